Source: an optimization exercise on an open RTL-to-GDS flow (aim: small area, a short achievable clock period and few clock cycles per item). Production flows keep margins and buffers that such runs may drop.
At most, simulation tests tie the RTL to the original design; equivalence was not proved.
Order is by start time. A run may have started before the one above it ended, and the first run may already hold edits.
Not every run is shown, and edits may drop behaviour that the tests do not exercise.
The RTL of runs 8, 9, 11, 15, 16, 18, 19, 21 and 23 was laid out without a check of its function.

==> flow/config.mk <==
export PLATFORM = sky130hd
export DESIGN_NAME = fcodec_rx
export DESIGN_NICKNAME = fcodec_rx
export VERILOG_FILES = /design/flow/design.v
export SDC_FILE = /design/flow/constraint.sdc
export NUM_CORES = 4
export LEC_CHECK = 0
export CAP_MARGIN = 20
export CORE_MARGIN = 2
export CORE_UTILIZATION = 40
export PLACE_DENSITY = 0.6
export SLEW_MARGIN = 20
==> flow/constraint.sdc <==
create_clock -name core_clock -period 10.0 [get_ports {clk}]
set_input_delay 2.0000 -clock core_clock [delete_from_list [all_inputs] [get_ports {clk}]]
set_output_delay 2.0000 -clock core_clock [all_outputs]
set_load 0.01 [all_outputs]
==> flow/design.v <==
module fcodec_rx (
    input  wire        clk,
    input  wire        rst,
    input  wire        host_req,
    input  wire        host_we,
    input  wire [11:0] host_addr,
    input  wire [15:0] host_wdata,
    output wire        host_ack,
    output reg  [15:0] host_rdata,
    input  wire        rx_valid,
    input  wire        rx_fail,
    input  wire [7:0]  rx_data,
    output wire        rx_ready
);
    localparam [1:0] PH_IDLE   = 2'd0;
    localparam [1:0] PH_RECV   = 2'd1;
    localparam [1:0] PH_FAILED = 2'd2;
    localparam [1:0] PH_DEC    = 2'd3;
    localparam [3:0] ST_OK     = 4'h0;
    localparam [3:0] ST_TRUNC  = 4'h2;
    localparam [3:0] ST_INTEG  = 4'h3;
    localparam [3:0] ST_XPORT  = 4'h4;
    localparam [3:0] ST_BADHDR = 4'h5;
    localparam [3:0] ST_BADLEN = 4'h6;
    localparam [3:0] ST_INPROG = 4'hE;
    localparam [3:0] ST_NONE   = 4'hF;
    localparam [3:0] OP_NOP      = 4'h0;
    localparam [3:0] OP_ENCODE   = 4'h1;
    localparam [3:0] OP_TRANSMIT = 4'h2;
    localparam [3:0] OP_CHECKSUM = 4'h3;
    localparam [3:0] OP_RECEIVE  = 4'h4;
    localparam [3:0] OP_DECODE   = 4'h5;
    localparam [3:0] OP_RESET    = 4'hF;
    reg [1:0] phase;
    reg [2:0] operr;
    reg [3:0] rx_status;
    reg [8:0] rx_nbytes;
    reg [8:0] rx_count;
    reg [8:0] rx_need;
    reg [7:0] rx_len, rx_cmd, rx_ctrl, rx_plen, rx_csum_exp, rx_csum_rcv;
    reg       rx_valid_r;
    reg [7:0] rxf [0:258];
    reg       dec_first;
    reg [8:0] dec_idx;
    reg [7:0] dec_sum;
    assign host_ack = host_req && !rst && (phase != PH_DEC);
    assign rx_ready = !rst && (phase == PH_RECV);
    wire host_wr   = host_ack && host_we;
    wire rx_step   = rx_valid && rx_ready;
    wire step_byte = rx_step && !rx_fail;
    wire step_fail = rx_step && rx_fail;
    wire       is_rxf_addr = (host_addr[11:9] == 3'b010) && (host_addr[8:0] <= 9'd258);
    wire [8:0] rxf_index   = host_addr[8:0];
    wire [8:0] count_inc    = rx_count + 9'd1;
    wire       frame_done   = step_byte && (count_inc != 9'd3) && (count_inc == rx_need);
    wire [3:0] op_code  = host_wdata[3:0];
    wire       op_write = host_wr && (host_addr == 12'h000);
    wire       op_legal = (host_wdata[15:4] == 12'd0) &&
                          ((op_code <= OP_DECODE) || (op_code == OP_RESET));
    always @(posedge clk) begin
        if (step_byte)
            rxf[rx_count] <= rx_data;
        else if (host_wr && is_rxf_addr && phase == PH_IDLE)
            rxf[rxf_index] <= host_wdata[7:0];
    end
    wire [7:0] hdr0   = rxf[0];
    wire [7:0] hdr1   = rxf[1];
    wire [7:0] len_b  = rxf[2];
    wire [8:0] flen   = {1'b0, len_b} + 9'd4;
    wire [7:0] dec_byte = rxf[dec_idx];
    wire [7:0] csum_exp = 8'd0 - dec_sum;
    task automatic publish_fail(input [3:0] code);
        begin
            rx_len      <= 8'd0;
            rx_cmd      <= 8'd0;
            rx_ctrl     <= 8'd0;
            rx_plen     <= 8'd0;
            rx_csum_exp <= 8'd0;
            rx_csum_rcv <= 8'd0;
            rx_valid_r  <= 1'b0;
            rx_status   <= code;
            phase       <= PH_IDLE;
        end
    endtask
    always @(posedge clk) begin
        if (rst) begin
            phase       <= PH_IDLE;
            operr       <= 3'd0;
            rx_status   <= ST_NONE;
            rx_nbytes   <= 9'd0;
            rx_count    <= 9'd0;
            rx_need     <= 9'd3;
            rx_len      <= 8'd0;
            rx_cmd      <= 8'd0;
            rx_ctrl     <= 8'd0;
            rx_plen     <= 8'd0;
            rx_csum_exp <= 8'd0;
            rx_csum_rcv <= 8'd0;
            rx_valid_r  <= 1'b0;
            dec_first   <= 1'b0;
            dec_idx     <= 9'd0;
            dec_sum     <= 8'd0;
        end else begin
            if (step_byte) begin
                rx_count <= count_inc;
                if (count_inc == 9'd3)
                    rx_need <= {1'b0, rx_data} + 9'd4;
                if (frame_done) begin
                    rx_nbytes <= count_inc;
                    phase     <= PH_DEC;
                    dec_first <= 1'b1;
                end
            end else if (step_fail) begin
                rx_nbytes <= rx_count;
                phase     <= PH_FAILED;
                rx_status <= ST_XPORT;
            end
            if (phase == PH_DEC) begin
                if (dec_first) begin
                    dec_first <= 1'b0;
                    dec_idx   <= 9'd3;
                    dec_sum   <= 8'd0;
                    if (rx_nbytes < 9'd6)
                        publish_fail(ST_TRUNC);
                    else if (hdr0 != 8'hAA || hdr1 != 8'hAA)
                        publish_fail(ST_BADHDR);
                    else if (len_b < 8'd2)
                        publish_fail(ST_BADLEN);
                    else if (rx_nbytes < flen)
                        publish_fail(ST_TRUNC);
                    else if (rx_nbytes > flen)
                        publish_fail(ST_BADLEN);
                end else if (dec_idx == rx_nbytes - 9'd1) begin
                    rx_csum_exp <= csum_exp;
                    rx_csum_rcv <= dec_byte;
                    phase       <= PH_IDLE;
                    if (csum_exp == dec_byte) begin
                        rx_len     <= len_b;
                        rx_cmd     <= rxf[3];
                        rx_ctrl    <= rxf[4];
                        rx_plen    <= len_b - 8'd2;
                        rx_valid_r <= 1'b1;
                        rx_status  <= ST_OK;
                    end else begin
                        rx_len     <= 8'd0;
                        rx_cmd     <= 8'd0;
                        rx_ctrl    <= 8'd0;
                        rx_plen    <= 8'd0;
                        rx_valid_r <= 1'b0;
                        rx_status  <= ST_INTEG;
                    end
                end else begin
                    dec_sum <= dec_sum + dec_byte;
                    dec_idx <= dec_idx + 9'd1;
                end
            end
            if (host_wr && host_addr == 12'h00A && phase == PH_IDLE)
                rx_nbytes <= (host_wdata[8:0] > 9'd259) ? 9'd259 : host_wdata[8:0];
            if (op_write) begin
                if (!op_legal) begin
                    operr <= 3'd1;
                end else if (op_code == OP_RESET) begin
                    operr       <= 3'd0;
                    phase       <= PH_IDLE;
                    rx_status   <= ST_NONE;
                    rx_nbytes   <= 9'd0;
                    rx_count    <= 9'd0;
                    rx_need     <= 9'd3;
                    rx_len      <= 8'd0;
                    rx_cmd      <= 8'd0;
                    rx_ctrl     <= 8'd0;
                    rx_plen     <= 8'd0;
                    rx_csum_exp <= 8'd0;
                    rx_csum_rcv <= 8'd0;
                    rx_valid_r  <= 1'b0;
                    dec_first   <= 1'b0;
                end else if (op_code == OP_RECEIVE || op_code == OP_DECODE) begin
                    if (phase == PH_RECV) begin
                        operr <= 3'd2;
                    end else if (phase == PH_FAILED) begin
                        operr <= 3'd3;
                    end else begin
                        operr <= 3'd0;
                        if (op_code == OP_RECEIVE) begin
                            rx_count    <= 9'd0;
                            rx_need     <= 9'd3;
                            rx_len      <= 8'd0;
                            rx_cmd      <= 8'd0;
                            rx_ctrl     <= 8'd0;
                            rx_plen     <= 8'd0;
                            rx_csum_exp <= 8'd0;
                            rx_csum_rcv <= 8'd0;
                            rx_valid_r  <= 1'b0;
                            rx_status   <= ST_INPROG;
                            phase       <= PH_RECV;
                        end else begin
                            phase     <= PH_DEC;
                            dec_first <= 1'b1;
                        end
                    end
                end else begin
                    operr <= 3'd0;
                end
            end
        end
    end
    always @(*) begin
        host_rdata = 16'h0000;
        if (is_rxf_addr) begin
            host_rdata = {8'h00, rxf[rxf_index]};
        end else begin
            case (host_addr)
                12'h001: host_rdata = {9'd0, operr, (phase == PH_FAILED), 1'b0,
                                       (phase == PH_RECV || phase == PH_DEC), 1'b0};
                12'h003: host_rdata = {12'd0, rx_status};
                12'h00A: host_rdata = {7'd0, rx_nbytes};
                12'h00B: host_rdata = {7'd0, rx_count};
                12'h00C: host_rdata = {8'd0, rx_len};
                12'h00D: host_rdata = {8'd0, rx_cmd};
                12'h00E: host_rdata = {8'd0, rx_ctrl};
                12'h00F: host_rdata = {8'd0, rx_plen};
                12'h010: host_rdata = {8'd0, rx_csum_exp};
                12'h011: host_rdata = {8'd0, rx_csum_rcv};
                12'h012: host_rdata = {15'd0, rx_valid_r};
                default: host_rdata = 16'h0000;
            endcase
        end
    end
endmodule
==> flow/run.sh <==
#!/bin/bash
# synth_recipe.tcl (not shown) runs the flow's synth.tcl, then flattens the netlist and writes it again
# the make line also repeats each setting of config.mk as NAME=value (left out here)
make -C /OpenROAD-flow-scripts/flow DESIGN_CONFIG=/design/flow/config.mk WORK_HOME=/design/flow/orfs CLKGATE_MAP_FILE= SYNTH_SCRIPT=/design/flow/synth_recipe.tcl finish
==> impl_metrics.csv, run 1 <==
group,metric,value,unit
sta,period_share,0.886,
sta,relSlewSlack,0.145,
worst_setup_path,endpoint_kind,"output port",
worst_setup_path,worstPathMaxFanout,46,
worst_hold_path,whs_path_depth,1,
routing,drt-initial-drc-count,10232,
routing,drc_errors,0,
clock_tree,cts_hold_buffers,0,
sta,grt_setup_unrepaired,"no",
global_routing,grt_max_degree,137,
cells_and_area,drive_above_1_share,0.326,
floorplan,fp.coreArea,0.263,sq mm
sta,drv_slew,0,
routing,drtAntennaViolNets,0,
routing,wl_per_cell,39.3,um
outcome,status,"no timing/DRC/antenna violations",
floorplan,dieArea,0.269,sq mm
cells_and_area,final_nets,5889,
routing,via_count,64772,
synth,ys_dominant_reg_cell,"edfxtp_1",
global_routing,track_usage,0.275,
cells_and_area,syn_to_final_growth,12.9,%
worst_setup_path,worstPathArrival,6860,ps
sta,setup_viol,0,
clock_tree,clk_pin_slew,60,ps
sta,tns,0,ps
floorplan,initial_core_util,0.403,
worst_hold_path,hold_path_class,"reg -> reg",
synth,syn_inst,5684,
floorplan,pin_count,60,
worst_setup_path,required,8000,ps
worst_setup_path,rr_worst_depth,16,
cells_and_area,final_common_cell,"edfxtp_1",
sta,fin_crit,8860,ps
global_routing,antenna_found_initial,28,
sta,hold_viol_final,0,
synth,synth_cell_types,81,
floorplan,rows,188,
synth,ys_seq_area_frac,0.620,
clock_tree,cts_tree,"built",
clock_tree,clock-sinks,2223,
synth,ys_ff_latch,2223,
synth,synthesis.area,0.106,sq mm
routing,drtPass1Iterations,8,
sta,fmax,113,MHz
clock_tree,ctsResizeCount,0,
synth,avgSynthCellArea,18.6,sq um
routing,totalWireLength,375000,um
global_routing,grt_pass1_vias,62801,
sta,finClkSkew,66.0,ps
clock_tree,clk_path_buf_depth,3,
clock_tree,cts_setup_buffers,0,
global_routing,grt_overflow,0,
worst_setup_path,crit_type,"in -> out",
clock_tree,cts-root-buf,"clkbuf_16",
clock_tree,cts_buffers,230,
clock_tree,ctsHtreeMaxLevel,4,
placement,dpl.hpwl,244000,um
synth,yosys_warnings,1,
placement,portBuffers,52,
placement,gp_congestion,0.936,
synth,synth_edf_count,2112,
clock_tree,insertion_delay,920,ps
routing,viasPerCell,6.78,
floorplan,die_w,518,um
sta,tightest_slew,1280,ps
synth,async_reset_ff_frac,0,
cells_and_area,final_cell_mix,"edfxtp_1 (2112), mux4_2 (1193), nor2_1 (376)",
run,max_cap_viol_count,0,
floorplan,die_y,518,um
worst_setup_path,cp-start-kind,"input pin",
global_routing,grt_pass1_wl,517000,um
## sequential cells by signal (all words and copies together), names as in the netlist, named ones only
| signal | cells |
|---|---|
| dec_first | 1 |
| dec_idx | 9 |
| dec_sum | 8 |
| operr | 2 |
| phase | 2 |
| rx_cmd | 8 |
| rx_count | 9 |
| rx_csum_exp | 8 |
| rx_csum_rcv | 8 |
| rx_ctrl | 8 |
| rx_len | 8 |
| rx_nbytes | 9 |
| rx_need | 9 |
| rx_plen | 8 |
| rx_status | 4 |
| rx_valid_r | 1 |
| rxf | 2112 |
## layer usage
| layer | vias to the layer above | GRT usage | part of all wire |
|---|---|---|---|
| met3 | 746 | 0.0789 | 0.12 |
| met1 | 34872 | 0.371 | 0.37 |
| li1 | 24468 | - | - |
| met4 | 24 | 0.116 | 0.048 |
| met2 | 4662 | 0.417 | 0.46 |
| met5 | - | 0 | 0.00039 |
## cell usage after synthesis (all sizes together), types with 33 or more instances
master  number  area share
mux2i      173       0.016
a21oi       78      0.0037
inv         52      0.0018
nand2      206      0.0073
edfxtp    2112        0.60
mux4      1193        0.25
nor2       408       0.014
dfxtp      111       0.021
clkbuf     237      0.0084
nand3       82      0.0039
a22oi      131      0.0093
xnor2       37      0.0031
mux2        33      0.0035
o21ai       71      0.0034
buf        215       0.011
## through the flow
stage,utilization,hold slack [ps],instances,setup slack [ps],instance area (sq um)
after floorplan,-,427,5690,1180,106000
after global placement,0.425,443,9089,1280,112000
after detailed placement,0.425,447,9096,1260,112000
after CTS,0.454,457,9528,1240,119000
after global routing,0.455,478,9532,1120,119000
final,0.455,466,9550,1140,119000
## cells by family (layout without fill, tap and decap cells)
| family | Yosys count | count (layout) | synth area share |
|---|---|---|---|
| and+or+nand+nor | 893 | 893 | 0.0377 |
| muxes | 1399 | 1399 | 0.274 |
| adders and majority gates | 32 | 32 | 0.00385 |
| xor gates and xnor gates | 68 | 68 | 0.00563 |
| DFF | 2223 | 2223 | 0.620 |
| other | 1 | 27 | 0.0000354 |
| buffers and inverters | 510 | 835 | 0.0211 |
| AOI/OAI and AO/OA | 558 | 558 | 0.0379 |
## worst paths after layout
| path | start | slack (ps) | endpoint |
|---|---|---|---|
| hold / removal | rx_plen[7] | 470 | rx_plen[7] |
| setup / recovery | host_addr[3] | 1140 | host_rdata[1] |
| hold reg to reg | rx_plen[7] | 470 | rx_plen[7] |
| setup reg to reg | flip-flop | 2700 | rx_cmd[3] |
## layout make-up
cell class / instances / area (sq um)
multi-input cells: 2957 / 38300
well taps: 3515 / 4400
diodes: 20 / 50.0
inverters: 58 / 225
clock buffers: 287 / 6050
fillers: 22206 / 143000
flip-flops and latches: 2223 / 65700
repair buffers: 345 / 3230
clock inverters: 145 / 1590
## worst max-delay path, stage by stage
cell and delay (ps):
clkdlybuf4s50_1 730, inv_8 670, buf_4 420, mux4_2 610, mux4_2 640, mux4_2 560
nor2_1 180, a311o_1 180, nand4_1 200, clkdlybuf4s50_1 560
Testbench counts, summed over its fixed seeds: cycles 117,283, frames 960.
Power of run 1 is not shown: the default activity estimate is doubtful for this run.
==> inputs of run 2 (changes only) <==
==> flow/design.v (replaced) <==
module fcodec_rx (
    input  wire        clk,
    input  wire        rst,
    input  wire        host_req,
    input  wire        host_we,
    input  wire [11:0] host_addr,
    input  wire [15:0] host_wdata,
    output wire        host_ack,
    output reg  [15:0] host_rdata,
    input  wire        rx_valid,
    input  wire        rx_fail,
    input  wire [7:0]  rx_data,
    output wire        rx_ready
);
    localparam [1:0] PH_IDLE   = 2'd0;
    localparam [1:0] PH_RECV   = 2'd1;
    localparam [1:0] PH_FAILED = 2'd2;
    localparam [1:0] PH_DEC    = 2'd3;
    localparam [3:0] ST_OK     = 4'h0;
    localparam [3:0] ST_TRUNC  = 4'h2;
    localparam [3:0] ST_INTEG  = 4'h3;
    localparam [3:0] ST_XPORT  = 4'h4;
    localparam [3:0] ST_BADHDR = 4'h5;
    localparam [3:0] ST_BADLEN = 4'h6;
    localparam [3:0] ST_INPROG = 4'hE;
    localparam [3:0] ST_NONE   = 4'hF;
    reg [1:0] phase;
    reg [2:0] operr;
    reg [3:0] rx_status;
    reg [8:0] rx_nbytes;
    reg [8:0] rx_count;
    reg [7:0] rx_len, rx_cmd, rx_ctrl, rx_csum_exp, rx_csum_rcv;
    reg       rx_valid_r;
    reg [8:0] trk_m;
    reg [7:0] trk_sum;
    reg [7:0] trk_last;
    reg [2:0] rot;    
    wire host_ring  = (host_addr[11:8] == 4'b0100) && (host_addr[7:3] != 5'd0);
    wire host_wait  = host_ring && (host_addr[2:0] != rot);
    wire cnt_wait   = !rx_count[8] && (rx_count[7:3] != 5'd0) && (rx_count[2:0] != rot);
    wire walk_wait  = !trk_m[8] && (trk_m[7:3] != 5'd0) && (trk_m[2:0] != rot);
    wire ph_idle = (phase == PH_IDLE);
    wire ph_recv = (phase == PH_RECV);
    wire ph_fail = (phase == PH_FAILED);
    wire ph_dec  = (phase == PH_DEC);
    assign host_ack = !ph_dec && !host_wait;
    assign rx_ready = ph_recv && !cnt_wait;
    wire host_wr   = host_req && host_we && host_ack;
    wire rx_step   = rx_valid && rx_ready;
    wire step_byte = rx_step && !rx_fail;
    wire step_fail = rx_step && rx_fail;
    wire       is_rxf_addr = (host_addr[11:9] == 3'b010) && (host_addr[8:0] <= 9'd258);
    wire       rxf_hwr     = host_wr && is_rxf_addr && ph_idle;
    wire [7:0] hdr0  = lo[0];
    wire [7:0] hdr1  = lo[1];
    wire [7:0] len_b = lo[2];
    wire [8:0] count_inc  = rx_count + 9'd1;
    wire       frame_done = step_byte && (rx_count >= 9'd3) && (rx_count == {1'b0, len_b} + 9'd3);
    reg [7:0] lo [0:7];
    reg [7:0] hi [0:2];
    reg [7:0] ring [0:247];
    wire       buf_we    = ph_recv ? step_byte : rxf_hwr;
    wire [8:0] buf_waddr = ph_recv ? rx_count : host_addr[8:0];
    wire [7:0] buf_wdata = ph_recv ? rx_data : host_wdata[7:0];
    always @(posedge clk) begin
        if (rst)
            rot <= 3'd0;
        else
            rot <= rot + 3'd1;
    end
    always @(posedge clk) begin
        if (buf_we && buf_waddr[8:3] == 6'd0)
            lo[buf_waddr[2:0]] <= buf_wdata;
        if (buf_we && buf_waddr[8] && buf_waddr[7:2] == 6'd0 && buf_waddr[1:0] != 2'd3)
            hi[buf_waddr[1:0]] <= buf_wdata;
    end
    genvar gb, gk;
    generate
        for (gb = 1; gb < 32; gb = gb + 1) begin : g_ring
            for (gk = 0; gk < 7; gk = gk + 1) begin : g_slot
                always @(posedge clk)
                    ring[(gb - 1) * 8 + gk] <= ring[(gb - 1) * 8 + gk + 1];
            end
            always @(posedge clk)
                ring[(gb - 1) * 8 + 7] <= (buf_we && buf_waddr[8:3] == gb) ? buf_wdata
                                                                           : ring[(gb - 1) * 8];
        end
    endgenerate
    wire [8:0] buf_raddr = ph_dec ? trk_m : host_addr[8:0];
    reg  [7:0] buf_rdata;
    always @(*) begin
        if (buf_raddr[8])
            buf_rdata = (buf_raddr[7:2] == 6'd0 && buf_raddr[1:0] != 2'd3) ? hi[buf_raddr[1:0]] : 8'd0;
        else if (buf_raddr[7:3] == 5'd0)
            buf_rdata = lo[buf_raddr[2:0]];
        else
            buf_rdata = ring[(buf_raddr[7:3] - 5'd1) * 8];
    end
    wire       trk_wr    = buf_we || (ph_dec && trk_m != rx_nbytes && !walk_wait);
    wire [8:0] trk_idx   = ph_dec ? trk_m : buf_waddr;
    wire [7:0] trk_byte  = ph_dec ? buf_rdata : buf_wdata;
    wire [8:0] trk_m1    = trk_m - 9'd1;
    wire [8:0] dec_n    = frame_done ? count_inc : rx_nbytes;
    wire [7:0] dec_sumx = frame_done ? (trk_sum + trk_last) : trk_sum;
    wire [7:0] dec_rcv  = frame_done ? rx_data : trk_last;
    wire [8:0] flen     = {1'b0, len_b} + 9'd4;
    wire [7:0] dec_exp  = 8'd0 - dec_sumx;
    reg  [3:0] chk_code;
    reg        chk_fail;
    always @(*) begin
        chk_fail = 1'b1;
        chk_code = ST_OK;
        if (dec_n < 9'd6)                         chk_code = ST_TRUNC;
        else if (hdr0 != 8'hAA || hdr1 != 8'hAA)  chk_code = ST_BADHDR;
        else if (len_b < 8'd2)                    chk_code = ST_BADLEN;
        else if (dec_n < flen)                    chk_code = ST_TRUNC;
        else if (dec_n > flen)                    chk_code = ST_BADLEN;
        else                                      chk_fail = 1'b0;
    end
    task automatic publish;
        begin
            phase <= PH_IDLE;
            if (chk_fail) begin
                rx_len      <= 8'd0;
                rx_cmd      <= 8'd0;
                rx_ctrl     <= 8'd0;
                rx_csum_exp <= 8'd0;
                rx_csum_rcv <= 8'd0;
                rx_valid_r  <= 1'b0;
                rx_status   <= chk_code;
            end else if (dec_exp == dec_rcv) begin
                rx_len      <= len_b;
                rx_cmd      <= lo[3];
                rx_ctrl     <= lo[4];
                rx_csum_exp <= dec_rcv;
                rx_csum_rcv <= dec_rcv;
                rx_valid_r  <= 1'b1;
                rx_status   <= ST_OK;
            end else begin
                rx_len      <= 8'd0;
                rx_cmd      <= 8'd0;
                rx_ctrl     <= 8'd0;
                rx_csum_exp <= dec_exp;
                rx_csum_rcv <= dec_rcv;
                rx_valid_r  <= 1'b0;
                rx_status   <= ST_INTEG;
            end
        end
    endtask
    wire [3:0] op_code  = host_wdata[3:0];
    wire       op_write = host_wr && (host_addr == 12'h000);
    wire       op_legal = (host_wdata[15:4] == 12'd0) &&
                          ((op_code <= 4'h5) || (op_code == 4'hF));
    always @(posedge clk) begin
        if (rst) begin
            phase       <= PH_IDLE;
            operr       <= 3'd0;
            rx_status   <= ST_NONE;
            rx_nbytes   <= 9'd0;
            rx_count    <= 9'd0;
            rx_len      <= 8'd0;
            rx_cmd      <= 8'd0;
            rx_ctrl     <= 8'd0;
            rx_csum_exp <= 8'd0;
            rx_csum_rcv <= 8'd0;
            rx_valid_r  <= 1'b0;
            trk_m       <= 9'd0;
            trk_sum     <= 8'd0;
            trk_last    <= 8'd0;
        end else begin
            if (trk_wr) begin
                if (trk_idx == 9'd0) begin
                    trk_m    <= 9'd1;
                    trk_sum  <= 8'd0;
                    trk_last <= trk_byte;
                end else if (trk_idx == trk_m) begin
                    trk_m    <= trk_m + 9'd1;
                    if (trk_m >= 9'd4)
                        trk_sum <= trk_sum + trk_last;
                    trk_last <= trk_byte;
                end else if (trk_idx == trk_m1) begin
                    trk_last <= trk_byte;
                end else if (trk_idx >= 9'd3 && trk_idx < trk_m) begin
                    trk_m   <= 9'd0;
                    trk_sum <= 8'd0;
                end
            end
            if (step_byte) begin
                rx_count <= count_inc;
                if (frame_done) begin
                    rx_nbytes <= count_inc;
                    publish;
                end
            end else if (step_fail) begin
                rx_nbytes <= rx_count;
                phase     <= PH_FAILED;
                rx_status <= ST_XPORT;
            end
            if (ph_dec && trk_m == rx_nbytes)
                publish;
            if (host_wr && host_addr == 12'h00A && ph_idle)
                rx_nbytes <= (host_wdata[8:0] > 9'd259) ? 9'd259 : host_wdata[8:0];
            if (op_write) begin
                if (!op_legal) begin
                    operr <= 3'd1;
                end else if (op_code == 4'hF) begin
                    operr       <= 3'd0;
                    phase       <= PH_IDLE;
                    rx_status   <= ST_NONE;
                    rx_nbytes   <= 9'd0;
                    rx_count    <= 9'd0;
                    rx_len      <= 8'd0;
                    rx_cmd      <= 8'd0;
                    rx_ctrl     <= 8'd0;
                    rx_csum_exp <= 8'd0;
                    rx_csum_rcv <= 8'd0;
                    rx_valid_r  <= 1'b0;
                end else if (op_code == 4'h4 || op_code == 4'h5) begin
                    if (ph_recv) begin
                        operr <= 3'd2;
                    end else if (ph_fail) begin
                        operr <= 3'd3;
                    end else begin
                        operr <= 3'd0;
                        if (op_code == 4'h4) begin
                            rx_count    <= 9'd0;
                            rx_len      <= 8'd0;
                            rx_cmd      <= 8'd0;
                            rx_ctrl     <= 8'd0;
                            rx_csum_exp <= 8'd0;
                            rx_csum_rcv <= 8'd0;
                            rx_valid_r  <= 1'b0;
                            rx_status   <= ST_INPROG;
                            phase       <= PH_RECV;
                        end else if (chk_fail || trk_m == rx_nbytes) begin
                            publish;
                        end else begin
                            phase <= PH_DEC;
                            if (trk_m > rx_nbytes) begin
                                trk_m   <= 9'd3;
                                trk_sum <= 8'd0;
                            end
                        end
                    end
                end else begin
                    operr <= 3'd0;
                end
            end
        end
    end
    wire [7:0] rx_plen = rx_valid_r ? (rx_len - 8'd2) : 8'd0;
    always @(*) begin
        host_rdata = 16'h0000;
        if (is_rxf_addr) begin
            host_rdata = {8'h00, buf_rdata};
        end else begin
            case (host_addr)
                12'h001: host_rdata = {9'd0, operr, ph_fail, 1'b0, ph_recv, 1'b0};
                12'h003: host_rdata = {12'd0, rx_status};
                12'h00A: host_rdata = {7'd0, rx_nbytes};
                12'h00B: host_rdata = {7'd0, rx_count};
                12'h00C: host_rdata = {8'd0, rx_len};
                12'h00D: host_rdata = {8'd0, rx_cmd};
                12'h00E: host_rdata = {8'd0, rx_ctrl};
                12'h00F: host_rdata = {8'd0, rx_plen};
                12'h010: host_rdata = {8'd0, rx_csum_exp};
                12'h011: host_rdata = {8'd0, rx_csum_rcv};
                12'h012: host_rdata = {15'd0, rx_valid_r};
                default: host_rdata = 16'h0000;
            endcase
        end
    end
endmodule
==> run 2 against run 1 <==
  * Still clean
  * Utilization up 1.8 points
  * Cell count down 33%
  * Worst hold slack worse by 180 ps
  * Synthesized area down 47%
  * Sequential share of layout area up 12 points
  * Die area down 46%
  * Setup slack worse by 310 ps
  * Non-clock buffer count down 229
  * First-iteration DRC count down 76%
  * Highest routed layer is now met4
==> impl_metrics.csv, run 2 <==
group,metric,value,unit
outcome,status,"no timing/DRC/antenna violations",
cells_and_area,largest_reg_flops,1984,
worst_setup_path,crit_top_cell,"clkdlybuf4s50_1",
clock_tree,insertion_delay,830,ps
global_routing,antenna_found_initial,1,
clock_tree,clk_pin_slew,60,ps
routing,drt-initial-drc-count,2437,
clock_tree,clk_path_buf_depth,3,
cells_and_area,final_nets,4433,
global_routing,grt_overflow,0,
floorplan,initial_core_util,0.404,
cells_and_area,final_cell_area,0.0661,sq mm
worst_setup_path,worstPathMaxFanout,14,
sta,fin_crit,9170,ps
floorplan,dieArea,0.144,sq mm
clock_tree,cts_setup_buffers,0,
sta,hold-worst-slack,283,ps
placement,dpl.hpwl,97700,um
synth,synth_edf_count,88,
worst_setup_path,endpoint_kind,"output port",
sta,tns,0,ps
synth,ys_dominant_reg_cell,"dfxtp_1",
cells_and_area,syn_to_final_growth,17.2,%
sta,grt_setup_unrepaired,"no",
synth,yosysTopAreaCell,"dfxtp_1",
synth,synth_cell_types,90,
sta,tightest_slew,1160,ps
global_routing,grt_pass1_wl,202000,um
floorplan,fp.coreArea,0.140,sq mm
global_routing,track_usage,0.195,
synth,synth_top_area_share,0.738,
worst_hold_path,whs_path_depth,0,
routing,wl_per_cell,22.1,um
worst_setup_path,reg2reg_to,"rx_len[7]",
worst_setup_path,crit_type,"in -> out",
worst_setup_path,ff2ff_setup_slack,3560,ps
clock_tree,clock-sinks,2167,
routing,viasPerCell,4.84,
placement,gp_congestion,0.956,
global_routing,grt_max_degree,55,
worst_setup_path,cp-start-kind,"input pin",
worst_setup_path,required,8000,ps
worst_setup_path,cp-startpoint,"host_addr[4]",
worst_setup_path,crit_end,"host_rdata[1]",
sta,drv_slew,0,
cells_and_area,regMostFlops,"ring",
clock_tree,ctsHtreeMaxLevel,4,
cells_and_area,final_cell_mix,"dfxtp_1 (2079), nor2_1 (408), a21oi_1 (329)",
sta,hold_viol_final,0,
clock_tree,ctsResizeCount,0,
worst_hold_path,hp-start,"ring[153][5]",
clock_tree,cts_buffers,192,
cells_and_area,drive_above_1_share,0.101,
worst_setup_path,rr_worst_depth,17,
floorplan,rows,137,
sta,finClkSkew,61.8,ps
synth,ys_ff_latch,2167,
floorplan,die_y,379,um
floorplan,die_w,379,um
floorplan,pin_count,60,
sta,relSlewSlack,0.219,
synth,syn_inst,4194,
synth,avgSynthCellArea,13.4,sq um
clock_tree,cts_tree,"built",
global_routing,grt_pass1_vias,29524,
run,max_cap_viol_count,0,
sta,period_share,0.917,
synth,async_reset_ff_frac,0,
sta,setup_viol,0,
routing,totalWireLength,141000,um
placement,portBuffers,52,
worst_setup_path,worstReg2RegStart,"phase[1]",
sta,fmax,109,MHz
worst_hold_path,hold_path_class,"reg -> reg",
synth,ys_seq_area_frac,0.785,
placement,placed_cell_area,0.0592,sq mm
routing,via_count,30829,
cells_and_area,diodes,0,
worst_setup_path,cp_slowest_cell,"nor4_2",
worst_setup_path,worstPathArrival,7170,ps
worst_setup_path,crit_chain,"clkdlybuf4s50_1 > buf_4 > nor3_1 > nor3_2 > nor4_2 > a211o_1 > nand4_1 > or3_1 > o311ai_0 > o221ai_1 > clkdlybuf4s50_1",
clock_tree,cts_hold_buffers,0,
routing,drtAntennaViolNets,0,
synth,synthTopCellsByArea,"dfxtp_1 (74%), edfxtp_1 (4.7%), a21oi_1 (2.9%)",
synth,synth_common_cells,"dfxtp_1 (2079), nor2_1 (418), a21oi_1 (329)",
synth,synthesis.area,0.0564,sq mm
clock_tree,cts-root-buf,"clkbuf_16",
routing,drc_errors,0,
synth,yosys_warnings,2,
worst_setup_path,slowest_delay,1040,ps
routing,drtPass1Iterations,9,
cells_and_area,final_common_cell,"dfxtp_1",
synth,synth_most_common_cell,"dfxtp_1",
## run 2: cell types whose count changed in the layout (fill, tap and decap cells not counted), moves of 32 or more
cell	change
mux2i_1	-121
a21oi_1	+251
edfxtp_1	-2024
nand2_1	-67
buf_4	-185
buf_12	-39
a22oi_1	-86
nor2_1	+32
clkinv_1	-50
mux4_2	-1177
dfxtp_1	+1975
clkbuf_16	-36
a22o_1	+34
## run 2: worst min path at each step
stage	endpoint	slack (ps)
global route	ring[152][5]	280
finish	ring[152][5]	280
CTS	ring[152][6]	270
detailed placement	ring[224][2]	310
global placement	ring[114][4]	310
floorplan	ring[0][0]	310
## run 2: layout make-up
type / count / area, sq um
fillers: 12014 / 73600
well taps: 1876 / 2350
clock inverters: 79 / 1340
flip-flops and latches: 2167 / 44300
multi-input cells: 1803 / 11400
repair buffers: 116 / 1000
inverters: 60 / 225
clock buffers: 270 / 5480
## run 2: critical path: cells and delay by family
family / cells / cell delay, ps
buffers and inverters: 3 / 1190
AOI/OAI and AO/OA: 3 / 1300
and+or+nand+nor: 5 / 2660
## run 2: per-layer routing
metal	share of wire	GRT usage	vias up
met3	0.059	0.0400	266
met2	0.45	0.305	981
met4	0.035	0.0740	0
li1	-	-	14681
met5	0	0	-
met1	0.46	0.266	14901
## run 2: per-stage QoR
stage,cells,worst slack (ps),util
2_1_floorplan,4200,3300,-
3_3_place_gp,6019,1070,0.424
3_5_place_dp,6020,1110,0.424
4_1_cts,6369,1110,0.472
5_1_grt,6371,822,0.473
6_report,6371,833,0.473
## run 2: kinds of logic (layout without fill, tap and decap cells)
| kind of cell | Yosys count | count (layout) | share of synthesized area |
|---|---|---|---|
| simple gates | 838 | 838 | 0.0691 |
| other cells | 1 | 7 | 0.0000665 |
| mux | 90 | 90 | 0.0198 |
| compound gates | 737 | 737 | 0.0844 |
| buf+inv | 230 | 525 | 0.0173 |
| fa+ha+maj | 51 | 51 | 0.0115 |
| flops | 2167 | 2167 | 0.785 |
| xor+xnor | 80 | 80 | 0.0127 |
Testbench counts for the RTL of run 2, summed over its fixed seeds: cycles 82,249, frames 960.
Power of run 2 is not shown: the default activity estimate is doubtful for this run.
==> inputs of run 3 (changes only) <==
--- a/flow/design.v
+++ b/flow/design.v
@@ -36,7 +36,10 @@
     reg [7:0] trk_last;
-    reg [2:0] rot;    
-    wire host_ring  = (host_addr[11:8] == 4'b0100) && (host_addr[7:3] != 5'd0);
-    wire host_wait  = host_ring && (host_addr[2:0] != rot);
-    wire cnt_wait   = !rx_count[8] && (rx_count[7:3] != 5'd0) && (rx_count[2:0] != rot);
-    wire walk_wait  = !trk_m[8] && (trk_m[7:3] != 5'd0) && (trk_m[2:0] != rot);
+    reg [2:0] rot;
+    reg [7:0] lo [0:7];
+    reg [7:0] hi [0:2];
+    reg [7:0] ring [0:247];
+    reg [8:0] pf_addr;
+    reg [7:0] pf_data;
+    reg       pf_ok;
+    reg [8:0] ma;
     wire ph_idle = (phase == PH_IDLE);
@@ -45,3 +48,8 @@
     wire ph_dec  = (phase == PH_DEC);
-    assign host_ack = !ph_dec && !host_wait;
+    wire host_rxf  = (host_addr[11:9] == 3'b010);
+    wire host_ring = host_rxf && !host_addr[8] && (host_addr[7:3] != 5'd0);
+    wire wr_wait   = host_ring && (host_addr[2:0] != rot);
+    wire pf_match  = (pf_addr == host_addr[8:0]);
+    wire cnt_wait  = !rx_count[8] && (rx_count[7:3] != 5'd0) && (rx_count[2:0] != rot);
+    assign host_ack = !ph_dec && (host_we ? !wr_wait : (!host_rxf || (pf_ok && pf_match)));
     assign rx_ready = ph_recv && !cnt_wait;
@@ -51,3 +59,3 @@
     wire step_fail = rx_step && rx_fail;
-    wire       is_rxf_addr = (host_addr[11:9] == 3'b010) && (host_addr[8:0] <= 9'd258);
+    wire       is_rxf_addr = host_rxf && (host_addr[8:0] <= 9'd258);
     wire       rxf_hwr     = host_wr && is_rxf_addr && ph_idle;
@@ -58,5 +66,2 @@
     wire       frame_done = step_byte && (rx_count >= 9'd3) && (rx_count == {1'b0, len_b} + 9'd3);
-    reg [7:0] lo [0:7];
-    reg [7:0] hi [0:2];
-    reg [7:0] ring [0:247];
     wire       buf_we    = ph_recv ? step_byte : rxf_hwr;
@@ -88,15 +93,70 @@
     endgenerate
-    wire [8:0] buf_raddr = ph_dec ? trk_m : host_addr[8:0];
-    reg  [7:0] buf_rdata;
+    function [7:0] fixed_rd(input [8:0] a);
+        begin
+            if (a[8])
+                fixed_rd = (a[7:2] == 6'd0 && a[1:0] != 2'd3) ? hi[a[1:0]] : 8'd0;
+            else
+                fixed_rd = lo[a[2:0]];
+        end
+    endfunction
+    wire       ma_fixed = ma[8] || (ma[7:3] == 5'd0);
+    wire       ma_avail = ma_fixed || (ma[2:0] == rot + 3'd1);
+    wire [7:0] ma_data  = ma_fixed ? fixed_rd(ma) : ring[(ma[7:3] - 5'd1) * 8 + 1];
+    wire       walk     = ph_dec && (trk_m != rx_nbytes);
+    wire       rd_req   = host_req && !host_we && host_rxf && !ph_dec;
+    wire [8:0] req_addr = ph_dec ? trk_m : host_addr[8:0];
+    wire       req      = rd_req || walk;
+    wire       req_eq   = (pf_addr == req_addr);
+    wire       req_hit  = req && pf_ok && req_eq;
+    wire       req_miss = req && !req_eq;
+    wire       req_fix  = req_addr[8] || (req_addr[7:3] == 5'd0);
+    reg  [8:0] pf_addr_n, ma_n;
+    reg  [7:0] pf_data_n;
+    reg        pf_ok_n;
     always @(*) begin
-        if (buf_raddr[8])
-            buf_rdata = (buf_raddr[7:2] == 6'd0 && buf_raddr[1:0] != 2'd3) ? hi[buf_raddr[1:0]] : 8'd0;
-        else if (buf_raddr[7:3] == 5'd0)
-            buf_rdata = lo[buf_raddr[2:0]];
-        else
-            buf_rdata = ring[(buf_raddr[7:3] - 5'd1) * 8];
+        pf_addr_n = pf_addr;
+        pf_data_n = pf_data;
+        pf_ok_n   = pf_ok;
+        ma_n      = ma;
+        if (req_miss) begin
+            pf_addr_n = req_addr;
+            if (req_fix) begin
+                pf_data_n = fixed_rd(req_addr);
+                pf_ok_n   = 1'b1;
+                ma_n      = req_addr + 9'd1;
+            end else begin
+                pf_ok_n   = 1'b0;
+                ma_n      = req_addr;
+            end
+        end else if (req_hit || !pf_ok) begin
+            pf_addr_n = ma;
+            if (ma_avail) begin
+                pf_data_n = ma_data;
+                pf_ok_n   = 1'b1;
+                ma_n      = ma + 9'd1;
+            end else begin
+                pf_ok_n   = 1'b0;
+                ma_n      = ma;
+            end
+        end
+        if (buf_we && buf_waddr == pf_addr_n) begin
+            pf_ok_n = 1'b0;
+            ma_n    = pf_addr_n;
+        end
+    end
+    always @(posedge clk) begin
+        pf_data <= pf_data_n;
+        if (rst) begin
+            pf_addr <= 9'd0;
+            pf_ok   <= 1'b0;
+            ma      <= 9'd0;
+        end else begin
+            pf_addr <= pf_addr_n;
+            pf_ok   <= pf_ok_n;
+            ma      <= ma_n;
+        end
     end
-    wire       trk_wr    = buf_we || (ph_dec && trk_m != rx_nbytes && !walk_wait);
+    wire       trk_wr    = buf_we || (walk && req_hit);
     wire [8:0] trk_idx   = ph_dec ? trk_m : buf_waddr;
-    wire [7:0] trk_byte  = ph_dec ? buf_rdata : buf_wdata;
+    wire [7:0] trk_byte  = ph_dec ? pf_data : buf_wdata;
     wire [8:0] trk_m1    = trk_m - 9'd1;
@@ -253,4 +313,4 @@
         host_rdata = 16'h0000;
-        if (is_rxf_addr) begin
-            host_rdata = {8'h00, buf_rdata};
+        if (host_rxf) begin
+            host_rdata = {8'h00, pf_data};
         end else begin
--- a/flow/config.mk
+++ b/flow/config.mk
@@ -11,2 +11,3 @@
 export PLACE_DENSITY = 0.6
+export SETUP_SLACK_MARGIN = 5
 export SLEW_MARGIN = 20
==> run 3 against run 2 <==
  * Highest routed layer is now met5
  * Critical path type unchanged
  * Wire length rose by 3.0%
  * Global-route usage fell by 0.47 points
  * Critical endpoint is now host_rdata[3]
  * Fmax increased by 49%
  * Still clean on timing, DRC and antenna
==> impl_metrics.csv, run 3 <==
group,metric,value,unit
floorplan,dieArea,0.151,sq mm
sta,finClkSkew,78.5,ps
worst_setup_path,reg2reg_to,"rx_len[3]",
worst_setup_path,rr_worst_depth,18,
clock_tree,clk_path_buf_depth,3,
floorplan,fp.coreArea,0.147,sq mm
worst_setup_path,cp-startpoint,"host_addr[11]",
routing,totalWireLength,145000,um
synth,yosys_warnings,2,
global_routing,track_usage,0.190,
outcome,status,"no timing/DRC/antenna violations",
placement,placed_cell_area,0.0622,sq mm
routing,viasPerCell,4.91,
sta,fmax,162,MHz
synth,synth_edf_count,96,
synth,async_reset_ff_frac,0,
clock_tree,clock-sinks,2197,
sta,relSlewSlack,0.131,
global_routing,grt_overflow,0,
placement,portBuffers,52,
sta,fin_ws,3830,ps
sta,grt_setup_unrepaired,"yes",
cells_and_area,largest_reg_flops,1984,
cells_and_area,regMostFlops,"ring",
worst_setup_path,worstReg2RegStart,"lo[2][3]",
global_routing,grt_max_degree,53,
placement,dpl.hpwl,94300,um
clock_tree,cts_hold_buffers,0,
floorplan,die_y,389,um
worst_setup_path,slowest_delay,530,ps
worst_setup_path,path_depth,11,
synth,synthesis.area,0.0592,sq mm
routing,drtPass1Iterations,6,
placement,place_ws,2750,ps
synth,ys_dominant_reg_cell,"dfxtp_1",
sta,period_share,0.617,
synth,synth_most_common_cell,"dfxtp_1",
clock_tree,clk_pin_slew,60,ps
cells_and_area,final_common_cell,"dfxtp_1",
worst_setup_path,ff2ff_setup_slack,5280,ps
sta,hold-worst-slack,290,ps
cells_and_area,syn_to_final_growth,17.8,%
global_routing,antenna_found_initial,6,
sta,tns,0,ps
clock_tree,ctsHtreeMaxLevel,4,
sta,tightest_slew,1300,ps
synth,synth_common_cells,"dfxtp_1 (2101), mux2_2 (270), nand2_1 (234)",
cells_and_area,final_cell_area,0.0697,sq mm
floorplan,die_w,389,um
synth,synth_top_area_share,0.711,
sta,drv_slew,0,
synth,yosysTopAreaCell,"dfxtp_1",
worst_setup_path,crit_type,"in -> out",
worst_setup_path,worstPathMaxFanout,6,
global_routing,grt_pass1_vias,31099,
global_routing,grt_pass1_wl,211000,um
worst_setup_path,crit_chain,"buf_6 > or4_4 > or3_4 > buf_6 > or3_4 > nor3b_2 > a21oi_1 > nand3_1 > a21oi_2 > nand2_1 > buf_6",
sta,fin_crit,6170,ps
floorplan,pin_count,60,
synth,synthTopCellsByArea,"dfxtp_1 (71%), mux2_2 (5.1%), edfxtp_1 (4.9%)",
clock_tree,insertion_delay,820,ps
worst_setup_path,endpoint_kind,"output port",
worst_setup_path,worstPathArrival,4170,ps
synth,ys_ff_latch,2197,
cells_and_area,final_cell_mix,"dfxtp_1 (2094), mux2_2 (268), nand2_1 (232)",
synth,ys_seq_area_frac,0.759,
worst_setup_path,required,8000,ps
routing,drc_errors,0,
worst_setup_path,critical_path.top_delay_family,"simple AND/OR/NAND/NOR gates",
placement,gp_congestion,0.923,
cells_and_area,final_nets,4496,
run,max_cap_viol_count,0,
synth,avgSynthCellArea,14.1,sq um
routing,drtAntennaViolNets,0,
sta,hold_viol_final,0,
worst_setup_path,crit_top_cell,"buf_6",
worst_setup_path,cp_slowest_cell,"or4_4",
synth,synth_cell_types,99,
clock_tree,cts_buffers,193,
routing,via_count,31879,
cells_and_area,drive_above_1_share,0.193,
worst_setup_path,cp-start-kind,"input pin",
routing,wl_per_cell,22.4,um
sta,setup_viol,0,
worst_setup_path,crit_end,"host_rdata[3]",
synth,syn_inst,4184,
floorplan,rows,141,
routing,drt-initial-drc-count,2328,
worst_setup_path,critPathBufInv,3,
worst_hold_path,hold_path_class,"reg -> reg",
floorplan,initial_core_util,0.402,
clock_tree,cts_tree,"built",
clock_tree,cts-root-buf,"clkbuf_16",
-- run 3: cell types whose count changed after synthesis, moves of 16 or more --
cell and change:
dfxtp_1 +22, xor2_1 +23, nand2_1 +119, nor3_1 +16, a211oi_1 -18, a221oi_1 +26
clkbuf_1 -25, nor2_1 -223, a21oi_1 -237, a22o_1 +21, mux2_2 +260
-- run 3: kinds of logic after synthesis --
kind of cell             Yosys count  share of synthesized area
multiplexers                     371                     0.0732
XOR/XNOR                         124                     0.0203
other                              1                  0.0000634
flip-flops                      2197                      0.759
adder cells (fa/ha/maj)           53                     0.0113
AND/OR/NAND/NOR                  754                     0.0612
AO/OA/AOI/OAI                    492                     0.0606
buffers and inverters            192                     0.0140
-- run 3: cell type report --
class	instances	area, sq um
Fill cell	12702	77600
Sequential cell	2197	45000
Multi-Input combinational cell	1805	14000
Clock buffer	280	5710
Tap cell	1930	2410
Timing Repair Buffer	154	1310
Clock inverter	78	1140
Inverter	50	204
Antenna cell	3	7.51
-- run 3: repair_timing --
| item | 4_1_cts | 5_1_grt |
|---|---|---|
| endpoints found under the hold margin | 0 | 0 |
| setup buffers | 21 | 17 |
| endpoints found under the setup margin | 312 | 239 |
| cloned | 3 | 1 |
| pin swaps | 20 | 14 |
| gates resized for setup | 152 | 39 |
-- run 3: worst reg2reg max path: cells and delay by family (launching register included) --
family | cells | cell delay, ps
AND/OR/NAND/NOR | 5 | 1040
XOR/XNOR | 2 | 330
AO/OA/AOI/OAI | 6 | 1670
multiplexers | 1 | 260
adder cells (fa/ha/maj) | 2 | 540
flip-flops | 1 | 500
buffers and inverters | 2 | 330
-- run 3: metal layers --
layer | wire length (um) | share of wire | global-route usage
met5 | 20 | 0.00014 | 0
met4 | 5910 | 0.041 | 0.0809
met3 | 8110 | 0.056 | 0.0332
met2 | 64100 | 0.44 | 0.294
met1 | 67200 | 0.46 | 0.263
-- run 3: worst min-delay path by stage --
stage	start	to	slack, ps	cells after the start
after floorplan	ring[101][0]	ring[100][0]	310	0
after global placement	ring[75][6]	ring[74][6]	310	0
after detailed placement	ring[138][3]	ring[137][3]	310	0
after CTS	ring[141][5]	ring[140][5]	290	0
after global routing	ring[206][4]	ring[205][4]	300	0
final	ring[141][5]	ring[140][5]	290	0
-- run 3: through the flow --
step            util  instances
3_3_place_gp   0.422       6094
6_report       0.473       6497
2_1_floorplan      -       4190
3_5_place_dp   0.422       6094
4_1_cts        0.471       6476
5_1_grt        0.473       6494
Testbench counts for the RTL of run 3, summed over its fixed seeds: cycles 83,225, frames 960.
Power of run 3 is not shown: the default activity estimate is doubtful for this run.
==> inputs of run 4 (changes only) <==
==> flow/design.v: back to that of run 2 <==
==> run 4 against run 3 <==
  * Wire length increased by 0.42%
  * Setup slack got worse by 790 ps
  * Non-clock buffer count increased by 83
  * Clock-buffer cell count increased by 9
  * Fmax decreased by 11%
  * Utilization increased by 1.6 points
  * Cell count increased by 0.15%
  * Global-route usage increased by 1.2 points
  * Synthesized area decreased by 4.7%
  * Critical path type unchanged
  * Critical endpoint is now host_rdata[2]
==> impl_metrics.csv, run 4 <==
group,metric,value,unit
routing,drtAntennaViolNets,0,
routing,viasPerCell,4.88,
sta,hold_viol_final,0,
sta,period_share,0.696,
sta,drv_slew,0,
sta,fin_crit,6960,ps
clock_tree,cts_tree,"built",
worst_setup_path,crit_type,"in -> out",
synth,ys_dominant_reg_cell,"dfxtp_1",
worst_setup_path,crit_top_cell,"buf_4",
floorplan,die_y,379,um
synth,synth_cell_types,90,
clock_tree,clk_pin_slew,60,ps
sta,relSlewSlack,0.233,
placement,placed_cell_area,0.0595,sq mm
cells_and_area,syn_to_final_growth,21.2,%
cells_and_area,largest_reg_flops,1984,
routing,totalWireLength,146000,um
worst_setup_path,required,8000,ps
global_routing,grt_pass1_wl,210000,um
synth,synth_edf_count,88,
synth,ys_ff_latch,2167,
worst_setup_path,endpoint_kind,"output port",
worst_setup_path,worstPathMaxFanout,6,
floorplan,pin_count,60,
synth,synthesis.area,0.0564,sq mm
cells_and_area,final_nets,4561,
cells_and_area,diodes,0,
floorplan,rows,137,
synth,yosys_warnings,2,
sta,grt_setup_unrepaired,"yes",
routing,drt-initial-drc-count,2677,
synth,avgSynthCellArea,13.4,sq um
clock_tree,cts-root-buf,"clkbuf_16",
clock_tree,ctsHtreeMaxLevel,4,
run,max_cap_viol_count,0,
sta,finClkSkew,57.8,ps
global_routing,track_usage,0.202,
clock_tree,clock-sinks,2167,
synth,async_reset_ff_frac,0,
routing,via_count,31739,
global_routing,antenna_found_initial,0,
sta,tns,0,ps
synth,synthTopCellsByArea,"dfxtp_1 (74%), edfxtp_1 (4.7%), a21oi_1 (2.9%)",
worst_setup_path,critical_path.top_delay_family,"simple AND/OR/NAND/NOR gates",
worst_setup_path,worstPathArrival,4960,ps
cells_and_area,final_cell_mix,"dfxtp_1 (2078), nor2_1 (384), a21oi_1 (310)",
synth,ys_seq_area_frac,0.785,
routing,drtPass1Iterations,6,
routing,drc_errors,0,
routing,wl_per_cell,22.4,um
global_routing,grt_pass1_vias,30615,
floorplan,dieArea,0.144,sq mm
worst_setup_path,slowest_delay,500,ps
placement,dpl.hpwl,97600,um
clock_tree,cts_buffers,191,
synth,syn_inst,4194,
worst_setup_path,crit_chain,"buf_6 > buf_8 > buf_4 > nor2b_2 > a21oi_4 > buf_12 > nor4_4 > a211o_4 > buf_4 > and3_1 > nand4_1 > o221a_4 > nor2_4 > o21ai_0 > dlygate4sd2_1",
floorplan,initial_core_util,0.404,
cells_and_area,regMostFlops,"ring",
sta,fmax,144,MHz
placement,gp_congestion,0.978,
synth,synth_common_cells,"dfxtp_1 (2079), nor2_1 (418), a21oi_1 (329)",
synth,synth_top_area_share,0.738,
clock_tree,clk_path_buf_depth,3,
sta,setup_viol,0,
floorplan,fp.coreArea,0.140,sq mm
cells_and_area,fillers,11947,
global_routing,grt_max_degree,54,
worst_hold_path,hold_path_class,"reg -> reg",
outcome,status,"no timing/DRC/antenna violations",
clock_tree,insertion_delay,820,ps
worst_setup_path,cp-start-kind,"input pin",
cells_and_area,drive_above_1_share,0.164,
global_routing,grt_overflow,0,
cells_and_area,final_common_cell,"dfxtp_1",
synth,synth_most_common_cell,"dfxtp_1",
cells_and_area,final_cell_area,0.0683,sq mm
synth,yosysTopAreaCell,"dfxtp_1",
sta,tightest_slew,1150,ps
worst_setup_path,critPathBufInv,6,
worst_setup_path,cp_slowest_cell,"nor4_4",
cells_and_area,final_core_util,0.489,
floorplan,die_w,379,um
placement,portBuffers,52,
==> run 4: cell types whose count changed in the layout (fill, tap and decap cells not counted), moves of 38 or more <==
| cell | change |
|---|---|
| mux2_2 | -261 |
| nand2_1 | -119 |
| nor2_1 | +232 |
| a221oi_1 | -38 |
| buf_4 | +57 |
| a21oi_1 | +219 |
==> run 4: logic make-up after synthesis <==
kind of cell	Yosys count	share of synthesized area
AOI/OAI and AO/OA	737	0.0844
xor gates and xnor gates	80	0.0127
adders and majority gates	51	0.0115
buffers and inverters	230	0.0173
DFF	2167	0.785
muxes	90	0.0198
other	1	0.0000665
and+or+nand+nor	838	0.0691
==> run 4: layout make-up <==
class | count | area, sq um | share of cell area
tap | 1876 | 2350 | 0.0343
clock inverter | 67 | 983 | 0.0144
sequential | 2167 | 44300 | 0.648
clock buffer | 289 | 5710 | 0.0835
inverter | 60 | 241 | 0.00353
timing repair buffer | 237 | 2160 | 0.0316
multi-input combinational | 1811 | 12600 | 0.185
==> run 4: final timing paths <==
check	start	endpoint	slack [ps]	cells after the start
max	host_addr[3]	host_rdata[2]	3040	15
min	ring[226][4]	ring[225][4]	280	0
max reg2reg	lo[2][0]	rx_ctrl[4]	5180	19
min reg2reg	ring[226][4]	ring[225][4]	280	0
==> run 4: metal layers <==
layer  track usage  wire length, um
met1         0.259            63300
met2         0.317            66000
met3        0.0390             7930
met4         0.120             8710
met5             0                0
==> run 4: stage by stage <==
stage | setup slack, ps | hold slack (ps) | std cells
2_1_floorplan | 3690 | 310 | 4200
3_3_place_gp | 1550 | 309 | 6012
3_5_place_dp | 1530 | 312 | 6013
4_1_cts | 3070 | 275 | 6464
5_1_grt | 2990 | 274 | 6507
6_report | 3040 | 280 | 6507
==> run 4: repair_timing <==
| item | 4_1_cts | 5_1_grt |
|---|---|---|
| hold endpoints to repair | 0 | 0 |
| cloned | 8 | 3 |
| gates resized for setup | 273 | 63 |
| pin swaps | 76 | 46 |
| setup buffers | 87 | 40 |
| hold buffers | 0 | 0 |
| endpoints found under the setup margin | 326 | 258 |
==> run 4: worst reg2reg max path, stage by stage, from the launching register on <==
cell and delay (ps):
edfxtp_1 450, buf_4 220, o2111ai_1 390, mux2i_1 240, mux2i_1 90, o22ai_1 170
buf_4 240, and3_4 260, buf_12 160, mux2i_2 240, ha_2 250, o211ai_1 170
o311a_1 360, a211oi_2 190, a211oi_1 140, a311oi_2 280, and4b_4 300, buf_4 130
and3b_4 310, a22o_1 160
Testbench counts for the RTL of run 4, summed over its fixed seeds: cycles 82,249, frames 960.
Power of run 4 is not shown: the default activity estimate is doubtful for this run.
==> inputs of run 5 (changes only) <==
==> flow/design.v: back to that of run 3 <==
--- a/flow/config.mk
+++ b/flow/config.mk
@@ -10,2 +10,4 @@
 export CORE_UTILIZATION = 40
+export CTS_BUF_LIST = sky130_fd_sc_hd__clkbuf_8
+export CTS_CLUSTER_SIZE = 24
 export PLACE_DENSITY = 0.6
==> run 5 against run 4 <==
  * First-iteration DRC count is 13% lower
  * Synthesized area rose by 5.0%
  * Critical endpoint is now host_rdata[3]
  * Die area increased by 4.9%
  * Fmax is 13% higher
  * Utilization decreased by 1.8 points
  * Flip-flop and latch count increased by 30
  * Cell count grew 3.3%
  * Highest routed layer is now met5
==> impl_metrics.csv, run 5 <==
group,metric,value,unit
worst_setup_path,ff2ff_setup_slack,5260,ps
global_routing,grt_overflow,0,
routing,drc_errors,0,
routing,via_count,32794,
sta,fin_crit,6160,ps
cells_and_area,final_cell_count_no_fill,6721,
routing,viasPerCell,4.88,
worst_setup_path,cp-start-kind,"input pin",
floorplan,rows,141,
synth,ys_dominant_reg_cell,"dfxtp_1",
sta,finClkSkew,93.6,ps
clock_tree,cts_tree,"built",
worst_hold_path,hp-start,"ring[93][4]",
routing,totalWireLength,147000,um
cells_and_area,final_nets,4649,
placement,portBuffers,52,
clock_tree,cts_buffers,334,
synth,synthesis.area,0.0592,sq mm
cells_and_area,syn_to_final_growth,17.3,%
sta,drv_slew,0,
cells_and_area,final_common_cell,"dfxtp_1",
floorplan,die_y,389,um
synth,ys_ff_latch,2197,
cells_and_area,drive_above_1_share,0.212,
run,max_cap_viol_count,0,
worst_setup_path,worstPathMaxFanout,6,
global_routing,grt_pass1_wl,215000,um
worst_setup_path,cp-startpoint,"host_addr[11]",
clock_tree,insertion_delay,980,ps
clock_tree,clk_pin_slew,60,ps
cells_and_area,final_cell_mix,"dfxtp_1 (2094), clkbuf_8 (418), mux2_2 (268)",
routing,drt-initial-drc-count,2340,
sta,grt_setup_unrepaired,"yes",
clock_tree,ctsHtreeMaxLevel,5,
cells_and_area,largest_reg_flops,1984,
sta,fmax,162,MHz
global_routing,antenna_found_initial,7,
worst_setup_path,endpoint_kind,"output port",
sta,setup_viol,0,
sta,period_share,0.616,
global_routing,grt_pass1_vias,32407,
routing,drtAntennaViolNets,0,
clock_tree,clk_path_buf_depth,4,
placement,place_ws,2750,ps
routing,wl_per_cell,21.9,um
worst_hold_path,hold_path_class,"reg -> reg",
placement,dpl.hpwl,94300,um
sta,fin_ws,3840,ps
synth,syn_inst,4184,
clock_tree,cts_hold_buffers,0,
sta,tns,0,ps
global_routing,grt_max_degree,52,
outcome,status,"no timing/DRC/antenna violations",
synth,synth_edf_count,96,
worst_setup_path,required,8000,ps
worst_setup_path,worstPathArrival,4160,ps
synth,synth_common_cells,"dfxtp_1 (2101), mux2_2 (270), nand2_1 (234)",
sta,tightest_slew,1180,ps
floorplan,initial_core_util,0.402,
synth,ys_seq_area_frac,0.759,
floorplan,pin_count,60,
floorplan,fp.coreArea,0.147,sq mm
clock_tree,clock-sinks,2197,
clock_tree,cts-root-buf,"clkbuf_8",
synth,yosysTopAreaCell,"dfxtp_1",
placement,dp.cells,6094,
sta,relSlewSlack,0.206,
placement,gp_congestion,0.923,
worst_setup_path,rr_worst_depth,17,
floorplan,dieArea,0.151,sq mm
synth,synth_most_common_cell,"dfxtp_1",
synth,synthTopCellsByArea,"dfxtp_1 (71%), mux2_2 (5.1%), edfxtp_1 (4.9%)",
synth,avgSynthCellArea,14.1,sq um
synth,yosys_warnings,2,
routing,drtPass1Iterations,6,
synth,async_reset_ff_frac,0,
sta,hold_viol_final,0,
worst_setup_path,reg2reg_to,"rx_len[5]",
worst_setup_path,crit_end,"host_rdata[3]",
floorplan,die_w,389,um
global_routing,track_usage,0.192,
synth,synth_cell_types,99,
worst_setup_path,worstReg2RegStart,"lo[2][1]",
cells_and_area,regMostFlops,"ring",
worst_setup_path,crit_type,"in -> out",
synth,synth_top_area_share,0.711,
-- run 5: final cells by class --
class	count	area, sq um
Fill cell	12862	77900
Sequential cell	2197	45000
Multi-Input combinational cell	1805	13900
Clock buffer	418	5750
Tap cell	1930	2410
Timing Repair Buffer	166	1420
Clock inverter	150	748
Inverter	50	204
Antenna cell	5	12.5
-- run 5: worst min-delay path by stage --
stage / endpoint / depth (start not counted)
global placement: ring[74][6] / 0
floorplan: ring[100][0] / 0
finish: ring[92][4] / 0
CTS: ring[157][3] / 0
global route: ring[213][5] / 0
detailed placement: ring[137][3] / 0
-- run 5: worst max-delay path, stage by stage --
cell and delay (ps):
buf_6 90, or4_4 530, or3_4 420, buf_6 140, or3_4 370, nor3b_2 190
a21oi_1 60, nand3_1 110, a21oi_2 40, nand2_1 100, buf_6 110
-- run 5: stage by stage --
stage           util  hold slack [ps]  area, sq um
2_1_floorplan      -              310        59400
3_3_place_gp   0.422              310        62200
3_5_place_dp   0.422              312        62200
4_1_cts        0.468              265        69000
5_1_grt        0.471              270        69400
6_report       0.471              270        69400
-- run 5: routing by layer --
| metal | wire length, um | track usage |
|---|---|---|
| met1 | 67300 | 0.261 |
| met2 | 65000 | 0.296 |
| met3 | 8130 | 0.0381 |
| met4 | 6820 | 0.0921 |
| met5 | 12 | 0 |
-- run 5: kinds of logic after synthesis --
group / synth area share
AND/OR/NAND/NOR: 0.0612
AO/OA/AOI/OAI: 0.0606
adder cells (fa/ha/maj): 0.0113
other: 0.0000634
XOR/XNOR: 0.0203
flip-flops: 0.759
multiplexers: 0.0732
buffers and inverters: 0.0140
-- run 5: repair_timing --
item	CTS	global route
pin swaps	17	18
gates cloned	2	3
gates resized for setup	147	37
setup endpoints to repair	278	162
setup buffers	20	29
Testbench counts for the RTL of run 5, summed over its fixed seeds: cycles 83,225, frames 960.
Power of run 5 is not shown: the default activity estimate is doubtful for this run.
==> inputs of run 6 (changes only) <==
--- a/flow/design.v
+++ b/flow/design.v
@@ -53,3 +53,4 @@
     wire cnt_wait  = !rx_count[8] && (rx_count[7:3] != 5'd0) && (rx_count[2:0] != rot);
-    assign host_ack = !ph_dec && (host_we ? !wr_wait : (!host_rxf || (pf_ok && pf_match)));
+    assign host_ack = !ph_dec && !(host_rxf && (host_we ? (!host_addr[8] && (host_addr[7:3] != 5'd0) && (host_addr[2:0] != rot))
+                                                      : !(pf_ok && pf_match)));
     assign rx_ready = ph_recv && !cnt_wait;
@@ -311,22 +312,23 @@
     wire [7:0] rx_plen = rx_valid_r ? (rx_len - 8'd2) : 8'd0;
+    reg  [8:0] reg_rd;
     always @(*) begin
-        host_rdata = 16'h0000;
-        if (host_rxf) begin
-            host_rdata = {8'h00, pf_data};
-        end else begin
-            case (host_addr)
-                12'h001: host_rdata = {9'd0, operr, ph_fail, 1'b0, ph_recv, 1'b0};
-                12'h003: host_rdata = {12'd0, rx_status};
-                12'h00A: host_rdata = {7'd0, rx_nbytes};
-                12'h00B: host_rdata = {7'd0, rx_count};
-                12'h00C: host_rdata = {8'd0, rx_len};
-                12'h00D: host_rdata = {8'd0, rx_cmd};
-                12'h00E: host_rdata = {8'd0, rx_ctrl};
-                12'h00F: host_rdata = {8'd0, rx_plen};
-                12'h010: host_rdata = {8'd0, rx_csum_exp};
-                12'h011: host_rdata = {8'd0, rx_csum_rcv};
-                12'h012: host_rdata = {15'd0, rx_valid_r};
-                default: host_rdata = 16'h0000;
-            endcase
-        end
+        case (host_addr[4:0])
+            5'h01:   reg_rd = {2'd0, operr, ph_fail, 1'b0, ph_recv, 1'b0};
+            5'h03:   reg_rd = {5'd0, rx_status};
+            5'h0A:   reg_rd = rx_nbytes;
+            5'h0B:   reg_rd = rx_count;
+            5'h0C:   reg_rd = {1'b0, rx_len};
+            5'h0D:   reg_rd = {1'b0, rx_cmd};
+            5'h0E:   reg_rd = {1'b0, rx_ctrl};
+            5'h0F:   reg_rd = {1'b0, rx_plen};
+            5'h10:   reg_rd = {1'b0, rx_csum_exp};
+            5'h11:   reg_rd = {1'b0, rx_csum_rcv};
+            5'h12:   reg_rd = {8'd0, rx_valid_r};
+            default: reg_rd = 9'd0;
+        endcase
+    end
+    wire host_regs = (host_addr[11:5] == 7'd0);
+    always @(*) begin
+        host_rdata       = 16'h0000;
+        host_rdata[8:0]  = ({9{host_regs}} & reg_rd) | ({9{host_rxf}} & {1'b0, pf_data});
     end
--- a/flow/config.mk
+++ b/flow/config.mk
@@ -10,4 +10,2 @@
 export CORE_UTILIZATION = 40
-export CTS_BUF_LIST = sky130_fd_sc_hd__clkbuf_8
-export CTS_CLUSTER_SIZE = 24
 export PLACE_DENSITY = 0.6
==> run 6 against run 5 <==
  * Largest cell class unchanged
  * First-iteration DRC count increased by 9.7%
  * Design area increased by 1.6%
  * Still clean on timing, DRC and antenna
  * Synthesized cell count increased by 9.8%
  * Clock-buffer cell count decreased by 140
  * Global-route usage increased by 0.72 points
  * Highest routed layer unchanged
==> impl_metrics.csv, run 6 <==
group,metric,value,unit
clock_tree,clock-sinks,2197,
cells_and_area,final_core_util,0.480,
routing,drt-initial-drc-count,2567,
cells_and_area,final_nets,4956,
floorplan,die_w,388,um
global_routing,antenna_found_initial,5,
global_routing,grt_pass1_vias,32928,
sta,hold_viol_final,0,
clock_tree,clk_path_buf_depth,3,
cells_and_area,drive_above_1_share,0.147,
floorplan,fp.coreArea,0.147,sq mm
synth,yosys_warnings,2,
routing,drc_errors,0,
worst_setup_path,critical_path.top_delay_family,"compound AO/OA/AOI/OAI gates",
worst_setup_path,cp_slowest_cell,"a221o_1",
worst_setup_path,crit_type,"in -> out",
sta,fin_crit,5580,ps
cells_and_area,final_cell_count_no_fill,6956,
placement,portBuffers,52,
synth,avgSynthCellArea,12.9,sq um
cells_and_area,largest_reg_flops,1984,
global_routing,grt_max_degree,48,
worst_setup_path,worstPathArrival,3580,ps
floorplan,pin_count,60,
clock_tree,cts_tree,"built",
cells_and_area,regMostFlops,"ring",
worst_setup_path,worstPathMaxFanout,4,
synth,synth_common_cells,"dfxtp_1 (2101), nand2_1 (390), nor2_1 (329)",
synth,syn_inst,4595,
sta,grt_setup_unrepaired,"yes",
cells_and_area,final_cell_area,0.0706,sq mm
worst_setup_path,crit_chain,"buf_12 > nor2b_4 > buf_6 > and3_4 > a221o_1 > a221oi_2 > a31oi_4 > a21o_1 > buf_2",
sta,relSlewSlack,0.279,
worst_setup_path,required,8000,ps
synth,synth_most_common_cell,"dfxtp_1",
routing,viasPerCell,4.96,
worst_setup_path,endpoint_kind,"output port",
synth,async_reset_ff_frac,0,
worst_setup_path,cp-start-kind,"input pin",
sta,fmax,179,MHz
synth,ys_seq_area_frac,0.761,
worst_hold_path,hold_path_class,"reg -> reg",
sta,drv_slew,0,
outcome,status,"no timing/DRC/antenna violations",
routing,totalWireLength,154000,um
synth,synthesis.area,0.0591,sq mm
worst_setup_path,slowest_delay,320,ps
worst_hold_path,hp-start,"ring[124][7]",
clock_tree,cts-root-buf,"clkbuf_16",
placement,placed_cell_area,0.0623,sq mm
clock_tree,insertion_delay,820,ps
placement,dp.cells,6487,
routing,wl_per_cell,22.1,um
synth,synth_edf_count,96,
floorplan,rows,141,
routing,via_count,34484,
synth,ys_ff_latch,2197,
synth,synthTopCellsByArea,"dfxtp_1 (71%), edfxtp_1 (4.9%), nand2_1 (2.5%)",
global_routing,track_usage,0.200,
cells_and_area,final_common_cell,"dfxtp_1",
global_routing,grt_pass1_wl,222000,um
clock_tree,clk_pin_slew,60,ps
synth,yosysTopAreaCell,"dfxtp_1",
clock_tree,ctsHtreeMaxLevel,4,
synth,synth_top_area_share,0.712,
placement,gp_congestion,0.927,
floorplan,die_y,388,um
worst_setup_path,critPathBufInv,3,
worst_setup_path,worstReg2RegStart,"lo[2][1]",
cells_and_area,syn_to_final_growth,19.5,%
sta,tns,0,ps
global_routing,grt_overflow,0,
synth,synth_cell_types,92,
placement,dpl.hpwl,98100,um
worst_setup_path,cp-startpoint,"host_addr[3]",
routing,drtPass1Iterations,9,
sta,tightest_slew,1080,ps
sta,finClkSkew,52.0,ps
routing,drtAntennaViolNets,0,
synth,ys_dominant_reg_cell,"dfxtp_1",
sta,setup_viol,0,
clock_tree,cts_buffers,196,
run,max_cap_viol_count,0,
floorplan,initial_core_util,0.402,
sta,period_share,0.558,
floorplan,dieArea,0.151,sq mm
cells_and_area,final_cell_mix,"dfxtp_1 (2099), nand2_1 (379), nor2_1 (299)",
==> run 6: changes by cell type after synthesis, moves of 19 or more <==
cell and delta:
nor2_1 +134, nand3_1 -21, o21ai_0 +141, clkbuf_1 +37
o22ai_1 +19, a221oi_1 -20, mux2_2 -244, a22oi_1 +34
nand2_1 +156, a21oi_1 +164
==> run 6: through the flow <==
step	worst slack (ps)	hold WS (ps)
finish	4420	278
detailed placement	2530	312
global route	4350	285
CTS	4390	271
global placement	2540	309
floorplan	4590	310
==> run 6: area by class of cell <==
type	count	area, sq um
antenna	3	7.51
multi-input combinational	2167	14100
inverter	62	249
clock inverter	82	1170
clock buffer	278	5630
sequential	2197	44900
timing repair buffer	237	2080
tap	1930	2410
fill	12906	76600
==> run 6: repair_timing <==
| item | in CTS | in global routing |
|---|---|---|
| setup buffers | 70 | 29 |
| endpoints found under the setup margin | 364 | 127 |
| hold buffers | 0 | 0 |
| gates resized for setup | 209 | 59 |
| cloned | 5 | 2 |
| pin swaps | 34 | 24 |
==> run 6: routing by layer <==
layer | up-vias | global-route usage | part of all wire
met5 | - | 0 | 0.000084
met4 | 2 | 0.0684 | 0.032
met3 | 281 | 0.0394 | 0.062
met2 | 1160 | 0.304 | 0.44
met1 | 16762 | 0.283 | 0.47
li1 | 16279 | - | -
==> run 6: kinds of logic after synthesis <==
| kind of cell | Yosys count | synth area share |
|---|---|---|
| muxes | 116 | 0.0244 |
| adders and majority gates | 53 | 0.0114 |
| and+or+nand+nor | 1049 | 0.0808 |
| other | 1 | 0.0000635 |
| buffers and inverters | 241 | 0.0163 |
| DFF | 2197 | 0.761 |
| AOI/OAI and AO/OA | 824 | 0.0880 |
| xor gates and xnor gates | 114 | 0.0183 |
==> run 6: path summary, 6_finish.rpt <==
path,endpoint,slack [ps],depth (start not counted)
setup / recovery,host_rdata[1],4420,9
setup reg to reg,rx_csum_exp[0],4940,19
hold reg to reg,ring[123][7],280,0
hold / removal,ring[123][7],280,0
==> run 6: worst reg2reg max path, delay by kind of cell, from the launching register on <==
family	cells	cell delay (ps)
simple gates	4	1210
compound gates	5	1200
buf+inv	4	740
fa+ha+maj	2	610
flops	1	460
mux	2	410
xor+xnor	2	380
Testbench counts for the RTL of run 6, summed over its fixed seeds: cycles 83,225, frames 960.
Power of run 6 is not shown: the default activity estimate is doubtful for this run.
==> inputs of run 7 (changes only) <==
--- a/flow/config.mk
+++ b/flow/config.mk
@@ -10,2 +10,4 @@
 export CORE_UTILIZATION = 40
+export CTS_CLUSTER_DIAMETER = 100
+export CTS_CLUSTER_SIZE = 30
 export PLACE_DENSITY = 0.6
==> run 7 against run 6 <==
  * Still clean
  * Die area unchanged
  * Synthesized area unchanged
  * Register-to-register slack improved by 60 ps
  * Synthesized cell count unchanged
  * Cell count decreased by 3.8%
  * Flip-flop and latch count unchanged
  * Global-route usage decreased by 0.53 points
  * Largest cell class unchanged
==> impl_metrics.csv, run 7 <==
group,metric,value,unit
outcome,status,"no timing/DRC/antenna violations",
synth,synthTopCellsByArea,"dfxtp_1 (71%), edfxtp_1 (4.9%), nand2_1 (2.5%)",
floorplan,initial_core_util,0.402,
sta,period_share,0.563,
clock_tree,clock-sinks,2197,
floorplan,fp.coreArea,0.147,sq mm
worst_hold_path,whs_path_depth,0,
cells_and_area,final-seq-area,0.0449,sq mm
worst_hold_path,hold_path_class,"reg -> reg",
cells_and_area,largest_reg_flops,1984,
routing,viasPerCell,5.01,
cells_and_area,drive_above_1_share,0.109,
placement,portBuffers,52,
synth,ys_ff_latch,2197,
sta,drv_slew,0,
synth,ys_dominant_reg_cell,"dfxtp_1",
worst_setup_path,reg2reg_to,"rx_csum_exp[0]",
synth,synth_edf_count,96,
worst_setup_path,worstPathArrival,3630,ps
worst_setup_path,cp_slowest_cell,"nor4_4",
synth,yosysTopAreaCell,"dfxtp_1",
synth,async_reset_ff_frac,0,
cells_and_area,final_nets,4838,
placement,placed_cell_area,0.0623,sq mm
worst_setup_path,critPathBufInv,3,
routing,via_count,33567,
clock_tree,clk_pin_slew,110,ps
synth,syn_inst,4595,
run,max_cap_viol_count,0,
cells_and_area,regMostFlops,"ring",
clock_tree,clk_path_buf_depth,3,
sta,relSlewSlack,0.261,
global_routing,antenna_found_initial,3,
cells_and_area,multi_input_area,0.0141,sq mm
worst_setup_path,crit_type,"in -> out",
global_routing,grt_overflow,0,
cells_and_area,fillers,13302,
worst_setup_path,required,8000,ps
cells_and_area,final_common_cell,"dfxtp_1",
routing,drtPass1Iterations,6,
sta,hold-worst-slack,302,ps
cells_and_area,final_cell_mix,"dfxtp_1 (2099), nand2_1 (378), nor2_1 (301)",
clock_tree,cts_tree,"built",
routing,totalWireLength,151000,um
worst_setup_path,slowest_delay,410,ps
floorplan,pin_count,60,
sta,grt_setup_unrepaired,"yes",
sta,tightest_slew,1110,ps
routing,drt-initial-drc-count,2752,
routing,drc_errors,0,
floorplan,die_y,388,um
worst_setup_path,worstReg2RegStart,"lo[2][5]",
global_routing,grt_pass1_wl,216000,um
clock_tree,ctsHtreeMaxLevel,3,
floorplan,die_w,388,um
clock_tree,cts_hold_buffers,0,
sta,finClkSkew,49.5,ps
synth,synth_cell_types,92,
sta,fin_crit,5630,ps
worst_setup_path,endpoint_kind,"output port",
global_routing,track_usage,0.194,
worst_setup_path,cp-start-kind,"input pin",
routing,drtAntennaViolNets,0,
sta,hold_viol_final,0,
sta,tns,0,ps
sta,setup_viol,0,
worst_setup_path,worstPathMaxFanout,5,
clock_tree,insertion_delay,750,ps
synth,yosys_warnings,2,
cells_and_area,syn_to_final_growth,12.3,%
synth,synth_top_area_share,0.712,
worst_setup_path,ff2ff_setup_slack,5000,ps
global_routing,grt_max_degree,48,
clock_tree,cts_buffers,89,
worst_hold_path,min_to,"ring[105][3]",
synth,synth_most_common_cell,"dfxtp_1",
synth,synthesis.area,0.0591,sq mm
synth,ys_seq_area_frac,0.761,
placement,gp_congestion,0.927,
sta,fmax,178,MHz
worst_setup_path,crit_chain,"buf_8 > nor4_4 > nand2_2 > a31oi_1 > o211ai_1 > buf_6 > a31oi_4 > a21o_1 > buf_2",
worst_hold_path,hp-start,"ring[106][3]",
synth,synth_common_cells,"dfxtp_1 (2101), nand2_1 (390), nor2_1 (329)",
clock_tree,cts-root-buf,"clkbuf_16",
cells_and_area,final_cell_area,0.0663,sq mm
placement,dpl.hpwl,98100,um
global_routing,grt_pass1_vias,31472,
routing,wl_per_cell,22.5,um
worst_setup_path,critical_path.top_delay_family,"compound AO/OA/AOI/OAI gates",
worst_setup_path,rr_worst_depth,21,
floorplan,rows,141,
floorplan,dieArea,0.151,sq mm
synth,avgSynthCellArea,12.9,sq um
==> run 7: logic make-up after synthesis <==
| family | after synthesis | share of synthesized area |
|---|---|---|
| XOR/XNOR | 114 | 0.0183 |
| AND/OR/NAND/NOR | 1049 | 0.0808 |
| flip-flops | 2197 | 0.761 |
| adder cells (fa/ha/maj) | 53 | 0.0114 |
| other | 1 | 0.0000635 |
| buffers and inverters | 241 | 0.0163 |
| AO/OA/AOI/OAI | 824 | 0.0880 |
| multiplexers | 116 | 0.0244 |
==> run 7: final cells by class <==
type                    instances  share of cell area
flip-flops and latches       2197               0.678
diodes                          1           0.0000377
repair buffers                226              0.0296
clock buffers                  96              0.0346
clock inverters                16             0.00524
well taps                    1930              0.0364
inverters                      62             0.00375
multi-input cells            2167               0.213
==> run 7: stage by stage <==
stage	util	setup slack (ps)	cells
after floorplan	-	4590	4601
after global placement	0.423	2540	6487
after detailed placement	0.423	2530	6487
after CTS	0.448	4390	6676
after global routing	0.451	4350	6694
final	0.451	4370	6695
==> run 7: what timing repair did <==
action                                  CTS  global route
pin swaps                                34            22
cloned                                    5             1
gates resized for setup                 215            56
endpoints found under the setup margin  388           148
setup buffers                            72            17
==> run 7: worst max-delay path by stage <==
| stage | from | endpoint | slack, ps | cells after the start |
|---|---|---|---|---|
| final | host_addr[11] | host_rdata[1] | 4370 | 9 |
| after detailed placement | rx_fail | rx_csum_exp[1] | 2530 | 15 |
| after global placement | rx_fail | rx_csum_exp[1] | 2540 | 15 |
| after floorplan | rx_fail | rx_cmd[2] | 4590 | 18 |
| after global routing | host_addr[3] | host_rdata[1] | 4350 | 9 |
| after CTS | host_addr[3] | host_rdata[1] | 4390 | 9 |
==> run 7: routing by layer <==
metal | vias up | routed length [um] | GRT usage
li1 | 15892 | - | -
met3 | 216 | 8540 | 0.0290
met1 | 16470 | 72000 | 0.283
met4 | 0 | 5070 | 0.0669
met2 | 989 | 65000 | 0.294
met5 | - | 0 | 0
==> run 7: worst reg2reg max path: cells and delay by family (launching register included) <==
family / cells / cell delay, ps
flops: 1 / 810
fa+ha+maj: 1 / 200
xor+xnor: 1 / 220
compound gates: 11 / 2320
buf+inv: 5 / 880
simple gates: 3 / 440
Power of run 7 is not shown: the default activity estimate is doubtful for this run.
==> inputs of run 8 (changes only) <==
--- a/flow/design.v
+++ b/flow/design.v
@@ -53,4 +53,3 @@
     wire cnt_wait  = !rx_count[8] && (rx_count[7:3] != 5'd0) && (rx_count[2:0] != rot);
-    assign host_ack = !ph_dec && !(host_rxf && (host_we ? (!host_addr[8] && (host_addr[7:3] != 5'd0) && (host_addr[2:0] != rot))
-                                                      : !(pf_ok && pf_match)));
+    assign host_ack = !ph_dec && !(host_ring && (host_we ? (host_addr[2:0] != rot) : !(pf_ok && pf_match)));
     assign rx_ready = ph_recv && !cnt_wait;
@@ -106,3 +105,5 @@
     wire       walk     = ph_dec && (trk_m != rx_nbytes);
-    wire       rd_req   = host_req && !host_we && host_rxf && !ph_dec;
+    wire       rd_host  = host_req && !host_we && host_rxf && !ph_dec;
+    wire       rd_fix   = rd_host && !host_ring;            
+    wire       rd_req   = rd_host && host_ring;             
     wire [8:0] req_addr = ph_dec ? trk_m : host_addr[8:0];
@@ -112,3 +113,4 @@
     wire       req_miss = req && !req_eq;
-    wire       req_fix  = req_addr[8] || (req_addr[7:3] == 5'd0);
+    wire [8:0] fix_nx   = host_addr[8:0] + 9'd1;
+    wire       nx_fixed = fix_nx[8] || (fix_nx[7:3] == 5'd0);
     reg  [8:0] pf_addr_n, ma_n;
@@ -121,13 +123,11 @@
         ma_n      = ma;
-        if (req_miss) begin
+        if (rd_fix && !(pf_match && !ma_fixed && ma_avail)) begin
+            pf_addr_n = fix_nx;
+            pf_ok_n   = 1'b0;
+            ma_n      = nx_fixed ? fix_nx + 9'd1 : fix_nx;
+        end else if (req_miss) begin
             pf_addr_n = req_addr;
-            if (req_fix) begin
-                pf_data_n = fixed_rd(req_addr);
-                pf_ok_n   = 1'b1;
-                ma_n      = req_addr + 9'd1;
-            end else begin
-                pf_ok_n   = 1'b0;
-                ma_n      = req_addr;
-            end
-        end else if (req_hit || !pf_ok) begin
+            pf_ok_n   = 1'b0;
+            ma_n      = req_addr;
+        end else if (rd_fix || req_hit || !pf_ok) begin
             pf_addr_n = ma;
@@ -332,3 +332,4 @@
         host_rdata       = 16'h0000;
-        host_rdata[8:0]  = ({9{host_regs}} & reg_rd) | ({9{host_rxf}} & {1'b0, pf_data});
+        host_rdata[8:0]  = ({9{host_regs}} & reg_rd) |
+                           ({9{host_rxf}} & {1'b0, host_ring ? pf_data : fixed_rd(host_addr[8:0])});
     end
==> run 8 against run 7 <==
  * Non-clock buffer count grew 17
  * Wire length decreased by 2.2%
  * Still clean on timing, DRC and antenna
  * Clock-buffer cell count is 5 lower
  * Global-route usage shrank 0.47 points
  * Highest routed layer is now met5
  * Critical endpoint is now host_rdata[6]
==> impl_metrics.csv, run 8 <==
group,metric,value,unit
outcome,status,"no timing/DRC/antenna violations",
worst_setup_path,slowest_delay,320,ps
cells_and_area,regMostFlops,"ring",
cells_and_area,drive_above_1_share,0.119,
run,max_cap_viol_count,0,
cells_and_area,syn_to_final_growth,13.1,%
placement,placed_cell_area,0.0626,sq mm
routing,wl_per_cell,22.2,um
clock_tree,cts-root-buf,"clkbuf_16",
cells_and_area,fillers,13174,
routing,drt-initial-drc-count,2615,
worst_setup_path,crit_type,"in -> out",
global_routing,track_usage,0.190,
routing,drc_errors,0,
sta,finClkSkew,55.8,ps
synth,synthesis.area,0.0593,sq mm
sta,period_share,0.574,
worst_setup_path,crit_top_cell,"buf_6",
floorplan,rows,141,
worst_setup_path,worstPathArrival,3740,ps
routing,totalWireLength,147000,um
routing,drtAntennaViolNets,0,
synth,ys_ff_latch,2197,
worst_setup_path,crit_chain,"buf_16 > ha_4 > buf_6 > nor2b_4 > a21oi_4 > o22ai_2 > o41ai_4 > buf_6 > buf_6 > a41o_1 > o21ai_2 > buf_2",
floorplan,dieArea,0.151,sq mm
global_routing,grt_overflow,0,
placement,dpl.hpwl,98300,um
sta,drv_slew,0,
floorplan,die_w,389,um
cells_and_area,final_cell_mix,"dfxtp_1 (2099), nand2_1 (311), nor2_1 (282)",
sta,setup_viol,0,
sta,fmax,174,MHz
synth,synth_edf_count,96,
worst_setup_path,critical_path.top_delay_family,"compound AO/OA/AOI/OAI gates",
placement,gp_congestion,0.896,
worst_setup_path,critPathBufInv,5,
synth,synth_cell_types,86,
clock_tree,ctsHtreeMaxLevel,3,
routing,via_count,33019,
synth,avgSynthCellArea,13.1,sq um
floorplan,pin_count,60,
worst_setup_path,required,8000,ps
synth,synth_most_common_cell,"dfxtp_1",
clock_tree,clk_path_buf_depth,3,
clock_tree,cts_buffers,88,
cells_and_area,final_common_cell,"dfxtp_1",
cells_and_area,largest_reg_flops,1984,
floorplan,die_y,389,um
global_routing,grt_pass1_wl,212000,um
worst_setup_path,worstPathMaxFanout,6,
clock_tree,cts_hold_buffers,0,
placement,portBuffers,52,
worst_hold_path,hold_path_class,"reg -> reg",
clock_tree,cts_tree,"built",
sta,hold_viol_final,0,
routing,drtPass1Iterations,5,
floorplan,fp.coreArea,0.147,sq mm
worst_setup_path,cp-start-kind,"input pin",
cells_and_area,multi_input_area,0.0144,sq mm
synth,async_reset_ff_frac,0,
synth,synthTopCellsByArea,"dfxtp_1 (71%), edfxtp_1 (4.9%), nand2_1 (2.1%)",
worst_setup_path,cp_slowest_cell,"o41ai_4",
synth,yosysTopAreaCell,"dfxtp_1",
worst_setup_path,endpoint_kind,"output port",
cells_and_area,final_cell_count_no_fill,6647,
cells_and_area,final_nets,4790,
global_routing,antenna_found_initial,5,
cells_and_area,final_core_util,0.455,
placement,dp.cells,6423,
global_routing,grt_pass1_vias,31324,
cells_and_area,final-seq-area,0.0449,sq mm
global_routing,grt_max_degree,46,
clock_tree,clock-sinks,2197,
sta,tns,0,ps
sta,fin_crit,5740,ps
sta,relSlewSlack,0.118,
sta,grt_setup_unrepaired,"yes",
synth,synth_common_cells,"dfxtp_1 (2101), nand2_1 (325), nor2_1 (304)",
clock_tree,insertion_delay,740,ps
synth,synth_top_area_share,0.709,
synth,syn_inst,4534,
clock_tree,clk_pin_slew,120,ps
synth,yosys_warnings,2,
synth,ys_dominant_reg_cell,"dfxtp_1",
routing,viasPerCell,4.97,
cells_and_area,final_cell_area,0.0671,sq mm
floorplan,initial_core_util,0.402,
sta,tightest_slew,1310,ps
synth,ys_seq_area_frac,0.758,
==> run 8: cell types whose count changed after synthesis, sizes merged, moves of 13 or more <==
| cell | previous run | this run |
|---|---|---|
| a22oi | 70 | 43 |
| a21oi | 256 | 210 |
| nor3b | 16 | 3 |
| inv | 61 | 78 |
| mux2i | 74 | 105 |
| o211ai | 10 | 32 |
| nand2 | 390 | 325 |
| nor2 | 329 | 304 |
| mux4 | 16 | 32 |
| nand2b | 25 | 6 |
| a31oi | 29 | 7 |
==> run 8: logic make-up after synthesis <==
family | Yosys count | synth area share
xor+xnor | 128 | 0.0201
flops | 2197 | 0.758
simple gates | 942 | 0.0720
buf+inv | 264 | 0.0177
other cells | 1 | 0.0000632
mux | 155 | 0.0339
compound gates | 789 | 0.0861
fa+ha+maj | 58 | 0.0124
==> run 8: routing by layer <==
| metal | wire length (um) | global-route usage | vias up |
|---|---|---|---|
| li1 | - | - | 15756 |
| met1 | 69400 | 0.271 | 16174 |
| met2 | 64300 | 0.290 | 854 |
| met3 | 7060 | 0.0237 | 231 |
| met4 | 6390 | 0.0817 | 4 |
| met5 | 27 | 0 | - |
==> run 8: stage by stage <==
step | hold WS [ps] | setup WS (ps)
2_1_floorplan | 310 | 4270
3_3_place_gp | 310 | 1750
3_5_place_dp | 312 | 2230
4_1_cts | 309 | 4250
5_1_grt | 319 | 4230
6_report | 306 | 4260
==> run 8: worst paths after layout <==
| path | from | to | slack, ps | cells after the start |
|---|---|---|---|---|
| max reg2reg | rx_count[0] | rx_len[5] | 4930 | 20 |
| min | ring[131][5] | ring[130][5] | 310 | 0 |
| max | host_addr[0] | host_rdata[6] | 4260 | 12 |
| min reg2reg | ring[131][5] | ring[130][5] | 310 | 0 |
==> run 8: final cells by class <==
class | count | share of cell area
clock buffers | 91 | 0.0331
well taps | 1930 | 0.0360
diodes | 7 | 0.000261
flip-flops and latches | 2197 | 0.670
clock inverters | 19 | 0.00575
repair buffers | 243 | 0.0349
inverters | 80 | 0.00481
multi-input cells | 2080 | 0.215
==> run 8: timing repair <==
item	4_1_cts	5_1_grt
setup buffers	66	29
setup endpoints to repair	296	170
pin swaps	37	42
gates resized for setup	198	111
gates cloned	4	8
Power of run 8 is not shown: the default activity estimate is doubtful for this run.
==> inputs of run 9 (changes only) <==
--- a/flow/design.v
+++ b/flow/design.v
@@ -69,2 +69,13 @@
     wire [7:0] buf_wdata = ph_recv ? rx_data : host_wdata[7:0];
+    reg        pw_we;
+    reg  [4:0] pw_bank;
+    reg  [7:0] pw_data;
+    always @(posedge clk) begin
+        if (rst)
+            pw_we <= 1'b0;
+        else
+            pw_we <= buf_we && !buf_waddr[8] && (buf_waddr[7:3] != 5'd0);
+        pw_bank <= buf_waddr[7:3];
+        pw_data <= buf_wdata;
+    end
     always @(posedge clk) begin
@@ -89,4 +100,3 @@
             always @(posedge clk)
-                ring[(gb - 1) * 8 + 7] <= (buf_we && buf_waddr[8:3] == gb) ? buf_wdata
-                                                                           : ring[(gb - 1) * 8];
+                ring[(gb - 1) * 8 + 7] <= (pw_we && pw_bank == gb) ? pw_data : ring[(gb - 1) * 8];
         end
@@ -102,3 +112,3 @@
     wire       ma_fixed = ma[8] || (ma[7:3] == 5'd0);
-    wire       ma_avail = ma_fixed || (ma[2:0] == rot + 3'd1);
+    wire       ma_avail = ma_fixed || (ma[2:0] == rot);
     wire [7:0] ma_data  = ma_fixed ? fixed_rd(ma) : ring[(ma[7:3] - 5'd1) * 8 + 1];
--- a/flow/config.mk
+++ b/flow/config.mk
@@ -10,4 +10,4 @@
 export CORE_UTILIZATION = 40
-export CTS_CLUSTER_DIAMETER = 100
-export CTS_CLUSTER_SIZE = 30
+export CTS_CLUSTER_DIAMETER = 80
+export CTS_CLUSTER_SIZE = 28
 export PLACE_DENSITY = 0.6
==> run 9 against run 8 <==
  * Still clean on timing, DRC and antenna
  * Clock-buffer cell count up 18
  * Sequential share of layout area down 0.56 points
  * Register-to-register slack better by 190 ps
  * Die area up 1.6%
  * First-iteration DRC count down 16%
  * Global-route usage about the same
  * Wire length up 0.70%
  * Synthesized area up 1.6%
  * Clock skew up 11 ps
  * Fmax down 1.9%
  * Critical path type unchanged
==> impl_metrics.csv, run 9 <==
group,metric,value,unit
placement,dpl.hpwl,97500,um
worst_setup_path,crit_type,"in -> out",
cells_and_area,largest_reg_flops,1984,
outcome,status,"no timing/DRC/antenna violations",
global_routing,grt_max_degree,59,
worst_setup_path,critical_path.top_delay_family,"simple AND/OR/NAND/NOR gates",
cells_and_area,final_common_cell,"dfxtp_1",
worst_hold_path,min_to,"ring[163][7]",
sta,drv_slew,0,
worst_setup_path,endpoint_kind,"output port",
sta,tightest_slew,1120,ps
worst_setup_path,required,8000,ps
synth,synth_common_cells,"dfxtp_1 (2115), mux2_2 (274), nor2_1 (208)",
synth,synth_cell_types,90,
worst_setup_path,cp-start-kind,"input pin",
floorplan,rows,142,
worst_setup_path,worstReg2RegStart,"lo[2][0]",
sta,fin_crit,5850,ps
clock_tree,clk_pin_slew,110,ps
global_routing,grt_pass1_vias,30893,
clock_tree,insertion_delay,760,ps
global_routing,track_usage,0.189,
clock_tree,cts_buffers,98,
routing,wl_per_cell,22.7,um
routing,viasPerCell,4.95,
routing,totalWireLength,148000,um
worst_setup_path,ff2ff_setup_slack,5120,ps
placement,gp_congestion,0.933,
synth,synth_top_area_share,0.703,
worst_setup_path,crit_chain,"buf_8 > or3_4 > nor3_4 > nor3b_4 > buf_6 > a31oi_1 > nor2_1 > a21oi_2 > o22ai_4 > buf_6",
cells_and_area,final_cell_mix,"dfxtp_1 (2102), mux2_2 (274), nand2_1 (187)",
synth,synth_xor_area_frac,0.0176,
cells_and_area,fillers,13341,
synth,synthesis.area,0.0602,sq mm
run,max_cap_viol_count,0,
cells_and_area,multi_input_area,0.0151,sq mm
worst_hold_path,hp-start,"ring[164][7]",
floorplan,dieArea,0.154,sq mm
cells_and_area,regMostFlops,"ring",
synth,synth_edf_count,96,
floorplan,pin_count,60,
floorplan,initial_core_util,0.403,
synth,yosys_warnings,2,
cells_and_area,final_nets,4573,
worst_hold_path,whs_path_depth,0,
synth,synthAdderAreaFrac,0.0122,
synth,synth_comb_area_leader,"multiplexers",
cells_and_area,syn_to_final_growth,13.0,%
synth,ys_ff_latch,2211,
sta,finClkSkew,66.7,ps
worst_hold_path,hold_path_class,"reg -> reg",
sta,fmax,171,MHz
clock_tree,clock-sinks,2211,
routing,drc_errors,0,
global_routing,grt_overflow,0,
global_routing,grt_pass1_wl,214000,um
synth,ys_seq_area_frac,0.751,
synth,synth_most_common_cell,"dfxtp_1",
routing,drt-initial-drc-count,2192,
routing,drtPass1Iterations,6,
synth,synthTopCellsByArea,"dfxtp_1 (70%), mux2_2 (5.1%), edfxtp_1 (4.8%)",
clock_tree,ctsHtreeMaxLevel,3,
worst_setup_path,rr_worst_depth,21,
routing,drtAntennaViolNets,0,
worst_setup_path,reg2reg_to,"rx_ctrl[0]",
clock_tree,cts_tree,"built",
synth,yosysTopAreaCell,"dfxtp_1",
synth,avgSynthCellArea,13.9,sq um
worst_setup_path,cp_slowest_cell,"or3_4",
worst_setup_path,worstPathMaxFanout,7,
floorplan,die_w,392,um
synth,synth_simple_gate_area_frac,0.0614,
synth,async_reset_ff_frac,0,
synth,syn_inst,4323,
floorplan,die_y,392,um
clock_tree,clk_path_buf_depth,3,
routing,via_count,32270,
synth,muxShareOfSynthArea,0.0796,
cells_and_area,drive_above_1_share,0.178,
sta,hold-worst-slack,299,ps
sta,relSlewSlack,0.255,
sta,grt_setup_unrepaired,"yes",
placement,portBuffers,52,
sta,tns,0,ps
clock_tree,cts-root-buf,"clkbuf_16",
worst_setup_path,crit_top_cell,"buf_6",
sta,hold_viol_final,0,
cells_and_area,final-seq-area,0.0452,sq mm
sta,period_share,0.585,
worst_setup_path,cp-startpoint,"host_addr[7]",
global_routing,antenna_found_initial,2,
sta,setup_viol,0,
worst_setup_path,worstPathArrival,3850,ps
worst_setup_path,critPathBufInv,3,
synth,ys_dominant_reg_cell,"dfxtp_1",
cells_and_area,diodes,0,
worst_setup_path,slowest_delay,390,ps
floorplan,fp.coreArea,0.150,sq mm
synth,synth_compound_area_frac,0.0633,
[run 9: cell count changes in the layout (fill, tap and decap cells not counted), moves of 26 or more]
| cell | previous run | this run |
|---|---|---|
| mux2_2 | 9 | 274 |
| o21ai_0 | 207 | 76 |
| nand2_1 | 311 | 187 |
| a21oi_1 | 203 | 99 |
| nor2_1 | 282 | 184 |
| nand2b_1 | 6 | 33 |
| a22o_1 | 63 | 37 |
[run 9: worst register-to-register path: stages (launching register included)]
cell and delay [ps]:
edfxtp_1 490, inv_1 120, ha_2 220, and4b_2 320, a31oi_1 100, a2111o_1 430, nor2b_4 150, nand4_1 130
buf_4 200, bufbuf_16 290, mux2i_2 200, ha_2 280, o211ai_1 210, or4b_4 580, a21oi_2 130, a21o_1 160
nor3_4 70, nand4b_1 140, buf_6 170, a21o_4 170, buf_4 140, o21ai_1 50
[run 9: final cells by class]
type	count	area share
clock buffers	109	0.0372
flip-flops and latches	2211	0.664
multi-input cells	1900	0.222
well taps	2016	0.0370
clock inverters	23	0.00652
inverters	60	0.00351
repair buffers	202	0.0290
[run 9: how the worst max path moves through the flow]
stage	to	slack [ps]	cells past startpoint
after detailed placement	host_rdata[7]	2660	8
after floorplan	host_rdata[3]	4410	8
final	host_rdata[7]	4150	10
after global routing	host_rdata[5]	4060	12
after CTS	host_rdata[5]	4140	12
after global placement	host_rdata[7]	2610	9
[run 9: metal layers]
metal / GRT usage / share of wire / up-vias
met5: 0 / 0 / -
met4: 0.0648 / 0.038 / 0
met3: 0.0279 / 0.044 / 285
met2: 0.310 / 0.46 / 852
met1: 0.256 / 0.46 / 16009
li1: - / - / 15124
[run 9: timing repair]
action,CTS,global route
pin swaps,45,55
setup endpoints to repair,117,89
cloned,10,3
gates resized for setup,212,68
hold buffers,0,0
setup buffers,43,32
[run 9: cell families after synthesis]
logic type	Yosys count
and+or+nand+nor	750
buffers and inverters	224
xor gates and xnor gates	121
AOI/OAI and AO/OA	557
DFF	2211
muxes	401
adders and majority gates	58
other	1
[run 9: through the flow]
step           instance area, sq um  std cells   util  setup slack, ps
2_1_floorplan                 60800       4329      -             4410
3_3_place_gp                  63500       6299  0.424             2610
3_5_place_dp                  63500       6300  0.424             2660
4_1_cts                       67500       6485  0.451             4140
5_1_grt                       68100       6521  0.455             4060
6_report                      68100       6521  0.455             4150
Power of run 9 is not shown: the default activity estimate is doubtful for this run.
==> inputs of run 10 (changes only) <==
--- a/flow/design.v
+++ b/flow/design.v
@@ -53,3 +53,4 @@
     wire cnt_wait  = !rx_count[8] && (rx_count[7:3] != 5'd0) && (rx_count[2:0] != rot);
-    assign host_ack = !ph_dec && !(host_ring && (host_we ? (host_addr[2:0] != rot) : !(pf_ok && pf_match)));
+    assign host_ack = !ph_dec && !(host_rxf && (host_we ? (!host_addr[8] && (host_addr[7:3] != 5'd0) && (host_addr[2:0] != rot))
+                                                      : !(pf_ok && pf_match)));
     assign rx_ready = ph_recv && !cnt_wait;
@@ -115,5 +116,3 @@
     wire       walk     = ph_dec && (trk_m != rx_nbytes);
-    wire       rd_host  = host_req && !host_we && host_rxf && !ph_dec;
-    wire       rd_fix   = rd_host && !host_ring;            
-    wire       rd_req   = rd_host && host_ring;             
+    wire       rd_req   = host_req && !host_we && host_rxf && !ph_dec;
     wire [8:0] req_addr = ph_dec ? trk_m : host_addr[8:0];
@@ -123,4 +122,3 @@
     wire       req_miss = req && !req_eq;
-    wire [8:0] fix_nx   = host_addr[8:0] + 9'd1;
-    wire       nx_fixed = fix_nx[8] || (fix_nx[7:3] == 5'd0);
+    wire       req_fix  = req_addr[8] || (req_addr[7:3] == 5'd0);
     reg  [8:0] pf_addr_n, ma_n;
@@ -133,11 +131,13 @@
         ma_n      = ma;
-        if (rd_fix && !(pf_match && !ma_fixed && ma_avail)) begin
-            pf_addr_n = fix_nx;
-            pf_ok_n   = 1'b0;
-            ma_n      = nx_fixed ? fix_nx + 9'd1 : fix_nx;
-        end else if (req_miss) begin
+        if (req_miss) begin
             pf_addr_n = req_addr;
-            pf_ok_n   = 1'b0;
-            ma_n      = req_addr;
-        end else if (rd_fix || req_hit || !pf_ok) begin
+            if (req_fix) begin
+                pf_data_n = fixed_rd(req_addr);
+                pf_ok_n   = 1'b1;
+                ma_n      = req_addr + 9'd1;
+            end else begin
+                pf_ok_n   = 1'b0;
+                ma_n      = req_addr;
+            end
+        end else if (req_hit || !pf_ok) begin
             pf_addr_n = ma;
@@ -342,4 +342,3 @@
         host_rdata       = 16'h0000;
-        host_rdata[8:0]  = ({9{host_regs}} & reg_rd) |
-                           ({9{host_rxf}} & {1'b0, host_ring ? pf_data : fixed_rd(host_addr[8:0])});
+        host_rdata[8:0]  = ({9{host_regs}} & reg_rd) | ({9{host_rxf}} & {1'b0, pf_data});
     end
==> run 10 against run 9 <==
  * Still clean on timing, DRC and antenna
  * Global-route usage decreased by 0.12 points
  * Non-clock buffer count decreased by 22
  * Sequential share of layout area increased by 1.1 points
  * Register-to-register slack got worse by 140 ps
  * Cell count decreased by 0.80%
  * Via count increased by 0.13%
  * Wire length decreased by 1.3%
  * Die area decreased by 0.50%
  * First-iteration DRC count increased by 11%
  * Critical path depth unchanged
  * Highest routed layer is now met5
==> impl_metrics.csv, run 10 <==
group,metric,value,unit
sta,grt_setup_unrepaired,"yes",
global_routing,grt_pass1_vias,31281,
sta,relSlewSlack,0.236,
sta,setup_viol,0,
floorplan,initial_core_util,0.402,
cells_and_area,regMostFlops,"ring",
routing,drt-initial-drc-count,2423,
cells_and_area,fillers,13387,
worst_hold_path,whs_path_depth,0,
clock_tree,cts_tree,"built",
placement,portBuffers,52,
global_routing,grt_pass1_wl,212000,um
cells_and_area,diodes,0,
synth,synth_most_common_cell,"dfxtp_1",
synth,synth_edf_count,96,
floorplan,rows,142,
global_routing,antenna_found_initial,9,
synth,async_reset_ff_frac,0,
routing,dr_wl_met2,62600,um
global_routing,grt_overflow,0,
clock_tree,clk_pin_slew,100,ps
routing,wl_per_cell,22.6,um
worst_setup_path,crit_type,"in -> out",
clock_tree,clk_path_buf_depth,3,
cells_and_area,drive_above_1_share,0.162,
sta,tightest_slew,1150,ps
synth,avgSynthCellArea,13.7,sq um
routing,viasPerCell,5.00,
sta,tns,0,ps
synth,ys_seq_area_frac,0.755,
global_routing,grt_max_degree,48,
floorplan,dieArea,0.153,sq mm
global_routing,track_usage,0.188,
worst_setup_path,rr_worst_depth,17,
floorplan,pin_count,60,
synth,synth_top_area_share,0.706,
worst_setup_path,endpoint_kind,"output port",
clock_tree,cts_hold_buffers,0,
cells_and_area,final_nets,4592,
worst_setup_path,cp_slowest_cell,"or3b_4",
clock_tree,clock-sinks,2211,
routing,drtPass1Iterations,6,
synth,synth_common_cells,"dfxtp_1 (2115), nand2_1 (288), mux2_2 (278)",
worst_setup_path,required,8000,ps
cells_and_area,syn_to_final_growth,11.8,%
cells_and_area,multi_input_area,0.0146,sq mm
synth,ys_dominant_reg_cell,"dfxtp_1",
routing,dr_wl_met3,7650,um
worst_setup_path,worstPathArrival,3520,ps
outcome,status,"no timing/DRC/antenna violations",
clock_tree,cts-root-buf,"clkbuf_16",
clock_tree,ctsHtreeMaxLevel,3,
worst_setup_path,slowest_delay,420,ps
cells_and_area,final_common_cell,"dfxtp_1",
synth,synthesis.area,0.0599,sq mm
synth,ys_ff_latch,2211,
synth,synthTopCellsByArea,"dfxtp_1 (71%), mux2_2 (5.2%), edfxtp_1 (4.8%)",
routing,totalWireLength,146000,um
cells_and_area,final_cell_mix,"dfxtp_1 (2107), nand2_1 (282), mux2_2 (278)",
floorplan,fp.coreArea,0.149,sq mm
clock_tree,insertion_delay,760,ps
routing,met1Wirelength,69900,um
clock_tree,cts_buffers,96,
worst_setup_path,cp-start-kind,"input pin",
synth,synth_cell_types,85,
cells_and_area,final-seq-area,0.0452,sq mm
placement,gp_congestion,0.945,
synth,syn_inst,4379,
floorplan,die_w,391,um
sta,hold_viol_final,0,
synth,yosys_warnings,2,
placement,dpl.hpwl,97200,um
cells_and_area,largest_reg_flops,1984,
floorplan,die_y,391,um
routing,via_count,32313,
sta,drv_slew,0,
sta,period_share,0.552,
worst_hold_path,hold_path_class,"reg -> reg",
worst_setup_path,critPathBufInv,3,
sta,fmax,181,MHz
worst_setup_path,worstPathMaxFanout,5,
worst_setup_path,critical_path.top_delay_family,"simple AND/OR/NAND/NOR gates",
worst_setup_path,path_depth,10,
routing,drc_errors,0,
routing,drtAntennaViolNets,0,
routing,dr.max_layer_used,"met5",
sta,fin_crit,5520,ps
worst_setup_path,crit_chain,"buf_12 > or3b_4 > nor2_4 > buf_6 > nand2_2 > o21ai_2 > a221oi_2 > a31oi_4 > a21o_1 > buf_2",
run,max_cap_viol_count,0,
sta,finClkSkew,36.2,ps
synth,yosysTopAreaCell,"dfxtp_1",
[run 10: cell count changes in the layout (fill, tap and decap cells not counted), sizes merged, moves of 21 or more]
cell | previous run | this run
nand2 | 195 | 288
a31oi | 16 | 47
mux2i | 88 | 67
nor2 | 209 | 165
nor3 | 51 | 72
nand3 | 61 | 101
[run 10: final timing paths]
check | startpoint | endpoint | slack (ps)
worst max-delay path | host_addr[2] | host_rdata[3] | 4480
worst max register to register | rx_count[5] | rx_status[1] | 4980
worst min-delay path | ring[92][4] | ring[91][4] | 300
worst min register to register | ring[92][4] | ring[91][4] | 300
[run 10: cell type report]
| class | instances | area share |
|---|---|---|
| clock buffer | 101 | 0.0365 |
| timing repair buffer | 180 | 0.0241 |
| sequential | 2211 | 0.675 |
| clock inverter | 25 | 0.00650 |
| inverter | 50 | 0.00286 |
| tap | 1944 | 0.0363 |
| multi-input combinational | 1958 | 0.219 |
[run 10: metal layers]
| metal | GRT usage | vias up |
|---|---|---|
| met5 | 0 | - |
| met2 | 0.283 | 918 |
| li1 | - | 15264 |
| met3 | 0.0271 | 284 |
| met4 | 0.0790 | 6 |
| met1 | 0.270 | 15841 |
[run 10: cell families (layout without fill, tap and decap cells)]
logic type / Yosys count / in the layout / synth area share
AOI/OAI and AO/OA: 580 / 583 / 0.0658
adders and majority gates: 53 / 53 / 0.0112
other: 1 / 7 / 0.0000626
buffers and inverters: 221 / 356 / 0.0149
and+or+nand+nor: 840 / 842 / 0.0670
xor gates and xnor gates: 112 / 112 / 0.0166
muxes: 361 / 361 / 0.0699
DFF: 2211 / 2211 / 0.755
[run 10: repair_timing]
item                       in CTS  in global routing
gates resized for setup       201                 53
pin swaps                      30                 18
setup buffers                  52                  8
setup endpoints to repair     194                165
cloned                          3                  3
[run 10: per-stage QoR]
| stage | hold WS, ps | instances | setup slack (ps) | area, sq um | util |
|---|---|---|---|---|---|
| detailed placement | 312 | 6277 | 2820 | 63000 | 0.422 |
| global route | 308 | 6469 | 4440 | 67000 | 0.449 |
| global placement | 310 | 6276 | 2960 | 62900 | 0.422 |
| finish | 304 | 6469 | 4480 | 67000 | 0.449 |
| CTS | 302 | 6458 | 4480 | 66700 | 0.447 |
| floorplan | 310 | 4385 | 4720 | 60300 | - |
[run 10: worst reg2reg max path, stage by stage (launching register included)]
cell,delay [ps]
dfxtp_1,630
or3_1,550
o31ai_1,600
o221a_2,320
o2111ai_2,140
buf_12,210
mux2_2,310
ha_1,300
nand3_1,160
o211ai_1,280
nand2_1,150
nor3_4,170
a21o_1,230
a21oi_4,80
buf_12,180
nor2_4,120
a22oi_1,100
or3_1,340
Testbench counts for the RTL of run 10, summed over its fixed seeds: cycles 83,193, frames 960.
Power of run 10 is not shown: the default activity estimate is doubtful for this run.
==> inputs of run 11 (changes only) <==
--- a/flow/design.v
+++ b/flow/design.v
@@ -52,6 +52,6 @@
     wire pf_match  = (pf_addr == host_addr[8:0]);
-    wire cnt_wait  = !rx_count[8] && (rx_count[7:3] != 5'd0) && (rx_count[2:0] != rot);
+    reg  cnt_ok;      
     assign host_ack = !ph_dec && !(host_rxf && (host_we ? (!host_addr[8] && (host_addr[7:3] != 5'd0) && (host_addr[2:0] != rot))
                                                       : !(pf_ok && pf_match)));
-    assign rx_ready = ph_recv && !cnt_wait;
+    assign rx_ready = ph_recv && cnt_ok;
     wire host_wr   = host_req && host_we && host_ack;
@@ -224,2 +224,11 @@
                           ((op_code <= 4'h5) || (op_code == 4'hF));
+    wire       cnt_clr  = op_write && op_legal &&
+                          ((op_code == 4'hF) || (op_code == 4'h4 && !ph_recv && !ph_fail));
+    wire [8:0] count_nx = cnt_clr ? 9'd0 : (step_byte ? count_inc : rx_count);
+    always @(posedge clk) begin
+        if (rst)
+            cnt_ok <= 1'b1;
+        else
+            cnt_ok <= count_nx[8] || (count_nx[7:3] == 5'd0) || (count_nx[2:0] == rot + 3'd1);
+    end
     always @(posedge clk) begin
==> run 11 against run 10 <==
  * Cell count down 1.1%
  * First-iteration DRC count is 4.2% lower
  * Critical path depth is 2 lower
  * Flip-flop and latch count increased by 1
  * Wire length up 0.76%
  * Setup slack got worse by 64 ps
  * Synthesized area down 0.26%
  * Utilization is 0.68 points higher
  * Synthesized cell count fell by 2.5%
  * Non-clock buffer count up 50
  * Die area fell by 0.26%
  * Critical path type unchanged
  * Largest cell class unchanged
==> impl_metrics.csv, run 11 <==
group,metric,value,unit
outcome,status,"no timing/DRC/antenna violations",
clock_tree,cts_hold_buffers,0,
synth,yosysTopAreaCell,"dfxtp_1",
synth,synthTopCellsByArea,"dfxtp_1 (71%), mux2_2 (5.2%), edfxtp_1 (4.8%)",
worst_setup_path,endpoint_kind,"output port",
sta,finClkSkew,40.7,ps
synth,ys_seq_area_frac,0.757,
cells_and_area,final_common_cell,"dfxtp_1",
sta,hold_viol_final,0,
sta,setup_viol,0,
floorplan,die_w,391,um
clock_tree,insertion_delay,740,ps
synth,synth_simple_gate_area_frac,0.0610,
worst_setup_path,crit_type,"in -> out",
placement,gp_congestion,0.917,
synth,synth_most_common_cell,"dfxtp_1",
clock_tree,cts_buffers,95,
clock_tree,clk_path_buf_depth,3,
global_routing,antenna_found_initial,5,
routing,totalWireLength,147000,um
routing,wl_per_cell,23.1,um
global_routing,grt_pass1_vias,30547,
synth,ys_dominant_reg_cell,"dfxtp_1",
cells_and_area,final_nets,4532,
synth,synthesis.area,0.0598,sq mm
synth,yosys_warnings,2,
sta,grt_setup_unrepaired,"yes",
floorplan,dieArea,0.153,sq mm
synth,synth_cell_types,91,
clock_tree,cts_tree,"built",
synth,synth_xor_area_frac,0.0187,
clock_tree,ctsHtreeMaxLevel,3,
global_routing,gr-usage-met2,0.286,
clock_tree,clk_pin_slew,100,ps
synth,muxShareOfSynthArea,0.0721,
placement,dpl.hpwl,97100,um
routing,drt-initial-drc-count,2322,
sta,period_share,0.558,
synth,ys_ff_latch,2212,
synth,synthAdderAreaFrac,0.0112,
synth,synth_common_cells,"dfxtp_1 (2116), mux2_2 (275), nor2_1 (203)",
routing,drc_errors,0,
worst_setup_path,required,8000,ps
global_routing,use_met1,0.271,
sta,fin_crit,5580,ps
synth,syn_inst,4268,
cells_and_area,largest_reg_flops,1984,
run,max_cap_viol_count,0,
global_routing,track_usage,0.189,
sta,tns,0,ps
worst_hold_path,hold_path_class,"reg -> reg",
synth,synth_top_area_share,0.709,
synth,avgSynthCellArea,14.0,sq um
sta,drv_slew,0,
sta,fin_ws,4420,ps
global_routing,grt_overflow,0,
cells_and_area,final-seq-area,0.0453,sq mm
cells_and_area,final_cell_mix,"dfxtp_1 (2108), mux2_2 (275), nand2_1 (185)",
routing,drtAntennaViolNets,0,
floorplan,rows,141,
synth,async_reset_ff_frac,0,
worst_setup_path,cp-start-kind,"input pin",
global_routing,grt_busiest_layer,"met2",
routing,drtPass1Iterations,6,
sta,tightest_slew,1130,ps
placement,portBuffers,52,
clock_tree,cts-root-buf,"clkbuf_16",
floorplan,initial_core_util,0.404,
floorplan,pin_count,60,
cells_and_area,multi_input_area,0.0145,sq mm
routing,via_count,32200,
floorplan,fp.coreArea,0.148,sq mm
synth,synth_compound_area_frac,0.0649,
floorplan,die_y,391,um
clock_tree,clock-sinks,2212,
synth,synth_edf_count,96,
synth,synth_comb_area_leader,"multiplexers",
cells_and_area,regMostFlops,"ring",
sta,fmax,179,MHz
global_routing,grt_pass1_wl,212000,um
global_routing,use_met3,0.0276,
sta,relSlewSlack,0.238,
global_routing,grt_max_degree,60,
cells_and_area,fillers,13080,
worst_setup_path,worstPathMaxFanout,5,
placement,place_ws,2340,ps
cells_and_area,drive_above_1_share,0.177,
cells_and_area,syn_to_final_growth,12.8,%
worst_setup_path,worstPathArrival,3580,ps
routing,viasPerCell,5.03,
## run 11: cell count changes after synthesis, sizes merged, moves of 10 or more
cell     change
a22o        +14
a31oi       -22
clkbuf      -10
nand2       -95
nand3       -39
nand4       +21
nor2        +39
nor3        -27
o21ai       -40
o221ai      +10
o2bb2ai     +10
## run 11: cell families after synthesis
family	after synthesis
AND/OR/NAND/NOR	740
multiplexers	371
flip-flops	2212
AO/OA/AOI/OAI	547
buffers and inverters	223
adder cells (fa/ha/maj)	53
XOR/XNOR	121
other	1
## run 11: layout make-up
cell class,instances,area share
inverters,56,0.00319
well taps,1930,0.0358
clock buffers,102,0.0360
repair buffers,230,0.0343
diodes,3,0.000111
flip-flops and latches,2212,0.671
multi-input cells,1842,0.214
clock inverters,21,0.00536
## run 11: critical path, cell delays in order
cell and delay [ps]:
buf_12 100, buf_12 140, mux2i_1 410, o21ai_0 170, a221oi_2 320, a31oi_1 140, a21o_1 160, buf_2 130
## run 11: layer usage
layer / part of all wire / routed length (um)
met5: 0.00022 / 32
met1: 0.47 / 69200
met3: 0.053 / 7750
met4: 0.048 / 7030
met2: 0.43 / 63500
## run 11: timing repair
action | in CTS | in global routing
resized for setup | 234 | 78
setup buffers | 54 | 42
cloned | 13 | 4
setup endpoints to repair | 184 | 73
hold endpoints to repair | 0 | 0
pin swaps | 55 | 63
## run 11: final timing paths
| check | to | cells past startpoint | slack, ps | start |
|---|---|---|---|---|
| setup reg to reg | rx_ctrl[4] | 22 | 4880 | lo[2][3] |
| setup / recovery | host_rdata[4] | 8 | 4420 | host_addr[0] |
| hold / removal | ring[154][0] | 0 | 310 | ring[155][0] |
| hold reg to reg | ring[154][0] | 0 | 310 | ring[155][0] |
## run 11: through the flow
| stage | area, sq um | hold WS, ps | cells | util |
|---|---|---|---|---|
| after floorplan | 60100 | 310 | 4274 | - |
| after global placement | 62700 | 310 | 6154 | 0.424 |
| after detailed placement | 62800 | 312 | 6156 | 0.424 |
| after CTS | 66700 | 305 | 6346 | 0.450 |
| after global routing | 67400 | 314 | 6393 | 0.456 |
| final | 67400 | 307 | 6396 | 0.456 |
Power of run 11 is not shown: the default activity estimate is doubtful for this run.
==> inputs of run 12 (changes only) <==
--- a/flow/design.v
+++ b/flow/design.v
@@ -331,19 +331,30 @@
     wire [7:0] rx_plen = rx_valid_r ? (rx_len - 8'd2) : 8'd0;
-    reg  [8:0] reg_rd;
+    wire [1:0] ra = host_addr[1:0];
+    reg  [8:0] g0, g2, g3, g4;
     always @(*) begin
-        case (host_addr[4:0])
-            5'h01:   reg_rd = {2'd0, operr, ph_fail, 1'b0, ph_recv, 1'b0};
-            5'h03:   reg_rd = {5'd0, rx_status};
-            5'h0A:   reg_rd = rx_nbytes;
-            5'h0B:   reg_rd = rx_count;
-            5'h0C:   reg_rd = {1'b0, rx_len};
-            5'h0D:   reg_rd = {1'b0, rx_cmd};
-            5'h0E:   reg_rd = {1'b0, rx_ctrl};
-            5'h0F:   reg_rd = {1'b0, rx_plen};
-            5'h10:   reg_rd = {1'b0, rx_csum_exp};
-            5'h11:   reg_rd = {1'b0, rx_csum_rcv};
-            5'h12:   reg_rd = {8'd0, rx_valid_r};
-            default: reg_rd = 9'd0;
+        case (ra)
+            2'd1:    g0 = {2'd0, operr, ph_fail, 1'b0, ph_recv, 1'b0};
+            2'd3:    g0 = {5'd0, rx_status};
+            default: g0 = 9'd0;
+        endcase
+        case (ra)
+            2'd2:    g2 = rx_nbytes;
+            2'd3:    g2 = rx_count;
+            default: g2 = 9'd0;
+        endcase
+        case (ra)
+            2'd0:    g3 = {1'b0, rx_len};
+            2'd1:    g3 = {1'b0, rx_cmd};
+            2'd2:    g3 = {1'b0, rx_ctrl};
+            default: g3 = {1'b0, rx_plen};
+        endcase
+        case (ra)
+            2'd0:    g4 = {1'b0, rx_csum_exp};
+            2'd1:    g4 = {1'b0, rx_csum_rcv};
+            2'd2:    g4 = {8'd0, rx_valid_r};
+            default: g4 = 9'd0;
         endcase
     end
+    wire [8:0] reg_rd = ({9{host_addr[4:2] == 3'd0}} & g0) | ({9{host_addr[4:2] == 3'd2}} & g2) |
+                        ({9{host_addr[4:2] == 3'd3}} & g3) | ({9{host_addr[4:2] == 3'd4}} & g4);
     wire host_regs = (host_addr[11:5] == 7'd0);
==> flow/flow/run.sh (new file) <==
#!/bin/bash
# Layout: the standard ORFS flow (standard.sh), changed only in the
# clock tree options: clkbuf_8 sink buffers in larger sink clusters, and no
# dummy loads. ORFS writes each step's log under orfs/logs/; make's own
# output goes to flow_make.log.
set -euo pipefail
CTS="-sink_clustering_enable -repair_clock_nets -dont_use_dummy_load"
CTS="$CTS -buf_list sky130_fd_sc_hd__clkbuf_8 -sink_buffer_max_cap_derate 1.0"
CTS="$CTS -sink_clustering_size 18 -sink_clustering_max_diameter 50"
bash standard.sh "CTS_ARGS=$CTS" finish > flow_make.log 2>&1
==> flow/standard.sh (new file) <==
#!/bin/bash
# synth_recipe.tcl (not shown) runs the flow's synth.tcl, then flattens the netlist and writes it again
# the make line also repeats each setting of config.mk as NAME=value (left out here)
make -C /OpenROAD-flow-scripts/flow DESIGN_CONFIG=/design/flow/config.mk WORK_HOME=/design/flow/orfs CLKGATE_MAP_FILE= SYNTH_SCRIPT=/design/flow/synth_recipe.tcl "${@:-finish}"
--- a/flow/config.mk
+++ b/flow/config.mk
@@ -10,4 +10,2 @@
 export CORE_UTILIZATION = 40
-export CTS_CLUSTER_DIAMETER = 80
-export CTS_CLUSTER_SIZE = 28
 export PLACE_DENSITY = 0.6
removed: flow/run.sh
==> run 12 against run 11 <==
  * Utilization shrank 1.0 points
  * Critical path depth up 1
  * Cell count up 2.1%
  * Still clean
  * Largest cell class unchanged
  * Clock-buffer cell count grew 58
  * Worst hold slack lost 48 ps
  * Synthesized cell count grew 1.5%
  * Wire length fell by 0.87%
  * Fmax increased by 2.6%
  * Global-route usage is 0.15 points lower
  * Via count hardly changed
  * Clock skew increased by 76 ps
  * Setup slack better by 140 ps
==> impl_metrics.csv, run 12 <==
group,metric,value,unit
global_routing,grt_max_degree,50,
routing,drc_errors,0,
clock_tree,clk_path_buf_depth,3,
clock_tree,cts_buffers,160,
routing,viasPerCell,4.93,
placement,dpl.hpwl,96600,um
run,max_cap_viol_count,0,
sta,tightest_slew,1130,ps
routing,totalWireLength,146000,um
sta,relSlewSlack,0.248,
clock_tree,clock-sinks,2212,
clock_tree,cts_tree,"built",
global_routing,grt_overflow,0,
sta,drv_slew,0,
clock_tree,cts-root-buf,"clkbuf_8",
cells_and_area,final_cell_mix,"dfxtp_1 (2108), mux2_2 (284), nand2_1 (229)",
cells_and_area,final_cell_area,0.0666,sq mm
cells_and_area,syn_to_final_growth,10.8,%
worst_setup_path,cp-start-kind,"input pin",
worst_setup_path,rr_worst_depth,22,
floorplan,rows,142,
worst_setup_path,critical_path.top_delay_family,"buffers and inverters",
worst_setup_path,path_depth,9,
global_routing,track_usage,0.188,
floorplan,fp.coreArea,0.150,sq mm
clock_tree,cts_hold_buffers,0,
worst_setup_path,endpoint_kind,"output port",
worst_setup_path,crit_chain,"buf_8 > buf_12 > buf_4 > buf_6 > xor2_2 > nor4_2 > nand3_1 > a31oi_1 > buf_2",
synth,synth_top_area_share,0.704,
synth,synth_xor_area_frac,0.0189,
synth,synthAdderAreaFrac,0.0112,
routing,wl_per_cell,22.4,um
cells_and_area,regMostFlops,"ring",
worst_setup_path,worstPathArrival,3440,ps
global_routing,antenna_found_initial,4,
floorplan,pin_count,60,
synth,ys_ff_latch,2212,
floorplan,die_w,392,um
synth,synth_edf_count,96,
worst_setup_path,worstPathMaxFanout,6,
synth,synth_comb_area_leader,"multiplexers",
synth,yosys_warnings,2,
synth,synth_compound_area_frac,0.0627,
clock_tree,clk_pin_slew,100,ps
global_routing,grt_pass1_wl,210000,um
floorplan,initial_core_util,0.402,
sta,fin_crit,5440,ps
worst_setup_path,critPathBufInv,5,
cells_and_area,largest_reg_flops,1984,
routing,drtAntennaViolNets,0,
worst_setup_path,required,8000,ps
placement,portBuffers,52,
cells_and_area,drive_above_1_share,0.172,
routing,via_count,32177,
placement,dp.cells,6287,
clock_tree,insertion_delay,920,ps
synth,synthesis.area,0.0601,sq mm
clock_tree,ctsHtreeMaxLevel,4,
synth,synth_most_common_cell,"dfxtp_1",
cells_and_area,final_common_cell,"dfxtp_1",
synth,ys_seq_area_frac,0.752,
synth,yosysTopAreaCell,"dfxtp_1",
sta,setup_viol,0,
synth,ys_dominant_reg_cell,"dfxtp_1",
sta,grt_setup_unrepaired,"yes",
synth,async_reset_ff_frac,0,
synth,avgSynthCellArea,13.9,sq um
synth,synth_cell_types,96,
sta,tns,0,ps
synth,syn_inst,4331,
worst_setup_path,cp_slowest_cell,"a31oi_1",
cells_and_area,final_nets,4611,
worst_setup_path,crit_type,"in -> out",
synth,synthTopCellsByArea,"dfxtp_1 (70%), mux2_2 (5.4%), edfxtp_1 (4.8%)",
floorplan,dieArea,0.153,sq mm
cells_and_area,final_cell_count_no_fill,6532,
worst_hold_path,hold_path_class,"reg -> reg",
sta,hold-worst-slack,259,ps
synth,synth_simple_gate_area_frac,0.0608,
routing,drt-initial-drc-count,2272,
routing,drtPass1Iterations,6,
placement,gp_congestion,0.916,
global_routing,grt_pass1_vias,31312,
outcome,status,"no timing/DRC/antenna violations",
floorplan,die_y,392,um
sta,finClkSkew,117,ps
synth,muxShareOfSynthArea,0.0784,
placement,placed_cell_area,0.0631,sq mm
worst_setup_path,slowest_delay,260,ps
sta,fmax,184,MHz
synth,synth_common_cells,"dfxtp_1 (2116), mux2_2 (287), nand2_1 (233)",
sta,hold_viol_final,0,
worst_hold_path,whs_path_depth,0,
sta,period_share,0.544,
==> run 12: changes by cell type in the layout (fill, tap and decap cells not counted), sizes merged, moves of 12 or more <==
| cell | change |
|---|---|
| nor2 | -15 |
| o21ai | +36 |
| buf | -46 |
| nand4 | -18 |
| mux2i | +33 |
| clkbuf | +56 |
| xor2 | +12 |
| nand2 | +41 |
| o22ai | +12 |
| a22oi | -37 |
==> run 12: worst paths after layout <==
kind	startpoint	endpoint	slack (ps)
max	host_addr[1]	host_ack	4560
min	ring[150][0]	ring[149][0]	260
max reg2reg	phase[1]	rx_status[0]	5150
min reg2reg	ring[150][0]	ring[149][0]	260
==> run 12: cell type report <==
type	instances	area, sq um
repair buffers	183	1720
clock buffers	160	2200
fillers	13529	83000
flip-flops and latches	2212	45300
well taps	2016	2520
multi-input cells	1902	14700
inverters	57	224
diodes	2	5.00
==> run 12: kinds of logic (layout without fill, tap and decap cells) <==
group	count (synthesis)	in the layout
other	1	9
adders and majority gates	53	53
buffers and inverters	230	400
AOI/OAI and AO/OA	550	550
and+or+nand+nor	749	756
muxes	411	411
DFF	2212	2212
xor gates and xnor gates	125	125
==> run 12: repair_timing <==
item                                    4_1_cts  5_1_grt
gates resized for setup                     176       55
pin swaps                                    37       43
hold endpoints to repair                      0        0
setup buffers                                35       38
cloned                                        7        3
endpoints found under the setup margin      119       92
==> run 12: layer usage <==
metal	track usage	up-vias	share of wire
met5	0	-	0
met4	0.0798	0	0.039
met3	0.0324	272	0.050
met2	0.293	980	0.45
met1	0.257	15752	0.46
li1	-	15173	-
==> run 12: per-stage QoR <==
step | setup slack (ps) | util
4_1_cts | 4540 | 0.442
2_1_floorplan | 4770 | -
6_report | 4560 | 0.445
3_3_place_gp | 2970 | 0.422
5_1_grt | 4490 | 0.445
3_5_place_dp | 2880 | 0.422
==> run 12: worst reg2reg max path: cells and delay by family (launching register included) <==
family | cells | cell delay [ps]
AOI/OAI and AO/OA | 6 | 970
xor gates and xnor gates | 1 | 240
adders and majority gates | 2 | 420
buffers and inverters | 6 | 1030
DFF | 1 | 380
muxes | 1 | 170
and+or+nand+nor | 6 | 1500
Testbench counts for the RTL of run 12, summed over its fixed seeds: cycles 83,193, frames 960.
Power of run 12 is not shown: the default activity estimate is doubtful for this run.
==> inputs of run 13 (changes only) <==
==> flow/run.sh (new file) <==
#!/bin/bash
# synth_recipe.tcl (not shown) runs the flow's synth.tcl, then flattens the netlist and writes it again
# the make line also repeats each setting of config.mk as NAME=value (left out here)
make -C /OpenROAD-flow-scripts/flow DESIGN_CONFIG=/design/flow/config.mk WORK_HOME=/design/flow/orfs CLKGATE_MAP_FILE= SYNTH_SCRIPT=/design/flow/synth_recipe.tcl finish
--- a/flow/config.mk
+++ b/flow/config.mk
@@ -10,4 +10,6 @@
 export CORE_UTILIZATION = 40
+export CTS_CLUSTER_DIAMETER = 80
+export CTS_CLUSTER_SIZE = 28
 export PLACE_DENSITY = 0.6
-export SETUP_SLACK_MARGIN = 5
+export SETUP_SLACK_MARGIN = 4.6
 export SLEW_MARGIN = 20
removed: flow/flow/run.sh
removed: flow/standard.sh
==> run 13 against run 12 <==
  * Still clean
  * Clock skew fell by 74 ps
  * Setup slack improved by 27 ps
  * Global-route usage down 0.71 points
  * Flip-flop and latch count unchanged
  * Non-clock buffer count decreased by 8
  * Die area stayed put
  * First-iteration DRC count increased by 1.4%
  * Highest routed layer unchanged
==> impl_metrics.csv, run 13 <==
group,metric,value,unit
global_routing,antenna_found_initial,2,
synth,synth_common_cells,"dfxtp_1 (2116), mux2_2 (287), nand2_1 (233)",
worst_setup_path,critPathBufInv,5,
cells_and_area,final_nets,4531,
sta,fmax,185,MHz
synth,synth_most_common_cell,"dfxtp_1",
routing,via_count,31893,
routing,totalWireLength,141000,um
floorplan,die_y,392,um
floorplan,die_w,392,um
worst_setup_path,worstPathArrival,3410,ps
synth,ys_seq_area_frac,0.752,
synth,synth_top_area_share,0.704,
cells_and_area,drive_above_1_share,0.153,
synth,synth_edf_count,96,
worst_setup_path,crit_chain,"buf_8 > buf_12 > clkinvlp_4 > buf_6 > nor3b_4 > nand2_1 > o21ai_1 > nand2_1 > o221ai_2 > a21oi_1 > o21ai_1 > buf_2",
floorplan,initial_core_util,0.402,
placement,dpl.hpwl,94200,um
synth,synthesis.area,0.0601,sq mm
worst_setup_path,worstPathMaxFanout,6,
worst_setup_path,cp_slowest_cell,"nor3b_4",
run,max_cap_viol_count,0,
worst_setup_path,cp-start-kind,"input pin",
synth,ys_ff_latch,2212,
synth,syn_inst,4331,
sta,finClkSkew,42.4,ps
global_routing,grt_max_degree,50,
floorplan,dieArea,0.153,sq mm
clock_tree,cts_hold_buffers,0,
cells_and_area,syn_to_final_growth,11.2,%
synth,synthTopCellsByArea,"dfxtp_1 (70%), mux2_2 (5.4%), edfxtp_1 (4.8%)",
floorplan,rows,142,
sta,relSlewSlack,0.259,
global_routing,grt_pass1_vias,30520,
sta,period_share,0.541,
synth,async_reset_ff_frac,0,
cells_and_area,largest_reg_flops,1984,
worst_setup_path,crit_type,"in -> out",
global_routing,grt_pass1_wl,205000,um
sta,tns,0,ps
sta,drv_slew,0,
synth,avgSynthCellArea,13.9,sq um
clock_tree,insertion_delay,730,ps
routing,drt-initial-drc-count,2303,
cells_and_area,final_common_cell,"dfxtp_1",
clock_tree,cts_buffers,94,
routing,drtPass1Iterations,8,
routing,drtAntennaViolNets,0,
synth,yosys_warnings,2,
global_routing,grt_overflow,0,
worst_hold_path,hold_path_class,"reg -> reg",
worst_setup_path,endpoint_kind,"output port",
floorplan,fp.coreArea,0.150,sq mm
clock_tree,cts-root-buf,"clkbuf_16",
sta,tightest_slew,1110,ps
sta,grt_setup_unrepaired,"yes",
cells_and_area,final_cell_mix,"dfxtp_1 (2110), mux2_2 (287), nand2_1 (230)",
clock_tree,ctsHtreeMaxLevel,3,
routing,wl_per_cell,21.7,um
clock_tree,clk_path_buf_depth,3,
worst_setup_path,slowest_delay,220,ps
routing,drc_errors,0,
synth,yosysTopAreaCell,"dfxtp_1",
clock_tree,cts_tree,"built",
clock_tree,clk_pin_slew,90,ps
floorplan,pin_count,60,
placement,portBuffers,52,
clock_tree,clock-sinks,2212,
cells_and_area,regMostFlops,"ring",
worst_setup_path,critical_path.top_delay_family,"buffers and inverters",
sta,fin_crit,5410,ps
synth,ys_dominant_reg_cell,"dfxtp_1",
global_routing,track_usage,0.181,
routing,viasPerCell,4.92,
sta,hold_viol_final,0,
placement,gp_congestion,0.924,
worst_setup_path,required,8000,ps
sta,setup_viol,0,
synth,synth_cell_types,96,
cells_and_area,fillers,13494,
outcome,status,"no timing/DRC/antenna violations",
run 13: cell count changes in the layout (fill, tap and decap cells not counted), sizes merged, moves of 2 or more:
| cell | before | now |
|---|---|---|
| buf | 150 | 132 |
| or3 | 19 | 17 |
| clkbuf | 162 | 108 |
| clkinv | 1 | 9 |
| inv | 56 | 63 |
| nor2 | 189 | 186 |
| dlymetal6s2s | 1 | 3 |
run 13: path summary, 6_finish.rpt:
path,from,to,slack (ps),cells after the start
worst max-delay path,host_addr[1],host_rdata[3],4590,12
worst min-delay path,ring[159][4],ring[158][4],320,0
worst max register to register,lo[2][5],rx_ctrl[4],5010,17
worst min register to register,ring[159][4],ring[158][4],320,0
run 13: stage by stage:
step | worst slack (ps) | hold WS [ps] | area (sq um) | utilization | std cells
3_5_place_dp | 3030 | 312 | 63100 | 0.422 | 6302
5_1_grt | 4480 | 317 | 66900 | 0.447 | 6474
6_report | 4590 | 315 | 66900 | 0.447 | 6476
3_3_place_gp | 3070 | 310 | 63100 | 0.422 | 6301
2_1_floorplan | 4610 | 310 | 60200 | - | 4337
4_1_cts | 4570 | 310 | 66500 | 0.445 | 6451
run 13: cell type report:
class                      instances  area (sq um)  share of cell area
timing repair buffer             175          1640              0.0245
multi-input combinational       1896         14500               0.217
antenna                            2          5.00           0.0000748
tap                             2016          2520              0.0377
sequential                      2212         45300               0.677
clock inverter                    16           298             0.00445
inverter                          57           218             0.00325
clock buffer                     102          2430              0.0364
run 13: metal layers:
metal	track usage	vias to the layer above	part of all wire
met3	0.0213	245	0.043
met2	0.287	934	0.45
met1	0.252	15656	0.47
met4	0.0696	0	0.042
li1	-	15058	-
met5	0	-	0
run 13: cell families after synthesis:
group / share of synthesized area
simple gates: 0.0608
buf+inv: 0.0156
fa+ha+maj: 0.0112
flops: 0.752
mux: 0.0784
xor+xnor: 0.0189
compound gates: 0.0627
other cells: 0.0000624
run 13: repair_timing:
action                                  CTS  global route
endpoints found under the setup margin   85            81
gates resized for setup                 160            57
setup buffers                            25            20
cloned                                    6             3
pin swaps                                16            26
Power of run 13 is not shown: the default activity estimate is doubtful for this run.
==> inputs of run 14 (changes only) <==
--- a/flow/config.mk
+++ b/flow/config.mk
@@ -13,3 +13,3 @@
 export PLACE_DENSITY = 0.6
-export SETUP_SLACK_MARGIN = 4.6
+export SETUP_SLACK_MARGIN = 4.3
 export SLEW_MARGIN = 20
==> run 14 against run 13 <==
  * Synthesized area did not move
  * Utilization shrank 0.36 points
  * Worst hold slack got worse by 5.3 ps
  * Wire length shrank 1.0%
  * Via count is 0.96% lower
  * Die area unchanged
  * Clock skew grew 8.1 ps
  * Fmax down 4.7%
  * Non-clock buffer count down 39
  * Register-to-register slack lost 300 ps
  * Still clean on timing, DRC and antenna
  * Global-route usage fell by 0.16 points
  * Synthesized cell count did not move
  * Critical path type unchanged
==> impl_metrics.csv, run 14 <==
group,metric,value,unit
cells_and_area,final_cell_mix,"dfxtp_1 (2109), mux2_2 (287), nand2_1 (231)",
worst_setup_path,worstReg2RegStart,"lo[2][0]",
cells_and_area,final_cell_area,0.0663,sq mm
worst_setup_path,crit_end,"host_ack",
global_routing,antenna_found_initial,5,
floorplan,dieArea,0.153,sq mm
worst_setup_path,crit_type,"in -> out",
sta,tightest_slew,1140,ps
global_routing,grt_pass1_wl,203000,um
routing,via_count,31587,
clock_tree,ctsHtreeMaxLevel,3,
placement,placed_cell_area,0.0630,sq mm
run,max_cap_viol_count,0,
cells_and_area,syn_to_final_growth,10.3,%
routing,totalWireLength,139000,um
global_routing,grt_max_degree,50,
synth,synth_edf_count,96,
worst_setup_path,path_depth,8,
worst_setup_path,required,8000,ps
cells_and_area,final_nets,4495,
clock_tree,cts_hold_buffers,0,
floorplan,fp.coreArea,0.150,sq mm
worst_setup_path,critical_path.top_delay_family,"buffers and inverters",
worst_setup_path,slowest_delay,330,ps
placement,dpl.hpwl,92700,um
clock_tree,cts_buffers,95,
clock_tree,cts-root-buf,"clkbuf_16",
sta,hold_viol_final,0,
floorplan,die_w,392,um
cells_and_area,largest_reg_flops,1984,
clock_tree,clock-sinks,2212,
routing,wl_per_cell,21.6,um
synth,synth_most_common_cell,"dfxtp_1",
floorplan,pin_count,60,
worst_setup_path,cp_slowest_cell,"nor4_4",
worst_setup_path,ff2ff_setup_slack,4710,ps
synth,synth_top_area_share,0.704,
sta,drv_slew,0,
synth,syn_inst,4331,
sta,fin_crit,5680,ps
worst_setup_path,rr_worst_depth,18,
routing,drt-initial-drc-count,2370,
sta,fmax,176,MHz
worst_setup_path,cp-startpoint,"host_addr[1]",
sta,grt_setup_unrepaired,"no",
clock_tree,clk_pin_slew,110,ps
routing,viasPerCell,4.90,
cells_and_area,final_common_cell,"dfxtp_1",
placement,portBuffers,52,
clock_tree,cts_tree,"built",
floorplan,rows,142,
sta,finClkSkew,50.5,ps
worst_setup_path,endpoint_kind,"output port",
worst_hold_path,hold_path_class,"reg -> reg",
sta,tns,0,ps
cells_and_area,regMostFlops,"ring",
worst_setup_path,cp-start-kind,"input pin",
synth,async_reset_ff_frac,0,
worst_setup_path,reg2reg_to,"rx_len[2]",
worst_setup_path,critPathBufInv,4,
synth,synthTopCellsByArea,"dfxtp_1 (70%), mux2_2 (5.4%), edfxtp_1 (4.8%)",
worst_setup_path,crit_top_cell,"buf_6",
synth,yosys_warnings,2,
routing,drtAntennaViolNets,0,
clock_tree,insertion_delay,740,ps
floorplan,die_y,392,um
global_routing,track_usage,0.179,
clock_tree,clk_path_buf_depth,3,
worst_setup_path,worstPathMaxFanout,5,
sta,relSlewSlack,0.243,
worst_setup_path,crit_chain,"buf_4 > bufbuf_16 > buf_6 > xor2_4 > nor4_4 > nand3_2 > a31oi_4 > buf_6",
floorplan,initial_core_util,0.402,
sta,period_share,0.568,
worst_setup_path,worstPathArrival,3680,ps
global_routing,grt_pass1_vias,30476,
synth,synthesis.area,0.0601,sq mm
routing,drtPass1Iterations,5,
synth,yosysTopAreaCell,"dfxtp_1",
cells_and_area,fillers,13513,
outcome,status,"no timing/DRC/antenna violations",
synth,ys_ff_latch,2212,
global_routing,grt_overflow,0,
synth,synth_cell_types,96,
cells_and_area,drive_above_1_share,0.139,
placement,gp_congestion,0.912,
sta,setup_viol,0,
synth,avgSynthCellArea,13.9,sq um
routing,drc_errors,0,
synth,ys_seq_area_frac,0.752,
synth,ys_dominant_reg_cell,"dfxtp_1",
synth,synth_common_cells,"dfxtp_1 (2116), mux2_2 (287), nand2_1 (233)",
run 14: cell counts after synthesis:
No cell type changed its count.
run 14: logic make-up (layout without fill, tap and decap cells):
kind of cell | count (synthesis) | in the layout | share of synthesized area
flip-flops | 2212 | 2212 | 0.752
AND/OR/NAND/NOR | 749 | 752 | 0.0608
AO/OA/AOI/OAI | 550 | 550 | 0.0627
multiplexers | 411 | 411 | 0.0784
buffers and inverters | 230 | 313 | 0.0156
XOR/XNOR | 125 | 125 | 0.0189
adder cells (fa/ha/maj) | 53 | 53 | 0.0112
other | 1 | 9 | 0.0000624
run 14: area by class of cell:
type,count,area (sq um),area share
clock inverters,19,305,0.00460
inverters,57,218,0.00328
multi-input cells,1898,14400,0.216
diodes,2,5.00,0.0000754
clock buffers,101,2420,0.0365
well taps,2016,2520,0.0380
flip-flops and latches,2212,45300,0.682
repair buffers,136,1270,0.0191
run 14: metal layers:
metal | GRT usage | routed length, um
met1 | 0.248 | 64800
met2 | 0.278 | 61300
met3 | 0.0327 | 7390
met4 | 0.0687 | 5890
met5 | 0 | 13
run 14: stage by stage:
step / hold slack, ps / instances / setup slack, ps / utilization
floorplan: 310 / 4337 / 4370 / -
global placement: 310 / 6291 / 2650 / 0.421
detailed placement: 312 / 6291 / 2560 / 0.421
CTS: 311 / 6427 / 4280 / 0.442
global route: 310 / 6439 / 4280 / 0.443
finish: 310 / 6441 / 4320 / 0.444
run 14: what timing repair did:
action	4_1_cts	5_1_grt
pin swaps	7	9
hold endpoints to repair	0	0
resized for setup	86	30
setup endpoints to repair	74	72
setup buffers	11	10
cloned	5	2
run 14: worst min path at each step:
stage,to,slack [ps],start,cells past startpoint
2_1_floorplan,ring[100][0],310,ring[101][0],0
3_3_place_gp,ring[190][7],310,ring[191][7],0
3_5_place_dp,ring[209][3],310,ring[210][3],0
4_1_cts,ring[154][4],310,ring[155][4],0
5_1_grt,ring[154][4],310,ring[155][4],0
6_report,ring[153][0],310,ring[154][0],0
Power of run 14 is not shown: the default activity estimate is doubtful for this run.
==> inputs of run 15 (changes only) <==
--- a/flow/design.v
+++ b/flow/design.v
@@ -119,6 +119,5 @@
     wire       req      = rd_req || walk;
-    wire       req_eq   = (pf_addr == req_addr);
+    wire       req_eq   = ph_dec ? (pf_addr == trk_m) : pf_match;
     wire       req_hit  = req && pf_ok && req_eq;
     wire       req_miss = req && !req_eq;
-    wire       req_fix  = req_addr[8] || (req_addr[7:3] == 5'd0);
     reg  [8:0] pf_addr_n, ma_n;
@@ -133,10 +132,4 @@
             pf_addr_n = req_addr;
-            if (req_fix) begin
-                pf_data_n = fixed_rd(req_addr);
-                pf_ok_n   = 1'b1;
-                ma_n      = req_addr + 9'd1;
-            end else begin
-                pf_ok_n   = 1'b0;
-                ma_n      = req_addr;
-            end
+            pf_ok_n   = 1'b0;
+            ma_n      = req_addr;
         end else if (req_hit || !pf_ok) begin
--- a/flow/config.mk
+++ b/flow/config.mk
@@ -13,3 +13,3 @@
 export PLACE_DENSITY = 0.6
-export SETUP_SLACK_MARGIN = 4.3
+export SETUP_SLACK_MARGIN = 5
 export SLEW_MARGIN = 20
==> run 15 against run 14 <==
  * Die area is 1.2% lower
  * Synthesized cell count fell by 2.1%
  * Clock-buffer cell count is 7 higher
  * Critical path type unchanged
  * Largest cell class unchanged
==> impl_metrics.csv, run 15 <==
group,metric,value,unit
floorplan,die_w,389,um
cells_and_area,final_core_util,0.457,
synth,ys_dominant_reg_cell,"dfxtp_1",
floorplan,dieArea,0.152,sq mm
worst_setup_path,crit_type,"in -> out",
sta,setup_viol,0,
sta,relSlewSlack,0.156,
synth,synth_comb_area_leader,"multiplexers",
placement,place_ws,2110,ps
cells_and_area,largest_reg_flops,1984,
synth,async_reset_ff_frac,0,
synth,synthTopCellsByArea,"dfxtp_1 (71%), mux2_2 (5.1%), edfxtp_1 (4.9%)",
cells_and_area,final_nets,4518,
sta,period_share,0.545,
synth,synth_xor_area_frac,0.0176,
cells_and_area,fillers,13080,
synth,yosys_warnings,2,
synth,synthAdderAreaFrac,0.0113,
sta,fin_crit,5450,ps
sta,hold_viol_final,0,
worst_hold_path,whs_path_depth,0,
floorplan,initial_core_util,0.402,
floorplan,pin_count,60,
worst_setup_path,crit_chain,"buf_12 > buf_12 > buf_6 > mux2i_1 > o21ai_1 > a32oi_1 > o21ai_1 > a21oi_2 > o21ai_4 > buf_6",
synth,synth_edf_count,96,
worst_hold_path,hp-start,"ring[98][3]",
global_routing,grt_overflow,0,
synth,synth_cell_types,97,
cells_and_area,final_common_cell,"dfxtp_1",
sta,fmax,184,MHz
sta,fin_ws,4550,ps
worst_setup_path,worstPathArrival,3450,ps
routing,drc_errors,0,
sta,finClkSkew,46.6,ps
sta,tightest_slew,1260,ps
worst_hold_path,hold_path_class,"reg -> reg",
placement,portBuffers,52,
routing,drtPass1Iterations,5,
outcome,status,"no timing/DRC/antenna violations",
cells_and_area,final_cell_mix,"dfxtp_1 (2108), mux2_2 (267), nand2_1 (191)",
worst_setup_path,critical_path.top_delay_family,"compound AO/OA/AOI/OAI gates",
synth,synth_simple_gate_area_frac,0.0604,
global_routing,grt_pass1_wl,204000,um
worst_hold_path,min_to,"ring[97][3]",
global_routing,grt_pass1_vias,30342,
floorplan,die_y,389,um
cells_and_area,drive_above_1_share,0.184,
worst_setup_path,required,8000,ps
clock_tree,cts_tree,"built",
synth,ys_seq_area_frac,0.762,
synth,synth_most_common_cell,"dfxtp_1",
sta,grt_setup_unrepaired,"yes",
synth,ys_ff_latch,2212,
clock_tree,ctsHtreeMaxLevel,3,
run,max_cap_viol_count,0,
cells_and_area,syn_to_final_growth,13.5,%
synth,synth_compound_area_frac,0.0589,
placement,dpl.hpwl,91300,um
worst_setup_path,critPathBufInv,4,
synth,syn_inst,4239,
floorplan,rows,141,
routing,drtAntennaViolNets,0,
worst_setup_path,cp-start-kind,"input pin",
worst_setup_path,slowest_delay,240,ps
worst_setup_path,cp_slowest_cell,"o21ai_1",
synth,synth_top_area_share,0.713,
synth,synth_common_cells,"dfxtp_1 (2116), mux2_2 (268), nand2_1 (212)",
routing,viasPerCell,4.95,
clock_tree,clock-sinks,2212,
synth,synthesis.area,0.0594,sq mm
sta,drv_slew,0,
global_routing,grt_max_degree,56,
routing,drt-initial-drc-count,2336,
clock_tree,insertion_delay,720,ps
placement,gp_congestion,0.914,
worst_setup_path,worstPathMaxFanout,5,
worst_setup_path,path_depth,10,
clock_tree,clk_pin_slew,100,ps
clock_tree,cts-root-buf,"clkbuf_16",
floorplan,fp.coreArea,0.148,sq mm
synth,avgSynthCellArea,14.0,sq um
synth,muxShareOfSynthArea,0.0747,
sta,tns,0,ps
clock_tree,clk_path_buf_depth,3,
worst_setup_path,worstReg2RegStart,"rx_count[6]",
routing,via_count,31612,
synth,yosysTopAreaCell,"dfxtp_1",
worst_setup_path,endpoint_kind,"output port",
worst_setup_path,reg2reg_to,"rx_cmd[7]",
routing,totalWireLength,139000,um
worst_setup_path,ff2ff_setup_slack,4900,ps
global_routing,track_usage,0.180,
cells_and_area,regMostFlops,"ring",
sta,hold-worst-slack,314,ps
worst_setup_path,rr_worst_depth,20,
global_routing,antenna_found_initial,5,
clock_tree,cts_buffers,96,
routing,wl_per_cell,21.8,um
run 15: changes by cell type after synthesis, sizes merged, moves of 11 or more:
cell    delta
a22oi     +41
nand2     -21
xor2      -11
mux2      -21
o21ai     -32
inv       +11
clkbuf    -24
a22o      -52
o21a      +11
a21oi     +30
run 15: worst register-to-register path, cell delays in order (launching register included):
cell and delay, ps:
dfxtp_1 1000, xnor2_1 200, xnor2_1 380, nand4_1 210, a2111oi_4 250, buf_6 170
buf_12 120, mux2i_4 230, ha_2 210, nor3b_4 200, nor3b_2 210, xor2_1 230
xnor2_1 80, or3_1 320, o31a_1 190, nor3_4 190, nor3b_4 300, buf_6 160
buf_16 100, nand4_1 120, a22oi_2 170
run 15: logic make-up after synthesis:
| kind of cell | count (synthesis) |
|---|---|
| xor+xnor | 116 |
| flops | 2212 |
| buf+inv | 221 |
| other cells | 1 |
| compound gates | 510 |
| fa+ha+maj | 53 |
| mux | 387 |
| simple gates | 739 |
run 15: metrics by stage:
| stage | instance area, sq um | std cells |
|---|---|---|
| floorplan | 59600 | 4245 |
| global placement | 62400 | 6149 |
| detailed placement | 62400 | 6149 |
| CTS | 66700 | 6356 |
| global route | 67400 | 6384 |
| finish | 67400 | 6387 |
run 15: what timing repair did:
item	in CTS	in global routing
pin swaps	70	67
cloned	13	2
setup buffers	66	26
endpoints found under the setup margin	113	90
hold buffers	0	0
resized for setup	271	114
endpoints found under the hold margin	0	0
run 15: per-layer routing:
metal	share of wire	GRT usage	vias to the layer above
li1	-	-	14848
met4	0.036	0.0609	0
met3	0.042	0.0258	260
met5	0	0	-
met1	0.47	0.253	15675
met2	0.45	0.286	829
run 15: area by class of cell:
type                            count  area, sq um  area share
Timing Repair Buffer              227         2190      0.0325
Tap cell                         1930         2410      0.0358
Inverter                           68          255     0.00379
Multi-Input combinational cell   1819        14400       0.214
Antenna cell                        3         7.51    0.000111
Clock buffer                      108         2540      0.0377
Clock inverter                     20          352     0.00522
Sequential cell                  2212        45300       0.671
run 15: worst max path at each step:
stage / endpoint / from / slack (ps)
6_report: host_rdata[0] / host_addr[1] / 4550
5_1_grt: rx_cmd[7] / rx_fail / 4420
4_1_cts: host_rdata[0] / host_addr[3] / 4550
3_5_place_dp: rx_len[7] / rx_fail / 2110
3_3_place_gp: rx_len[7] / rx_fail / 2250
2_1_floorplan: rx_len[7] / rx_fail / 3890
Power of run 15 is not shown: the default activity estimate is doubtful for this run.
==> inputs of run 16 (changes only) <==
--- a/flow/design.v
+++ b/flow/design.v
@@ -122,2 +122,3 @@
     wire       req_miss = req && !req_eq;
+    wire       req_fix  = req_addr[8] || (req_addr[7:3] == 5'd0);
     reg  [8:0] pf_addr_n, ma_n;
@@ -132,4 +133,10 @@
             pf_addr_n = req_addr;
-            pf_ok_n   = 1'b0;
-            ma_n      = req_addr;
+            if (req_fix) begin
+                pf_data_n = fixed_rd(req_addr);
+                pf_ok_n   = 1'b1;
+                ma_n      = req_addr + 9'd1;
+            end else begin
+                pf_ok_n   = 1'b0;
+                ma_n      = req_addr;
+            end
         end else if (req_hit || !pf_ok) begin
@@ -324,30 +331,19 @@
     wire [7:0] rx_plen = rx_valid_r ? (rx_len - 8'd2) : 8'd0;
-    wire [1:0] ra = host_addr[1:0];
-    reg  [8:0] g0, g2, g3, g4;
+    wire [2:0] rg = host_addr[4:2];
+    wire [8:0] c0 = ({9{rg == 3'd3}} & {1'b0, rx_len}) | ({9{rg == 3'd4}} & {1'b0, rx_csum_exp});
+    wire [8:0] c1 = ({9{rg == 3'd0}} & {2'd0, operr, ph_fail, 1'b0, ph_recv, 1'b0}) |
+                    ({9{rg == 3'd3}} & {1'b0, rx_cmd}) | ({9{rg == 3'd4}} & {1'b0, rx_csum_rcv});
+    wire [8:0] c2 = ({9{rg == 3'd2}} & rx_nbytes) | ({9{rg == 3'd3}} & {1'b0, rx_ctrl}) |
+                    ({9{rg == 3'd4}} & {8'd0, rx_valid_r});
+    wire [8:0] c3 = ({9{rg == 3'd0}} & {5'd0, rx_status}) | ({9{rg == 3'd2}} & rx_count) |
+                    ({9{rg == 3'd3}} & {1'b0, rx_plen});
+    reg  [8:0] reg_rd;
     always @(*) begin
-        case (ra)
-            2'd1:    g0 = {2'd0, operr, ph_fail, 1'b0, ph_recv, 1'b0};
-            2'd3:    g0 = {5'd0, rx_status};
-            default: g0 = 9'd0;
-        endcase
-        case (ra)
-            2'd2:    g2 = rx_nbytes;
-            2'd3:    g2 = rx_count;
-            default: g2 = 9'd0;
-        endcase
-        case (ra)
-            2'd0:    g3 = {1'b0, rx_len};
-            2'd1:    g3 = {1'b0, rx_cmd};
-            2'd2:    g3 = {1'b0, rx_ctrl};
-            default: g3 = {1'b0, rx_plen};
-        endcase
-        case (ra)
-            2'd0:    g4 = {1'b0, rx_csum_exp};
-            2'd1:    g4 = {1'b0, rx_csum_rcv};
-            2'd2:    g4 = {8'd0, rx_valid_r};
-            default: g4 = 9'd0;
+        case (host_addr[1:0])
+            2'd0:    reg_rd = c0;
+            2'd1:    reg_rd = c1;
+            2'd2:    reg_rd = c2;
+            default: reg_rd = c3;
         endcase
     end
-    wire [8:0] reg_rd = ({9{host_addr[4:2] == 3'd0}} & g0) | ({9{host_addr[4:2] == 3'd2}} & g2) |
-                        ({9{host_addr[4:2] == 3'd3}} & g3) | ({9{host_addr[4:2] == 3'd4}} & g4);
     wire host_regs = (host_addr[11:5] == 7'd0);
==> run 16 against run 15 <==
  * Sequential share of layout area decreased by 0.54 points
  * Clock-buffer cell count decreased by 4
  * Utilization decreased by 0.17 points
  * Synthesized cell count increased by 2.9%
  * Via count increased by 3.6%
  * Design area increased by 0.82%
  * Highest routed layer unchanged
==> impl_metrics.csv, run 16 <==
group,metric,value,unit
routing,viasPerCell,4.98,
synth,ys_seq_area_frac,0.753,
routing,wl_per_cell,22.9,um
synth,synth_most_common_cell,"dfxtp_1",
clock_tree,cts-root-buf,"clkbuf_16",
cells_and_area,regMostFlops,"ring",
clock_tree,cts_hold_buffers,0,
worst_setup_path,critical_path.top_delay_family,"compound AO/OA/AOI/OAI gates",
sta,tightest_slew,1140,ps
sta,fin_crit,5500,ps
sta,relSlewSlack,0.239,
synth,synthTopCellsByArea,"dfxtp_1 (70%), mux2_2 (5.3%), edfxtp_1 (4.8%)",
placement,portBuffers,52,
sta,grt_setup_unrepaired,"yes",
floorplan,initial_core_util,0.402,
routing,drc_errors,0,
floorplan,pin_count,60,
worst_setup_path,slowest_delay,380,ps
cells_and_area,final_nets,4624,
floorplan,rows,142,
worst_setup_path,worstPathArrival,3500,ps
global_routing,grt_max_degree,48,
sta,period_share,0.550,
routing,dr_wl_met3,8040,um
cells_and_area,final_common_cell,"dfxtp_1",
clock_tree,clock-sinks,2212,
global_routing,antenna_found_initial,2,
global_routing,grt_pass1_vias,30893,
cells_and_area,final_core_util,0.455,
clock_tree,cts_tree,"built",
synth,yosys_warnings,2,
routing,totalWireLength,150000,um
sta,tns,0,ps
synth,synth_common_cells,"dfxtp_1 (2116), mux2_2 (282), nand2_1 (243)",
global_routing,track_usage,0.192,
synth,synth_edf_count,96,
sta,drv_slew,0,
global_routing,grt_pass1_wl,216000,um
routing,drt-initial-drc-count,2635,
routing,via_count,32744,
routing,drtPass1Iterations,6,
worst_setup_path,cp-start-kind,"input pin",
cells_and_area,diodes,0,
synth,syn_inst,4360,
synth,async_reset_ff_frac,0,
routing,dr.max_layer_used,"met4",
worst_setup_path,worstPathMaxFanout,5,
cells_and_area,drive_above_1_share,0.179,
cells_and_area,syn_to_final_growth,13.1,%
sta,hold-worst-slack,314,ps
worst_setup_path,crit_chain,"buf_16 > nor3b_4 > buf_6 > clkbuf_16 > a221o_1 > a221oi_4 > o31ai_4 > buf_2",
worst_setup_path,crit_type,"in -> out",
synth,ys_ff_latch,2212,
global_routing,grt_overflow,0,
worst_setup_path,required,8000,ps
synth,synthesis.area,0.0601,sq mm
sta,hold_viol_final,0,
floorplan,die_w,392,um
worst_hold_path,hold_path_class,"reg -> reg",
synth,avgSynthCellArea,13.8,sq um
worst_setup_path,endpoint_kind,"output port",
floorplan,fp.coreArea,0.149,sq mm
placement,gp_congestion,0.927,
floorplan,dieArea,0.153,sq mm
clock_tree,cts_buffers,96,
sta,setup_viol,0,
worst_setup_path,critPathBufInv,4,
sta,fmax,182,MHz
clock_tree,insertion_delay,740,ps
synth,ys_dominant_reg_cell,"dfxtp_1",
sta,finClkSkew,50.3,ps
placement,dpl.hpwl,101000,um
synth,synth_top_area_share,0.705,
cells_and_area,largest_reg_flops,1984,
routing,drtAntennaViolNets,0,
outcome,status,"no timing/DRC/antenna violations",
routing,met1Wirelength,72300,um
routing,dr_wl_met2,64200,um
floorplan,die_y,392,um
clock_tree,clk_pin_slew,90,ps
worst_setup_path,cp_slowest_cell,"a221o_1",
run,max_cap_viol_count,0,
clock_tree,clk_path_buf_depth,3,
clock_tree,ctsHtreeMaxLevel,3,
synth,synth_cell_types,88,
cells_and_area,final_cell_mix,"dfxtp_1 (2108), mux2_2 (282), nand2_1 (235)",
synth,yosysTopAreaCell,"dfxtp_1",
-- run 16: changes by cell type after synthesis, sizes merged, moves of 18 or more --
cell,previous run,this run
mux2i,101,66
a221oi,30,48
nor2,193,226
clkbuf,99,138
a22o,11,32
nand2,213,243
inv,67,43
-- run 16: worst paths after layout --
kind | startpoint | endpoint | slack [ps] | cells after the start
max | host_addr[4] | host_rdata[2] | 4500 | 8
min | ring[212][3] | ring[211][3] | 310 | 0
max reg2reg | lo[2][0] | rx_ctrl[6] | 5250 | 23
min reg2reg | ring[212][3] | ring[211][3] | 310 | 0
-- run 16: kinds of logic (layout without fill, tap and decap cells) --
group,Yosys count,count (layout),synth area share
flip-flops,2212,2212,0.753
AND/OR/NAND/NOR,817,819,0.0650
AO/OA/AOI/OAI,571,571,0.0675
multiplexers,366,366,0.0703
buffers and inverters,220,407,0.0148
XOR/XNOR,119,119,0.0180
adder cells (fa/ha/maj),54,54,0.0113
other,1,7,0.0000624
-- run 16: cell type report --
type / instances / area, sq um
clock buffer: 104 / 2490
inverter: 44 / 165
clock inverter: 20 / 348
fill: 13276 / 81500
tap: 2016 / 2520
sequential: 2212 / 45300
multi-input combinational: 1936 / 14800
timing repair buffer: 239 / 2360
-- run 16: per-layer routing --
| metal | GRT usage | vias to the layer above |
|---|---|---|
| met4 | 0.0683 | 0 |
| met2 | 0.290 | 1000 |
| met3 | 0.0279 | 248 |
| met1 | 0.281 | 16181 |
| met5 | 0 | - |
| li1 | - | 15315 |
-- run 16: metrics by stage --
step	instances	area [sq um]	worst slack (ps)
2_1_floorplan	4366	60600	4470
3_3_place_gp	6344	63400	2700
3_5_place_dp	6345	63400	2810
4_1_cts	6529	67200	4600
5_1_grt	6571	68000	4460
6_report	6571	68000	4500
-- run 16: repair_timing --
action	4_1_cts	5_1_grt
cloned	7	5
hold endpoints to repair	0	0
pin swaps	45	52
endpoints found under the setup margin	175	83
setup buffers	53	37
gates resized for setup	197	67
Power of run 16 is not shown: the default activity estimate is doubtful for this run.
==> inputs of run 17 (changes only) <==
--- a/flow/design.v
+++ b/flow/design.v
@@ -119,3 +119,3 @@
     wire       req      = rd_req || walk;
-    wire       req_eq   = ph_dec ? (pf_addr == trk_m) : pf_match;
+    wire       req_eq   = (pf_addr == req_addr);
     wire       req_hit  = req && pf_ok && req_eq;
@@ -331,19 +331,30 @@
     wire [7:0] rx_plen = rx_valid_r ? (rx_len - 8'd2) : 8'd0;
-    wire [2:0] rg = host_addr[4:2];
-    wire [8:0] c0 = ({9{rg == 3'd3}} & {1'b0, rx_len}) | ({9{rg == 3'd4}} & {1'b0, rx_csum_exp});
-    wire [8:0] c1 = ({9{rg == 3'd0}} & {2'd0, operr, ph_fail, 1'b0, ph_recv, 1'b0}) |
-                    ({9{rg == 3'd3}} & {1'b0, rx_cmd}) | ({9{rg == 3'd4}} & {1'b0, rx_csum_rcv});
-    wire [8:0] c2 = ({9{rg == 3'd2}} & rx_nbytes) | ({9{rg == 3'd3}} & {1'b0, rx_ctrl}) |
-                    ({9{rg == 3'd4}} & {8'd0, rx_valid_r});
-    wire [8:0] c3 = ({9{rg == 3'd0}} & {5'd0, rx_status}) | ({9{rg == 3'd2}} & rx_count) |
-                    ({9{rg == 3'd3}} & {1'b0, rx_plen});
-    reg  [8:0] reg_rd;
+    wire [1:0] ra = host_addr[1:0];
+    reg  [8:0] g0, g2, g3, g4;
     always @(*) begin
-        case (host_addr[1:0])
-            2'd0:    reg_rd = c0;
-            2'd1:    reg_rd = c1;
-            2'd2:    reg_rd = c2;
-            default: reg_rd = c3;
+        case (ra)
+            2'd1:    g0 = {2'd0, operr, ph_fail, 1'b0, ph_recv, 1'b0};
+            2'd3:    g0 = {5'd0, rx_status};
+            default: g0 = 9'd0;
+        endcase
+        case (ra)
+            2'd2:    g2 = rx_nbytes;
+            2'd3:    g2 = rx_count;
+            default: g2 = 9'd0;
+        endcase
+        case (ra)
+            2'd0:    g3 = {1'b0, rx_len};
+            2'd1:    g3 = {1'b0, rx_cmd};
+            2'd2:    g3 = {1'b0, rx_ctrl};
+            default: g3 = {1'b0, rx_plen};
+        endcase
+        case (ra)
+            2'd0:    g4 = {1'b0, rx_csum_exp};
+            2'd1:    g4 = {1'b0, rx_csum_rcv};
+            2'd2:    g4 = {8'd0, rx_valid_r};
+            default: g4 = 9'd0;
         endcase
     end
+    wire [8:0] reg_rd = ({9{host_addr[4:2] == 3'd0}} & g0) | ({9{host_addr[4:2] == 3'd2}} & g2) |
+                        ({9{host_addr[4:2] == 3'd3}} & g3) | ({9{host_addr[4:2] == 3'd4}} & g4);
     wire host_regs = (host_addr[11:5] == 7'd0);
==> run 17 against run 16 <==
  * Still clean
  * Non-clock buffer count fell by 48
  * Synthesized area barely moved
  * Wire length fell by 2.7%
  * Global-route usage fell by 0.53 points
  * Utilization fell by 0.38 points
  * Clock-buffer cell count fell by 2
  * Flip-flop and latch count did not move
  * Fmax rose by 2.4%
  * Register-to-register slack got worse by 20 ps
  * Setup slack improved by 130 ps
  * Clock skew rose by 2.9 ps
==> impl_metrics.csv, run 17 <==
group,metric,value,unit
outcome,status,"no timing/DRC/antenna violations",
cells_and_area,regMostFlops,"ring",
routing,wl_per_cell,22.5,um
sta,tightest_slew,1260,ps
placement,gp_congestion,0.916,
clock_tree,clk_pin_slew,100,ps
worst_setup_path,slowest_delay,150,ps
cells_and_area,final_cell_mix,"dfxtp_1 (2109), mux2_2 (285), nand2_1 (226)",
routing,drt-initial-drc-count,2426,
sta,fin_crit,5380,ps
worst_setup_path,rr_worst_depth,17,
worst_hold_path,hold_path_class,"reg -> reg",
synth,ys_dominant_reg_cell,"dfxtp_1",
routing,drtAntennaViolNets,0,
floorplan,fp.coreArea,0.150,sq mm
global_routing,grt_pass1_vias,30894,
global_routing,track_usage,0.187,
worst_setup_path,crit_end,"host_rdata[7]",
synth,synth_xor_area_frac,0.0189,
placement,dp.cells,6287,
clock_tree,insertion_delay,760,ps
clock_tree,cts_tree,"built",
floorplan,die_y,392,um
worst_setup_path,cp-startpoint,"host_addr[1]",
floorplan,die_w,392,um
worst_setup_path,cp-start-kind,"input pin",
sta,drv_slew,0,
synth,ys_ff_latch,2212,
worst_setup_path,worstReg2RegStart,"rx_count[1]",
synth,synth_edf_count,96,
synth,synthesis.area,0.0601,sq mm
routing,via_count,32086,
synth,synth_most_common_cell,"dfxtp_1",
worst_setup_path,endpoint_kind,"output port",
worst_setup_path,worstPathMaxFanout,7,
global_routing,grt_overflow,0,
synth,synthAdderAreaFrac,0.0112,
sta,hold_viol_final,0,
worst_setup_path,worstPathArrival,3380,ps
synth,syn_inst,4331,
synth,synth_top_area_share,0.704,
cells_and_area,final_cell_count_no_fill,6502,
worst_setup_path,cp_slowest_cell,"buf_2",
synth,muxShareOfSynthArea,0.0784,
worst_setup_path,reg2reg_to,"rx_len[2]",
synth,synth_cell_types,96,
cells_and_area,fillers,13404,
placement,dpl.hpwl,96600,um
routing,drc_errors,0,
synth,ys_seq_area_frac,0.752,
clock_tree,ctsHtreeMaxLevel,3,
floorplan,pin_count,60,
global_routing,grt_max_degree,50,
synth,async_reset_ff_frac,0,
synth,synth_comb_area_leader,"multiplexers",
synth,synth_common_cells,"dfxtp_1 (2116), mux2_2 (287), nand2_1 (233)",
synth,synthTopCellsByArea,"dfxtp_1 (70%), mux2_2 (5.4%), edfxtp_1 (4.8%)",
cells_and_area,final_nets,4555,
worst_setup_path,required,8000,ps
worst_setup_path,ff2ff_setup_slack,5230,ps
synth,synth_compound_area_frac,0.0627,
floorplan,dieArea,0.153,sq mm
sta,fmax,186,MHz
worst_setup_path,crit_type,"in -> out",
floorplan,rows,142,
sta,setup_viol,0,
run,max_cap_viol_count,0,
sta,tns,0,ps
clock_tree,clk_path_buf_depth,3,
clock_tree,cts_hold_buffers,0,
cells_and_area,final_core_util,0.451,
cells_and_area,drive_above_1_share,0.167,
synth,synth_simple_gate_area_frac,0.0608,
routing,drtPass1Iterations,6,
cells_and_area,syn_to_final_growth,12.2,%
global_routing,grt_pass1_wl,210000,um
clock_tree,cts-root-buf,"clkbuf_16",
routing,totalWireLength,146000,um
synth,yosysTopAreaCell,"dfxtp_1",
clock_tree,clock-sinks,2212,
sta,relSlewSlack,0.158,
sta,finClkSkew,53.2,ps
synth,yosys_warnings,2,
placement,portBuffers,52,
cells_and_area,largest_reg_flops,1984,
sta,period_share,0.538,
clock_tree,cts_buffers,96,
sta,grt_setup_unrepaired,"yes",
global_routing,antenna_found_initial,1,
floorplan,initial_core_util,0.402,
worst_setup_path,crit_chain,"buf_12 > buf_8 > buf_6 > buf_16 > buf_8 > buf_6 > o22ai_2 > nand2_1 > o21ai_2 > a21oi_2 > o21ai_2 > buf_2",
cells_and_area,final_common_cell,"dfxtp_1",
routing,viasPerCell,4.93,
synth,avgSynthCellArea,13.9,sq um
[run 17: changes by cell type in the layout (fill, tap and decap cells not counted), moves of 10 or more]
| cell | previous run | this run |
|---|---|---|
| nor2_1 | 200 | 157 |
| a21oi_2 | 21 | 8 |
| buf_4 | 147 | 113 |
| o21ai_0 | 61 | 73 |
| a22o_1 | 32 | 63 |
| a21oi_1 | 119 | 107 |
| o21ai_1 | 12 | 25 |
| nor3_1 | 60 | 40 |
| mux2i_1 | 63 | 93 |
| a22oi_1 | 45 | 29 |
| inv_1 | 42 | 52 |
| a22oi_2 | 28 | 1 |
[run 17: cell families after synthesis]
logic type                 Yosys count
adders and majority gates           53
buffers and inverters              230
AOI/OAI and AO/OA                  550
xor gates and xnor gates           125
other                                1
DFF                               2212
muxes                              411
and+or+nand+nor                    749
[run 17: area by class of cell]
type	count	area, sq um	share of cell area
antenna	1	2.50	0.0000371
clock buffer	102	2470	0.0366
clock inverter	21	405	0.00601
inverter	57	229	0.00339
multi-input combinational	1902	14800	0.219
sequential	2212	45300	0.671
tap	2016	2520	0.0374
timing repair buffer	191	1850	0.0274
[run 17: per-stage QoR]
stage | instance area, sq um | setup WS (ps) | hold slack, ps
after detailed placement | 63100 | 2880 | 312
after global placement | 63100 | 2970 | 310
after global routing | 67500 | 4510 | 293
after CTS | 66900 | 4540 | 285
after floorplan | 60500 | 4770 | 310
final | 67500 | 4620 | 295
[run 17: worst min-delay path by stage]
stage	from	endpoint	slack [ps]	depth (start not counted)
floorplan	ring[101][0]	ring[100][0]	310	0
global placement	ring[229][5]	ring[228][5]	310	0
detailed placement	ring[162][6]	ring[161][6]	310	0
CTS	ring[66][2]	ring[65][2]	280	0
global route	ring[114][3]	ring[113][3]	290	0
finish	ring[114][3]	ring[113][3]	300	0
[run 17: worst max-delay path, delay by kind of cell]
family                 cells  cell delay (ps)
buffers and inverters      7              860
AOI/OAI and AO/OA          4              420
and+or+nand+nor            1               80
[run 17: per-layer routing]
metal	track usage	routed length (um)	vias up	share of wire
met5	0	0	-	0
met4	0.0692	5750	0	0.039
met3	0.0265	7380	285	0.050
met2	0.297	65700	929	0.45
met1	0.259	67200	15744	0.46
li1	-	-	15128	-
[run 17: timing repair]
| item | 4_1_cts | 5_1_grt |
|---|---|---|
| pin swaps | 45 | 50 |
| endpoints found under the setup margin | 152 | 95 |
| gates resized for setup | 184 | 65 |
| setup buffers | 44 | 33 |
| gates cloned | 10 | 4 |
Testbench counts for the RTL of run 17, summed over its fixed seeds: cycles 83,193, frames 960.
Power of run 17 is not shown: the default activity estimate is doubtful for this run.
==> inputs of run 18 (changes only) <==
--- a/flow/design.v
+++ b/flow/design.v
@@ -48,11 +48,23 @@
     wire ph_dec  = (phase == PH_DEC);
+    reg        pend;
+    reg [11:0] p_addr;
+    reg [15:0] p_data;
+    reg  [1:0] p_phase;      
+    reg        p_jrec;       
+    wire [1:0] p_judge = p_jrec ? p_phase : phase;
+    wire       j_idle  = (p_judge == PH_IDLE);
+    wire       j_recv  = (p_judge == PH_RECV);
+    wire       j_fail  = (p_judge == PH_FAILED);
+    wire       p_rxf   = (p_addr[11:9] == 3'b010) && (p_addr[8:0] <= 9'd258);
+    wire       p_ring  = p_rxf && !p_addr[8] && (p_addr[7:3] != 5'd0);
+    wire       p_op    = (p_addr == 12'h000);
+    wire       p_go    = pend && !(p_ring && j_idle && (p_addr[2:0] != rot - 3'd1));
     wire host_rxf  = (host_addr[11:9] == 3'b010);
-    wire host_ring = host_rxf && !host_addr[8] && (host_addr[7:3] != 5'd0);
-    wire wr_wait   = host_ring && (host_addr[2:0] != rot);
     wire pf_match  = (pf_addr == host_addr[8:0]);
     reg  cnt_ok;      
-    assign host_ack = !ph_dec && !(host_rxf && (host_we ? (!host_addr[8] && (host_addr[7:3] != 5'd0) && (host_addr[2:0] != rot))
-                                                      : !(pf_ok && pf_match)));
-    assign rx_ready = ph_recv && cnt_ok;
-    wire host_wr   = host_req && host_we && host_ack;
+    wire w_ok = !pend || (p_go && !p_op);
+    assign host_ack = !ph_dec && (host_we ? w_ok : (!pend && (!host_rxf || (pf_ok && pf_match))));
+    assign rx_ready = ph_recv && cnt_ok && !pend;
+    wire host_wr   = host_req && host_we && host_ack;    
+    wire ap        = p_go;                               
     wire rx_step   = rx_valid && rx_ready;
@@ -60,4 +72,17 @@
     wire step_fail = rx_step && rx_fail;
-    wire       is_rxf_addr = host_rxf && (host_addr[8:0] <= 9'd258);
-    wire       rxf_hwr     = host_wr && is_rxf_addr && ph_idle;
+    wire       rxf_hwr = ap && p_rxf && j_idle;
+    always @(posedge clk) begin
+        if (rst)
+            pend <= 1'b0;
+        else if (host_wr)
+            pend <= 1'b1;
+        else if (ap)
+            pend <= 1'b0;
+        if (host_wr) begin
+            p_addr  <= host_addr;
+            p_data  <= host_wdata;
+            p_phase <= phase;
+            p_jrec  <= !pend;
+        end
+    end
     wire [7:0] hdr0  = lo[0];
@@ -68,4 +93,4 @@
     wire       buf_we    = ph_recv ? step_byte : rxf_hwr;
-    wire [8:0] buf_waddr = ph_recv ? rx_count : host_addr[8:0];
-    wire [7:0] buf_wdata = ph_recv ? rx_data : host_wdata[7:0];
+    wire [8:0] buf_waddr = ph_recv ? rx_count : p_addr[8:0];
+    wire [7:0] buf_wdata = ph_recv ? rx_data : p_data[7:0];
     reg        pw_we;
@@ -77,6 +102,9 @@
         else
-            pw_we <= buf_we && !buf_waddr[8] && (buf_waddr[7:3] != 5'd0);
-        pw_bank <= buf_waddr[7:3];
-        pw_data <= buf_wdata;
+            pw_we <= step_byte && !rx_count[8] && (rx_count[7:3] != 5'd0);
+        pw_bank <= rx_count[7:3];
+        pw_data <= rx_data;
     end
+    wire       inj_we   = pw_we || (rxf_hwr && p_ring);
+    wire [4:0] inj_bank = pw_we ? pw_bank : p_addr[7:3];
+    wire [7:0] inj_data = pw_we ? pw_data : p_data[7:0];
     always @(posedge clk) begin
@@ -101,3 +129,3 @@
             always @(posedge clk)
-                ring[(gb - 1) * 8 + 7] <= (pw_we && pw_bank == gb) ? pw_data : ring[(gb - 1) * 8];
+                ring[(gb - 1) * 8 + 7] <= (inj_we && inj_bank == gb) ? inj_data : ring[(gb - 1) * 8];
         end
@@ -220,8 +248,8 @@
     endtask
-    wire [3:0] op_code  = host_wdata[3:0];
-    wire       op_write = host_wr && (host_addr == 12'h000);
-    wire       op_legal = (host_wdata[15:4] == 12'd0) &&
+    wire [3:0] op_code  = p_data[3:0];
+    wire       op_write = ap && p_op;
+    wire       op_legal = (p_data[15:4] == 12'd0) &&
                           ((op_code <= 4'h5) || (op_code == 4'hF));
     wire       cnt_clr  = op_write && op_legal &&
-                          ((op_code == 4'hF) || (op_code == 4'h4 && !ph_recv && !ph_fail));
+                          ((op_code == 4'hF) || (op_code == 4'h4 && !j_recv && !j_fail));
     wire [8:0] count_nx = cnt_clr ? 9'd0 : (step_byte ? count_inc : rx_count);
@@ -280,4 +308,4 @@
                 publish;
-            if (host_wr && host_addr == 12'h00A && ph_idle)
-                rx_nbytes <= (host_wdata[8:0] > 9'd259) ? 9'd259 : host_wdata[8:0];
+            if (ap && p_addr == 12'h00A && j_idle)
+                rx_nbytes <= (p_data[8:0] > 9'd259) ? 9'd259 : p_data[8:0];
             if (op_write) begin
@@ -298,5 +326,5 @@
                 end else if (op_code == 4'h4 || op_code == 4'h5) begin
-                    if (ph_recv) begin
+                    if (j_recv) begin
                         operr <= 3'd2;
-                    end else if (ph_fail) begin
+                    end else if (j_fail) begin
                         operr <= 3'd3;
==> run 18 against run 17 <==
  * Still clean
  * Register-to-register slack worse by 140 ps
  * First-iteration DRC count up 16%
  * Setup slack worse by 25 ps
  * Clock skew up 13 ps
  * Synthesized cell count up 3.4%
  * Design area up 2.4%
==> impl_metrics.csv, run 18 <==
group,metric,value,unit
sta,hold_viol_final,0,
cells_and_area,final_cell_mix,"dfxtp_1 (2117), nand2_1 (301), mux2_2 (260)",
routing,via_count,33580,
sta,relSlewSlack,0.215,
synth,synth_edf_count,127,
synth,synth_most_common_cell,"dfxtp_1",
placement,placed_cell_area,0.0648,sq mm
sta,fin_ws,4600,ps
worst_setup_path,ff2ff_setup_slack,5090,ps
worst_setup_path,slowest_delay,580,ps
sta,tightest_slew,1170,ps
floorplan,die_w,396,um
sta,finClkSkew,66.7,ps
floorplan,fp.coreArea,0.152,sq mm
routing,drt-initial-drc-count,2805,
floorplan,dieArea,0.157,sq mm
clock_tree,clk_pin_slew,100,ps
sta,period_share,0.540,
global_routing,grt_pass1_wl,220000,um
floorplan,die_y,396,um
run,max_cap_viol_count,0,
synth,yosysTopAreaCell,"dfxtp_1",
cells_and_area,drive_above_1_share,0.165,
worst_setup_path,crit_type,"in -> out",
clock_tree,cts-root-buf,"clkbuf_16",
cells_and_area,final_common_cell,"dfxtp_1",
synth,synth_cell_types,94,
synth,ys_dominant_reg_cell,"dfxtp_1",
cells_and_area,regMostFlops,"ring",
global_routing,grt_overflow,0,
worst_setup_path,endpoint_kind,"output port",
routing,totalWireLength,153000,um
synth,async_reset_ff_frac,0,
routing,drtAntennaViolNets,0,
clock_tree,cts_buffers,99,
placement,dpl.hpwl,101000,um
synth,yosys_warnings,2,
synth,avgSynthCellArea,13.7,sq um
worst_hold_path,hold_path_class,"reg -> reg",
worst_setup_path,crit_chain,"buf_12 > buf_16 > inv_12 > or4_4 > o22ai_2 > a32o_2 > buf_6",
worst_hold_path,min_to,"ring[158][1]",
clock_tree,clk_path_buf_depth,3,
worst_setup_path,critPathBufInv,4,
synth,synth_common_cells,"dfxtp_1 (2117), nand2_1 (307), mux2_2 (261)",
worst_setup_path,worstPathArrival,3400,ps
floorplan,initial_core_util,0.404,
synth,syn_inst,4479,
global_routing,grt_pass1_vias,32043,
routing,viasPerCell,5.02,
clock_tree,clock-sinks,2244,
placement,portBuffers,52,
worst_setup_path,required,8000,ps
cells_and_area,largest_reg_flops,1984,
sta,setup_viol,0,
synth,synthesis.area,0.0614,sq mm
sta,drv_slew,0,
routing,drc_errors,0,
floorplan,rows,143,
cells_and_area,syn_to_final_growth,12.6,%
sta,tns,0,ps
worst_setup_path,rr_worst_depth,18,
cells_and_area,final_cell_area,0.0691,sq mm
worst_setup_path,cp-start-kind,"input pin",
worst_hold_path,hp-start,"ring[159][1]",
worst_setup_path,reg2reg_to,"rx_status[1]",
cells_and_area,diodes,0,
cells_and_area,final_core_util,0.455,
synth,synthTopCellsByArea,"dfxtp_1 (69%), edfxtp_1 (6.2%), mux2_2 (4.8%)",
worst_setup_path,critical_path.top_delay_family,"simple AND/OR/NAND/NOR gates",
routing,drtPass1Iterations,6,
sta,fmax,185,MHz
synth,ys_ff_latch,2244,
clock_tree,cts_tree,"built",
global_routing,antenna_found_initial,6,
sta,grt_setup_unrepaired,"yes",
worst_setup_path,worstReg2RegStart,"rx_count[0]",
worst_hold_path,whs_path_depth,0,
floorplan,pin_count,60,
placement,place_ws,2320,ps
worst_setup_path,worstPathMaxFanout,7,
routing,wl_per_cell,22.9,um
global_routing,grt_max_degree,43,
worst_setup_path,cp_slowest_cell,"or4_4",
global_routing,track_usage,0.190,
outcome,status,"no timing/DRC/antenna violations",
clock_tree,cts_hold_buffers,0,
synth,synth_top_area_share,0.691,
placement,gp_congestion,0.927,
sta,fin_crit,5400,ps
synth,ys_seq_area_frac,0.753,
clock_tree,insertion_delay,770,ps
cells_and_area,final_nets,4724,
clock_tree,ctsHtreeMaxLevel,3,
## run 18: changes by cell type after synthesis, sizes merged, moves of 19 or more
cell	before	now
a22oi	30	50
nand2	234	307
mux2	289	270
edfxtp	96	127
a22o	63	30
nor2	185	214
## run 18: cell families after synthesis
group / after synthesis / share of synthesized area
xor gates and xnor gates: 124 / 0.0182
muxes: 385 / 0.0729
buffers and inverters: 238 / 0.0156
other: 1 / 0.0000611
AOI/OAI and AO/OA: 566 / 0.0631
and+or+nand+nor: 868 / 0.0665
DFF: 2244 / 0.753
adders and majority gates: 53 / 0.0109
## run 18: per-stage QoR
| stage | hold slack [ps] | instances |
|---|---|---|
| finish | 283 | 6687 |
| global route | 270 | 6687 |
| CTS | 259 | 6653 |
| detailed placement | 312 | 6486 |
| global placement | 310 | 6485 |
| floorplan | 310 | 4485 |
## run 18: repair_timing
action | in CTS | in global routing
resized for setup | 205 | 72
setup buffers | 28 | 29
pin swaps | 26 | 39
endpoints found under the setup margin | 107 | 83
cloned | 10 | 5
## run 18: worst max path at each step
stage	start	endpoint	slack [ps]	cells past startpoint
after floorplan	rx_fail	rx_ctrl[7]	4310	18
after global placement	rx_fail	rx_csum_exp[0]	2430	18
after detailed placement	rx_fail	rx_ctrl[1]	2320	18
after CTS	host_addr[1]	host_rdata[0]	4630	11
after global routing	host_addr[2]	host_ack	4560	7
final	host_addr[1]	host_rdata[0]	4600	7
## run 18: final cells by class
type / instances / area [sq um]
fill: 13505 / 83000
sequential: 2244 / 46200
multi-input combinational: 2008 / 15300
tap: 2030 / 2540
clock buffer: 106 / 2500
timing repair buffer: 201 / 1910
clock inverter: 23 / 409
inverter: 73 / 297
timing repair inverter: 2 / 13.8
## run 18: metal layers
layer,vias to the layer above,wire (um),track usage
met5,-,0,0
met3,246,9120,0.0288
li1,15651,-,-
met2,1093,65600,0.288
met1,16590,73200,0.277
met4,0,5430,0.0648
Power of run 18 is not shown: the default activity estimate is doubtful for this run.
==> inputs of run 19 (changes only) <==
==> flow/flow/run.sh (new file) <==
#!/bin/bash
# Layout: the standard ORFS flow (standard.sh, synthesis included), with
# two changes:
#  - slow wide OR/NOR cells (or3, or4, nor3, nor4 and the 5-input
#    and-or/or-and cells) are added to the platform's don't-use list, so
#    that synthesis and the resizer build the port-to-port logic from
#    faster gates;
#  - clock tree: clkbuf_8 sink buffers in larger sink clusters, no dummy
#    loads.
# ORFS writes each step's log under orfs/logs/; make's own output goes to
# flow_make.log.
set -euo pipefail
export DONT_USE_CELLS="sky130_fd_sc_hd__or4_1 sky130_fd_sc_hd__or4_2 sky130_fd_sc_hd__or4_4 sky130_fd_sc_hd__or4b_1 sky130_fd_sc_hd__or4b_2 sky130_fd_sc_hd__or4b_4 sky130_fd_sc_hd__or4bb_1 sky130_fd_sc_hd__or4bb_2 sky130_fd_sc_hd__or4bb_4 sky130_fd_sc_hd__nor4_1 sky130_fd_sc_hd__nor4_2 sky130_fd_sc_hd__nor4_4 sky130_fd_sc_hd__nor4b_1 sky130_fd_sc_hd__nor4b_2 sky130_fd_sc_hd__nor4b_4 sky130_fd_sc_hd__nor4bb_1 sky130_fd_sc_hd__nor4bb_2 sky130_fd_sc_hd__nor4bb_4 sky130_fd_sc_hd__or3_1 sky130_fd_sc_hd__or3_2 sky130_fd_sc_hd__or3_4 sky130_fd_sc_hd__or3b_1 sky130_fd_sc_hd__or3b_2 sky130_fd_sc_hd__or3b_4 sky130_fd_sc_hd__nor3_1 sky130_fd_sc_hd__nor3_2 sky130_fd_sc_hd__nor3_4 sky130_fd_sc_hd__nor3b_1 sky130_fd_sc_hd__nor3b_2 sky130_fd_sc_hd__nor3b_4 sky130_fd_sc_hd__a2111o_1 sky130_fd_sc_hd__a2111o_2 sky130_fd_sc_hd__a2111o_4 sky130_fd_sc_hd__a2111oi_0 sky130_fd_sc_hd__a2111oi_1 sky130_fd_sc_hd__a2111oi_2 sky130_fd_sc_hd__a2111oi_4 sky130_fd_sc_hd__o2111a_1 sky130_fd_sc_hd__o2111a_2 sky130_fd_sc_hd__o2111a_4 sky130_fd_sc_hd__o2111ai_1 sky130_fd_sc_hd__o2111ai_2 sky130_fd_sc_hd__o2111ai_4 sky130_fd_sc_hd__o41ai_1 sky130_fd_sc_hd__o41ai_2 sky130_fd_sc_hd__o41ai_4 sky130_fd_sc_hd__o41a_1 sky130_fd_sc_hd__o41a_2 sky130_fd_sc_hd__o41a_4"
CTS="-sink_clustering_enable -repair_clock_nets -dont_use_dummy_load"
CTS="$CTS -buf_list sky130_fd_sc_hd__clkbuf_8 -sink_buffer_max_cap_derate 1.0"
CTS="$CTS -sink_clustering_size 18 -sink_clustering_max_diameter 50"
bash standard.sh "CTS_ARGS=$CTS" finish > flow_make.log 2>&1
==> flow/standard.sh (new file) <==
#!/bin/bash
# synth_recipe.tcl (not shown) runs the flow's synth.tcl, then flattens the netlist and writes it again
# the make line also repeats each setting of config.mk as NAME=value (left out here)
make -C /OpenROAD-flow-scripts/flow DESIGN_CONFIG=/design/flow/config.mk WORK_HOME=/design/flow/orfs CLKGATE_MAP_FILE= SYNTH_SCRIPT=/design/flow/synth_recipe.tcl "${@:-finish}"
--- a/flow/config.mk
+++ b/flow/config.mk
@@ -10,4 +10,2 @@
 export CORE_UTILIZATION = 40
-export CTS_CLUSTER_DIAMETER = 80
-export CTS_CLUSTER_SIZE = 28
 export PLACE_DENSITY = 0.6
removed: flow/run.sh
==> run 19 against run 18 <==
  * Critical path depth is 2 higher
  * Critical path type unchanged
  * Global-route usage is 0.066 points higher
  * Sequential share of layout area is 0.83 points higher
  * Setup slack worse by 50 ps
  * Synthesized cell count stayed put
  * Clock skew is 70 ps higher
  * Wire length hardly changed
==> impl_metrics.csv, run 19 <==
group,metric,value,unit
worst_setup_path,worstReg2RegStart,"rx_count[1]",
global_routing,grt_overflow,0,
placement,dpl.hpwl,101000,um
cells_and_area,drive_above_1_share,0.169,
worst_setup_path,worstPathMaxFanout,7,
worst_setup_path,slowest_delay,290,ps
routing,wl_per_cell,22.8,um
sta,tns,0,ps
sta,relSlewSlack,0.255,
cells_and_area,final_cell_mix,"dfxtp_1 (2116), nand2_1 (302), mux2_2 (260)",
routing,drt-initial-drc-count,2725,
synth,avgSynthCellArea,13.7,sq um
worst_setup_path,rr_worst_depth,21,
synth,synthTopCellsByArea,"dfxtp_1 (69%), edfxtp_1 (6.2%), mux2_2 (4.8%)",
cells_and_area,multi_input_area,0.0151,sq mm
routing,totalWireLength,153000,um
floorplan,pin_count,60,
sta,setup_viol,0,
worst_setup_path,critPathBufInv,5,
worst_setup_path,crit_top_cell,"buf_4",
worst_setup_path,crit_type,"in -> out",
synth,synth_cell_types,94,
worst_setup_path,path_depth,9,
sta,finClkSkew,137,ps
synth,synth_top_area_share,0.691,
routing,drc_errors,0,
sta,fmax,183,MHz
synth,async_reset_ff_frac,0,
placement,gp_congestion,0.927,
worst_setup_path,ff2ff_setup_slack,5130,ps
worst_setup_path,crit_end,"host_rdata[3]",
floorplan,die_w,396,um
cells_and_area,final_nets,4787,
sta,period_share,0.545,
global_routing,grt_max_degree,43,
worst_setup_path,cp-start-kind,"input pin",
synth,synth_most_common_cell,"dfxtp_1",
worst_hold_path,hold_path_class,"reg -> reg",
worst_setup_path,cp-startpoint,"host_addr[1]",
global_routing,grt_pass1_wl,220000,um
clock_tree,clk_path_buf_depth,3,
outcome,status,"no timing/DRC/antenna violations",
routing,via_count,33746,
worst_setup_path,crit_chain,"buf_12 > buf_16 > buf_4 > buf_4 > mux2i_2 > o21ai_2 > a211oi_2 > o21ai_1 > buf_2",
synth,synth_edf_count,127,
routing,drtPass1Iterations,5,
global_routing,grt_pass1_vias,32329,
cells_and_area,largest_reg_flops,1984,
placement,portBuffers,52,
cells_and_area,regMostFlops,"ring",
routing,viasPerCell,5.02,
worst_setup_path,required,8000,ps
clock_tree,cts_tree,"built",
synth,ys_seq_area_frac,0.753,
routing,drtAntennaViolNets,0,
synth,yosysTopAreaCell,"dfxtp_1",
clock_tree,clk_pin_slew,100,ps
sta,fin_crit,5450,ps
clock_tree,insertion_delay,930,ps
worst_setup_path,endpoint_kind,"output port",
global_routing,antenna_found_initial,7,
synth,synthesis.area,0.0614,sq mm
cells_and_area,fillers,13666,
synth,synth_common_cells,"dfxtp_1 (2117), nand2_1 (307), mux2_2 (261)",
floorplan,die_y,396,um
cells_and_area,syn_to_final_growth,11.3,%
clock_tree,clock-sinks,2244,
sta,hold_viol_final,0,
floorplan,fp.coreArea,0.152,sq mm
floorplan,initial_core_util,0.404,
clock_tree,ctsHtreeMaxLevel,4,
clock_tree,cts_hold_buffers,0,
worst_setup_path,reg2reg_to,"rx_ctrl[7]",
global_routing,track_usage,0.191,
run,max_cap_viol_count,0,
synth,yosys_warnings,2,
synth,ys_ff_latch,2244,
worst_setup_path,worstPathArrival,3450,ps
cells_and_area,final-seq-area,0.0462,sq mm
sta,drv_slew,0,
clock_tree,cts-root-buf,"clkbuf_8",
cells_and_area,final_common_cell,"dfxtp_1",
worst_setup_path,critical_path.top_delay_family,"buffers and inverters",
worst_setup_path,cp_slowest_cell,"o21ai_2",
clock_tree,cts_buffers,170,
sta,grt_setup_unrepaired,"yes",
floorplan,dieArea,0.157,sq mm
synth,syn_inst,4479,
synth,ys_dominant_reg_cell,"dfxtp_1",
sta,tightest_slew,1110,ps
floorplan,rows,143,
-- run 19: cell counts after synthesis --
Identical to the previous run, type by type.
-- run 19: worst min-delay path by stage --
stage / startpoint / endpoint / slack, ps / cells past startpoint
floorplan: ring[101][0] / ring[100][0] / 310 / 0
global placement: ring[236][5] / ring[235][5] / 310 / 0
detailed placement: ring[114][4] / ring[113][4] / 310 / 0
CTS: ring[246][0] / ring[245][0] / 250 / 0
global route: ring[246][0] / ring[245][0] / 250 / 0
finish: ring[246][0] / ring[245][0] / 250 / 0
-- run 19: cell families after synthesis --
| logic type | after synthesis | synth area share |
|---|---|---|
| AO/OA/AOI/OAI | 566 | 0.0631 |
| XOR/XNOR | 124 | 0.0182 |
| adder cells (fa/ha/maj) | 53 | 0.0109 |
| buffers and inverters | 238 | 0.0156 |
| flip-flops | 2244 | 0.753 |
| multiplexers | 385 | 0.0729 |
| other | 1 | 0.0000611 |
| AND/OR/NAND/NOR | 868 | 0.0665 |
-- run 19: metal layers --
| metal | part of all wire | wire, um | global-route usage |
|---|---|---|---|
| met3 | 0.057 | 8800 | 0.0298 |
| met1 | 0.48 | 73300 | 0.276 |
| met4 | 0.040 | 6070 | 0.0757 |
| met5 | 0 | 0 | 0 |
| met2 | 0.43 | 65200 | 0.286 |
-- run 19: area by class of cell --
class / instances / share of cell area
diodes: 2 / 0.0000733
clock buffers: 170 / 0.0343
inverters: 73 / 0.00425
multi-input cells: 2008 / 0.221
flip-flops and latches: 2244 / 0.677
well taps: 2030 / 0.0372
repair buffers: 194 / 0.0266
repair inverters: 1 / 0.000128
-- run 19: per-stage QoR --
stage               hold slack (ps)  cell area [sq um]  worst slack (ps)  std cells   util
floorplan                       310              61800              4310       4485      -
global placement                310              64800              2430       6485  0.426
global route                    250              68300              4550       6721  0.449
finish                          254              68300              4550       6722  0.449
CTS                             254              67700              4630       6688  0.445
detailed placement              312              64800              2320       6486  0.426
-- run 19: worst register-to-register path, stage by stage, from the launching register on --
cell and delay (ps):
dfxtp_1 660, ha_1 510, a2111oi_0 110, nand3b_1 210, nand4_1 150, or3_4 440
buf_4 180, clkbuf_16 170, nor2_1 90, a21oi_1 70, ha_1 200, nand2b_1 150
a21oi_2 190, o22ai_4 120, a22oi_2 220, mux2i_4 170, buf_6 150, o21a_4 210
o21ai_1 210, o21ai_4 160, and3_4 220, a22o_1 220
-- run 19: what timing repair did --
item                       CTS  global route
setup buffers               24            28
pin swaps                   21            31
gates cloned                 8             4
setup endpoints to repair  100            82
resized for setup          189            57
Power of run 19 is not shown: the default activity estimate is doubtful for this run.
==> inputs of run 20 (changes only) <==
==> flow/design.v: back to that of run 12 <==
==> run 20 against run 19 <==
  * Critical path depth is the same
  * Sequential share of layout area grew 0.25 points
  * Worst hold slack gained 4.4 ps
  * Design area shrank 2.4%
  * Setup slack gained 10 ps
  * Clock skew shrank 20 ps
  * Flip-flop and latch count shrank 32
  * Synthesized cell count shrank 3.3%
  * Via count shrank 4.6%
  * First-iteration DRC count shrank 17%
  * Utilization shrank 0.35 points
  * Critical endpoint is now host_ack
  * Largest cell class unchanged
==> impl_metrics.csv, run 20 <==
group,metric,value,unit
sta,fmax,184,MHz
floorplan,die_y,392,um
routing,drt-initial-drc-count,2272,
routing,wl_per_cell,22.4,um
cells_and_area,final_cell_mix,"dfxtp_1 (2108), mux2_2 (284), nand2_1 (229)",
placement,portBuffers,52,
clock_tree,cts-root-buf,"clkbuf_8",
cells_and_area,final_nets,4611,
synth,synthesis.area,0.0601,sq mm
global_routing,grt_max_degree,50,
floorplan,die_w,392,um
sta,hold-worst-slack,259,ps
worst_setup_path,worstPathArrival,3440,ps
run,max_cap_viol_count,0,
cells_and_area,regMostFlops,"ring",
synth,syn_inst,4331,
floorplan,initial_core_util,0.402,
sta,fin_ws,4560,ps
cells_and_area,final_common_cell,"dfxtp_1",
routing,via_count,32177,
global_routing,antenna_found_initial,4,
clock_tree,cts_buffers,160,
synth,avgSynthCellArea,13.9,sq um
clock_tree,clock-sinks,2212,
routing,totalWireLength,146000,um
cells_and_area,largest_reg_flops,1984,
clock_tree,clk_pin_slew,100,ps
placement,gp_congestion,0.916,
clock_tree,ctsHtreeMaxLevel,4,
sta,drv_slew,0,
synth,yosysTopAreaCell,"dfxtp_1",
cells_and_area,fillers,13529,
global_routing,track_usage,0.188,
synth,synth_cell_types,96,
synth,ys_seq_area_frac,0.752,
global_routing,grt_pass1_wl,210000,um
floorplan,rows,142,
clock_tree,clk_path_buf_depth,3,
worst_setup_path,required,8000,ps
worst_setup_path,worstPathMaxFanout,6,
cells_and_area,multi_input_area,0.0147,sq mm
floorplan,dieArea,0.153,sq mm
synth,synth_edf_count,96,
sta,grt_setup_unrepaired,"yes",
routing,drc_errors,0,
sta,hold_viol_final,0,
sta,relSlewSlack,0.248,
synth,async_reset_ff_frac,0,
sta,finClkSkew,117,ps
floorplan,pin_count,60,
synth,synth_top_area_share,0.704,
sta,period_share,0.544,
routing,drtAntennaViolNets,0,
sta,setup_viol,0,
placement,place_ws,2880,ps
worst_setup_path,cp-start-kind,"input pin",
sta,fin_crit,5440,ps
global_routing,grt_overflow,0,
cells_and_area,final-seq-area,0.0453,sq mm
cells_and_area,final_core_util,0.445,
synth,synth_common_cells,"dfxtp_1 (2116), mux2_2 (287), nand2_1 (233)",
synth,synth_most_common_cell,"dfxtp_1",
worst_setup_path,crit_type,"in -> out",
cells_and_area,syn_to_final_growth,10.8,%
routing,viasPerCell,4.93,
worst_hold_path,hold_path_class,"reg -> reg",
worst_setup_path,ff2ff_setup_slack,5150,ps
synth,synthTopCellsByArea,"dfxtp_1 (70%), mux2_2 (5.4%), edfxtp_1 (4.8%)",
synth,yosys_warnings,2,
floorplan,fp.coreArea,0.150,sq mm
synth,ys_ff_latch,2212,
synth,ys_dominant_reg_cell,"dfxtp_1",
clock_tree,insertion_delay,920,ps
worst_setup_path,endpoint_kind,"output port",
sta,tightest_slew,1130,ps
outcome,status,"no timing/DRC/antenna violations",
placement,dpl.hpwl,96600,um
routing,drtPass1Iterations,6,
sta,tns,0,ps
clock_tree,cts_tree,"built",
cells_and_area,drive_above_1_share,0.172,
global_routing,grt_pass1_vias,31312,
run 20: cell types whose count changed after synthesis, moves of 8 or more:
cell      delta
a211oi_1    -10
a22o_1      +33
a22oi_1     -20
and2_1       -8
buf_2       +16
clkbuf_1     -8
edfxtp_1    -31
inv_1       -18
mux2_2      +26
mux2_4       -8
nand2_1     -74
nand3_1     -16
nor2_1      -30
run 20: through the flow:
step                std cells  instance area [sq um]
global placement         6287                  63100
global route             6531                  66600
detailed placement       6287                  63100
finish                   6532                  66600
floorplan                4337                  60500
CTS                      6489                  66100
run 20: what timing repair did:
item	4_1_cts	5_1_grt
gates resized for setup	176	55
hold endpoints to repair	0	0
setup buffers	35	38
setup endpoints to repair	119	92
hold buffers	0	0
cloned	7	3
pin swaps	37	43
run 20: final timing paths:
check,from,endpoint,cells past startpoint
hold / removal,ring[150][0],ring[149][0],0
hold reg to reg,ring[150][0],ring[149][0],0
setup / recovery,host_addr[1],host_ack,9
setup reg to reg,phase[1],rx_status[0],22
run 20: logic make-up after synthesis:
logic type	after synthesis	share of synthesized area
AO/OA/AOI/OAI	550	0.0627
XOR/XNOR	125	0.0189
adder cells (fa/ha/maj)	53	0.0112
buffers and inverters	230	0.0156
flip-flops	2212	0.752
multiplexers	411	0.0784
other	1	0.0000624
AND/OR/NAND/NOR	749	0.0608
run 20: cell type report:
class	instances	share of cell area
Sequential cell	2212	0.679
Multi-Input combinational cell	1902	0.221
Tap cell	2016	0.0379
Clock buffer	160	0.0330
Timing Repair Buffer	183	0.0257
Inverter	57	0.00336
Antenna cell	2	0.0000751
run 20: layer usage:
metal	GRT usage	share of wire	vias to the layer above
met4	0.0798	0.039	0
met2	0.293	0.45	980
met3	0.0324	0.050	272
met1	0.257	0.46	15752
met5	0	0	-
li1	-	-	15173
run 20: critical path: stages:
cell	delay (ps)
buf_8	100
buf_12	130
buf_4	130
buf_6	110
xor2_2	170
nor4_2	170
nand3_1	190
a31oi_1	260
buf_2	180
Testbench counts for the RTL of run 20, summed over its fixed seeds: cycles 83,193, frames 960.
Power of run 20 is not shown: the default activity estimate is doubtful for this run.
==> inputs of run 21 (changes only) <==
==> flow/design.v: back to that of run 18 <==
==> flow/flow/run.sh (replaced) <==
#!/bin/bash
# Layout: the standard ORFS flow (standard.sh, synthesis included), with
# two changes:
#  - slow wide OR/NOR cells (or3, or4, nor3, nor4 and the 5-input
#    and-or/or-and cells) are added to the platform's don't-use list
#    (DU repeats the platform's list, then adds these), so
#    that synthesis and the resizer build the port-to-port logic from
#    faster gates;
#  - clock tree: clkbuf_8 sink buffers in larger sink clusters, no dummy
#    loads.
# ORFS writes each step's log under orfs/logs/; make's own output goes to
# flow_make.log.
set -euo pipefail
DU="sky130_fd_sc_hd__probe_p_8 sky130_fd_sc_hd__probec_p_8 sky130_fd_sc_hd__lpflow_bleeder_1 sky130_fd_sc_hd__lpflow_clkbufkapwr_1 sky130_fd_sc_hd__lpflow_clkbufkapwr_16 sky130_fd_sc_hd__lpflow_clkbufkapwr_2 sky130_fd_sc_hd__lpflow_clkbufkapwr_4 sky130_fd_sc_hd__lpflow_clkbufkapwr_8 sky130_fd_sc_hd__lpflow_clkinvkapwr_1 sky130_fd_sc_hd__lpflow_clkinvkapwr_16 sky130_fd_sc_hd__lpflow_clkinvkapwr_2 sky130_fd_sc_hd__lpflow_clkinvkapwr_4 sky130_fd_sc_hd__lpflow_clkinvkapwr_8 sky130_fd_sc_hd__lpflow_decapkapwr_12 sky130_fd_sc_hd__lpflow_decapkapwr_3 sky130_fd_sc_hd__lpflow_decapkapwr_4 sky130_fd_sc_hd__lpflow_decapkapwr_6 sky130_fd_sc_hd__lpflow_decapkapwr_8 sky130_fd_sc_hd__lpflow_inputiso0n_1 sky130_fd_sc_hd__lpflow_inputiso0p_1 sky130_fd_sc_hd__lpflow_inputiso1n_1 sky130_fd_sc_hd__lpflow_inputiso1p_1 sky130_fd_sc_hd__lpflow_inputisolatch_1 sky130_fd_sc_hd__lpflow_isobufsrc_1 sky130_fd_sc_hd__lpflow_isobufsrc_16 sky130_fd_sc_hd__lpflow_isobufsrc_2 sky130_fd_sc_hd__lpflow_isobufsrc_4 sky130_fd_sc_hd__lpflow_isobufsrc_8 sky130_fd_sc_hd__lpflow_isobufsrckapwr_16 sky130_fd_sc_hd__lpflow_lsbuf_lh_hl_isowell_tap_1 sky130_fd_sc_hd__lpflow_lsbuf_lh_hl_isowell_tap_2 sky130_fd_sc_hd__lpflow_lsbuf_lh_hl_isowell_tap_4 sky130_fd_sc_hd__lpflow_lsbuf_lh_isowell_4 sky130_fd_sc_hd__lpflow_lsbuf_lh_isowell_tap_1 sky130_fd_sc_hd__lpflow_lsbuf_lh_isowell_tap_2 sky130_fd_sc_hd__lpflow_lsbuf_lh_isowell_tap_4 sky130_fd_sc_hd__or4_1 sky130_fd_sc_hd__or4_2 sky130_fd_sc_hd__or4_4 sky130_fd_sc_hd__or4b_1 sky130_fd_sc_hd__or4b_2 sky130_fd_sc_hd__or4b_4 sky130_fd_sc_hd__or4bb_1 sky130_fd_sc_hd__or4bb_2 sky130_fd_sc_hd__or4bb_4 sky130_fd_sc_hd__nor4_1 sky130_fd_sc_hd__nor4_2 sky130_fd_sc_hd__nor4_4 sky130_fd_sc_hd__nor4b_1 sky130_fd_sc_hd__nor4b_2 sky130_fd_sc_hd__nor4b_4 sky130_fd_sc_hd__nor4bb_1 sky130_fd_sc_hd__nor4bb_2 sky130_fd_sc_hd__nor4bb_4 sky130_fd_sc_hd__or3_1 sky130_fd_sc_hd__or3_2 sky130_fd_sc_hd__or3_4 sky130_fd_sc_hd__or3b_1 sky130_fd_sc_hd__or3b_2 sky130_fd_sc_hd__or3b_4 sky130_fd_sc_hd__nor3_1 sky130_fd_sc_hd__nor3_2 sky130_fd_sc_hd__nor3_4 sky130_fd_sc_hd__nor3b_1 sky130_fd_sc_hd__nor3b_2 sky130_fd_sc_hd__nor3b_4 sky130_fd_sc_hd__a2111o_1 sky130_fd_sc_hd__a2111o_2 sky130_fd_sc_hd__a2111o_4 sky130_fd_sc_hd__a2111oi_0 sky130_fd_sc_hd__a2111oi_1 sky130_fd_sc_hd__a2111oi_2 sky130_fd_sc_hd__a2111oi_4 sky130_fd_sc_hd__o2111a_1 sky130_fd_sc_hd__o2111a_2 sky130_fd_sc_hd__o2111a_4 sky130_fd_sc_hd__o2111ai_1 sky130_fd_sc_hd__o2111ai_2 sky130_fd_sc_hd__o2111ai_4 sky130_fd_sc_hd__o41ai_1 sky130_fd_sc_hd__o41ai_2 sky130_fd_sc_hd__o41ai_4 sky130_fd_sc_hd__o41a_1 sky130_fd_sc_hd__o41a_2 sky130_fd_sc_hd__o41a_4"
CTS="-sink_clustering_enable -repair_clock_nets -dont_use_dummy_load"
CTS="$CTS -buf_list sky130_fd_sc_hd__clkbuf_8 -sink_buffer_max_cap_derate 1.0"
CTS="$CTS -sink_clustering_size 18 -sink_clustering_max_diameter 50"
bash standard.sh "DONT_USE_CELLS=$DU" "CTS_ARGS=$CTS" finish > flow_make.log 2>&1
==> run 21 against run 20 <==
  * Setup slack lost 36 ps
  * Synthesized area up 2.6%
  * Cell count is 1.7% higher
  * Clock-buffer cell count up 7
  * Still clean
  * Die area up 2.6%
  * Largest cell class unchanged
  * Critical path depth unchanged
==> impl_metrics.csv, run 21 <==
group,metric,value,unit
sta,hold-worst-slack,233,ps
sta,fin_crit,5480,ps
worst_hold_path,whs_path_depth,0,
sta,tightest_slew,1130,ps
global_routing,grt_overflow,0,
worst_setup_path,required,8000,ps
placement,portBuffers,52,
global_routing,antenna_found_initial,3,
clock_tree,cts_tree,"built",
cells_and_area,fillers,13827,
sta,hold_viol_final,0,
routing,viasPerCell,4.94,
worst_setup_path,crit_type,"in -> out",
worst_setup_path,reg2reg_to,"rx_len[7]",
synth,yosysTopAreaCell,"dfxtp_1",
cells_and_area,final_common_cell,"dfxtp_1",
routing,totalWireLength,153000,um
sta,finClkSkew,158,ps
synth,async_reset_ff_frac,0,
synth,ys_dominant_reg_cell,"dfxtp_1",
routing,drc_errors,0,
synth,ys_ff_latch,2244,
global_routing,grt_max_degree,50,
synth,yosys_warnings,2,
routing,wl_per_cell,23.1,um
synth,synth_common_cells,"dfxtp_1 (2117), mux2_2 (287), nor2_1 (246)",
clock_tree,cts-root-buf,"clkbuf_8",
sta,setup_viol,0,
worst_setup_path,cp-startpoint,"host_addr[6]",
outcome,status,"no timing/DRC/antenna violations",
sta,relSlewSlack,0.248,
worst_setup_path,crit_chain,"buf_12 > or2_4 > a211oi_2 > nand4bb_1 > nor2_1 > nand3_2 > a21oi_2 > o21a_1 > buf_2",
cells_and_area,largest_reg_flops,1984,
cells_and_area,regMostFlops,"ring",
cells_and_area,syn_to_final_growth,10.2,%
cells_and_area,final_nets,4691,
cells_and_area,final_cell_mix,"dfxtp_1 (2114), mux2_2 (287), nor2_1 (230)",
synth,synth_cell_types,87,
clock_tree,clk_path_buf_depth,3,
synth,synth_top_area_share,0.687,
run,max_cap_viol_count,0,
routing,drt-initial-drc-count,2241,
worst_setup_path,worstPathArrival,3480,ps
worst_hold_path,min_to,"ring[117][2]",
synth,synthTopCellsByArea,"dfxtp_1 (69%), edfxtp_1 (6.2%), mux2_2 (5.2%)",
floorplan,pin_count,60,
synth,synth_edf_count,127,
worst_setup_path,worstPathMaxFanout,2,
floorplan,die_w,397,um
floorplan,initial_core_util,0.401,
worst_setup_path,cp-start-kind,"input pin",
global_routing,grt_pass1_vias,32148,
synth,synth_most_common_cell,"dfxtp_1",
worst_hold_path,hp-start,"ring[118][2]",
global_routing,track_usage,0.192,
routing,via_count,32776,
worst_setup_path,rr_worst_depth,23,
floorplan,fp.coreArea,0.154,sq mm
worst_setup_path,worstReg2RegStart,"lo[2][1]",
floorplan,rows,144,
routing,drtPass1Iterations,5,
synth,avgSynthCellArea,14.0,sq um
clock_tree,clk_pin_slew,100,ps
worst_setup_path,ff2ff_setup_slack,5130,ps
clock_tree,cts_buffers,167,
global_routing,grt_pass1_wl,220000,um
synth,syn_inst,4401,
sta,period_share,0.548,
floorplan,die_y,397,um
sta,drv_slew,0,
worst_setup_path,endpoint_kind,"output port",
clock_tree,ctsHtreeMaxLevel,4,
placement,dpl.hpwl,102000,um
floorplan,dieArea,0.157,sq mm
sta,tns,0,ps
worst_setup_path,cp_slowest_cell,"a21oi_2",
cells_and_area,drive_above_1_share,0.165,
routing,drtAntennaViolNets,0,
clock_tree,clock-sinks,2244,
synth,synthesis.area,0.0617,sq mm
worst_setup_path,slowest_delay,230,ps
worst_hold_path,hold_path_class,"reg -> reg",
sta,fmax,183,MHz
clock_tree,insertion_delay,960,ps
sta,grt_setup_unrepaired,"yes",
placement,gp_congestion,0.947,
synth,ys_seq_area_frac,0.749,
## run 21: what timing repair did
item	in CTS	in global routing
setup buffers	31	21
cloned	6	1
pin swaps	33	23
gates resized for setup	167	41
hold buffers	0	0
setup endpoints to repair	85	77
## run 21: cell families after synthesis
kind of cell / share of synthesized area
xor+xnor: 0.0171
flops: 0.749
buf+inv: 0.0159
fa+ha+maj: 0.0109
mux: 0.0819
simple gates: 0.0621
compound gates: 0.0632
other cells: 0.0000608
## run 21: cell type report
class | instances | area, sq um | share of cell area
diodes | 2 | 5.00 | 0.0000736
clock buffers | 167 | 2300 | 0.0338
inverters | 72 | 289 | 0.00425
multi-input cells | 1941 | 15000 | 0.221
flip-flops and latches | 2244 | 46200 | 0.680
well taps | 2044 | 2560 | 0.0376
repair buffers | 170 | 1600 | 0.0235
## run 21: stage by stage
step	cells	area, sq um	utilization	setup slack, ps
4_1_cts	6616	67500	0.439	4580
6_report	6640	68000	0.442	4520
3_3_place_gp	6412	64600	0.421	3100
5_1_grt	6639	68000	0.442	4470
2_1_floorplan	4407	61900	-	4820
3_5_place_dp	6412	64600	0.421	3020
## run 21: worst max path at each step
stage	end	slack, ps	cells past startpoint
floorplan	rx_len[7]	4820	19
global placement	rx_len[3]	3100	18
detailed placement	rx_cmd[4]	3020	17
CTS	host_ack	4580	9
global route	host_ack	4470	9
finish	host_ack	4520	9
## run 21: critical path, delay by kind of cell
kind	cells	cell delay, ps
AOI/OAI and AO/OA	3	600
buffers and inverters	2	240
and+or+nand+nor	4	620
## run 21: layer usage
layer	vias to the layer above	routed length, um	track usage	part of all wire
met3	322	8120	0.0367	0.053
met5	-	0	0	0
met4	0	6370	0.0776	0.042
met1	16129	70200	0.259	0.46
met2	935	68400	0.302	0.45
li1	15390	-	-	-
Power of run 21 is not shown: the default activity estimate is doubtful for this run.
==> inputs of run 22 (changes only) <==
==> flow/design.v: back to that of run 12 <==
==> run 22 against run 21 <==
  * Still clean
  * Via count shrank 3.7%
  * Synthesized area down 2.4%
  * Worst hold slack about the same
==> impl_metrics.csv, run 22 <==
group,metric,value,unit
sta,period_share,0.539,
routing,wl_per_cell,22.2,um
synth,ys_dominant_reg_cell,"dfxtp_1",
sta,relSlewSlack,0.244,
cells_and_area,final-seq-area,0.0453,sq mm
sta,hold-worst-slack,233,ps
routing,totalWireLength,143000,um
worst_setup_path,worstPathArrival,3390,ps
placement,portBuffers,52,
synth,synth_edf_count,96,
cells_and_area,largest_reg_flops,1984,
sta,hold_viol_final,0,
placement,dpl.hpwl,94000,um
placement,gp_congestion,0.909,
sta,tightest_slew,1130,ps
global_routing,antenna_found_initial,11,
clock_tree,cts-root-buf,"clkbuf_8",
worst_setup_path,crit_top_cell,"buf_12",
clock_tree,clock-sinks,2212,
synth,ys_seq_area_frac,0.752,
synth,ys_ff_latch,2212,
floorplan,die_w,392,um
worst_setup_path,crit_type,"in -> out",
routing,via_count,31563,
sta,grt_setup_unrepaired,"yes",
worst_setup_path,required,8000,ps
cells_and_area,final_cell_area,0.0672,sq mm
synth,syn_inst,4248,
clock_tree,clk_path_buf_depth,3,
clock_tree,cts_tree,"built",
synth,yosysTopAreaCell,"dfxtp_1",
global_routing,grt_max_degree,33,
worst_setup_path,cp-start-kind,"input pin",
run,max_cap_viol_count,0,
synth,synthTopCellsByArea,"dfxtp_1 (70%), mux2_2 (5.4%), edfxtp_1 (4.8%)",
routing,dr_wl_met2,64400,um
placement,placed_cell_area,0.0634,sq mm
routing,drtPass1Iterations,6,
cells_and_area,drive_above_1_share,0.191,
worst_setup_path,slowest_delay,280,ps
cells_and_area,final_common_cell,"dfxtp_1",
floorplan,rows,142,
clock_tree,ctsHtreeMaxLevel,4,
clock_tree,cts_hold_buffers,0,
cells_and_area,final_nets,4544,
cells_and_area,fillers,13445,
sta,drv_slew,0,
sta,fin_ws,4610,ps
sta,setup_viol,0,
synth,avgSynthCellArea,14.2,sq um
floorplan,dieArea,0.154,sq mm
sta,tns,0,ps
global_routing,grt_overflow,0,
placement,place_ws,2000,ps
clock_tree,insertion_delay,910,ps
synth,synth_common_cells,"dfxtp_1 (2116), mux2_2 (291), nor2_1 (232)",
clock_tree,clk_pin_slew,100,ps
cells_and_area,regMostFlops,"ring",
worst_setup_path,endpoint_kind,"output port",
global_routing,track_usage,0.184,
floorplan,fp.coreArea,0.150,sq mm
global_routing,grt_pass1_wl,207000,um
routing,drc_errors,0,
routing,drt-initial-drc-count,2317,
sta,finClkSkew,129,ps
worst_hold_path,hold_path_class,"reg -> reg",
floorplan,initial_core_util,0.402,
synth,synth_most_common_cell,"dfxtp_1",
synth,synthesis.area,0.0602,sq mm
synth,yosys_warnings,2,
floorplan,pin_count,60,
routing,dr.max_layer_used,"met4",
sta,fmax,185,MHz
clock_tree,cts_buffers,158,
outcome,status,"no timing/DRC/antenna violations",
routing,drtAntennaViolNets,0,
synth,synth_top_area_share,0.704,
cells_and_area,multi_input_area,0.0151,sq mm
cells_and_area,final_cell_mix,"dfxtp_1 (2108), mux2_2 (289), nor2_1 (188)",
global_routing,grt_pass1_vias,30679,
worst_setup_path,crit_chain,"buf_12 > buf_12 > buf_8 > xnor2_2 > and4_1 > nand4_1 > a31oi_2 > buf_2",
worst_setup_path,cp_slowest_cell,"a31oi_2",
routing,dr_wl_met3,7030,um
sta,fin_crit,5390,ps
floorplan,die_y,392,um
worst_setup_path,critical_path.top_delay_family,"buffers and inverters",
routing,viasPerCell,4.88,
synth,async_reset_ff_frac,0,
synth,synth_cell_types,88,
worst_setup_path,worstPathMaxFanout,6,
worst_setup_path,critPathBufInv,4,
routing,met1Wirelength,66300,um
cells_and_area,syn_to_final_growth,11.6,%
==> run 22: area by class of cell <==
class | instances | area share
inverter | 58 | 0.00324
clock buffer | 158 | 0.0324
tap | 2016 | 0.0375
multi-input combinational | 1831 | 0.224
timing repair buffer | 188 | 0.0286
sequential | 2212 | 0.674
antenna | 5 | 0.000186
==> run 22: metal layers <==
layer	up-vias	global-route usage
li1	14876	-
met5	-	0
met3	280	0.0301
met2	928	0.293
met1	15479	0.252
met4	0	0.0673
==> run 22: final timing paths <==
check                                  start           to  slack [ps]  cells past startpoint
worst max-delay path            host_addr[1]     host_ack        4610                      8
worst min-delay path             ring[53][1]  ring[52][1]         230                      0
worst max register to register      phase[1]    rx_cmd[4]        5310                     24
worst min register to register   ring[53][1]  ring[52][1]         230                      0
==> run 22: per-stage QoR <==
stage,utilization,std cells
finish,0.449,6468
global route,0.449,6466
CTS,0.444,6430
detailed placement,0.423,6221
global placement,0.423,6221
floorplan,-,4254
==> run 22: cells by family (layout without fill, tap and decap cells) <==
group / count (synthesis) / count (layout) / synth area share
DFF: 2212 / 2212 / 0.752
and+or+nand+nor: 684 / 689 / 0.0561
AOI/OAI and AO/OA: 528 / 529 / 0.0626
muxes: 425 / 425 / 0.0844
buffers and inverters: 217 / 404 / 0.0153
xor gates and xnor gates: 128 / 128 / 0.0189
adders and majority gates: 53 / 53 / 0.0111
other: 1 / 12 / 0.0000623
==> run 22: timing repair <==
action                                  4_1_cts  5_1_grt
endpoints found under the hold margin         0        0
gates cloned                                 10        7
pin swaps                                    47       54
setup buffers                                41       26
resized for setup                           175       97
endpoints found under the setup margin      182      105
Testbench counts for the RTL of run 22, summed over its fixed seeds: cycles 83,193, frames 960.
Power of run 22 is not shown: the default activity estimate is doubtful for this run.
==> inputs of run 23 (changes only) <==
--- a/flow/design.v
+++ b/flow/design.v
@@ -37,5 +37,5 @@
     reg [2:0] rot;
-    reg [7:0] lo [0:7];
+    reg [7:0] lo [0:15];
     reg [7:0] hi [0:2];
-    reg [7:0] ring [0:247];
+    reg [7:0] ring [0:239];
     reg [8:0] pf_addr;
@@ -49,3 +49,3 @@
     wire host_rxf  = (host_addr[11:9] == 3'b010);
-    wire host_ring = host_rxf && !host_addr[8] && (host_addr[7:3] != 5'd0);
+    wire host_ring = host_rxf && !host_addr[8] && (host_addr[7:4] != 4'd0);
     wire wr_wait   = host_ring && (host_addr[2:0] != rot);
@@ -53,3 +53,3 @@
     reg  cnt_ok;      
-    assign host_ack = !ph_dec && !(host_rxf && (host_we ? (!host_addr[8] && (host_addr[7:3] != 5'd0) && (host_addr[2:0] != rot))
+    assign host_ack = !ph_dec && !(host_rxf && (host_we ? (!host_addr[8] && (host_addr[7:4] != 4'd0) && (host_addr[2:0] != rot))
                                                       : !(pf_ok && pf_match)));
@@ -77,3 +77,3 @@
         else
-            pw_we <= buf_we && !buf_waddr[8] && (buf_waddr[7:3] != 5'd0);
+            pw_we <= buf_we && !buf_waddr[8] && (buf_waddr[7:4] != 4'd0);
         pw_bank <= buf_waddr[7:3];
@@ -88,4 +88,4 @@
     always @(posedge clk) begin
-        if (buf_we && buf_waddr[8:3] == 6'd0)
-            lo[buf_waddr[2:0]] <= buf_wdata;
+        if (buf_we && buf_waddr[8:4] == 5'd0)
+            lo[buf_waddr[3:0]] <= buf_wdata;
         if (buf_we && buf_waddr[8] && buf_waddr[7:2] == 6'd0 && buf_waddr[1:0] != 2'd3)
@@ -95,9 +95,9 @@
     generate
-        for (gb = 1; gb < 32; gb = gb + 1) begin : g_ring
+        for (gb = 2; gb < 32; gb = gb + 1) begin : g_ring
             for (gk = 0; gk < 7; gk = gk + 1) begin : g_slot
                 always @(posedge clk)
-                    ring[(gb - 1) * 8 + gk] <= ring[(gb - 1) * 8 + gk + 1];
+                    ring[(gb - 2) * 8 + gk] <= ring[(gb - 2) * 8 + gk + 1];
             end
             always @(posedge clk)
-                ring[(gb - 1) * 8 + 7] <= (pw_we && pw_bank == gb) ? pw_data : ring[(gb - 1) * 8];
+                ring[(gb - 2) * 8 + 7] <= (pw_we && pw_bank == gb) ? pw_data : ring[(gb - 2) * 8];
         end
@@ -109,8 +109,8 @@
             else
-                fixed_rd = lo[a[2:0]];
+                fixed_rd = lo[a[3:0]];
         end
     endfunction
-    wire       ma_fixed = ma[8] || (ma[7:3] == 5'd0);
+    wire       ma_fixed = ma[8] || (ma[7:4] == 4'd0);
     wire       ma_avail = ma_fixed || (ma[2:0] == rot);
-    wire [7:0] ma_data  = ma_fixed ? fixed_rd(ma) : ring[(ma[7:3] - 5'd1) * 8 + 1];
+    wire [7:0] ma_data  = ma_fixed ? fixed_rd(ma) : ring[(ma[7:3] - 5'd2) * 8 + 1];
     wire       walk     = ph_dec && (trk_m != rx_nbytes);
@@ -122,3 +122,3 @@
     wire       req_miss = req && !req_eq;
-    wire       req_fix  = req_addr[8] || (req_addr[7:3] == 5'd0);
+    wire       req_fix  = req_addr[8] || (req_addr[7:4] == 4'd0);
     reg  [8:0] pf_addr_n, ma_n;
@@ -231,3 +231,3 @@
         else
-            cnt_ok <= count_nx[8] || (count_nx[7:3] == 5'd0) || (count_nx[2:0] == rot + 3'd1);
+            cnt_ok <= count_nx[8] || (count_nx[7:4] == 4'd0) || (count_nx[2:0] == rot + 3'd1);
     end
==> flow/run.sh (new file) <==
#!/bin/bash
# synth_recipe.tcl (not shown) runs the flow's synth.tcl, then flattens the netlist and writes it again
# the make line also repeats each setting of config.mk as NAME=value (left out here)
make -C /OpenROAD-flow-scripts/flow DESIGN_CONFIG=/design/flow/config.mk WORK_HOME=/design/flow/orfs CLKGATE_MAP_FILE= SYNTH_SCRIPT=/design/flow/synth_recipe.tcl finish
--- a/flow/config.mk
+++ b/flow/config.mk
@@ -10,2 +10,4 @@
 export CORE_UTILIZATION = 40
+export CTS_CLUSTER_DIAMETER = 80
+export CTS_CLUSTER_SIZE = 28
 export PLACE_DENSITY = 0.6
removed: flow/flow/run.sh
removed: flow/standard.sh
==> run 23 against run 22 <==
  * Cell count grew 2.8%
  * Flip-flop and latch count up 1
  * Clock skew down 76 ps
  * Non-clock buffer count grew 29
  * Worst hold slack improved by 76 ps
  * Utilization rose by 0.64 points
  * Clock-buffer cell count fell by 53
  * Sequential share of layout area is 1.2 points lower
  * Fmax fell by 1.9%
  * Critical path depth is 1 higher
  * Synthesized cell count is 4.4% higher
  * Via count rose by 4.8%
==> impl_metrics.csv, run 23 <==
group,metric,value,unit
outcome,status,"no timing/DRC/antenna violations",
floorplan,die_y,396,um
floorplan,rows,143,
routing,via_count,33082,
worst_setup_path,required,8000,ps
cells_and_area,fillers,13411,
cells_and_area,final_nets,4684,
floorplan,initial_core_util,0.404,
floorplan,fp.coreArea,0.152,sq mm
clock_tree,cts_tree,"built",
routing,wl_per_cell,21.6,um
synth,yosys_warnings,2,
worst_setup_path,worstPathMaxFanout,6,
clock_tree,cts-root-buf,"clkbuf_16",
sta,finClkSkew,53.1,ps
sta,period_share,0.550,
synth,synth_xor_area_frac,0.0178,
synth,avgSynthCellArea,13.9,sq um
synth,synthesis.area,0.0615,sq mm
clock_tree,insertion_delay,760,ps
sta,hold_viol_final,0,
global_routing,gr-usage-met2,0.277,
sta,fmax,182,MHz
synth,synth_most_common_cell,"dfxtp_1",
placement,portBuffers,52,
sta,grt_setup_unrepaired,"yes",
global_routing,use_met1,0.259,
synth,muxShareOfSynthArea,0.0803,
worst_setup_path,worstPathArrival,3500,ps
cells_and_area,final-seq-area,0.0459,sq mm
synth,synth_comb_area_leader,"multiplexers",
routing,drtPass1Iterations,5,
synth,synthAdderAreaFrac,0.0113,
worst_setup_path,cp-start-kind,"input pin",
floorplan,dieArea,0.157,sq mm
cells_and_area,final_common_cell,"dfxtp_1",
sta,drv_slew,0,
synth,synth_cell_types,95,
routing,drc_errors,0,
sta,tightest_slew,1170,ps
global_routing,track_usage,0.180,
synth,ys_ff_latch,2213,
worst_setup_path,crit_type,"in -> out",
global_routing,grt_max_degree,67,
routing,totalWireLength,144000,um
sta,relSlewSlack,0.218,
sta,tns,0,ps
synth,syn_inst,4436,
synth,synth_simple_gate_area_frac,0.0656,
routing,drt-initial-drc-count,2443,
sta,setup_viol,0,
floorplan,pin_count,60,
synth,async_reset_ff_frac,0,
worst_setup_path,endpoint_kind,"output port",
synth,synth_edf_count,160,
synth,synth_compound_area_frac,0.0627,
synth,synth_top_area_share,0.668,
placement,dpl.hpwl,92400,um
global_routing,use_met3,0.0247,
cells_and_area,multi_input_area,0.0156,sq mm
global_routing,grt_pass1_vias,32031,
clock_tree,clock-sinks,2213,
synth,synthTopCellsByArea,"dfxtp_1 (67%), edfxtp_1 (7.8%), mux2_2 (4.9%)",
placement,gp_congestion,0.909,
clock_tree,cts_buffers,99,
cells_and_area,drive_above_1_share,0.173,
cells_and_area,diodes,0,
clock_tree,ctsHtreeMaxLevel,3,
global_routing,grt_overflow,0,
cells_and_area,regMostFlops,"ring",
routing,drtAntennaViolNets,0,
floorplan,die_w,396,um
global_routing,grt_pass1_wl,211000,um
clock_tree,clk_pin_slew,100,ps
synth,ys_dominant_reg_cell,"dfxtp_1",
worst_hold_path,hold_path_class,"reg -> reg",
routing,viasPerCell,4.98,
clock_tree,clk_path_buf_depth,3,
sta,fin_crit,5500,ps
global_routing,grt_busiest_layer,"met2",
run,max_cap_viol_count,0,
synth,yosysTopAreaCell,"dfxtp_1",
synth,synth_common_cells,"dfxtp_1 (2053), nand2_1 (292), mux2_2 (268)",
cells_and_area,final_cell_mix,"dfxtp_1 (2046), nand2_1 (287), mux2_2 (268)",
cells_and_area,syn_to_final_growth,12.7,%
synth,ys_seq_area_frac,0.746,
global_routing,antenna_found_initial,4,
cells_and_area,largest_reg_flops,1920,
run 23: worst paths after layout:
check / depth (start not counted) / slack, ps / startpoint / end
min: 0 / 310 / ring[142][4] / ring[141][4]
max: 9 / 4500 / host_addr[1] / host_rdata[1]
min reg2reg: 0 / 310 / ring[142][4] / ring[141][4]
max reg2reg: 22 / 4910 / lo[2][1] / rx_ctrl[5]
run 23: repair_timing:
| action | CTS | global route |
|---|---|---|
| cloned | 13 | 0 |
| setup endpoints to repair | 228 | 127 |
| hold buffers | 0 | 0 |
| setup buffers | 43 | 41 |
| pin swaps | 44 | 40 |
| resized for setup | 195 | 94 |
run 23: kinds of logic (layout without fill, tap and decap cells):
family | after synthesis | in the layout
flip-flops | 2213 | 2213
AND/OR/NAND/NOR | 847 | 850
AO/OA/AOI/OAI | 548 | 549
multiplexers | 406 | 406
buffers and inverters | 241 | 412
XOR/XNOR | 125 | 125
adder cells (fa/ha/maj) | 55 | 55
other | 1 | 7
run 23: layout make-up:
| type | instances | share of cell area |
|---|---|---|
| sequential | 2213 | 0.662 |
| tap | 2030 | 0.0366 |
| inverter | 64 | 0.00370 |
| clock buffer | 105 | 0.0370 |
| clock inverter | 26 | 0.00653 |
| multi-input combinational | 1992 | 0.225 |
| timing repair buffer | 217 | 0.0295 |
run 23: worst max-delay path: stages:
cell and delay (ps):
buf_8 80, buf_12 120, clkinv_8 60, or4b_4 590, buf_6 150, nor3_2 100
a211oi_1 70, o21ai_1 160, buf_2 170
run 23: per-layer routing:
metal | part of all wire | vias to the layer above
li1 | - | 15644
met1 | 0.48 | 16276
met2 | 0.44 | 918
met3 | 0.048 | 244
met4 | 0.036 | 0
met5 | 0 | -
run 23: metrics by stage:
stage	instances	setup slack (ps)	instance area (sq um)	hold slack, ps	util
2_1_floorplan	4442	3520	61800	310	-
3_3_place_gp	6418	2450	64600	310	0.424
3_5_place_dp	6418	2400	64600	312	0.424
4_1_cts	6605	4550	68600	306	0.451
5_1_grt	6647	4450	69400	319	0.455
6_report	6647	4500	69400	309	0.455
Power of run 23 is not shown: the default activity estimate is doubtful for this run.
==> inputs of run 24 (changes only) <==
==> flow/design.v: back to that of run 12 <==
--- a/flow/config.mk
+++ b/flow/config.mk
@@ -12,3 +12,3 @@
 export CTS_CLUSTER_SIZE = 28
-export PLACE_DENSITY = 0.6
+export PLACE_DENSITY = 0.5
 export SETUP_SLACK_MARGIN = 5
==> run 24 against run 23 <==
  * Clock-buffer cell count rose by 4
  * Still clean
  * Global-route usage up 1.9 points
  * First-iteration DRC count is 8.3% lower
  * Critical path type unchanged
  * Flip-flop and latch count fell by 1
  * Non-clock buffer count fell by 17
  * Synthesized cell count is 2.4% lower
  * Cell count shrank 1.8%
  * Wire length rose by 7.8%
  * Highest routed layer unchanged
==> impl_metrics.csv, run 24 <==
group,metric,value,unit
outcome,status,"no timing/DRC/antenna violations",
clock_tree,cts_buffers,99,
synth,yosys_warnings,2,
cells_and_area,final_nets,4565,
sta,hold-worst-slack,304,ps
routing,drt-initial-drc-count,2240,
routing,totalWireLength,155000,um
synth,ys_dominant_reg_cell,"dfxtp_1",
placement,placed_cell_area,0.0634,sq mm
cells_and_area,largest_reg_flops,1984,
cells_and_area,final_cell_mix,"dfxtp_1 (2108), mux2_2 (285), nand2_1 (227)",
worst_setup_path,endpoint_kind,"output port",
clock_tree,ctsHtreeMaxLevel,3,
clock_tree,insertion_delay,740,ps
placement,dpl.hpwl,104000,um
synth,synth_top_area_share,0.704,
worst_setup_path,critPathBufInv,3,
synth,synthTopCellsByArea,"dfxtp_1 (70%), mux2_2 (5.4%), edfxtp_1 (4.8%)",
cells_and_area,fillers,13496,
synth,avgSynthCellArea,13.9,sq um
routing,drtAntennaViolNets,0,
global_routing,grt_overflow,0,
sta,period_share,0.533,
sta,relSlewSlack,0.216,
clock_tree,clock-sinks,2212,
cells_and_area,final_common_cell,"dfxtp_1",
worst_hold_path,whs_path_depth,0,
clock_tree,cts_hold_buffers,0,
global_routing,grt_pass1_vias,30574,
synth,synth_common_cells,"dfxtp_1 (2116), mux2_2 (287), nand2_1 (233)",
synth,synthesis.area,0.0601,sq mm
synth,synth_cell_types,96,
cells_and_area,final_cell_area,0.0678,sq mm
worst_setup_path,path_depth,10,
floorplan,pin_count,60,
sta,fmax,188,MHz
clock_tree,cts-root-buf,"clkbuf_16",
global_routing,grt_max_degree,47,
cells_and_area,final_core_util,0.453,
cells_and_area,final-seq-area,0.0453,sq mm
placement,portBuffers,52,
worst_setup_path,required,8000,ps
sta,hold_viol_final,0,
clock_tree,clk_path_buf_depth,3,
worst_setup_path,worstPathMaxFanout,7,
sta,drv_slew,0,
floorplan,die_w,392,um
routing,wl_per_cell,23.7,um
floorplan,initial_core_util,0.402,
routing,via_count,31973,
synth,synth_most_common_cell,"dfxtp_1",
routing,drc_errors,0,
worst_setup_path,crit_top_cell,"o21ai_1",
clock_tree,cts_tree,"built",
synth,ys_ff_latch,2212,
synth,yosysTopAreaCell,"dfxtp_1",
worst_hold_path,hold_path_class,"reg -> reg",
floorplan,dieArea,0.153,sq mm
routing,drtPass1Iterations,6,
synth,syn_inst,4331,
worst_setup_path,rr_worst_depth,19,
cells_and_area,multi_input_area,0.0149,sq mm
cells_and_area,regMostFlops,"ring",
cells_and_area,syn_to_final_growth,12.8,%
run,max_cap_viol_count,0,
worst_setup_path,critical_path.top_delay_family,"compound AO/OA/AOI/OAI gates",
synth,async_reset_ff_frac,0,
worst_setup_path,crit_type,"in -> out",
worst_setup_path,slowest_delay,220,ps
global_routing,antenna_found_initial,6,
worst_setup_path,worstPathArrival,3330,ps
global_routing,grt_pass1_wl,221000,um
clock_tree,clk_pin_slew,100,ps
sta,finClkSkew,51.2,ps
sta,grt_setup_unrepaired,"yes",
global_routing,track_usage,0.199,
routing,viasPerCell,4.90,
sta,tns,0,ps
worst_setup_path,cp_slowest_cell,"a22o_1",
synth,ys_seq_area_frac,0.752,
worst_setup_path,cp-start-kind,"input pin",
sta,fin_crit,5330,ps
cells_and_area,drive_above_1_share,0.174,
worst_setup_path,crit_chain,"buf_8 > buf_12 > mux2i_1 > nor2_1 > a31oi_1 > o21ai_1 > o22ai_1 > o21ai_1 > a22o_1 > buf_2",
floorplan,rows,142,
synth,synth_edf_count,96,
floorplan,fp.coreArea,0.150,sq mm
floorplan,die_y,392,um
placement,gp_congestion,0.908,
sta,tightest_slew,1180,ps
sta,setup_viol,0,
[run 24: cell type report]
type	count	area share
well taps	2016	0.0372
flip-flops and latches	2212	0.667
repair buffers	200	0.0292
clock inverters	27	0.00585
clock buffers	109	0.0378
multi-input cells	1900	0.219
diodes	4	0.000148
inverters	57	0.00327
[run 24: path summary, 6_finish.rpt]
kind / endpoint / from / slack [ps]
worst max-delay path: host_rdata[0] / host_addr[1] / 4670
worst min-delay path: ring[150][7] / ring[151][7] / 300
worst max register to register: rx_len[4] / lo[2][0] / 5150
worst min register to register: ring[150][7] / ring[151][7] / 300
[run 24: what timing repair did]
action / in CTS / in global routing
resized for setup: 136 / 126
endpoints found under the hold margin: 0 / 0
setup buffers: 22 / 32
setup endpoints to repair: 159 / 158
gates cloned: 9 / 5
pin swaps: 23 / 58
[run 24: through the flow]
stage / instances / worst slack, ps
floorplan: 4337 / 4770
global placement: 6316 / 3100
detailed placement: 6316 / 3050
CTS: 6483 / 4600
global route: 6522 / 4610
finish: 6525 / 4670
[run 24: kinds of logic (layout without fill, tap and decap cells)]
group,count (synthesis),after routing,synth area share
AOI/OAI and AO/OA,550,550,0.0627
xor gates and xnor gates,125,125,0.0189
adders and majority gates,53,53,0.0112
buffers and inverters,230,393,0.0156
DFF,2212,2212,0.752
muxes,411,411,0.0784
other,1,11,0.0000624
and+or+nand+nor,749,754,0.0608
[run 24: metal layers]
layer  up-vias  track usage  wire, um
met5         -            0         0
met4         0       0.0668      5930
met3       236       0.0219      5870
met2       764        0.320     70200
met1     15814        0.280     72700
li1      15159            -         -
Testbench counts for the RTL of run 24, summed over its fixed seeds: cycles 83,193, frames 960.
Power of run 24 is not shown: the default activity estimate is doubtful for this run.
==> inputs of run 25 (changes only) <==
--- a/flow/config.mk
+++ b/flow/config.mk
@@ -9,6 +9,6 @@
 export CORE_MARGIN = 2
-export CORE_UTILIZATION = 40
+export CORE_UTILIZATION = 50
 export CTS_CLUSTER_DIAMETER = 80
 export CTS_CLUSTER_SIZE = 28
-export PLACE_DENSITY = 0.5
+export PLACE_DENSITY = 0.6
 export SETUP_SLACK_MARGIN = 5
==> run 25 against run 24 <==
  * Critical endpoint unchanged
  * Via count grew 0.71%
  * Flip-flop and latch count is the same
  * Clock skew shrank 17 ps
  * Utilization grew 10 points
  * Synthesized cell count is the same
==> impl_metrics.csv, run 25 <==
group,metric,value,unit
outcome,status,"no timing/DRC/antenna violations",
sta,period_share,0.534,
floorplan,dieArea,0.123,sq mm
clock_tree,cts_hold_buffers,0,
cells_and_area,final_common_cell,"dfxtp_1",
sta,hold-worst-slack,296,ps
global_routing,grt_overflow,0,
sta,drv_slew,0,
cells_and_area,final_nets,4536,
worst_setup_path,crit_type,"in -> out",
cells_and_area,syn_to_final_growth,10.9,%
worst_setup_path,worstPathMaxFanout,7,
global_routing,track_usage,0.237,
sta,hold_viol_final,0,
cells_and_area,final_core_util,0.557,
routing,via_count,32199,
worst_hold_path,hold_path_class,"reg -> reg",
synth,synth_most_common_cell,"dfxtp_1",
global_routing,antenna_found_initial,7,
synth,async_reset_ff_frac,0,
synth,synthesis.area,0.0601,sq mm
routing,drtPass1Iterations,6,
cells_and_area,fillers,9780,
placement,place_ws,3160,ps
run,max_cap_viol_count,0,
synth,synth_simple_gate_area_frac,0.0608,
synth,syn_inst,4331,
placement,dpl.hpwl,99400,um
clock_tree,cts-root-buf,"clkbuf_16",
clock_tree,cts_tree,"built",
clock_tree,insertion_delay,730,ps
synth,synth_edf_count,96,
cells_and_area,multi_input_area,0.0148,sq mm
routing,drt-initial-drc-count,2736,
synth,muxShareOfSynthArea,0.0784,
clock_tree,ctsHtreeMaxLevel,3,
sta,fin_crit,5340,ps
synth,synth_compound_area_frac,0.0627,
placement,gp_congestion,0.937,
synth,synth_xor_area_frac,0.0189,
routing,totalWireLength,148000,um
floorplan,pin_count,60,
sta,tns,0,ps
clock_tree,clock-sinks,2212,
cells_and_area,largest_reg_flops,1984,
worst_setup_path,worstPathArrival,3340,ps
floorplan,die_w,351,um
routing,dr.max_layer_used,"met5",
cells_and_area,regMostFlops,"ring",
sta,finClkSkew,34.2,ps
cells_and_area,final-seq-area,0.0453,sq mm
synth,synthTopCellsByArea,"dfxtp_1 (70%), mux2_2 (5.4%), edfxtp_1 (4.8%)",
worst_setup_path,required,8000,ps
sta,fin_ws,4660,ps
synth,synth_common_cells,"dfxtp_1 (2116), mux2_2 (287), nand2_1 (233)",
floorplan,initial_core_util,0.503,
routing,wl_per_cell,24.4,um
global_routing,grt_max_degree,50,
synth,synthAdderAreaFrac,0.0112,
synth,synth_comb_area_leader,"multiplexers",
sta,grt_setup_unrepaired,"yes",
floorplan,rows,127,
synth,avgSynthCellArea,13.9,sq um
routing,dr_wl_met2,63600,um
synth,synth_top_area_share,0.704,
routing,viasPerCell,5.30,
clock_tree,clk_pin_slew,100,ps
synth,ys_dominant_reg_cell,"dfxtp_1",
routing,dr_wl_met3,8830,um
routing,met1Wirelength,69800,um
synth,ys_seq_area_frac,0.752,
sta,setup_viol,0,
global_routing,grt_pass1_vias,29951,
floorplan,die_y,351,um
global_routing,grt_pass1_wl,211000,um
synth,ys_ff_latch,2212,
cells_and_area,drive_above_1_share,0.163,
synth,yosysTopAreaCell,"dfxtp_1",
synth,yosys_warnings,2,
clock_tree,cts_buffers,94,
routing,drc_errors,0,
sta,relSlewSlack,0.203,
cells_and_area,final_cell_mix,"dfxtp_1 (2107), mux2_2 (286), nand2_1 (227)",
synth,synth_cell_types,96,
floorplan,fp.coreArea,0.120,sq mm
sta,tightest_slew,1190,ps
worst_setup_path,cp-start-kind,"input pin",
placement,portBuffers,52,
worst_setup_path,endpoint_kind,"output port",
clock_tree,clk_path_buf_depth,3,
sta,fmax,187,MHz
routing,drtAntennaViolNets,0,
-- run 25: cell counts after synthesis --
No cell type changed its count.
-- run 25: critical path: stages --
cell and delay, ps:
buf_12 90, buf_12 130, mux2i_1 190, nor2_1 60, a31oi_1 180, o21ai_1 100, o22ai_1 170, o21ai_1 90
a22o_1 180, buf_2 140
-- run 25: layer usage --
layer  global-route usage  vias to the layer above
li1                     -                    15106
met1                0.349                    15697
met2                0.355                     1117
met3               0.0320                      277
met4               0.0921                        2
met5                    0                        -
-- run 25: metrics by stage --
stage	cell area, sq um	cells
final	66700	6077
after global routing	66700	6075
after CTS	66300	6061
after detailed placement	62700	5894
after global placement	62700	5894
after floorplan	60500	4337
-- run 25: path summary, 6_finish.rpt --
| check | slack (ps) | end | start | depth (start not counted) |
|---|---|---|---|---|
| hold reg to reg | 300 | ring[58][2] | ring[59][2] | 0 |
| hold / removal | 300 | ring[58][2] | ring[59][2] | 0 |
| setup / recovery | 4660 | host_rdata[0] | host_addr[1] | 10 |
| setup reg to reg | 5220 | rx_cmd[6] | lo[2][0] | 21 |
-- run 25: logic make-up (layout without fill, tap and decap cells) --
| group | after synthesis | after routing |
|---|---|---|
| DFF | 2212 | 2212 |
| and+or+nand+nor | 749 | 753 |
| AOI/OAI and AO/OA | 550 | 551 |
| muxes | 411 | 411 |
| buffers and inverters | 230 | 351 |
| xor gates and xnor gates | 125 | 125 |
| adders and majority gates | 53 | 53 |
| other | 1 | 9 |
-- run 25: area by class of cell --
class / instances / area share
Sequential cell: 2212 / 0.679
Multi-Input combinational cell: 1900 / 0.221
Clock buffer: 101 / 0.0360
Tap cell: 1612 / 0.0302
Timing Repair Buffer: 176 / 0.0254
Clock inverter: 17 / 0.00495
Inverter: 57 / 0.00332
Antenna cell: 2 / 0.0000751
-- run 25: what timing repair did --
| action | 4_1_cts | 5_1_grt |
|---|---|---|
| pin swaps | 34 | 44 |
| cloned | 11 | 1 |
| hold endpoints to repair | 0 | 0 |
| setup endpoints to repair | 175 | 141 |
| gates resized for setup | 179 | 66 |
| setup buffers | 38 | 13 |
Power of run 25 is not shown: the default activity estimate is doubtful for this run.
==> inputs of run 26 (changes only) <==
--- a/flow/config.mk
+++ b/flow/config.mk
@@ -9,6 +9,6 @@
 export CORE_MARGIN = 2
-export CORE_UTILIZATION = 50
-export CTS_CLUSTER_DIAMETER = 80
-export CTS_CLUSTER_SIZE = 28
-export PLACE_DENSITY = 0.6
+export CORE_UTILIZATION = 60
+export CTS_CLUSTER_DIAMETER = 70
+export CTS_CLUSTER_SIZE = 26
+export PLACE_DENSITY = 0.65
 export SETUP_SLACK_MARGIN = 5
==> run 26 against run 25 <==
  * Critical path depth decreased by 2
  * Die area shrank 16%
  * Via count up 0.73%
  * Design area fell by 0.13%
  * Global-route usage up 4.3 points
  * Clock skew up 9.9 ps
  * Sequential share of layout area rose by 0.087 points
  * Flip-flop and latch count unchanged
  * Worst hold slack gained 25 ps
  * Wire length shrank 2.6%
  * Still clean on timing, DRC and antenna
  * Non-clock buffer count up 4
==> impl_metrics.csv, run 26 <==
group,metric,value,unit
outcome,status,"no timing/DRC/antenna violations",
sta,relSlewSlack,0.188,
worst_setup_path,cp-start-kind,"input pin",
synth,synth_cell_types,96,
sta,period_share,0.537,
cells_and_area,syn_to_final_growth,10.7,%
synth,synth_edf_count,96,
sta,fin_crit,5370,ps
routing,totalWireLength,144000,um
cells_and_area,largest_reg_flops,1984,
synth,yosys_warnings,2,
worst_setup_path,endpoint_kind,"output port",
synth,avgSynthCellArea,13.9,sq um
routing,via_count,32433,
floorplan,rows,116,
global_routing,track_usage,0.280,
worst_setup_path,worstPathArrival,3370,ps
routing,wl_per_cell,25.0,um
floorplan,pin_count,60,
clock_tree,ctsHtreeMaxLevel,3,
cells_and_area,final_nets,4548,
worst_hold_path,hold_path_class,"reg -> reg",
global_routing,antenna_found_initial,2,
synth,synth_most_common_cell,"dfxtp_1",
clock_tree,clk_pin_slew,90,ps
floorplan,dieArea,0.103,sq mm
synth,ys_dominant_reg_cell,"dfxtp_1",
sta,finClkSkew,44.1,ps
sta,fmax,186,MHz
sta,drv_slew,0,
cells_and_area,final_cell_mix,"dfxtp_1 (2108), mux2_2 (286), nand2_1 (229)",
clock_tree,clock-sinks,2212,
worst_setup_path,required,8000,ps
clock_tree,cts_hold_buffers,0,
floorplan,die_y,321,um
routing,drt-initial-drc-count,3209,
synth,synth_top_area_share,0.704,
worst_setup_path,crit_type,"in -> out",
sta,grt_setup_unrepaired,"yes",
placement,portBuffers,52,
clock_tree,cts_tree,"built",
cells_and_area,drive_above_1_share,0.165,
cells_and_area,final_common_cell,"dfxtp_1",
sta,tightest_slew,1220,ps
cells_and_area,regMostFlops,"ring",
global_routing,grt_max_degree,50,
sta,hold_viol_final,0,
routing,drc_errors,0,
synth,ys_ff_latch,2212,
synth,synth_common_cells,"dfxtp_1 (2116), mux2_2 (287), nand2_1 (233)",
cells_and_area,multi_input_area,0.0147,sq mm
routing,drtPass1Iterations,6,
synth,async_reset_ff_frac,0,
cells_and_area,final_cell_count_no_fill,5782,
run,max_cap_viol_count,0,
floorplan,fp.coreArea,0.0997,sq mm
synth,synthesis.area,0.0601,sq mm
cells_and_area,fillers,7257,
synth,synthTopCellsByArea,"dfxtp_1 (70%), mux2_2 (5.4%), edfxtp_1 (4.8%)",
placement,dpl.hpwl,95800,um
clock_tree,clk_path_buf_depth,3,
routing,viasPerCell,5.61,
cells_and_area,final-seq-area,0.0453,sq mm
worst_setup_path,worstPathMaxFanout,7,
clock_tree,cts-root-buf,"clkbuf_16",
placement,gp_congestion,0.929,
routing,drtAntennaViolNets,0,
clock_tree,cts_buffers,103,
synth,ys_seq_area_frac,0.752,
placement,dp.cells,5577,
cells_and_area,final_core_util,0.668,
sta,hold-worst-slack,321,ps
global_routing,grt_pass1_vias,30906,
global_routing,grt_pass1_wl,210000,um
sta,tns,0,ps
global_routing,grt_overflow,0,
synth,yosysTopAreaCell,"dfxtp_1",
floorplan,die_w,321,um
floorplan,initial_core_util,0.603,
synth,syn_inst,4331,
clock_tree,insertion_delay,740,ps
sta,setup_viol,0,
run 26: cell counts after synthesis:
Identical to the previous run, type by type.
run 26: logic make-up (layout without fill, tap and decap cells):
family / after synthesis / after routing / share of synthesized area
AO/OA/AOI/OAI: 550 / 550 / 0.0627
XOR/XNOR: 125 / 125 / 0.0189
adder cells (fa/ha/maj): 53 / 53 / 0.0112
buffers and inverters: 230 / 371 / 0.0156
flip-flops: 2212 / 2212 / 0.752
multiplexers: 411 / 411 / 0.0784
other: 1 / 9 / 0.0000624
AND/OR/NAND/NOR: 749 / 753 / 0.0608
run 26: per-stage QoR:
step           cell area [sq um]  worst slack [ps]
6_report                   66600              4630
5_1_grt                    66600              4600
3_5_place_dp               62300              3190
3_3_place_gp               62300              3230
2_1_floorplan              60500              4770
4_1_cts                    66400              4670
run 26: layout make-up:
| class | instances | share of cell area |
|---|---|---|
| antenna | 2 | 0.0000752 |
| clock inverter | 24 | 0.00597 |
| multi-input combinational | 1899 | 0.221 |
| inverter | 57 | 0.00329 |
| timing repair buffer | 180 | 0.0257 |
| tap | 1298 | 0.0244 |
| clock buffer | 110 | 0.0399 |
| sequential | 2212 | 0.680 |
run 26: path summary, 6_finish.rpt:
kind | end | cells past startpoint | slack, ps | start
worst min register to register | ring[113][5] | 0 | 320 | ring[114][5]
worst max register to register | ma[5] | 12 | 4870 | phase[1]
worst min-delay path | ring[113][5] | 0 | 320 | ring[114][5]
worst max-delay path | host_ack | 8 | 4630 | host_addr[1]
run 26: critical path, cell delays in order:
cell     delay (ps)
buf_12          100
buf_12          140
buf_6           120
xor2_1          150
nor4_1          230
nand3_1         190
a31oi_2         260
buf_2           180
run 26: repair_timing:
action	in CTS	in global routing
endpoints found under the hold margin	0	0
resized for setup	221	19
cloned	9	0
pin swaps	40	21
setup endpoints to repair	159	95
setup buffers	41	19
run 26: routing by layer:
metal | up-vias | part of all wire | global-route usage
li1 | 15123 | - | -
met1 | 16001 | 0.46 | 0.403
met2 | 1071 | 0.45 | 0.442
met3 | 238 | 0.057 | 0.0365
met4 | 0 | 0.031 | 0.0909
met5 | - | 0 | 0
Power of run 26 is not shown: the default activity estimate is doubtful for this run.

==> separate check: timing with driven ports <==
In the flow no input, the clock included, has a driving cell. The finished layouts below were timed again as built, in two steps. Step 1 assumes that a clkbuf_16 drives the clock port and a buf_2 every other input. Step 2 times the ports against the registers' clock, not the clock port: input delays grow and output delays shrink by t, the midpoint of the rising clock arrivals with the driver on. a / b / c = ideal / step 1 / step 2; a / b = the first two.
| run | t (ns) | setup WS [ns] | worst register clock-pin slew, ns |
|---|---|---|---|
| run 1 | 0.991 | 1.144 / 1.099 / 1.099 | 0.07 / 0.07 |
| run 2 | 0.881 | 0.833 / 0.803 / 0.803 | 0.08 / 0.08 |
| run 3 | 0.863 | 3.834 / 3.802 / 3.802 | 0.07 / 0.07 |
| run 4 | 0.868 | 3.044 / 2.995 / 2.995 | 0.07 / 0.07 |
| run 5 | 0.999 | 3.836 / 3.804 / 3.804 | 0.07 / 0.07 |
| run 6 | 0.866 | 4.415 / 4.299 / 3.710 | 0.07 / 0.07 |
| run 7 | 0.798 | 4.370 / 4.282 / 3.911 | 0.11 / 0.11 |
| run 8 | 0.789 | 4.265 / 4.198 / 3.834 | 0.12 / 0.12 |
| run 9 | 0.804 | 4.154 / 3.990 / 3.990 | 0.11 / 0.11 |
| run 10 | 0.807 | 4.481 / 4.363 / 4.186 | 0.10 / 0.10 |
| run 11 | 0.794 | 4.416 / 4.349 / 4.044 | 0.11 / 0.11 |
| run 12 | 0.920 | 4.559 / 4.519 / 4.089 | 0.11 / 0.11 |
| run 13 | 0.790 | 4.586 / 4.534 / 4.077 | 0.12 / 0.12 |
| run 14 | 0.793 | 4.320 / 4.292 / 3.691 | 0.11 / 0.11 |
| run 15 | 0.774 | 4.554 / 4.499 / 3.883 | 0.11 / 0.11 |
| run 16 | 0.792 | 4.496 / 4.430 / 4.300 | 0.11 / 0.11 |
| run 17 | 0.804 | 4.623 / 4.560 / 4.279 | 0.11 / 0.11 |
| run 18 | 0.809 | 4.599 / 4.526 / 4.177 | 0.11 / 0.11 |
| run 19 | 0.933 | 4.549 / 4.494 / 4.051 | 0.11 / 0.11 |
| run 20 | 0.920 | 4.559 / 4.519 / 4.089 | 0.11 / 0.11 |
| run 21 | 0.940 | 4.523 / 4.473 / 4.141 | 0.11 / 0.11 |
| run 22 | 0.885 | 4.606 / 4.545 / 4.061 | 0.11 / 0.11 |
| run 23 | 0.816 | 4.502 / 4.449 / 3.788 | 0.11 / 0.11 |
| run 24 | 0.791 | 4.673 / 4.617 / 4.234 | 0.11 / 0.11 |
| run 25 | 0.777 | 4.662 / 4.587 / 4.349 | 0.11 / 0.11 |
| run 26 | 0.789 | 4.631 / 4.579 / 4.134 | 0.10 / 0.10 |
After both steps every run listed still meets setup and hold. The setup slack of run 23, which loses most, moves by -0.053 ns with the drivers and by -0.714 ns with both steps.
